What follows belongs to an exercise in optimizing a design on an open flow for small area, a short achievable clock period and few clock cycles; a production flow would make more cautious choices. Where RTL was checked, it was by simulation tests only, not by an equivalence proof against the original. Order is by start time. A run may have started before the one above it ended, and the first run may already hold edits. Not every run is shown, and edits may drop behaviour that the tests do not exercise. Only the layout flow was run in run 4; the RTL was not checked for function there. Power figures rest on the tool's default switching activity, not on a simulated workload.

[design/flow/config.mk]
export PLATFORM = sky130hd
export DESIGN_NAME = kcpu_core
export DESIGN_NICKNAME = kcpu_core
export VERILOG_FILES = /design/flow/design.v
export SDC_FILE = /design/flow/constraint.sdc
export NUM_CORES = 4
export LEC_CHECK = 0
export CAP_MARGIN = 20
export CORE_MARGIN = 2
export CORE_UTILIZATION = 30
export PLACE_DENSITY = 0.5
export SLEW_MARGIN = 20
[design/flow/constraint.sdc]
create_clock -name core_clock -period 14.0 [get_ports {clk}]
set_input_delay 2.8000 -clock core_clock [delete_from_list [all_inputs] [get_ports {clk}]]
set_output_delay 2.8000 -clock core_clock [all_outputs]
set_load 0.01 [all_outputs]
[design/flow/design.v]
module kcpu_core (
    input  wire        clk,
    input  wire        rst,           
    output reg         mem_req,
    output reg         mem_we,
    output reg  [31:0] mem_addr,
    output reg  [31:0] mem_wdata,
    output reg  [3:0]  mem_wstrb,
    input  wire        mem_gnt,
    input  wire        mem_rvalid,
    input  wire [31:0] mem_rdata,
    output reg         retire,
    output reg  [31:0] retire_pc,
    output reg         fault,
    output reg  [2:0]  fault_code,
    input  wire [3:0]  dbg_idx,
    output wire [31:0] dbg_rdata
);
    localparam [32:0] MEM_CAPACITY = 33'd8192;
    localparam [2:0] F_MEM = 3'd1, F_OPC = 3'd2, F_DIV0 = 3'd3, F_IDX = 3'd4;
    localparam [4:0] OP_LOAD = 5'd1, OP_STORE = 5'd2, OP_ADD = 5'd3,
                     OP_SUB = 5'd4, OP_MUL = 5'd5, OP_DIV = 5'd6, OP_OR = 5'd7,
                     OP_AND = 5'd8, OP_XOR = 5'd9, OP_NOT = 5'd10, OP_SHR = 5'd11,
                     OP_SHL = 5'd12, OP_STK = 5'd13, OP_JUMP = 5'd14;
    localparam [2:0] S_FETCH = 3'd0,    
                     S_RDREQ = 3'd1,    
                     S_RDWAIT = 3'd2,   
                     S_EXEC  = 3'd3,    
                     S_WRITE = 3'd4,    
                     S_DIV   = 3'd5,    
                     S_FAULT = 3'd6,
                     S_LDDONE = 3'd7;   
    reg [2:0]  state;
    reg [31:0] x [0:8];
    wire [31:0] pc = x[8];
    assign dbg_rdata = (dbg_idx <= 4'd8) ? x[dbg_idx] : 32'd0;
    reg         rd_fetch;      
    reg  [10:0] rd_base;
    reg  [1:0]  rd_cnt;
    reg  [1:0]  rd_k;
    reg  [31:0] rbuf [0:2];
    reg  [47:0] ir;
    wire [4:0]  opcode = ir[4:0];
    wire        mode   = ir[5];
    wire [1:0]  width  = ir[7:6];
    wire [3:0]  dest   = ir[11:8];
    wire [3:0]  src    = ir[15:12];
    wire [31:0] imm    = ir[47:16];
    wire [95:0] fetch_words = {(rd_k == 2'd2) ? mem_rdata : rbuf[2],
                               (rd_k == 2'd1) ? mem_rdata : rbuf[1],
                               rbuf[0]};
    wire [95:0] fetch_shift = fetch_words >> {pc[1:0], 3'b000};
    wire op_known = (opcode <= OP_JUMP);
    wire is_logic = (opcode == OP_OR) || (opcode == OP_AND) || (opcode == OP_XOR) ||
                    (opcode == OP_NOT) || (opcode == OP_SHR) || (opcode == OP_SHL);
    wire uses_dest = (opcode >= OP_LOAD) && (opcode <= OP_JUMP) &&
                     !((opcode == OP_NOT) && mode) && !((opcode == OP_JUMP) && mode);
    wire uses_src  = ((opcode == OP_STORE) && !mode) ||
                     (((opcode == OP_ADD) || (opcode == OP_SUB)) && !mode) ||
                     (opcode == OP_MUL) || (opcode == OP_DIV) ||
                     (is_logic && (opcode != OP_NOT) && !mode);
    wire is_load_mem  = (opcode == OP_LOAD)  && mode;
    wire is_store_mem = (opcode == OP_STORE) && mode;
    wire is_push      = (opcode == OP_STK)   && mode;
    wire is_pop       = (opcode == OP_STK)   && !mode;
    wire sized_access = is_load_mem || is_store_mem || is_push;
    wire [31:0] rd_val  = (dest <= 4'd8) ? x[dest] : 32'd0;
    wire [31:0] rs_val  = (src  <= 4'd8) ? x[src]  : 32'd0;
    wire [31:0] c_val   = x[2];
    wire [31:0] sp_val  = x[6];
    wire [31:0] sp_dec  = sp_val - 32'd4;
    wire [31:0] opb = mode ? imm : rs_val;
    wire [2:0]  nbytes = is_pop ? 3'd4 : (width == 2'd0) ? 3'd1 : (width == 2'd1) ? 3'd2 : 3'd4;
    wire [31:0] daddr = is_push ? sp_val : is_pop ? sp_dec : imm;
    wire        daddr_ok = ({1'b0, daddr} + {30'd0, nbytes}) <= MEM_CAPACITY;
    wire [31:0] jtarget = mode ? imm : rd_val;
    wire        jtarget_ok = ({1'b0, jtarget} + 33'd6) <= MEM_CAPACITY;
    reg         jtaken;
    always @(*) begin
        case (width)
            2'd0: jtaken = (c_val == 32'd0);
            2'd1: jtaken = !c_val[31];
            2'd2: jtaken = c_val[31];
            default: jtaken = 1'b1;
        endcase
    end
    reg        exec_fault;
    reg [2:0]  exec_code;
    always @(*) begin
        exec_fault = 1'b1;
        exec_code  = F_OPC;
        if (!op_known)
            exec_code = F_OPC;
        else if ((uses_dest && dest > 4'd8) || (uses_src && src > 4'd8))
            exec_code = F_IDX;
        else if (sized_access && width == 2'd3)
            exec_code = F_OPC;
        else if ((opcode == OP_DIV) && rs_val == 32'd0)
            exec_code = F_DIV0;
        else if ((is_load_mem || is_store_mem || is_push || is_pop) && !daddr_ok)
            exec_code = F_MEM;
        else if ((opcode == OP_JUMP) && !jtarget_ok)
            exec_code = F_MEM;
        else
            exec_fault = 1'b0;
    end
    wire [31:0] shr_res = (opb > 32'd31) ? 32'd0 : (rd_val >> opb[4:0]);
    wire [31:0] shl_res = (opb > 32'd31) ? 32'd0 : (rd_val << opb[4:0]);
    wire [31:0] mul_res = rd_val * rs_val;
    reg [31:0] logic_res;
    always @(*) begin
        case (opcode)
            OP_OR:   logic_res = rd_val | opb;
            OP_AND:  logic_res = rd_val & opb;
            OP_XOR:  logic_res = rd_val ^ opb;
            OP_NOT:  logic_res = mode ? ~imm : ~rd_val;
            OP_SHR:  logic_res = shr_res;
            default: logic_res = shl_res;
        endcase
    end
    wire [63:0] ld_words = {rbuf[1], rbuf[0]};
    wire [63:0] ld_shift = ld_words >> {daddr[1:0], 3'b000};
    wire [31:0] ld_data  = (nbytes == 3'd1) ? {24'd0, ld_shift[7:0]} :
                           (nbytes == 3'd2) ? {16'd0, ld_shift[15:0]} : ld_shift[31:0];
    wire [63:0] st_lane  = {32'd0, rd_val} << {daddr[1:0], 3'b000};
    wire [3:0]  st_mask  = (nbytes == 3'd1) ? 4'b0001 : (nbytes == 3'd2) ? 4'b0011 : 4'b1111;
    wire [7:0]  st_strb  = {4'd0, st_mask} << daddr[1:0];
    reg         wr_k;      
    reg  [31:0] div_q;      
    reg  [31:0] div_r;      
    reg  [31:0] div_d;      
    reg  [5:0]  div_n;
    reg         div_qneg, div_rneg;
    wire [32:0] div_trial = {div_r, div_q[31]} - {1'b0, div_d};
    wire        div_signed = mode;
    wire        n_neg = div_signed && rd_val[31];
    wire        d_neg = div_signed && rs_val[31];
    wire [31:0] quo_res = div_qneg ? (32'd0 - div_q) : div_q;
    wire [31:0] rem_res = div_rneg ? (32'd0 - div_r) : div_r;
    reg         wa_en, wb_en;
    reg  [3:0]  wa_idx, wb_idx;
    reg  [31:0] wa_data, wb_data;
    always @(*) begin
        wa_en = 1'b0; wa_idx = 4'd0; wa_data = 32'd0;
        wb_en = 1'b0; wb_idx = dest; wb_data = 32'd0;
        case (opcode)
            OP_LOAD:  begin wb_en = 1'b1; wb_data = mode ? ld_data : imm; end
            OP_STORE: begin wb_en = !mode; wb_data = rs_val; end
            OP_ADD:   begin wb_en = 1'b1; wb_data = rd_val + opb; end
            OP_SUB:   begin wb_en = 1'b1; wb_data = rd_val - opb; end
            OP_MUL:   begin wb_en = 1'b1; wb_idx = 4'd4; wb_data = mul_res; end
            OP_DIV:   begin
                wa_en = 1'b1; wa_idx = 4'd4; wa_data = rem_res;
                wb_en = 1'b1; wb_idx = 4'd5; wb_data = quo_res;
            end
            OP_OR, OP_AND, OP_XOR, OP_NOT, OP_SHR, OP_SHL: begin
                wb_en = 1'b1; wb_idx = 4'd2; wb_data = logic_res;
            end
            OP_STK: begin
                if (mode) begin
                    wb_en = 1'b1; wb_idx = 4'd6; wb_data = sp_dec;
                end else begin
                    wa_en = 1'b1; wa_idx = 4'd6; wa_data = sp_dec;
                    wb_en = 1'b1; wb_data = ld_data;
                end
            end
            OP_JUMP:  begin wb_en = jtaken; wb_idx = 4'd8; wb_data = jtarget; end
            default: ;
        endcase
    end
    wire exec_simple = !(is_load_mem || is_pop || is_store_mem || is_push || (opcode == OP_DIV));
    wire wr_last     = wr_k || (st_strb[7:4] == 4'd0);
    wire commit = ((state == S_EXEC) && !exec_fault && exec_simple) ||
                  (state == S_LDDONE) ||
                  ((state == S_WRITE) && mem_gnt && wr_last) ||
                  ((state == S_DIV) && (div_n == 6'd32));
    integer i;
    always @(posedge clk) begin
        if (rst) begin
            state      <= S_FETCH;
            for (i = 0; i < 9; i = i + 1) x[i] <= 32'd0;
            fault      <= 1'b0;
            fault_code <= 3'd0;
            retire     <= 1'b0;
            retire_pc  <= 32'd0;
            mem_req    <= 1'b0;
            mem_we     <= 1'b0;
            mem_addr   <= 32'd0;
            mem_wdata  <= 32'd0;
            mem_wstrb  <= 4'd0;
            rd_fetch   <= 1'b0;
            rd_base    <= 11'd0;
            rd_cnt     <= 2'd0;
            rd_k       <= 2'd0;
            wr_k       <= 1'b0;
            ir         <= 48'd0;
            div_q <= 32'd0; div_r <= 32'd0; div_d <= 32'd0; div_n <= 6'd0;
            div_qneg <= 1'b0; div_rneg <= 1'b0;
            for (i = 0; i < 3; i = i + 1) rbuf[i] <= 32'd0;
        end else begin
            retire <= 1'b0;
            case (state)
                S_FETCH: begin
                    if (({1'b0, pc} + 33'd6) > MEM_CAPACITY) begin
                        fault      <= 1'b1;
                        fault_code <= F_MEM;
                        state      <= S_FAULT;
                    end else begin
                        rd_fetch <= 1'b1;
                        rd_base  <= pc[12:2];
                        rd_cnt   <= (pc[1:0] == 2'd3) ? 2'd3 : 2'd2;
                        rd_k     <= 2'd0;
                        mem_req  <= 1'b1;
                        mem_we   <= 1'b0;
                        mem_addr <= {19'd0, pc[12:2], 2'b00};
                        state    <= S_RDREQ;
                    end
                end
                S_RDREQ: begin
                    if (mem_gnt) begin
                        mem_req <= 1'b0;
                        state   <= S_RDWAIT;
                    end
                end
                S_RDWAIT: begin
                    if (mem_rvalid) begin
                        rbuf[rd_k] <= mem_rdata;
                        if (rd_k + 2'd1 == rd_cnt) begin
                            if (rd_fetch) begin
                                ir    <= fetch_shift[47:0];
                                state <= S_EXEC;
                            end else begin
                                state <= S_LDDONE;
                            end
                        end else begin
                            rd_k     <= rd_k + 2'd1;
                            mem_req  <= 1'b1;
                            mem_addr <= {19'd0, rd_base + {9'd0, rd_k} + 11'd1, 2'b00};
                            state    <= S_RDREQ;
                        end
                    end
                end
                S_EXEC: begin
                    if (exec_fault) begin
                        fault      <= 1'b1;
                        fault_code <= exec_code;
                        state      <= S_FAULT;
                    end else if (is_load_mem || is_pop) begin
                        rd_fetch <= 1'b0;
                        rd_base  <= daddr[12:2];
                        rd_cnt   <= ({1'b0, daddr[1:0]} + nbytes > 3'd4) ? 2'd2 : 2'd1;
                        rd_k     <= 2'd0;
                        mem_req  <= 1'b1;
                        mem_we   <= 1'b0;
                        mem_addr <= {19'd0, daddr[12:2], 2'b00};
                        state    <= S_RDREQ;
                    end else if (is_store_mem || is_push) begin
                        wr_k      <= 1'b0;
                        mem_req   <= 1'b1;
                        mem_we    <= 1'b1;
                        mem_addr  <= {19'd0, daddr[12:2], 2'b00};
                        mem_wdata <= st_lane[31:0];
                        mem_wstrb <= st_strb[3:0];
                        state     <= S_WRITE;
                    end else if (opcode == OP_DIV) begin
                        div_q    <= n_neg ? (32'd0 - rd_val) : rd_val;
                        div_d    <= d_neg ? (32'd0 - rs_val) : rs_val;
                        div_r    <= 32'd0;
                        div_n    <= 6'd0;
                        div_qneg <= n_neg ^ d_neg;
                        div_rneg <= n_neg;
                        state    <= S_DIV;
                    end
                end
                S_WRITE: begin
                    if (mem_gnt) begin
                        if (!wr_last) begin
                            wr_k      <= 1'b1;
                            mem_addr  <= {19'd0, daddr[12:2] + 11'd1, 2'b00};
                            mem_wdata <= st_lane[63:32];
                            mem_wstrb <= st_strb[7:4];
                        end else begin
                            mem_req <= 1'b0;
                            mem_we  <= 1'b0;
                        end
                    end
                end
                S_DIV: begin
                    if (div_n != 6'd32) begin
                        if (div_trial[32]) begin
                            div_r <= {div_r[30:0], div_q[31]};
                            div_q <= {div_q[30:0], 1'b0};
                        end else begin
                            div_r <= div_trial[31:0];
                            div_q <= {div_q[30:0], 1'b1};
                        end
                        div_n <= div_n + 6'd1;
                    end
                end
                default: ;  
            endcase
            if (commit) begin
                if (wa_en) x[wa_idx] <= wa_data;
                if (wb_en) x[wb_idx] <= wb_data;
                if (!(wa_en && wa_idx == 4'd8) && !(wb_en && wb_idx == 4'd8))
                    x[8] <= pc + 32'd6;
                retire    <= 1'b1;
                retire_pc <= pc;
                state     <= S_FETCH;
            end
        end
    end
endmodule
[design/flow/run.sh]
#!/bin/bash
# synth_recipe.tcl (not shown) runs the flow's synth.tcl, then flattens the netlist and writes it again
# the make line also repeats each setting of config.mk as NAME=value (left out here)
make -C /OpenROAD-flow-scripts/flow DESIGN_CONFIG=/design/flow/config.mk WORK_HOME=/design/flow/orfs CLKGATE_MAP_FILE= SYNTH_SCRIPT=/design/flow/synth_recipe.tcl finish
==> results of run 1 <==
kinds of logic (layout without fill, tap and decap cells):
logic type,after synthesis,after routing,share of synthesized area (%)
buffers and inverters,1437,1396,7.37
other,1,30,0.00468
AND/OR/NAND/NOR,2748,2748,15.5
adder cells (fa/ha/maj),682,682,14.5
flip-flops,850,850,28.6
multiplexers,772,772,15.3
AO/OA/AOI/OAI,1734,1734,14.3
XOR/XNOR,407,407,4.45
flip-flops by register name (all words and copies together) (netlist names), 4 cells and up, named ones only:
| register | cells |
|---|---|
| x | 512 |
| rbuf | 72 |
| ir | 48 |
| div_d | 32 |
| div_q | 32 |
| div_r | 32 |
| mem_wdata | 32 |
| retire_pc | 32 |
| mem_addr | 11 |
| rd_base | 11 |
| div_n | 6 |
| mem_wstrb | 4 |
layout by cell type (no fill, tap or decap), types with 24 or more instances in the layout:
master           netlist  routed
nor2_1              1092    1082
nand2_1              732     728
inv_1                690     686
edfxtp_1             584     584
fa_1                 412     412
a21oi_1              407     407
o21ai_0              369     366
mux4_2               352     352
mux2i_1              346     345
buf_4                 38     327
xnor2_1              308     307
ha_1                 268     267
dfxtp_1              266     256
nand3_1              202     200
a211oi_1             160     158
clkdlybuf4s50_1        0     153
o22ai_1              143     135
and3_1               118     118
nand2b_1             117     116
nor3_1               124     109
clkbuf_16              0     103
xor2_1                99      99
mux2_2                72      72
a31oi_1               66      65
nor2b_1               64      64
o221ai_1              58      58
o21a_1                52      52
o211ai_1              52      52
or3_1                 53      50
nor4_1                52      48
a221oi_1              50      47
and2_1                47      46
o31ai_1               46      43
nand4_1               40      40
a22oi_1               36      36
clkinv_1              16      35
a21o_1                33      32
o211a_1               27      27
or4_1                 24      24
layer usage:
layer | vias to the layer above | routed length [µm] | GRT usage (%)
li1 | 30466 | - | -
met1 | 37752 | 171000 | 40.5
met2 | 4906 | 177000 | 44.4
met3 | 964 | 47300 | 7.96
met4 | 16 | 28300 | 16.7
met5 | - | 111 | 0
power groups by stage:
stage | registers (mW) | logic (mW) | clock network (mW)
6_report | 2.96 | 4.76 | 2.86
2_1_floorplan | 2.92 | 3.14 | 0
5_1_grt | 2.97 | 5.17 | 2.98
3_3_place_gp | 3.00 | 4.61 | 0
3_5_place_dp | 3.00 | 4.64 | 0
4_1_cts | 2.95 | 4.67 | 2.89
final cells by class:
cell class / count / area (µm²)
Timing Repair Buffer: 490 / 4130
Multi-Input combinational cell: 6364 / 51800
Clock inverter: 54 / 659
Clock buffer: 139 / 2870
Antenna cell: 9 / 22.5
Inverter: 713 / 2680
Fill cell: 27288 / 176000
Tap cell: 3533 / 4420
Sequential cell: 850 / 22900
per-stage QoR:
| stage | area, µm² | hold WS, ns |
|---|---|---|
| final | 89500 | 0.464 |
| after global routing | 89500 | 0.481 |
| after CTS | 89500 | 0.469 |
| after detailed placement | 85900 | 0.458 |
| after global placement | 85800 | 0.453 |
| after floorplan | 80100 | 0.445 |
critical path, delay by kind of cell (launching register included):
family	cells	cell delay (ns)
fa+ha+maj	8	3.38
mux	1	0.61
xor+xnor	1	0.19
compound gates	8	3.46
buf+inv	9	2.42
simple gates	5	1.32
flops	1	0.55
worst max path at each step:
stage          startpoint  cells past startpoint  slack (ns)   endpoint
6_report             flop                     32        1.57  x[13][26]
5_1_grt              flop                     37        1.15  x[12][31]
4_1_cts              flop                     37        1.88  x[12][31]
3_5_place_dp         flop                     37        1.92  x[12][31]
3_3_place_gp         flop                     37        1.99  x[12][31]
2_1_floorplan        flop                     35        4.32  x[10][30]
==> out/metrics.cfg, run 1 <==
[power]
combPwrFrac_pct = 45.0
p_total_mw = 10.6
switchingPower_mw = 4.39
power.leakage_nw = 33.9
seqPwrFrac_pct = 28.0
vdd_drop_max_uv = 330
p_per_area_nw_per_um2 = 118
clockPowerShare_pct = 27.0
p_int_mw = 6.19
p_sw_share_pct = 41.5

[sta]
hold_viol = 0
setup_viol = 0
tightest_slew_ns = 1.34
finClkSkew_ns = 0.0644
min_period_over_period_pct = 88.8
fin_ws_ns = 1.57
fin_tns_setup_ns = 0
slew_headroom_pct = 9.41
slew_viol_final = 0
period_minus_slack_ns = 12.43
rsz0062_at_grt = no
fmax_mhz = 80.5

[critical_path]
cp.arrival_ns = 12.91
endpoint_kind = flop
crit_path_top_delay_cell = buf_4
start_kind = flop
crit_type = flop to flop
reg2reg_depth = 32
r2r-end = x[13][26]
worst-path-max-fanout = 59
critical-path-max-stage-delay_ns = 0.89
rrSetupSlack_ns = 1.57
required_ns = 14.49

[place]
gp_congestion = 1.06
port_buffers = 157
dp_cells = 11948
hpwlAfterDp_um = 314000
place_ws_ns = 1.92

[cells_and_area]
area_growth_pct = 11.8
drive_gt1_share_pct = 12.6
fin_util_pct = 33.7
fin_nets = 9241
final_cells = 12152

[synthesis]
post_synth.cell_area_avg_um2 = 9.28
ys_ff_latch = 850
yosysUniqueCellTypes = 116
synth_flop_cell = edfxtp_1
synth_warnings = 1
netlist_top_cells_count = 1092 x nor2_1, 732 x nand2_1, 690 x inv_1
synth_edf_count = 584
yosys.area.top_type = edfxtp_1
synthCells = 8631
yosysMostFrequentCell = nor2_1
synth_top_area_share_pct = 21.9
ys_seq_area_share_pct = 28.6
syn-cell-area_um2 = 80100
postSynth.asyncResetShare_pct = 0
synth_area_leaders = edfxtp_1 22%, fa_1 10%, mux4_2 9.9%

[clock_network]
cts-root-buf = clkbuf_16
clk_pin_slew_ns = 0.06
cts_setup_buffers = 0
cts_inserted_buffers = 102
cts_resized = 0
cts_hold_buf = 0
clock-sinks = 850
clk_path_buf_depth = 3
insertion_delay_ns = 0.80
cts_tree = done
h-tree-depth = 3

[global_routing]
grt_pass1_wl_um = 580000
track_usage_pct = 30.3
grt_max_degree = 81
grt_antenna_before_repair = 28
overflow = 0
grt_pass1_vias = 71050

[drt]
viasPerCell = 6.10
postRouteAntennaNets = 0
wl_um = 424000
drt_iter0_drc = 10967
drcViolationCount = 0
wire_per_inst_um = 34.9
first_pass_iters = 7
num_vias = 74104

[run]
drv_cap = 0

[min_path]
hold_start = mem_req
hold-path-endpoint = mem_req
hp-class = flop to flop
hold_depth = 2

[floorplan]
core_area_um2 = 265000
die_y_um = 521
core.rowCount = 189
die_w_um = 521
dieArea_um2 = 271000
start_util_pct = 30.2
io_pins = 179

[outcome]
outcome = finished clean

Testbench counts, summed over its fixed seeds: cycles 119,479.
==> run 2, diff against run 1 <==
==> design/flow/design.v (replaced) <==
module kcpu_core (
    input  wire        clk,
    input  wire        rst,           
    output reg         mem_req,
    output reg         mem_we,
    output reg  [31:0] mem_addr,
    output reg  [31:0] mem_wdata,
    output reg  [3:0]  mem_wstrb,
    input  wire        mem_gnt,
    input  wire        mem_rvalid,
    input  wire [31:0] mem_rdata,
    output reg         retire,
    output reg  [31:0] retire_pc,
    output reg         fault,
    output reg  [2:0]  fault_code,
    input  wire [3:0]  dbg_idx,
    output wire [31:0] dbg_rdata
);
    localparam [2:0] F_MEM = 3'd1, F_OPC = 3'd2, F_DIV0 = 3'd3, F_IDX = 3'd4;
    localparam [4:0] OP_LOAD = 5'd1, OP_STORE = 5'd2, OP_ADD = 5'd3,
                     OP_SUB = 5'd4, OP_MUL = 5'd5, OP_DIV = 5'd6, OP_OR = 5'd7,
                     OP_AND = 5'd8, OP_XOR = 5'd9, OP_NOT = 5'd10, OP_SHR = 5'd11,
                     OP_SHL = 5'd12, OP_STK = 5'd13, OP_JUMP = 5'd14;
    localparam [2:0] S_RUN  = 3'd0,    
                     S_LD   = 3'd1,    
                     S_ST2  = 3'd2,    
                     S_MUL  = 3'd3,    
                     S_DV1  = 3'd4,    
                     S_DVI  = 3'd5,    
                     S_DVF  = 3'd6,    
                     S_HALT = 3'd7;    
    reg [2:0] st;
    reg [287:0] xr;
    wire [31:0] pc     = xr[287:256];
    wire [31:0] c_val  = xr[95:64];
    wire [31:0] sp_val = xr[223:192];
    reg [31:0] dbg_r;
    always @(*) begin
        case (dbg_idx)
            4'd0: dbg_r = xr[31:0];
            4'd1: dbg_r = xr[63:32];
            4'd2: dbg_r = xr[95:64];
            4'd3: dbg_r = xr[127:96];
            4'd4: dbg_r = xr[159:128];
            4'd5: dbg_r = xr[191:160];
            4'd6: dbg_r = xr[223:192];
            4'd7: dbg_r = xr[255:224];
            4'd8: dbg_r = xr[287:256];
            default: dbg_r = 32'd0;
        endcase
    end
    assign dbg_rdata = dbg_r;
    reg [31:0] fq0, fq1, fq2;
    reg [1:0]  fcnt;               
    reg [11:0] fa;                 
    reg [1:0]  tg0, tg1;
    reg [1:0]  qn;                 
    wire [1:0]  off = pc[1:0];
    wire [10:0] pcw = pc[12:2];
    wire [95:0] fw  = {fq2, fq1, fq0};
    reg  [47:0] ins;
    always @(*) begin
        case (off)
            2'd0: ins = fw[47:0];
            2'd1: ins = fw[55:8];
            2'd2: ins = fw[63:16];
            default: ins = fw[71:24];
        endcase
    end
    wire ivalid = (off == 2'd3) ? (fcnt == 2'd3) : fcnt[1];
    wire pc_bad = (pc[31:13] != 19'd0) || (pc[12:0] > 13'd8186);
    wire [1:0] kw = off[1] ? 2'd2 : 2'd1;    
    wire [4:0]  opcode = ins[4:0];
    wire        mode   = ins[5];
    wire [1:0]  width  = ins[7:6];
    wire [3:0]  dest   = ins[11:8];
    wire [3:0]  src    = ins[15:12];
    wire [31:0] imm    = ins[47:16];
    reg [31:0] rd_val, rs_val;
    always @(*) begin
        case (dest[2:0])
            3'd0: rd_val = xr[31:0];
            3'd1: rd_val = xr[63:32];
            3'd2: rd_val = xr[95:64];
            3'd3: rd_val = xr[127:96];
            3'd4: rd_val = xr[159:128];
            3'd5: rd_val = xr[191:160];
            3'd6: rd_val = xr[223:192];
            default: rd_val = xr[255:224];
        endcase
        if (dest[3]) rd_val = pc;
        case (src[2:0])
            3'd0: rs_val = xr[31:0];
            3'd1: rs_val = xr[63:32];
            3'd2: rs_val = xr[95:64];
            3'd3: rs_val = xr[127:96];
            3'd4: rs_val = xr[159:128];
            3'd5: rs_val = xr[191:160];
            3'd6: rs_val = xr[223:192];
            default: rs_val = xr[255:224];
        endcase
        if (src[3]) rs_val = pc;
    end
    wire op_ld  = (opcode == OP_LOAD);
    wire op_st  = (opcode == OP_STORE);
    wire op_add = (opcode == OP_ADD);
    wire op_sub = (opcode == OP_SUB);
    wire op_mul = (opcode == OP_MUL);
    wire op_div = (opcode == OP_DIV);
    wire op_stk = (opcode == OP_STK);
    wire op_jmp = (opcode == OP_JUMP);
    wire op_known = (opcode <= OP_JUMP);
    wire is_logic = (opcode >= OP_OR) && (opcode <= OP_SHL);
    wire uses_dest = (opcode != 5'd0) && op_known &&
                     !((opcode == OP_NOT) && mode) && !(op_jmp && mode);
    wire uses_src  = ((op_st || op_add || op_sub) && !mode) || op_mul || op_div ||
                     (is_logic && (opcode != OP_NOT) && !mode);
    wire is_load_mem  = op_ld && mode;
    wire is_store_mem = op_st && mode;
    wire is_push      = op_stk && mode;
    wire is_pop       = op_stk && !mode;
    wire is_rd        = is_load_mem || is_pop;
    wire is_wr        = is_store_mem || is_push;
    wire sized_access = is_load_mem || is_store_mem || is_push;
    wire [31:0] sp_dec = sp_val - 32'd4;
    wire [31:0] opb    = mode ? imm : rs_val;
    wire [2:0]  nbytes = is_pop ? 3'd4 : (width == 2'd0) ? 3'd1 : (width == 2'd1) ? 3'd2 : 3'd4;
    wire [31:0] daddr  = is_push ? sp_val : is_pop ? sp_dec : imm;
    wire [1:0]  doff   = daddr[1:0];
    wire [10:0] dw0    = daddr[12:2];
    wire        d2     = ({1'b0, doff} + nbytes) > 3'd4;
    wire        daddr_ok = (daddr[31:13] == 19'd0) &&
                           ({1'b0, daddr[12:0]} + {11'd0, nbytes} <= 14'd8192);
    wire [31:0] jtarget = mode ? imm : rd_val;
    wire        jt_ok   = (jtarget[31:13] == 19'd0) && (jtarget[12:0] <= 13'd8186);
    reg         jtaken;
    always @(*) begin
        case (width)
            2'd0: jtaken = (c_val == 32'd0);
            2'd1: jtaken = !c_val[31];
            2'd2: jtaken = c_val[31];
            default: jtaken = 1'b1;
        endcase
    end
    reg        exec_fault;
    reg [2:0]  exec_code;
    always @(*) begin
        exec_fault = 1'b1;
        exec_code  = F_OPC;
        if (!op_known)
            exec_code = F_OPC;
        else if ((uses_dest && dest > 4'd8) || (uses_src && src > 4'd8))
            exec_code = F_IDX;
        else if (sized_access && width == 2'd3)
            exec_code = F_OPC;
        else if (op_div && rs_val == 32'd0)
            exec_code = F_DIV0;
        else if ((is_rd || is_wr) && !daddr_ok)
            exec_code = F_MEM;
        else if (op_jmp && !jt_ok)
            exec_code = F_MEM;
        else
            exec_fault = 1'b0;
    end
    wire        sub     = !op_add;
    wire [31:0] addsub  = rd_val + (sub ? ~opb : opb) + {31'd0, sub};
    reg  [31:0] dr;         
    reg  [31:0] dd;         
    reg  [31:0] dq;         
    reg  [4:0]  dcnt;
    reg         qneg, rneg;
    function [31:0] rev32(input [31:0] v);
        integer k;
        for (k = 0; k < 32; k = k + 1) rev32[k] = v[31 - k];
    endfunction
    wire [5:0]  zr, zd;
    wire [6:0]  dsh = {1'b0, zd} - {1'b0, zr};    
    wire        is_shr = (opcode == OP_SHR);
    wire [31:0] sh_in  = (st == S_DV1) ? dd : is_shr ? rev32(rd_val) : rd_val;
    wire [4:0]  sh_amt = (st == S_DV1) ? dsh[4:0] : opb[4:0];
    wire [31:0] sh_out = sh_in << sh_amt;
    wire        sh_big = (opb[31:5] != 27'd0);
    reg [31:0] logic_res;
    always @(*) begin
        case (opcode)
            OP_OR:   logic_res = rd_val | opb;
            OP_AND:  logic_res = rd_val & opb;
            OP_XOR:  logic_res = rd_val ^ opb;
            OP_NOT:  logic_res = ~(mode ? imm : rd_val);
            OP_SHR:  logic_res = sh_big ? 32'd0 : rev32(sh_out);
            default: logic_res = sh_big ? 32'd0 : sh_out;
        endcase
    end
    reg  [2:0] mcnt;
    wire [7:0] nz;
    genvar gi;
    generate
        for (gi = 0; gi < 8; gi = gi + 1) begin : g_nz
            assign nz[gi] = (rs_val[gi*4 +: 4] != 4'd0);
        end
    endgenerate
    reg [2:0] mtop;
    always @(*) begin
        mtop = 3'd0;
        if (nz[1]) mtop = 3'd1;
        if (nz[2]) mtop = 3'd2;
        if (nz[3]) mtop = 3'd3;
        if (nz[4]) mtop = 3'd4;
        if (nz[5]) mtop = 3'd5;
        if (nz[6]) mtop = 3'd6;
        if (nz[7]) mtop = 3'd7;
    end
    wire        in_mul = (st == S_MUL);
    wire [2:0]  midx = in_mul ? mcnt : mtop;
    wire [3:0]  nib  = rs_val[{midx, 2'b00} +: 4];
    wire [31:0] ma   = rd_val;
    wire [31:0] pp0  = in_mul ? {dr[27:0], 4'd0} : 32'd0;
    wire [31:0] pp1  = nib[0] ? ma : 32'd0;
    wire [31:0] pp2  = nib[1] ? {ma[30:0], 1'b0} : 32'd0;
    wire [31:0] pp3  = nib[2] ? {ma[29:0], 2'b0} : 32'd0;
    wire [31:0] pp4  = nib[3] ? {ma[28:0], 3'b0} : 32'd0;
    wire [31:0] s1 = pp0 ^ pp1 ^ pp2;
    wire [31:0] c1 = {((pp0 & pp1) | (pp0 & pp2) | (pp1 & pp2)), 1'b0};
    wire [31:0] s2 = pp3 ^ pp4 ^ s1;
    wire [31:0] c2 = {((pp3 & pp4) | (pp3 & s1) | (pp4 & s1)), 1'b0};
    wire [31:0] s3 = c1 ^ s2 ^ c2;
    wire [31:0] c3 = {((c1 & s2) | (c1 & c2) | (s2 & c2)), 1'b0};
    wire [31:0] mprod = s3 + c3;
    wire        mul_last = in_mul ? (mcnt == 3'd0) : (mtop == 3'd0);
    function [5:0] clz32(input [31:0] v);
        integer k;
        reg found;
        begin
            clz32 = 6'd32;
            found = 1'b0;
            for (k = 31; k >= 0; k = k - 1)
                if (!found && v[k]) begin
                    clz32 = 6'd31 - k[5:0];
                    found = 1'b1;
                end
        end
    endfunction
    assign zr = clz32(dr);
    assign zd = clz32(dd);
    wire        in_dvf = (st == S_DVF);
    wire [31:0] ng1_in = in_dvf ? dr : rd_val;
    wire        ng1_en = in_dvf ? rneg : (mode && rd_val[31]);
    wire [31:0] ng1    = ng1_en ? (32'd0 - ng1_in) : ng1_in;
    wire [31:0] ng2_in = in_dvf ? dq : rs_val;
    wire        ng2_en = in_dvf ? qneg : (mode && rs_val[31]);
    wire [31:0] ng2    = ng2_en ? (32'd0 - ng2_in) : ng2_in;
    wire [32:0] dtrial = {1'b0, dr} - {1'b0, dd};
    wire        dbit   = !dtrial[32];
    reg  [1:0] li;           
    reg        lr;           
    wire [31:0] ld_lo = d2 ? dd : mem_rdata;
    wire [63:0] ld_sh = {mem_rdata, ld_lo} >> {doff, 3'b000};
    wire [31:0] ld_data = (nbytes == 3'd1) ? {24'd0, ld_sh[7:0]} :
                          (nbytes == 3'd2) ? {16'd0, ld_sh[15:0]} : ld_sh[31:0];
    wire [63:0] st_lane = {32'd0, rd_val} << {doff, 3'b000};
    wire [3:0]  st_mask = (nbytes == 3'd1) ? 4'b0001 : (nbytes == 3'd2) ? 4'b0011 : 4'b1111;
    wire [7:0]  st_strb = {4'd0, st_mask} << doff;
    wire [10:0] sdiff   = dw0 - pcw;
    wire        st_hit  = (sdiff[10:2] == 9'd0) || (sdiff == 11'h7FF);
    wire run   = (st == S_RUN);
    wire exok  = run && !pc_bad && ivalid && !exec_fault;
    wire rsp   = mem_rvalid && (qn != 2'd0);
    wire rsp_d = rsp && tg0[1];
    wire rsp_f = rsp && tg0[0];
    wire qfree = (qn != 2'd2);
    wire ex_rd0  = run && !pc_bad && ivalid && is_rd && qfree;
    wire ex_rd1  = (st == S_LD) && d2 && (li == 2'd1) && qfree;
    wire ex_wr0  = exok && is_wr;
    wire ex_wr1  = (st == S_ST2);
    wire ex_jmp  = run && !pc_bad && ivalid && op_jmp && jtaken && qfree;
    wire ex_bus  = ex_rd0 || ex_rd1 || ex_wr0 || ex_wr1 || ex_jmp;
    wire simple  = !(is_rd || is_wr || op_mul || op_div);
    wire ld_last = rsp_d && (!d2 || lr);
    reg  done;
    always @(*) begin
        case (st)
            S_RUN:  done = exok && (simple || (op_mul && mtop == 3'd0) ||
                                    (is_wr && !d2 && mem_gnt));
            S_LD:   done = ld_last;
            S_ST2:  done = mem_gnt;
            S_MUL:  done = (mcnt == 3'd0);
            S_DV1:  done = dsh[6];
            S_DVF:  done = 1'b1;
            default: done = 1'b0;
        endcase
    end
    wire gen_we = op_ld || (op_st && !mode) || op_add || op_sub || is_pop;
    reg [31:0] gen_data;
    always @(*) begin
        if (op_ld && !mode)       gen_data = imm;
        else if (op_ld || is_pop) gen_data = ld_data;
        else if (op_st)           gen_data = rs_val;
        else                      gen_data = addsub;
    end
    wire [31:0] e_data = op_mul ? mprod : (st == S_DV1) ? rd_val : ng1;
    wire [31:0] f_data = (st == S_DV1) ? 32'd0 : ng2;
    wire        jmp_tk = op_jmp && jtaken;
    wire        ip_gen = gen_we && (dest == 4'd8);
    wire [31:0] npc    = pc + 32'd6;
    wire        flush  = done && (jmp_tk || ip_gen || (is_wr && st_hit));
    wire [31:0] newpc  = jmp_tk ? jtarget : ip_gen ? gen_data : npc;
    wire        cons_early = exok && simple && !(op_jmp && jtaken);
    wire [1:0]  nfv = {1'b0, tg0[0] && (qn != 2'd0)} + {1'b0, tg1[0] && (qn == 2'd2)};
    wire [2:0]  fill = {1'b0, fcnt} + {1'b0, nfv};
    wire        space = cons_early ? (fill < 3'd3 + {1'b0, kw}) : (fill < 3'd3);
    wire        f_req = (st != S_HALT) && !fa[11] && qfree && space && !ex_bus;
    always @(*) begin
        mem_req   = ex_bus || f_req;
        mem_we    = ex_wr0 || ex_wr1;
        mem_wdata = ex_wr1 ? st_lane[63:32] : st_lane[31:0];
        mem_wstrb = ex_wr1 ? st_strb[7:4] : st_strb[3:0];
        if (ex_jmp)
            mem_addr = {19'd0, jtarget[12:2], 2'b00};
        else if (ex_rd0 || ex_wr0)
            mem_addr = {19'd0, dw0, 2'b00};
        else if (ex_rd1 || ex_wr1)
            mem_addr = {19'd0, dw0 + 11'd1, 2'b00};
        else
            mem_addr = {19'd0, fa[10:0], 2'b00};
    end
    wire acc   = mem_req && mem_gnt;
    wire push  = acc && !mem_we;
    wire [1:0] push_tag = (ex_rd0 || ex_rd1) ? 2'b10 : {1'b0, !(flush && !ex_jmp)};
    integer i;
    always @(posedge clk) begin
        if (rst) begin
            st     <= S_RUN;
            xr     <= 288'd0;
            fault  <= 1'b0;
            retire <= 1'b0;
            fcnt   <= 2'd0;
            fa     <= 12'd0;
            qn     <= 2'd0;
        end else begin
            retire <= done;
            if (done) retire_pc <= pc;
            begin : tags
                reg [1:0] t0, t1;
                reg [1:0] n;
                t0 = tg0; t1 = tg1; n = qn;
                if (flush) begin t0[0] = 1'b0; t1[0] = 1'b0; end
                if (rsp) begin t0 = t1; n = n - 2'd1; end
                if (push) begin
                    if (n == 2'd0) t0 = push_tag; else t1 = push_tag;
                    n = n + 2'd1;
                end
                tg0 <= t0; tg1 <= t1; qn <= n;
            end
            if (flush) begin
                fcnt <= 2'd0;
                fa   <= {1'b0, newpc[12:2]} + {11'd0, push && ex_jmp};
            end else begin : fq_upd
                reg [1:0] k;
                reg [1:0] base;
                reg [31:0] n0, n1, n2;
                k = done ? kw : 2'd0;
                n0 = fq0; n1 = fq1; n2 = fq2;
                if (k == 2'd1) begin n0 = fq1; n1 = fq2; end
                else if (k == 2'd2) begin n0 = fq2; end
                base = fcnt - k;
                if (rsp_f) begin
                    if (base == 2'd0) n0 = mem_rdata;
                    if (base == 2'd1) n1 = mem_rdata;
                    if (base == 2'd2) n2 = mem_rdata;
                end
                fq0 <= n0; fq1 <= n1; fq2 <= n2;
                fcnt <= base + {1'b0, rsp_f && (base != 2'd3)};
                fa   <= fa + {11'd0, push && !ex_bus};
            end
            case (st)
                S_RUN: begin
                    if (pc_bad) begin
                        fault <= 1'b1; fault_code <= F_MEM; st <= S_HALT;
                    end else if (ivalid) begin
                        if (exec_fault) begin
                            fault <= 1'b1; fault_code <= exec_code; st <= S_HALT;
                        end else if (is_rd) begin
                            if (push) begin li <= 2'd1; lr <= 1'b0; st <= S_LD; end
                        end else if (is_wr) begin
                            if (mem_gnt && d2) st <= S_ST2;
                        end else if (op_mul) begin
                            dr <= mprod; mcnt <= mtop - 3'd1;
                            if (mtop != 3'd0) st <= S_MUL;
                        end else if (op_div) begin
                            dr <= ng1; dd <= ng2;
                            rneg <= mode && rd_val[31];
                            qneg <= mode && (rd_val[31] ^ rs_val[31]);
                            st <= S_DV1;
                        end
                    end
                end
                S_LD: begin
                    if (ex_rd1 && mem_gnt) li <= 2'd2;
                    if (rsp_d) begin
                        lr <= 1'b1;
                        dd <= mem_rdata;
                        if (ld_last) st <= S_RUN;
                    end
                end
                S_ST2: if (mem_gnt) st <= S_RUN;
                S_MUL: begin
                    dr <= mprod; mcnt <= mcnt - 3'd1;
                    if (mcnt == 3'd0) st <= S_RUN;
                end
                S_DV1: begin
                    dd <= sh_out; dq <= 32'd0; dcnt <= dsh[4:0];
                    st <= dsh[6] ? S_RUN : S_DVI;
                end
                S_DVI: begin
                    if (dbit) dr <= dtrial[31:0];
                    dq <= {dq[30:0], dbit};
                    dd <= {1'b0, dd[31:1]};
                    dcnt <= dcnt - 5'd1;
                    if (dcnt == 5'd0) st <= S_DVF;
                end
                S_DVF: st <= S_RUN;
                default: ;
            endcase
            if (done) begin
                if (is_pop)            xr[223:192] <= sp_dec;
                if (is_push)           xr[223:192] <= sp_dec;
                if (is_logic)          xr[95:64]   <= logic_res;
                if (op_mul || op_div)  xr[159:128] <= e_data;
                if (op_div)            xr[191:160] <= f_data;
                xr[287:256] <= newpc;
                if (gen_we)
                    for (i = 0; i < 9; i = i + 1)
                        if (dest == i[3:0]) xr[i*32 +: 32] <= gen_data;
            end
        end
    end
endmodule
==> run 2 against run 1 <==
Effect of this change:
- still clean
- sequential share of layout area decreased by 5.0 points
- synthesized cell count decreased by 13%
- non-clock buffer count increased by 110
- maximum frequency decreased by 2.4%
- global-route usage increased by 16 points
==> out/metrics.cfg, run 2 <==
[outcome]
outcome = finished clean

[critical_path]
cp.arrival_ns = 9.93
endpoint_kind = output port
r2r-start = xr[257]
cpMostUsedCell = a21oi_1
crit_type = flop to output port
critical-path-max-stage-delay_ns = 0.80
crit_path_top_delay_cell = dfxtp_4
required_ns = 11.20
cp-startpoint = xr[257]
start_kind = flop
worst-path-max-fanout = 68
cp_cell_sequence = buf_4 -> mux4_2 -> nand2b_1 -> or2_1 -> buf_4 -> nor2_1 -> a21oi_1 -> inv_1 -> ha_1 -> a21oi_1 -> inv_1 -> o22ai_1 -> a31oi_1 -> o41ai_1 -> a21oi_1 -> a211o_1 -> nor3_1 -> buf_4 -> a21oi_1 -> nor2_1 -> o21ai_0 -> o22ai_1 -> clkdlybuf4s50_1

[drt]
drcViolationCount = 0
wire_per_inst_um = 44.7
num_vias = 68879
first_pass_iters = 9
viasPerCell = 6.74
postRouteAntennaNets = 0
drt_iter0_drc = 11167
wl_um = 457000

[place]
gp_congestion = 1.12
dp_cells = 10040
hpwlAfterDp_um = 351000
port_buffers = 157

[clock_network]
cts_inserted_buffers = 77
clk_path_buf_depth = 3
cts_resized = 0
clock-sinks = 553
cts-root-buf = clkbuf_16
insertion_delay_ns = 0.80
cts_tree = done
cts_setup_buffers = 0
clk_pin_slew_ns = 0.06
h-tree-depth = 3
cts_hold_buf = 0

[sta]
holdWs_ns = 0.459
slew_headroom_pct = 5.97
min_period_over_period_pct = 90.9
slew_viol_final = 0
tightest_slew_ns = 1.41
finClkSkew_ns = 0.0747
rsz0062_at_grt = no
fmax_mhz = 78.6
period_minus_slack_ns = 12.73
setup_viol = 0
hold_viol = 0
fin_tns_setup_ns = 0

[floorplan]
dieArea_um2 = 192000
start_util_pct = 30.1
core.rowCount = 159
die_y_um = 438
core_area_um2 = 188000
die_w_um = 438
io_pins = 179

[synthesis]
synth_edf_count = 244
ys_seq_area_share_pct = 23.9
netlist_top_cells_count = 926 x nor2_1, 916 x nand2_1, 721 x a21oi_1
ys_ff_latch = 553
yosys.area.top_type = edfxtp_1
postSynth.asyncResetShare_pct = 0
synthCells = 7547
post_synth.cell_area_avg_um2 = 7.49
synth_top_area_share_pct = 13.0
synth_flop_cell = dfxtp_1
synth_area_leaders = edfxtp_1 13%, dfxtp_1 11%, a21oi_1 6.4%
yosysUniqueCellTypes = 115
yosysMostFrequentCell = nor2_1
syn-cell-area_um2 = 56500
synth_warnings = 1

[global_routing]
grt_antenna_before_repair = 54
overflow = 0
track_usage_pct = 45.9
grt_max_degree = 85
grt_pass1_vias = 61871
grt_pass1_wl_um = 595000

[cells_and_area]
drive_gt1_share_pct = 11.7
layout_common_cells = 913 x nand2_1, 892 x nor2_1, 711 x a21oi_1
area_growth_pct = 16.2
fillers = 19925
final_common_cell = nand2_1
final_cells = 10226
top_register = xr
fin_nets = 7954
largest_reg_flops = 288

[min_path]
hold_start = fault
hp-class = flop to flop

[run]
drv_cap = 0

==> run 2: changes by cell type in the layout (fill, tap and decap cells not counted), sizes merged, moves of 57 or more <==
| cell | change |
|---|---|
| ha | -72 |
| mux4 | -314 |
| buf | +109 |
| nor2 | -167 |
| o21ai | +71 |
| inv | -427 |
| mux2i | -81 |
| edfxtp | -340 |
| fa | -322 |
| nor3 | +57 |
| xnor2 | -142 |
| a22oi | +98 |
| nand2 | +184 |
| a21oi | +314 |
==> run 2: layer usage <==
metal	up-vias	wire, µm	global-route usage, %
met5	-	314	0.223
li1	27885	-	-
met4	38	44500	36.9
met3	1428	58900	18.3
met1	34054	175000	56.4
met2	5474	178000	62.7
==> run 2: final timing paths <==
path,to,slack (ns),cells after the start
max reg2reg,dr[31],1.94,35
min reg2reg,fault,0.46,1
min,fault,0.46,1
max,mem_addr[8],1.27,23
==> run 2: cell type report <==
| class | count | area [µm²] | share of cell area [%] |
|---|---|---|---|
| diodes | 40 | 100 | 0.152 |
| clock buffers | 103 | 2170 | 3.30 |
| clock inverters | 39 | 484 | 0.737 |
| inverters | 274 | 1030 | 1.57 |
| multi-input cells | 6122 | 40300 | 61.4 |
| flip-flops and latches | 553 | 13500 | 20.6 |
| well taps | 2495 | 3120 | 4.75 |
| repair buffers | 600 | 4960 | 7.54 |
==> run 2: cell families after synthesis <==
logic type | share of synthesized area, %
AND/OR/NAND/NOR | 21.2
AO/OA/AOI/OAI | 29.0
buffers and inverters | 6.47
flip-flops | 23.9
multiplexers | 7.83
adder cells (fa/ha/maj) | 7.52
XOR/XNOR | 4.03
other | 0.00663
==> run 2: stage by stage <==
step / setup WS [ns] / util [%] / instance area (µm²)
floorplan: 2.22 / - / 56600
global placement: 2.20 / 33.4 / 62700
detailed placement: 2.16 / 33.5 / 62900
CTS: 1.60 / 34.9 / 65500
global route: 0.901 / 35.0 / 65600
finish: 1.27 / 35.0 / 65700
==> run 2: critical path: cells and delay by family, from the launching register on <==
kind / cells / cell delay, ns
AOI/OAI and AO/OA: 10 / 2.50
buffers and inverters: 6 / 2.49
and+or+nand+nor: 5 / 2.21
DFF: 1 / 0.80
muxes: 1 / 0.69
adders and majority gates: 1 / 0.39
Testbench counts for the RTL of run 2, summed over its fixed seeds: cycles 37,968.
Power of run 2 is left out: the tool's default activity adds up to more than one toggle a clock period on the data nets, which glitch-free logic cannot reach.
==> run 3, diff against run 2 <==
--- a/design/flow/design.v
+++ b/design/flow/design.v
@@ -50,26 +50,35 @@
         endcase
     end
     assign dbg_rdata = dbg_r;
-    reg [31:0] fq0, fq1, fq2;
-    reg [1:0]  fcnt;               
+    localparam FQN = 4;            
+    reg [31:0] fq [0:FQN-1];
+    reg [2:0]  fcnt;               
     reg [11:0] fa;                 
     reg [1:0]  tg0, tg1;
     reg [1:0]  qn;                 
-    wire [1:0]  off = pc[1:0];
-    wire [10:0] pcw = pc[12:2];
-    wire [95:0] fw  = {fq2, fq1, fq0};
-    reg  [47:0] ins;
+    reg [47:0] ir;
+    reg        irv;
+    wire [1:0]  off  = pc[1:0];
+    wire [10:0] pcw  = pc[12:2];
+    wire [1:0]  hoff = irv ? off + 2'd2 : off;       
+    wire        rsp   = mem_rvalid && (qn != 2'd0);
+    wire        rsp_f = rsp && tg0[0];
+    wire [31:0] vw1 = (fcnt == 3'd1) ? mem_rdata : fq[1];
+    wire [95:0] fw  = {fq[2], vw1, fq[0]};
+    reg  [47:0] ains;
     always @(*) begin
-        case (off)
-            2'd0: ins = fw[47:0];
-            2'd1: ins = fw[55:8];
-            2'd2: ins = fw[63:16];
-            default: ins = fw[71:24];
+        case (hoff)
+            2'd0: ains = fw[47:0];
+            2'd1: ains = fw[55:8];
+            2'd2: ains = fw[63:16];
+            default: ains = fw[71:24];
         endcase
     end
-    wire ivalid = (off == 2'd3) ? (fcnt == 2'd3) : fcnt[1];
+    wire avail_q = (hoff == 2'd3) ? (fcnt >= 3'd3) : (fcnt >= 3'd2);
+    wire avail   = avail_q || ((hoff != 2'd3) && (fcnt == 3'd1) && rsp_f);
+    wire [1:0] kw = hoff[1] ? 2'd2 : 2'd1;    
     wire pc_bad = (pc[31:13] != 19'd0) || (pc[12:0] > 13'd8186);
-    wire [1:0] kw = off[1] ? 2'd2 : 2'd1;    
+    wire [47:0] ins = ir;
     wire [4:0]  opcode = ins[4:0];
     wire        mode   = ins[5];
     wire [1:0]  width  = ins[7:6];
@@ -261,18 +270,16 @@
     wire [3:0]  st_mask = (nbytes == 3'd1) ? 4'b0001 : (nbytes == 3'd2) ? 4'b0011 : 4'b1111;
     wire [7:0]  st_strb = {4'd0, st_mask} << doff;
     wire [10:0] sdiff   = dw0 - pcw;
-    wire        st_hit  = (sdiff[10:2] == 9'd0) || (sdiff == 11'h7FF);
+    wire        st_hit  = (sdiff[10:3] == 8'd0) || (sdiff == 11'h7FF);
     wire run   = (st == S_RUN);
-    wire exok  = run && !pc_bad && ivalid && !exec_fault;
-    wire rsp   = mem_rvalid && (qn != 2'd0);
+    wire exok  = run && !pc_bad && irv && !exec_fault;
     wire rsp_d = rsp && tg0[1];
-    wire rsp_f = rsp && tg0[0];
     wire qfree = (qn != 2'd2);
-    wire ex_rd0  = run && !pc_bad && ivalid && is_rd && qfree;
+    wire ex_rd0  = run && !pc_bad && irv && is_rd && qfree;
     wire ex_rd1  = (st == S_LD) && d2 && (li == 2'd1) && qfree;
     wire ex_wr0  = exok && is_wr;
     wire ex_wr1  = (st == S_ST2);
-    wire ex_jmp  = run && !pc_bad && ivalid && op_jmp && jtaken && qfree;
+    wire ex_jmp  = run && !pc_bad && irv && op_jmp && jtaken && qfree;
     wire ex_bus  = ex_rd0 || ex_rd1 || ex_wr0 || ex_wr1 || ex_jmp;
     wire simple  = !(is_rd || is_wr || op_mul || op_div);
     wire ld_last = rsp_d && (!d2 || lr);
@@ -304,10 +311,11 @@
     wire [31:0] npc    = pc + 32'd6;
     wire        flush  = done && (jmp_tk || ip_gen || (is_wr && st_hit));
     wire [31:0] newpc  = jmp_tk ? jtarget : ip_gen ? gen_data : npc;
-    wire        cons_early = exok && simple && !(op_jmp && jtaken);
+    wire        ld_ir = avail && (!irv || done) && !flush;
+    wire        cons_early = avail_q && (!irv || (run && simple && !(op_jmp && jtaken)));
     wire [1:0]  nfv = {1'b0, tg0[0] && (qn != 2'd0)} + {1'b0, tg1[0] && (qn == 2'd2)};
-    wire [2:0]  fill = {1'b0, fcnt} + {1'b0, nfv};
-    wire        space = cons_early ? (fill < 3'd3 + {1'b0, kw}) : (fill < 3'd3);
+    wire [3:0]  fill = {1'b0, fcnt} + {2'b0, nfv};
+    wire        space = cons_early ? (fill < FQN + {2'b0, kw}) : (fill < FQN);
     wire        f_req = (st != S_HALT) && !fa[11] && qfree && space && !ex_bus;
     always @(*) begin
         mem_req   = ex_bus || f_req;
@@ -333,7 +341,8 @@
             xr     <= 288'd0;
             fault  <= 1'b0;
             retire <= 1'b0;
-            fcnt   <= 2'd0;
+            fcnt   <= 3'd0;
+            irv    <= 1'b0;
             fa     <= 12'd0;
             qn     <= 2'd0;
         end else begin
@@ -352,31 +361,28 @@
                 tg0 <= t0; tg1 <= t1; qn <= n;
             end
             if (flush) begin
-                fcnt <= 2'd0;
+                fcnt <= 3'd0;
+                irv  <= 1'b0;
                 fa   <= {1'b0, newpc[12:2]} + {11'd0, push && ex_jmp};
             end else begin : fq_upd
-                reg [1:0] k;
-                reg [1:0] base;
-                reg [31:0] n0, n1, n2;
-                k = done ? kw : 2'd0;
-                n0 = fq0; n1 = fq1; n2 = fq2;
-                if (k == 2'd1) begin n0 = fq1; n1 = fq2; end
-                else if (k == 2'd2) begin n0 = fq2; end
-                base = fcnt - k;
-                if (rsp_f) begin
-                    if (base == 2'd0) n0 = mem_rdata;
-                    if (base == 2'd1) n1 = mem_rdata;
-                    if (base == 2'd2) n2 = mem_rdata;
+                reg [2:0] k;
+                integer j;
+                k = ld_ir ? {1'b0, kw} : 3'd0;
+                if (ld_ir) ir <= ains;
+                if (ld_ir) irv <= 1'b1; else if (done) irv <= 1'b0;
+                for (j = 0; j < FQN; j = j + 1) begin
+                    if (rsp_f && fcnt + 3'd0 == j + k) fq[j] <= mem_rdata;
+                    else if (k == 3'd1 && j + 1 < FQN) fq[j] <= fq[j+1];
+                    else if (k == 3'd2 && j + 2 < FQN) fq[j] <= fq[j+2];
                 end
-                fq0 <= n0; fq1 <= n1; fq2 <= n2;
-                fcnt <= base + {1'b0, rsp_f && (base != 2'd3)};
+                fcnt <= fcnt + {2'b0, rsp_f && (fcnt < FQN + k)} - k;
                 fa   <= fa + {11'd0, push && !ex_bus};
             end
             case (st)
                 S_RUN: begin
                     if (pc_bad) begin
                         fault <= 1'b1; fault_code <= F_MEM; st <= S_HALT;
-                    end else if (ivalid) begin
+                    end else if (irv) begin
                         if (exec_fault) begin
                             fault <= 1'b1; fault_code <= exec_code; st <= S_HALT;
                         end else if (is_rd) begin
==> run 3 against run 2 <==
Effect of this change:
- first-iteration DRC count is 14% higher
- die area is 7.4% higher
- global-route usage is 2.5 points lower
==> out/metrics.cfg, run 3 <==
[synthesis]
yosysMostFrequentCell = nand2_1
post_synth.cell_area_avg_um2 = 7.74
syn-cell-area_um2 = 60800
synth_top_area_share_pct = 16.0
synthCells = 7850
synth_flop_cell = edfxtp_1
synth_edf_count = 324
synth_area_leaders = edfxtp_1 16%, dfxtp_1 10%, nand2_1 5.7%
ys_seq_area_share_pct = 26.3
ys_ff_latch = 635
synth_warnings = 2
yosys.area.top_type = edfxtp_1
netlist_top_cells_count = 929 x nand2_1, 779 x nor2_1, 591 x a21oi_1
yosysUniqueCellTypes = 116
postSynth.asyncResetShare_pct = 0

[cells_and_area]
final_common_cell = nand2_1
multi_input_area_um2 = 41500
ff_latch_area_um2 = 16000
largestRegisters = xr (288), fq (128), ir (48)
layout_common_cells = 926 x nand2_1, 750 x nor2_1, 578 x a21oi_1
area_growth_pct = 15.5
largest_reg_flops = 288
top_register = xr
fillers = 21259
drive_gt1_share_pct = 12.0
fin_nets = 8224

[power]
seqPwrFrac_pct = 14.6
switchingPower_mw = 11.6
clockPowerShare_pct = 12.5
combPwrFrac_pct = 72.8
power.leakage_nw = 26.3
vdd_drop_max_uv = 158
p_per_area_nw_per_um2 = 267
p_int_mw = 7.13
p_sw_share_pct = 61.9

[floorplan]
core.rowCount = 165
io_pins = 179
start_util_pct = 30.1
die_y_um = 454
dieArea_um2 = 206000
core_area_um2 = 202000
die_w_um = 454

[min_path]
hold-path-endpoint = fault
hold_start = fault
hp-class = flop to flop
hold_depth = 1

[sta]
holdWs_ns = 0.463
hold_viol = 0
slew_viol_final = 0
finClkSkew_ns = 0.0667
rsz0062_at_grt = no
slew_headroom_pct = 8.58
setup_viol = 0
period_minus_slack_ns = 11.11
fin_tns_setup_ns = 0
tightest_slew_ns = 1.36
min_period_over_period_pct = 79.4
fmax_mhz = 90.0

[drt]
first_pass_iters = 10
viasPerCell = 6.74
wire_per_inst_um = 43.4
wl_um = 464000
drt_iter0_drc = 12741
postRouteAntennaNets = 0
num_vias = 72029
drcViolationCount = 0

[critical_path]
r2r-start = ir[14]
crit_family = compound AO/OA/AOI/OAI gates
critical-path-max-stage-delay_ns = 0.87
cp.arrival_ns = 11.66
reg2reg_depth = 32
start_kind = flop
rrSetupSlack_ns = 2.89
crit_type = flop to flop
r2r-end = dr[31]
worst-path-max-fanout = 32
required_ns = 14.55
crit_path_top_delay_cell = o41ai_1
endpoint_kind = flop
cp_num_buf_inv = 4

[clock_network]
cts_tree = done
h-tree-depth = 3
clk_pin_slew_ns = 0.06
cts_hold_buf = 0
clock-sinks = 635
cts_resized = 0
insertion_delay_ns = 0.80
cts_setup_buffers = 0
cts_inserted_buffers = 84
cts-root-buf = clkbuf_16
clk_path_buf_depth = 3

[run]
drv_cap = 0

[place]
hpwlAfterDp_um = 355000
gp_congestion = 1.13
port_buffers = 157

[outcome]
outcome = finished clean

[global_routing]
grt_max_degree = 100
grt_pass1_vias = 64140
overflow = 0
grt_pass1_wl_um = 608000
grt_antenna_before_repair = 76
track_usage_pct = 43.4

[run 3: cell types whose count changed after synthesis, sizes merged, moves of 73 or more]
| cell | change |
|---|---|
| o21ai | +123 |
| clkbuf | +74 |
| edfxtp | +80 |
| inv | +73 |
| nor2 | -149 |
| a21oi | -130 |
[run 3: worst max-delay path by stage]
| stage | startpoint | end | slack [ns] | cells past startpoint |
|---|---|---|---|---|
| 6_report | ir[14] | dr[31] | 2.89 | 32 |
| 5_1_grt | ir[14] | xr[153] | 2.48 | 32 |
| 4_1_cts | ir[0] | mem_addr[11] | 3.25 | 21 |
| 3_5_place_dp | ir[14] | dr[31] | 3.30 | 32 |
| 3_3_place_gp | ir[13] | dr[31] | 3.52 | 32 |
| 2_1_floorplan | ir[1] | fq[3][0] | 3.71 | 28 |
[run 3: layout make-up]
cell class / count / area share, %
Multi-Input combinational cell: 6195 / 59.1
Tap cell: 2672 / 4.76
Timing Repair Buffer: 619 / 7.26
Clock buffer: 120 / 3.36
Inverter: 356 / 1.91
Sequential cell: 635 / 22.7
Antenna cell: 61 / 0.217
Clock inverter: 34 / 0.704
[run 3: cells by family after synthesis]
family,after synthesis,synth area share (%)
other cells,1,0.00617
fa+ha+maj,293,7.16
buf+inv,1040,6.87
flops,635,26.3
simple gates,2608,19.6
compound gates,2598,28.6
xor+xnor,257,3.73
mux,418,7.75
[run 3: worst reg2reg max path, delay by kind of cell, from the launching register on]
kind / cells / cell delay (ns)
AO/OA/AOI/OAI: 17 / 5.33
XOR/XNOR: 1 / 0.15
adder cells (fa/ha/maj): 4 / 1.87
buffers and inverters: 4 / 0.90
flip-flops: 1 / 0.75
multiplexers: 2 / 0.85
AND/OR/NAND/NOR: 4 / 1.05
[run 3: layer usage]
layer	GRT usage, %	vias up	share of wire, %
met5	0.0466	-	0.075
met2	60.8	5751	40
li1	-	29157	-
met4	29.8	26	8.4
met3	15.8	1330	13
met1	55.0	35765	39
[run 3: power groups by stage]
| stage | registers (mW) | clock network, mW | logic [mW] |
|---|---|---|---|
| final | 2.74 | 2.35 | 13.6 |
| after global routing | 2.74 | 2.42 | 13.6 |
| after CTS | 2.71 | 2.35 | 12.8 |
| after detailed placement | 2.75 | 0 | 12.7 |
| after global placement | 2.75 | 0 | 12.7 |
| after floorplan | 2.56 | 0 | 6.09 |
[run 3: per-stage QoR]
stage          instances  setup WS [ns]  utilization [%]  total power [mW]  cell area, µm²
2_1_floorplan       7870           3.71                -              8.66           60900
3_3_place_gp       10474           3.52             33.2              15.5           67100
3_5_place_dp       10475           3.30             33.3              15.5           67100
4_1_cts            10629           3.25             34.7              17.8           70000
5_1_grt            10639           2.48             34.7              18.8           70100
6_report           10692           2.89             34.8              18.7           70200
Testbench counts for the RTL of run 3, summed over its fixed seeds: cycles 34,367.
==> run 4, diff against run 3 <==
==> design/flow/design.v (replaced) <==
module kcpu_core (
    input  wire        clk,
    input  wire        rst,           
    output reg         mem_req,
    output reg         mem_we,
    output reg  [31:0] mem_addr,
    output reg  [31:0] mem_wdata,
    output reg  [3:0]  mem_wstrb,
    input  wire        mem_gnt,
    input  wire        mem_rvalid,
    input  wire [31:0] mem_rdata,
    output reg         retire,
    output reg  [31:0] retire_pc,
    output reg         fault,
    output reg  [2:0]  fault_code,
    input  wire [3:0]  dbg_idx,
    output wire [31:0] dbg_rdata
);
    localparam [2:0] F_MEM = 3'd1, F_OPC = 3'd2, F_DIV0 = 3'd3, F_IDX = 3'd4;
    localparam [4:0] OP_LOAD = 5'd1, OP_STORE = 5'd2, OP_ADD = 5'd3,
                     OP_SUB = 5'd4, OP_MUL = 5'd5, OP_DIV = 5'd6, OP_OR = 5'd7,
                     OP_AND = 5'd8, OP_XOR = 5'd9, OP_NOT = 5'd10, OP_SHR = 5'd11,
                     OP_SHL = 5'd12, OP_STK = 5'd13, OP_JUMP = 5'd14;
    localparam [2:0] S_RUN  = 3'd0,    
                     S_LD   = 3'd1,    
                     S_ST2  = 3'd2,    
                     S_MUL  = 3'd3,    
                     S_DV1  = 3'd4,    
                     S_DVI  = 3'd5,    
                     S_DVF  = 3'd6,    
                     S_HALT = 3'd7;    
    reg [2:0] st;
    reg [287:0] xr;
    wire [31:0] pc     = xr[287:256];
    wire [31:0] c_val  = xr[95:64];
    wire [31:0] sp_val = xr[223:192];
    reg [31:0] dbg_r;
    always @(*) begin
        case (dbg_idx)
            4'd0: dbg_r = xr[31:0];
            4'd1: dbg_r = xr[63:32];
            4'd2: dbg_r = xr[95:64];
            4'd3: dbg_r = xr[127:96];
            4'd4: dbg_r = xr[159:128];
            4'd5: dbg_r = xr[191:160];
            4'd6: dbg_r = xr[223:192];
            4'd7: dbg_r = xr[255:224];
            4'd8: dbg_r = xr[287:256];
            default: dbg_r = 32'd0;
        endcase
    end
    assign dbg_rdata = dbg_r;
    localparam FQN = 4;            
    reg [31:0] fq [0:FQN-1];
    reg [2:0]  fcnt;               
    reg [11:0] fa;                 
    reg [1:0]  tg0, tg1;
    reg [1:0]  qn;                 
    wire [1:0]  off  = pc[1:0];
    wire [10:0] pcw  = pc[12:2];
    reg         irv;
    wire [1:0]  hoff = irv ? off + 2'd2 : off;       
    wire        rsp   = mem_rvalid && (qn != 2'd0);
    wire        rsp_f = rsp && tg0[0];
    wire        rsp_d = rsp && tg0[1];
    wire [31:0] vw1 = (fcnt == 3'd1) ? mem_rdata : fq[1];
    wire [95:0] fw  = {fq[2], vw1, fq[0]};
    reg  [47:0] ains;
    always @(*) begin
        case (hoff)
            2'd0: ains = fw[47:0];
            2'd1: ains = fw[55:8];
            2'd2: ains = fw[63:16];
            default: ains = fw[71:24];
        endcase
    end
    wire avail_q = (hoff == 2'd3) ? (fcnt >= 3'd3) : (fcnt >= 3'd2);
    wire avail   = avail_q || ((hoff != 2'd3) && (fcnt == 3'd1) && rsp_f);
    wire [1:0] kw = hoff[1] ? 2'd2 : 2'd1;    
    wire pc_bad = (pc[31:13] != 19'd0) || (pc[12:0] > 13'd8186);
    wire [4:0]  a_op = ains[4:0];
    wire        a_m  = ains[5];
    wire [1:0]  a_w  = ains[7:6];
    wire [3:0]  a_d  = ains[11:8];
    wire [3:0]  a_s  = ains[15:12];
    wire [31:0] a_imm = ains[47:16];
    wire a_known = (a_op <= OP_JUMP);
    wire a_logic = (a_op >= OP_OR) && (a_op <= OP_SHL);
    wire a_udest = (a_op != 5'd0) && a_known &&
                   !((a_op == OP_NOT) && a_m) && !((a_op == OP_JUMP) && a_m);
    wire a_usrc  = (((a_op == OP_STORE) || (a_op == OP_ADD) || (a_op == OP_SUB)) && !a_m) ||
                   (a_op == OP_MUL) || (a_op == OP_DIV) ||
                   (a_logic && (a_op != OP_NOT) && !a_m);
    wire a_sized = ((a_op == OP_LOAD) || (a_op == OP_STORE) || (a_op == OP_STK)) && a_m;
    reg        a_sf;
    reg [2:0]  a_sc;
    always @(*) begin
        a_sf = 1'b1;
        a_sc = F_OPC;
        if (!a_known)
            a_sc = F_OPC;
        else if ((a_udest && a_d > 4'd8) || (a_usrc && a_s > 4'd8))
            a_sc = F_IDX;
        else if (a_sized && a_w == 2'd3)
            a_sc = F_OPC;
        else
            a_sf = 1'b0;
    end
    wire [2:0] a_n = (a_w == 2'd0) ? 3'd1 : (a_w == 2'd1) ? 3'd2 : 3'd4;
    wire a_immok = (a_imm[31:13] == 19'd0) &&
                   ({1'b0, a_imm[12:0]} + {11'd0, a_n} <= 14'd8192);
    wire a_jimmok = (a_imm[31:13] == 19'd0) && (a_imm[12:0] <= 13'd8186);
    reg [47:0] ir;
    reg        p_ld, p_st, p_add, p_sub, p_mul, p_div, p_logic, p_stk, p_jmp;
    reg        p_shr, p_shl, p_or, p_and, p_xor, p_not;
    reg        p_rd, p_wr, p_simple, p_genwe;
    reg        p_sf;
    reg [2:0]  p_sc;
    reg        p_immok, p_jimmok;
    reg [8:0]  p_dsel;           
    wire        mode   = ir[5];
    wire [1:0]  width  = ir[7:6];
    wire [3:0]  dest   = ir[11:8];
    wire [3:0]  src    = ir[15:12];
    wire [31:0] imm    = ir[47:16];
    reg [31:0] rd_val, rs_val;
    always @(*) begin
        case (dest[2:0])
            3'd0: rd_val = xr[31:0];
            3'd1: rd_val = xr[63:32];
            3'd2: rd_val = xr[95:64];
            3'd3: rd_val = xr[127:96];
            3'd4: rd_val = xr[159:128];
            3'd5: rd_val = xr[191:160];
            3'd6: rd_val = xr[223:192];
            default: rd_val = xr[255:224];
        endcase
        if (dest[3]) rd_val = pc;
        case (src[2:0])
            3'd0: rs_val = xr[31:0];
            3'd1: rs_val = xr[63:32];
            3'd2: rs_val = xr[95:64];
            3'd3: rs_val = xr[127:96];
            3'd4: rs_val = xr[159:128];
            3'd5: rs_val = xr[191:160];
            3'd6: rs_val = xr[223:192];
            default: rs_val = xr[255:224];
        endcase
        if (src[3]) rs_val = pc;
    end
    wire is_push = p_stk && mode;
    wire is_pop  = p_stk && !mode;
    wire [31:0] sp_dec = sp_val - 32'd4;
    wire [31:0] opb    = mode ? imm : rs_val;
    wire [2:0]  nbytes = is_pop ? 3'd4 : (width == 2'd0) ? 3'd1 : (width == 2'd1) ? 3'd2 : 3'd4;
    wire [1:0]  doff   = p_stk ? sp_val[1:0] : imm[1:0];
    wire        d2     = ({1'b0, doff} + nbytes) > 3'd4;
    wire [10:0] spw    = sp_val[12:2];
    wire [10:0] immw   = imm[12:2];
    wire [10:0] spw_m1 = spw - 11'd1;
    wire [10:0] spw_p1 = spw + 11'd1;
    wire [10:0] immw_p1 = immw + 11'd1;
    wire [10:0] dw0    = is_push ? spw : is_pop ? spw_m1 : immw;
    wire [10:0] dw1    = is_push ? spw_p1 : is_pop ? spw : immw_p1;
    wire        push_ok = (sp_val[31:13] == 19'd0) &&
                          ({1'b0, sp_val[12:0]} + {11'd0, nbytes} <= 14'd8192);
    wire        pop_ok  = (sp_val[31:2] != 30'd0) && (sp_val <= 32'd8192);
    wire        daddr_ok = is_push ? push_ok : is_pop ? pop_ok : p_immok;
    wire [31:0] jtarget = mode ? imm : rd_val;
    wire        jt_ok   = mode ? p_jimmok :
                          ((rd_val[31:13] == 19'd0) && (rd_val[12:0] <= 13'd8186));
    reg         jtaken;
    always @(*) begin
        case (width)
            2'd0: jtaken = (c_val == 32'd0);
            2'd1: jtaken = !c_val[31];
            2'd2: jtaken = c_val[31];
            default: jtaken = 1'b1;
        endcase
    end
    wire        div0 = p_div && (rs_val == 32'd0);
    wire        memf = ((p_rd || p_wr) && !daddr_ok) || (p_jmp && !jt_ok);
    wire        exec_fault = p_sf || div0 || memf;
    wire [2:0]  exec_code  = p_sf ? p_sc : div0 ? F_DIV0 : F_MEM;
    wire        wr_fault   = p_sf || (!daddr_ok);
    wire        sub     = !p_add;
    reg  [31:0] dr;
    reg  [31:0] dd;
    reg  [31:0] dq;
    reg  [4:0]  dcnt;
    reg         qneg, rneg;
    function [31:0] rev32(input [31:0] v);
        integer k;
        for (k = 0; k < 32; k = k + 1) rev32[k] = v[31 - k];
    endfunction
    wire [5:0]  zr, zd;
    wire [6:0]  dsh = {1'b0, zd} - {1'b0, zr};    
    wire        in_dv1 = (st == S_DV1);
    wire [31:0] sh_in  = in_dv1 ? dd : p_shr ? rev32(rd_val) : rd_val;
    wire [4:0]  sh_amt = in_dv1 ? dsh[4:0] : opb[4:0];
    wire [31:0] sh_out = sh_in << sh_amt;
    wire        sh_big = (opb[31:5] != 27'd0);
    wire [31:0] logic_res =
        ({32{p_or}}  & (rd_val | opb)) |
        ({32{p_and}} & (rd_val & opb)) |
        ({32{p_xor}} & (rd_val ^ opb)) |
        ({32{p_not}} & ~(mode ? imm : rd_val)) |
        ({32{p_shr && !sh_big}} & rev32(sh_out)) |
        ({32{p_shl && !sh_big}} & sh_out);
    reg  [2:0] mcnt;
    function [2:0] topdig(input [31:0] v);
        integer k;
        begin
            topdig = 3'd0;
            for (k = 1; k < 8; k = k + 1)
                if (v[k*4 +: 4] != 4'd0) topdig = k[2:0];
        end
    endfunction
    wire [2:0]  ta = topdig(rd_val);
    wire [2:0]  tb = topdig(rs_val);
    wire        mswap = (ta < tb);
    wire [3:0]  nib  = dq[{mcnt, 2'b00} +: 4];
    wire [31:0] pp0  = {dr[27:0], 4'd0};
    wire [31:0] pp1  = nib[0] ? dd : 32'd0;
    wire [31:0] pp2  = nib[1] ? {dd[30:0], 1'b0} : 32'd0;
    wire [31:0] pp3  = nib[2] ? {dd[29:0], 2'b0} : 32'd0;
    wire [31:0] pp4  = nib[3] ? {dd[28:0], 3'b0} : 32'd0;
    wire [31:0] s1 = pp0 ^ pp1 ^ pp2;
    wire [31:0] c1 = {((pp0 & pp1) | (pp0 & pp2) | (pp1 & pp2)), 1'b0};
    wire [31:0] s2 = pp3 ^ pp4 ^ s1;
    wire [31:0] c2 = {((pp3 & pp4) | (pp3 & s1) | (pp4 & s1)), 1'b0};
    wire [31:0] s3 = c1 ^ s2 ^ c2;
    wire [31:0] c3 = {((c1 & s2) | (c1 & c2) | (s2 & c2)), 1'b0};
    function [5:0] clz32(input [31:0] v);
        integer k;
        reg found;
        begin
            clz32 = 6'd32;
            found = 1'b0;
            for (k = 31; k >= 0; k = k - 1)
                if (!found && v[k]) begin
                    clz32 = 6'd31 - k[5:0];
                    found = 1'b1;
                end
        end
    endfunction
    assign zr = clz32(dr);
    assign zd = clz32(dd);
    wire        in_dvf = (st == S_DVF);
    wire [31:0] ng2_in = in_dvf ? dq : rs_val;
    wire        ng2_en = in_dvf ? qneg : (mode && rs_val[31]);
    wire [31:0] ng2    = ng2_en ? (32'd0 - ng2_in) : ng2_in;
    wire        nneg = mode && rd_val[31];
    reg  [31:0] add_a, add_b;
    reg         add_c;
    always @(*) begin
        case (st)
            S_MUL: begin add_a = s3; add_b = c3; add_c = 1'b0; end
            S_DVI: begin add_a = dr; add_b = ~dd; add_c = 1'b1; end
            S_DVF: begin add_a = dr ^ {32{rneg}}; add_b = 32'd0; add_c = rneg; end
            default: begin
                if (p_div) begin
                    add_a = rd_val ^ {32{nneg}}; add_b = 32'd0; add_c = nneg;
                end else begin
                    add_a = rd_val; add_b = opb ^ {32{sub}}; add_c = sub;
                end
            end
        endcase
    end
    wire [32:0] add_s  = {1'b0, add_a} + {1'b0, add_b} + {32'd0, add_c};
    wire [31:0] addsub = add_s[31:0];
    wire [31:0] mprod  = add_s[31:0];
    wire        dbit   = add_s[32];
    reg  [1:0] li;           
    reg        lr;           
    wire [31:0] ld_lo = d2 ? dd : mem_rdata;
    wire [63:0] ld_sh = {mem_rdata, ld_lo} >> {doff, 3'b000};
    wire [31:0] ld_data = (nbytes == 3'd1) ? {24'd0, ld_sh[7:0]} :
                          (nbytes == 3'd2) ? {16'd0, ld_sh[15:0]} : ld_sh[31:0];
    wire [63:0] st_lane = {32'd0, rd_val} << {doff, 3'b000};
    wire [3:0]  st_mask = (nbytes == 3'd1) ? 4'b0001 : (nbytes == 3'd2) ? 4'b0011 : 4'b1111;
    wire [7:0]  st_strb = {4'd0, st_mask} << doff;
    wire [10:0] sdiff   = dw0 - pcw;
    wire        st_hit  = (sdiff[10:3] == 8'd0) || (sdiff == 11'h7FF);
    wire run   = (st == S_RUN);
    wire go    = run && !pc_bad && irv;
    wire exok  = go && !exec_fault;
    wire qfree = (qn != 2'd2);
    wire ex_rd0  = go && p_rd && qfree;
    wire ex_rd1  = (st == S_LD) && d2 && (li == 2'd1) && qfree;
    wire ex_wr0  = go && p_wr && !wr_fault;
    wire ex_wr1  = (st == S_ST2);
    wire ex_jmp  = go && p_jmp && jtaken && qfree;
    wire ex_bus  = ex_rd0 || ex_rd1 || ex_wr0 || ex_wr1 || ex_jmp;
    wire ld_last = rsp_d && (!d2 || lr);
    reg  done;
    always @(*) begin
        case (st)
            S_RUN:  done = exok && (p_simple || (p_wr && !d2 && mem_gnt));
            S_LD:   done = ld_last;
            S_ST2:  done = mem_gnt;
            S_MUL:  done = (mcnt == 3'd0);
            S_DV1:  done = dsh[6];
            S_DVF:  done = 1'b1;
            default: done = 1'b0;
        endcase
    end
    reg [31:0] gen_data;
    always @(*) begin
        if (p_ld && !mode)        gen_data = imm;
        else if (p_ld || is_pop)  gen_data = ld_data;
        else if (p_st)            gen_data = rs_val;
        else                      gen_data = addsub;
    end
    wire [31:0] e_data = in_dv1 ? rd_val : add_s[31:0];
    wire [31:0] f_data = in_dv1 ? 32'd0 : ng2;
    wire        jmp_tk = p_jmp && jtaken;
    wire        ip_gen = p_genwe && p_dsel[8];
    wire [31:0] npc    = pc + 32'd6;
    wire        flush  = done && (jmp_tk || ip_gen || (p_wr && st_hit));
    wire [31:0] newpc  = jmp_tk ? jtarget : ip_gen ? gen_data : npc;
    wire        ld_ir = avail && (!irv || done) && !flush;
    wire        cons_early = avail_q && (!irv || (run && p_simple && !jmp_tk));
    wire [1:0]  nfv = {1'b0, tg0[0] && (qn != 2'd0)} + {1'b0, tg1[0] && (qn == 2'd2)};
    wire [3:0]  fill = {1'b0, fcnt} + {2'b0, nfv};
    wire        space = cons_early ? (fill < FQN + {2'b0, kw}) : (fill < FQN);
    wire        f_req = (st != S_HALT) && !fa[11] && qfree && space && !ex_bus;
    always @(*) begin
        mem_req   = ex_bus || f_req;
        mem_we    = ex_wr0 || ex_wr1;
        mem_wdata = ex_wr1 ? st_lane[63:32] : st_lane[31:0];
        mem_wstrb = ex_wr1 ? st_strb[7:4] : st_strb[3:0];
        mem_addr  = {19'd0,
                     ({11{ex_jmp}} & jtarget[12:2]) |
                     ({11{ex_rd0 || ex_wr0}} & dw0) |
                     ({11{ex_rd1 || ex_wr1}} & dw1) |
                     ({11{!ex_bus}} & fa[10:0]),
                     2'b00};
    end
    wire acc   = mem_req && mem_gnt;
    wire push  = acc && !mem_we;
    wire [1:0] push_tag = (ex_rd0 || ex_rd1) ? 2'b10 : {1'b0, !(flush && !ex_jmp)};
    integer i;
    always @(posedge clk) begin
        if (rst) begin
            st     <= S_RUN;
            xr     <= 288'd0;
            fault  <= 1'b0;
            retire <= 1'b0;
            fcnt   <= 3'd0;
            irv    <= 1'b0;
            fa     <= 12'd0;
            qn     <= 2'd0;
        end else begin
            retire <= done;
            if (done) retire_pc <= pc;
            begin : tags
                reg [1:0] t0, t1;
                reg [1:0] n;
                t0 = tg0; t1 = tg1; n = qn;
                if (flush) begin t0[0] = 1'b0; t1[0] = 1'b0; end
                if (rsp) begin t0 = t1; n = n - 2'd1; end
                if (push) begin
                    if (n == 2'd0) t0 = push_tag; else t1 = push_tag;
                    n = n + 2'd1;
                end
                tg0 <= t0; tg1 <= t1; qn <= n;
            end
            if (flush) begin
                fcnt <= 3'd0;
                irv  <= 1'b0;
                fa   <= {1'b0, newpc[12:2]} + {11'd0, push && ex_jmp};
            end else begin : fq_upd
                reg [2:0] k;
                integer j;
                k = ld_ir ? {1'b0, kw} : 3'd0;
                if (ld_ir) irv <= 1'b1; else if (done) irv <= 1'b0;
                for (j = 0; j < FQN; j = j + 1) begin
                    if (rsp_f && fcnt + 3'd0 == j + k) fq[j] <= mem_rdata;
                    else if (k == 3'd1 && j + 1 < FQN) fq[j] <= fq[j+1];
                    else if (k == 3'd2 && j + 2 < FQN) fq[j] <= fq[j+2];
                end
                fcnt <= fcnt + {2'b0, rsp_f && (fcnt < FQN + k)} - k;
                fa   <= fa + {11'd0, push && !ex_bus};
            end
            if (ld_ir) begin
                ir       <= ains;
                p_ld     <= (a_op == OP_LOAD);
                p_st     <= (a_op == OP_STORE);
                p_add    <= (a_op == OP_ADD);
                p_sub    <= (a_op == OP_SUB);
                p_mul    <= (a_op == OP_MUL);
                p_div    <= (a_op == OP_DIV);
                p_logic  <= a_logic;
                p_or     <= (a_op == OP_OR);
                p_and    <= (a_op == OP_AND);
                p_xor    <= (a_op == OP_XOR);
                p_not    <= (a_op == OP_NOT);
                p_shr    <= (a_op == OP_SHR);
                p_shl    <= (a_op == OP_SHL);
                p_stk    <= (a_op == OP_STK);
                p_jmp    <= (a_op == OP_JUMP);
                p_rd     <= ((a_op == OP_LOAD) && a_m) || ((a_op == OP_STK) && !a_m);
                p_wr     <= ((a_op == OP_STORE) && a_m) || ((a_op == OP_STK) && a_m);
                p_simple <= !(((a_op == OP_LOAD) && a_m) || (a_op == OP_STK) ||
                              ((a_op == OP_STORE) && a_m) ||
                              (a_op == OP_MUL) || (a_op == OP_DIV));
                p_genwe  <= (a_op == OP_LOAD) || ((a_op == OP_STORE) && !a_m) ||
                            (a_op == OP_ADD) || (a_op == OP_SUB) ||
                            ((a_op == OP_STK) && !a_m);
                p_sf     <= a_sf;
                p_sc     <= a_sc;
                p_immok  <= a_immok;
                p_jimmok <= a_jimmok;
                for (i = 0; i < 9; i = i + 1)
                    p_dsel[i] <= (a_d == i[3:0]);
            end
            case (st)
                S_RUN: begin
                    if (pc_bad) begin
                        fault <= 1'b1; fault_code <= F_MEM; st <= S_HALT;
                    end else if (irv) begin
                        if (exec_fault) begin
                            fault <= 1'b1; fault_code <= exec_code; st <= S_HALT;
                        end else if (p_rd) begin
                            if (push) begin li <= 2'd1; lr <= 1'b0; st <= S_LD; end
                        end else if (p_wr) begin
                            if (mem_gnt && d2) st <= S_ST2;
                        end else if (p_mul) begin
                            dr   <= 32'd0;
                            dd   <= mswap ? rs_val : rd_val;
                            dq   <= mswap ? rd_val : rs_val;
                            mcnt <= mswap ? ta : tb;
                            st   <= S_MUL;
                        end else if (p_div) begin
                            dr <= add_s[31:0]; dd <= ng2;
                            rneg <= mode && rd_val[31];
                            qneg <= mode && (rd_val[31] ^ rs_val[31]);
                            st <= S_DV1;
                        end
                    end
                end
                S_LD: begin
                    if (ex_rd1 && mem_gnt) li <= 2'd2;
                    if (rsp_d) begin
                        lr <= 1'b1;
                        dd <= mem_rdata;
                        if (ld_last) st <= S_RUN;
                    end
                end
                S_ST2: if (mem_gnt) st <= S_RUN;
                S_MUL: begin
                    dr <= mprod; mcnt <= mcnt - 3'd1;
                    if (mcnt == 3'd0) st <= S_RUN;
                end
                S_DV1: begin
                    dd <= sh_out; dq <= 32'd0; dcnt <= dsh[4:0];
                    st <= dsh[6] ? S_RUN : S_DVI;
                end
                S_DVI: begin
                    if (dbit) dr <= add_s[31:0];
                    dq <= {dq[30:0], dbit};
                    dd <= {1'b0, dd[31:1]};
                    dcnt <= dcnt - 5'd1;
                    if (dcnt == 5'd0) st <= S_DVF;
                end
                S_DVF: st <= S_RUN;
                default: ;
            endcase
            if (done) begin
                if (p_stk)             xr[223:192] <= sp_dec;
                if (p_logic)           xr[95:64]   <= logic_res;
                if (p_mul || p_div)    xr[159:128] <= e_data;
                if (p_div)             xr[191:160] <= f_data;
                xr[287:256] <= newpc;
                if (p_genwe)
                    for (i = 0; i < 9; i = i + 1)
                        if (p_dsel[i]) xr[i*32 +: 32] <= gen_data;
            end
        end
    end
endmodule
==> design/flow/flow/run.sh (new file) <==
#!/bin/bash
# The standard layout (standard.sh: ORFS synthesis to final layout),
# with a larger setup margin for ORFS's timing repair so that it also works on
# paths that already meet the clock period.
set -euo pipefail
bash standard.sh SETUP_SLACK_MARGIN=7 finish > standard.log 2>&1
==> design/flow/standard.sh (new file) <==
#!/bin/bash
# synth_recipe.tcl (not shown) runs the flow's synth.tcl, then flattens the netlist and writes it again
# the make line also repeats each setting of config.mk as NAME=value (left out here)
make -C /OpenROAD-flow-scripts/flow DESIGN_CONFIG=/design/flow/config.mk WORK_HOME=/design/flow/orfs CLKGATE_MAP_FILE= SYNTH_SCRIPT=/design/flow/synth_recipe.tcl "${@:-finish}"
removed: design/flow/run.sh
==> run 4 against run 3 <==
Effect of this change:
- still clean
- hold slack barely moved
- first-iteration DRC count fell by 3.5%
- design area rose by 6.5%
- clock-buffer cell count fell by 8
- via count barely moved
- clock skew fell by 0.020 ns
- sequential share of layout area fell by 0.28 points
- wire length fell by 3.4%
- final cell count fell by 1.3%
- critical path depth fell by 20
- critical path type is now input port to output port
- largest cell class unchanged
==> out/metrics.cfg, run 4 <==
[floorplan]
dieArea_um2 = 205000
die_y_um = 453
core.rowCount = 164
start_util_pct = 30.2
io_pins = 179
core_area_um2 = 200000
die_w_um = 453

[clock_network]
cts-root-buf = clkbuf_16
clk_path_buf_depth = 3
insertion_delay_ns = 0.79
h-tree-depth = 3
clk_pin_slew_ns = 0.06
clock-sinks = 662
cts_inserted_buffers = 90
cts_tree = done

[cells_and_area]
largestRegisters = xr (288), fq (128), ir (43)
final_cells = 10555
area_growth_pct = 23.7
final_common_cell = nand2_1
drive_gt1_share_pct = 18.6
layout_common_cells = 749 x nand2_1, 742 x nor2_1, 502 x o21ai_0
fin_nets = 8069
top_register = xr
largest_reg_flops = 288
fillers = 20640

[drt]
first_pass_iters = 9
wl_um = 448000
postRouteAntennaNets = 0
drcViolationCount = 0
num_vias = 71970
viasPerCell = 6.82
wire_per_inst_um = 42.5
drt_iter0_drc = 12294

[synthesis]
synth_area_leaders = edfxtp_1 17%, dfxtp_1 10%, mux2i_1 5.9%
synth_flop_cell = edfxtp_1
yosysUniqueCellTypes = 106
ys_seq_area_share_pct = 27.7
postSynth.asyncResetShare_pct = 0
syn-cell-area_um2 = 60500
post_synth.cell_area_avg_um2 = 7.98
ys_ff_latch = 662
synth_edf_count = 351
netlist_top_cells_count = 776 x nor2_1, 770 x nand2_1, 545 x o21ai_0
synthCells = 7572
synth_warnings = 2
yosys.area.top_type = edfxtp_1
synth_top_area_share_pct = 17.4
yosysMostFrequentCell = nor2_1

[global_routing]
track_usage_pct = 41.9
grtUsageMet1_pct = 52.2
grt_antenna_before_repair = 48
overflow = 0
top_usage_layer = met2
grt_util_met3_pct = 16.2
grt_pass1_vias = 65032
grt_use_met2_pct = 57.0
grt_max_degree = 84
grt_pass1_wl_um = 590000

[sta]
finClkSkew_ns = 0.0471
min_period_over_period_pct = 53.0
fmax_mhz = 135
tightest_slew_ns = 1.35
slew_headroom_pct = 9.16
hold_viol = 0
rsz0062_at_grt = yes
fin_tns_setup_ns = 0
period_minus_slack_ns = 7.42
setup_viol = 0
slew_viol_final = 0

[place]
hpwlAfterDp_um = 323000
dp_cells = 10100
port_buffers = 157
gp_congestion = 1.10

[critical_path]
start_kind = input port
rrSetupSlack_ns = 6.86
worst-path-max-fanout = 7
crit_type = input port to output port
required_ns = 11.20
cp.arrival_ns = 4.62
endpoint_kind = output port

[outcome]
outcome = finished clean

[run]
drv_cap = 0

[min_path]
hp-class = flop to flop

run 4: changes by cell type in the layout (fill, tap and decap cells not counted), sizes merged, moves of 53 or more:
| cell | change |
|---|---|
| mux2i | +82 |
| clkdlybuf4s50 | -53 |
| a21oi | -105 |
| a211oi | +63 |
| nand2 | -160 |
| buf | +192 |
| nor2b | +63 |
| inv | -96 |
run 4: final cells by class:
cell class | count | area (µm²) | share of cell area (%)
flip-flops and latches | 662 | 16800 | 22.5
clock inverters | 56 | 707 | 0.946
clock buffers | 112 | 2440 | 3.26
well taps | 2656 | 3320 | 4.44
diodes | 37 | 92.6 | 0.124
repair buffers | 787 | 7890 | 10.5
inverters | 266 | 1050 | 1.40
multi-input cells | 5979 | 42500 | 56.8
run 4: what timing repair did:
| action | CTS | global route |
|---|---|---|
| setup buffers | 146 | 64 |
| setup endpoints to repair | 839 | 542 |
| gates cloned | 30 | 8 |
| hold buffers | 0 | 0 |
| gates resized for setup | 589 | 187 |
| pin swaps | 100 | 71 |
run 4: worst max-delay path: stages:
cell and delay, ns:
buf_12 0.08, buf_16 0.10, nand2b_4 0.18, nor3_4 0.06, buf_12 0.15, buf_4 0.19, buf_16 0.18, nand2_1 0.06
o21ai_0 0.08, a221oi_1 0.28, nand3_1 0.24, buf_6 0.20
run 4: per-layer routing:
metal	vias up	part of all wire [%]
li1	28774	-
met1	35495	38
met2	6094	39
met3	1591	13
met4	16	9.8
met5	-	0.049
run 4: logic make-up (layout without fill, tap and decap cells):
kind of cell             after synthesis  after routing  synth area share [%]
XOR/XNOR                             216            216                  3.13
buffers and inverters                955           1221                  6.34
AND/OR/NAND/NOR                     2487           2489                  19.0
other                                  1             58               0.00620
adder cells (fa/ha/maj)              243            243                  6.17
flip-flops                           662            662                  27.7
AO/OA/AOI/OAI                       2496           2498                  28.1
multiplexers                         512            512                  9.49
run 4: path summary, 6_finish.rpt:
check | startpoint | end | depth (start not counted)
setup / recovery | dbg_idx[3] | dbg_rdata[11] | 12
hold reg to reg | fault | fault | 1
hold / removal | fault | fault | 1
setup reg to reg | ir[15] | dd[18] | 17
run 4: metrics by stage:
step,instance area (µm²),setup WS [ns],hold WS [ns],utilization (%)
2_1_floorplan,60900,6.99,0.406,-
3_3_place_gp,66200,4.84,0.442,33.1
3_5_place_dp,66300,5.11,0.451,33.2
4_1_cts,73000,6.62,0.471,36.5
5_1_grt,74700,6.54,0.487,37.3
6_report,74800,6.58,0.463,37.4
Power of run 4 is not shown: the default activity estimate is doubtful for this run.
==> run 5, diff against run 4 <==
--- a/design/flow/design.v
+++ b/design/flow/design.v
@@ -35,19 +35,11 @@
     wire [31:0] c_val  = xr[95:64];
     wire [31:0] sp_val = xr[223:192];
     reg [31:0] dbg_r;
+    integer di;
     always @(*) begin
-        case (dbg_idx)
-            4'd0: dbg_r = xr[31:0];
-            4'd1: dbg_r = xr[63:32];
-            4'd2: dbg_r = xr[95:64];
-            4'd3: dbg_r = xr[127:96];
-            4'd4: dbg_r = xr[159:128];
-            4'd5: dbg_r = xr[191:160];
-            4'd6: dbg_r = xr[223:192];
-            4'd7: dbg_r = xr[255:224];
-            4'd8: dbg_r = xr[287:256];
-            default: dbg_r = 32'd0;
-        endcase
+        dbg_r = 32'd0;
+        for (di = 0; di < 9; di = di + 1)
+            dbg_r = dbg_r | ({32{dbg_idx == di[3:0]}} & xr[di*32 +: 32]);
     end
     assign dbg_rdata = dbg_r;
     localparam FQN = 4;            
@@ -116,37 +108,23 @@
     reg        p_rd, p_wr, p_simple, p_genwe;
     reg        p_sf;
     reg [2:0]  p_sc;
-    reg        p_immok, p_jimmok;
+    reg        p_immok, p_jimmok, p_d2imm;
     reg [8:0]  p_dsel;           
+    reg [8:0]  p_ssel;           
     wire        mode   = ir[5];
     wire [1:0]  width  = ir[7:6];
     wire [3:0]  dest   = ir[11:8];
     wire [3:0]  src    = ir[15:12];
     wire [31:0] imm    = ir[47:16];
     reg [31:0] rd_val, rs_val;
+    integer ri;
     always @(*) begin
-        case (dest[2:0])
-            3'd0: rd_val = xr[31:0];
-            3'd1: rd_val = xr[63:32];
-            3'd2: rd_val = xr[95:64];
-            3'd3: rd_val = xr[127:96];
-            3'd4: rd_val = xr[159:128];
-            3'd5: rd_val = xr[191:160];
-            3'd6: rd_val = xr[223:192];
-            default: rd_val = xr[255:224];
-        endcase
-        if (dest[3]) rd_val = pc;
-        case (src[2:0])
-            3'd0: rs_val = xr[31:0];
-            3'd1: rs_val = xr[63:32];
-            3'd2: rs_val = xr[95:64];
-            3'd3: rs_val = xr[127:96];
-            3'd4: rs_val = xr[159:128];
-            3'd5: rs_val = xr[191:160];
-            3'd6: rs_val = xr[223:192];
-            default: rs_val = xr[255:224];
-        endcase
-        if (src[3]) rs_val = pc;
+        rd_val = 32'd0;
+        rs_val = 32'd0;
+        for (ri = 0; ri < 9; ri = ri + 1) begin
+            rd_val = rd_val | ({32{p_dsel[ri]}} & xr[ri*32 +: 32]);
+            rs_val = rs_val | ({32{p_ssel[ri]}} & xr[ri*32 +: 32]);
+        end
     end
     wire is_push = p_stk && mode;
     wire is_pop  = p_stk && !mode;
@@ -154,7 +132,10 @@
     wire [31:0] opb    = mode ? imm : rs_val;
     wire [2:0]  nbytes = is_pop ? 3'd4 : (width == 2'd0) ? 3'd1 : (width == 2'd1) ? 3'd2 : 3'd4;
     wire [1:0]  doff   = p_stk ? sp_val[1:0] : imm[1:0];
-    wire        d2     = ({1'b0, doff} + nbytes) > 3'd4;
+    wire        d2_sp  = mode ? ((width == 2'd0) ? 1'b0 :
+                                 (width == 2'd1) ? (sp_val[1:0] == 2'd3) : (sp_val[1:0] != 2'd0))
+                              : (sp_val[1:0] != 2'd0);
+    wire        d2     = p_stk ? d2_sp : p_d2imm;
     wire [10:0] spw    = sp_val[12:2];
     wire [10:0] immw   = imm[12:2];
     wire [10:0] spw_m1 = spw - 11'd1;
@@ -232,16 +213,22 @@
     wire [31:0] s3 = c1 ^ s2 ^ c2;
     wire [31:0] c3 = {((c1 & s2) | (c1 & c2) | (s2 & c2)), 1'b0};
     function [5:0] clz32(input [31:0] v);
-        integer k;
-        reg found;
+        reg z16, z8, z4, z2, z1;
+        reg [15:0] v16;
+        reg [7:0]  v8;
+        reg [3:0]  v4;
+        reg [1:0]  v2;
         begin
-            clz32 = 6'd32;
-            found = 1'b0;
-            for (k = 31; k >= 0; k = k - 1)
-                if (!found && v[k]) begin
-                    clz32 = 6'd31 - k[5:0];
-                    found = 1'b1;
-                end
+            z16 = (v[31:16] == 16'd0);
+            v16 = z16 ? v[15:0] : v[31:16];
+            z8  = (v16[15:8] == 8'd0);
+            v8  = z8 ? v16[7:0] : v16[15:8];
+            z4  = (v8[7:4] == 4'd0);
+            v4  = z4 ? v8[3:0] : v8[7:4];
+            z2  = (v4[3:2] == 2'd0);
+            v2  = z2 ? v4[1:0] : v4[3:2];
+            z1  = !v2[1];
+            clz32 = (v == 32'd0) ? 6'd32 : {1'b0, z16, z8, z4, z2, z1};
         end
     endfunction
     assign zr = clz32(dr);
@@ -256,7 +243,7 @@
     always @(*) begin
         case (st)
             S_MUL: begin add_a = s3; add_b = c3; add_c = 1'b0; end
-            S_DVI: begin add_a = dr; add_b = ~dd; add_c = 1'b1; end
+            S_DV1, S_DVI: begin add_a = dr; add_b = ~dd; add_c = 1'b1; end
             S_DVF: begin add_a = dr ^ {32{rneg}}; add_b = 32'd0; add_c = rneg; end
             default: begin
                 if (p_div) begin
@@ -300,7 +287,7 @@
             S_LD:   done = ld_last;
             S_ST2:  done = mem_gnt;
             S_MUL:  done = (mcnt == 3'd0);
-            S_DV1:  done = dsh[6];
+            S_DV1:  done = !dbit;              
             S_DVF:  done = 1'b1;
             default: done = 1'b0;
         endcase
@@ -324,17 +311,21 @@
     wire [1:0]  nfv = {1'b0, tg0[0] && (qn != 2'd0)} + {1'b0, tg1[0] && (qn == 2'd2)};
     wire [3:0]  fill = {1'b0, fcnt} + {2'b0, nfv};
     wire        space = cons_early ? (fill < FQN + {2'b0, kw}) : (fill < FQN);
-    wire        f_req = (st != S_HALT) && !fa[11] && qfree && space && !ex_bus;
+    wire        f_req = (st != S_HALT) && !fa[11] && qfree && space &&
+                        !(sel_jmp || sel_d0 || sel_d1);
+    wire sel_jmp = run && irv && p_jmp && jtaken;
+    wire sel_d0  = run && irv && (p_rd || p_wr);
+    wire sel_d1  = ((st == S_LD) && d2 && (li == 2'd1)) || (st == S_ST2);
     always @(*) begin
         mem_req   = ex_bus || f_req;
         mem_we    = ex_wr0 || ex_wr1;
         mem_wdata = ex_wr1 ? st_lane[63:32] : st_lane[31:0];
         mem_wstrb = ex_wr1 ? st_strb[7:4] : st_strb[3:0];
         mem_addr  = {19'd0,
-                     ({11{ex_jmp}} & jtarget[12:2]) |
-                     ({11{ex_rd0 || ex_wr0}} & dw0) |
-                     ({11{ex_rd1 || ex_wr1}} & dw1) |
-                     ({11{!ex_bus}} & fa[10:0]),
+                     ({11{sel_jmp}} & jtarget[12:2]) |
+                     ({11{sel_d0}} & dw0) |
+                     ({11{sel_d1}} & dw1) |
+                     ({11{!(sel_jmp || sel_d0 || sel_d1)}} & fa[10:0]),
                      2'b00};
     end
     wire acc   = mem_req && mem_gnt;
@@ -412,8 +403,11 @@
                 p_sc     <= a_sc;
                 p_immok  <= a_immok;
                 p_jimmok <= a_jimmok;
+                p_d2imm  <= ({1'b0, a_imm[1:0]} + a_n) > 3'd4;
                 for (i = 0; i < 9; i = i + 1)
                     p_dsel[i] <= (a_d == i[3:0]);
+                for (i = 0; i < 9; i = i + 1)
+                    p_ssel[i] <= (a_s == i[3:0]);
             end
             case (st)
                 S_RUN: begin
@@ -455,7 +449,7 @@
                 end
                 S_DV1: begin
                     dd <= sh_out; dq <= 32'd0; dcnt <= dsh[4:0];
-                    st <= dsh[6] ? S_RUN : S_DVI;
+                    st <= dbit ? S_DVI : S_RUN;
                 end
                 S_DVI: begin
                     if (dbit) dr <= add_s[31:0];
--- a/design/flow/config.mk
+++ b/design/flow/config.mk
@@ -7,6 +7,6 @@
 export LEC_CHECK = 0
 export CAP_MARGIN = 20
 export CORE_MARGIN = 2
-export CORE_UTILIZATION = 30
-export PLACE_DENSITY = 0.5
+export CORE_UTILIZATION = 50
+export PLACE_DENSITY = 0.65
 export SLEW_MARGIN = 20
==> run 5 against run 4 <==
Effect of this change:
- the run now fails in 5_1_grt
- area after synthesis down 4.2%
- synthesized cell count down 4.3%
==> out/metrics.cfg, run 5 <==
[floorplan]
io_pins = 179
start_util_pct = 50.5
die_w_um = 344
die_y_um = 344
core.rowCount = 124

[clock_network]
h-tree-depth = 3
cts_hold_buf = 0
cts-root-buf = clkbuf_16
cts_inserted_buffers = 80
clk_path_buf_depth = 3
clock-sinks = 664

[synthesis]
ys_ff_latch = 664
synth_edf_count = 353
yosysMostFrequentCell = nand2_1
netlist_top_cells_count = 845 x nand2_1, 748 x nor2_1, 511 x clkbuf_1
synthCells = 7246
yosysUniqueCellTypes = 109
synth_warnings = 2
synth_area_leaders = edfxtp_1 18%, dfxtp_1 11%, nand2_1 5.5%
postSynth.asyncResetShare_pct = 0
synth_top_area_share_pct = 18.3
yosys.area.top_type = edfxtp_1
synth_flop_cell = edfxtp_1
syn-cell-area_um2 = 57900
ys_seq_area_share_pct = 29.1
post_synth.cell_area_avg_um2 = 7.99

[global_routing]
grt_max_degree = 149
grt_pass1_wl_um = 648000
track_usage_pct = 78.7
grt_pass1_vias = 77321
overflow = 4

[outcome]
haltStage = 5_1_grt
outcome = aborted with a tool error
tool.error = [ERROR GRT-0116] Global routing finished with congestion. Check the congestion regions in the DRC Viewer.

[place]
port_buffers = 157
hpwlAfterDp_um = 281000
gp_congestion = 1.18

-- run 5: routing by layer --
layer / overflow / global-route usage [%]
met1: 0 / 81.7
met2: 1 / 89.2
met3: 2 / 67.8
met4: 1 / 72.8
met5: 0 / 48.0
-- run 5: repair_timing --
| item | in CTS |
|---|---|
| endpoints found under the setup margin | 855 |
| resized for setup | 1051 |
| setup buffers | 281 |
| gates cloned | 91 |
| pin swaps | 182 |
-- run 5: how the worst max path moves through the flow --
stage / end / slack (ns) / depth (start not counted)
CTS: fq[3][14] / 5.88 / 35
global placement: fq[1][15] / 3.35 / 25
floorplan: fq[3][0] / 5.75 / 29
detailed placement: fq[1][7] / 3.00 / 26
-- run 5: kinds of logic after synthesis --
logic type / synth area share, %
compound gates: 26.1
xor+xnor: 3.36
fa+ha+maj: 6.35
buf+inv: 6.60
flops: 29.1
mux: 8.42
other cells: 0.00648
simple gates: 20.1
-- run 5: metrics by stage --
stage	hold slack (ns)	setup WS (ns)	instances	instance area [µm²]
3_5_place_dp	0.459	3.00	8588	61700
4_1_cts	0.476	5.88	9106	72700
3_3_place_gp	0.438	3.35	8588	61700
2_1_floorplan	0.406	5.75	7266	58300
Testbench counts for the RTL of run 5, summed over its fixed seeds: cycles 34,165.
==> run 6, diff against run 5 <==
==> design/flow/flow/run.sh (replaced) <==
#!/bin/bash
# The standard layout (standard.sh: ORFS synthesis to final layout),
# with a larger setup margin for ORFS's timing repair so that it also works on
# paths that already meet the clock period.
set -euo pipefail
bash standard.sh SETUP_SLACK_MARGIN=7.5 finish > standard.log 2>&1
--- a/design/flow/config.mk
+++ b/design/flow/config.mk
@@ -7,6 +7,6 @@
 export LEC_CHECK = 0
 export CAP_MARGIN = 20
 export CORE_MARGIN = 2
-export CORE_UTILIZATION = 50
-export PLACE_DENSITY = 0.65
+export CORE_UTILIZATION = 60
+export PLACE_DENSITY = 0.75
 export SLEW_MARGIN = 20
==> run 6 against run 5 <==
Effect of this change:
- the flow again stops in 5_1_grt
- area after synthesis stayed put
- synthesized cell count stayed put
==> out/metrics.cfg, run 6 <==
[clock_network]
clock-sinks = 664
cts_inserted_buffers = 80
cts-root-buf = clkbuf_16
clk_path_buf_depth = 3
cts_hold_buf = 0
h-tree-depth = 3

[place]
port_buffers = 157
gp_congestion = 1.32
hpwlAfterDp_um = 254000

[floorplan]
die_y_um = 315
die_w_um = 315
start_util_pct = 60.7
io_pins = 179
core.rowCount = 113

[synthesis]
ys_seq_area_share_pct = 29.1
synth_edf_count = 353
synthCells = 7246
post_synth.cell_area_avg_um2 = 7.99
postSynth.asyncResetShare_pct = 0
synth_flop_cell = edfxtp_1
yosysMostFrequentCell = nand2_1
ys_ff_latch = 664
yosysUniqueCellTypes = 109
netlist_top_cells_count = 845 x nand2_1, 748 x nor2_1, 511 x clkbuf_1
synth_top_area_share_pct = 18.3
synth_warnings = 2
synth_area_leaders = edfxtp_1 18%, dfxtp_1 11%, nand2_1 5.5%
yosys.area.top_type = edfxtp_1
syn-cell-area_um2 = 57900

[outcome]
tool.error = [ERROR GRT-0116] Global routing finished with congestion. Check the congestion regions in the DRC Viewer.
outcome = aborted with a tool error
haltStage = 5_1_grt

[global_routing]
grt_max_degree = 94
grt_pass1_vias = 84566
overflow = 1631
grt_pass1_wl_um = 672000
track_usage_pct = 92.7

[run 6: cell counts after synthesis]
No cell type changed its count.
[run 6: worst max path at each step]
stage	start	to	depth (start not counted)
global placement	mcnt[0]	fq[1][22]	29
floorplan	mcnt[0]	fq[3][0]	29
CTS	mcnt[0]	fq[3][29]	34
detailed placement	mcnt[0]	fq[1][22]	28
[run 6: kinds of logic after synthesis]
logic type | after synthesis | share of synthesized area, %
DFF | 664 | 29.1
buffers and inverters | 940 | 6.60
AOI/OAI and AO/OA | 2198 | 26.1
xor gates and xnor gates | 222 | 3.36
muxes | 423 | 8.42
adders and majority gates | 239 | 6.35
other | 1 | 0.00648
and+or+nand+nor | 2559 | 20.1
[run 6: timing repair]
item | 4_1_cts
pin swaps | 238
setup buffers | 336
resized for setup | 1105
endpoints found under the setup margin | 871
cloned | 105
[run 6: stage by stage]
step	worst slack (ns)	utilization (%)	hold slack (ns)	instance area, µm²	cells
after floorplan	5.75	-	0.406	58800	7266
after global placement	3.19	64.5	0.439	61400	8318
after detailed placement	2.75	64.5	0.457	61500	8319
after CTS	5.89	77.2	0.472	73600	8908
[run 6: per-layer routing]
| metal | global-route usage, % | GRT overflow |
|---|---|---|
| met1 | 92.6 | 181 |
| met4 | 91.1 | 457 |
| met5 | 70.6 | 34 |
| met3 | 87.3 | 203 |
| met2 | 100 | 756 |
==> run 7, diff against run 6 <==
--- a/design/flow/design.v
+++ b/design/flow/design.v
@@ -287,7 +287,7 @@
             S_LD:   done = ld_last;
             S_ST2:  done = mem_gnt;
             S_MUL:  done = (mcnt == 3'd0);
-            S_DV1:  done = !dbit;              
+            S_DV1:  done = dsh[6];             
             S_DVF:  done = 1'b1;
             default: done = 1'b0;
         endcase
@@ -448,8 +448,14 @@
                     if (mcnt == 3'd0) st <= S_RUN;
                 end
                 S_DV1: begin
-                    dd <= sh_out; dq <= 32'd0; dcnt <= dsh[4:0];
-                    st <= dbit ? S_DVI : S_RUN;
+                    if (dsh == 7'd0) begin
+                        if (dbit) dr <= add_s[31:0];
+                        dq <= {31'd0, dbit};
+                        st <= S_DVF;
+                    end else begin
+                        dd <= sh_out; dq <= 32'd0; dcnt <= dsh[4:0];
+                        st <= dsh[6] ? S_RUN : S_DVI;
+                    end
                 end
                 S_DVI: begin
                     if (dbit) dr <= add_s[31:0];
==> design/flow/flow/run.sh (replaced) <==
#!/bin/bash
# The standard layout (standard.sh: ORFS synthesis to final layout),
# with a larger setup margin for ORFS's timing repair so that it also works on
# paths that already meet the clock period.
set -euo pipefail
bash standard.sh SETUP_SLACK_MARGIN=7 finish > standard.log 2>&1
--- a/design/flow/config.mk
+++ b/design/flow/config.mk
@@ -7,6 +7,6 @@
 export LEC_CHECK = 0
 export CAP_MARGIN = 20
 export CORE_MARGIN = 2
-export CORE_UTILIZATION = 60
-export PLACE_DENSITY = 0.75
+export CORE_UTILIZATION = 30
+export PLACE_DENSITY = 0.5
 export SLEW_MARGIN = 20
==> run 7 against run 6 <==
Effect of this change:
- now fails the layout checks on max-capacitance violations, max-slew violations
- synthesized cell count shrank 1.0%
- area after synthesis fell by 0.42%
==> out/metrics.cfg, run 7 <==
[outcome]
outcome = finished with violations
so_faults = max-capacitance violations, max-slew violations

[global_routing]
grt_antenna_before_repair = 46
grt_pass1_wl_um = 563000
track_usage_pct = 41.7
grt_max_degree = 78
grt_pass1_vias = 62074
overflow = 0

[clock_network]
clk_path_buf_depth = 3
cts_hold_buf = 0
cts_inserted_buffers = 88
clk_pin_slew_ns = 0.05
cts-root-buf = clkbuf_16
insertion_delay_ns = 0.83
clock-sinks = 664
cts_tree = done
h-tree-depth = 3

[cells_and_area]
top_register = xr
drive_gt1_share_pct = 19.4
fin_nets = 7735
layout_common_cells = 777 x nand2_1, 690 x nor2_1, 547 x buf_4
fillers = 19696
largestRegisters = xr (288), fq (128), ir (35)
area_growth_pct = 25.3
final_common_cell = nand2_1
largest_reg_flops = 288
fin_util_pct = 37.9

[drt]
num_vias = 68862
wire_per_inst_um = 42.6
viasPerCell = 6.84
drt_iter0_drc = 13128
wl_um = 429000
drcViolationCount = 0
postRouteAntennaNets = 0
first_pass_iters = 11

[min_path]
hp-class = flop to flop
hold_depth = 0

[synthesis]
synth_flop_cell = edfxtp_1
synth_area_leaders = edfxtp_1 18%, dfxtp_1 11%, nand2_1 5.1%
synth_top_area_share_pct = 18.4
yosys.area.top_type = edfxtp_1
yosysUniqueCellTypes = 100
syn-cell-area_um2 = 57600
synth_edf_count = 353
synth_warnings = 2
netlist_top_cells_count = 786 x nand2_1, 716 x nor2_1, 554 x clkbuf_1
post_synth.cell_area_avg_um2 = 8.04
postSynth.asyncResetShare_pct = 0
ys_seq_area_share_pct = 29.2
yosysMostFrequentCell = nand2_1
synthCells = 7173
ys_ff_latch = 664

[floorplan]
die_w_um = 442
dieArea_um2 = 196000
io_pins = 179
core_area_um2 = 191000
core.rowCount = 160
die_y_um = 442
start_util_pct = 30.2

[place]
hpwlAfterDp_um = 305000
port_buffers = 157
place_ws_ns = 3.30
gp_congestion = 1.10

[critical_path]
required_ns = 11.20
endpoint_kind = output port
reg2reg_depth = 27
crit_type = input port to output port
worst-path-max-fanout = 6
start_kind = input port
cp.arrival_ns = 4.64

[sta]
min_period_over_period_pct = 53.1
slew_viol_final = 3
slew_headroom_pct = -45.8
setup_viol = 0
fin_tns_setup_ns = 0
finClkSkew_ns = 0.0668
tightest_slew_ns = 2.16
period_minus_slack_ns = 7.44
hold_viol = 0
fin_ws_ns = 6.56
rsz0062_at_grt = yes
fmax_mhz = 134
holdWs_ns = 0.436

[run]
drv_cap = 1

[run 7: changes by cell type after synthesis, sizes merged, moves of 19 or more]
cell	before	now
a222oi	84	129
a22o	65	46
a31oi	77	111
buf	175	142
clkbuf	514	554
mux2i	220	195
nand2	845	787
nand3	203	240
nand4	53	34
nor2	753	719
nor2b	74	97
nor3	267	173
o31ai	56	30
[run 7: layout make-up]
class / count / area, µm² / share of cell area, %
clock buffer: 114 / 2440 / 3.38
antenna: 31 / 77.6 / 0.107
clock inverter: 51 / 689 / 0.955
sequential: 664 / 16800 / 23.3
tap: 2511 / 3140 / 4.35
inverter: 240 / 966 / 1.34
timing repair inverter: 1 / 8.76 / 0.0121
multi-input combinational: 5601 / 39700 / 54.9
timing repair buffer: 860 / 8410 / 11.6
[run 7: path summary, 6_finish.rpt]
kind	end	slack, ns	startpoint
worst max-delay path	dbg_rdata[9]	6.56	dbg_idx[1]
worst min-delay path	retire_pc[11]	0.44	xr[267]
worst max register to register	dr[20]	6.94	dq[0]
worst min register to register	retire_pc[11]	0.44	xr[267]
[run 7: cell families (layout without fill, tap and decap cells)]
group                      after synthesis  count (layout)  share of synthesized area [%]
AOI/OAI and AO/OA                     2277            2283                           27.3
xor gates and xnor gates               223             223                           3.39
adders and majority gates              239             239                           6.37
buffers and inverters                  936            1266                           6.49
DFF                                    664             664                           29.2
muxes                                  387             387                           7.72
other                                    1              52                        0.00651
and+or+nand+nor                       2446            2448                           19.5
[run 7: critical path, stage by stage]
cell and delay [ns]:
buf_8 0.07, buf_12 0.13, nand2b_4 0.15, nor3_4 0.04
buf_6 0.14, buf_16 0.13, buf_12 0.13, a222oi_1 0.36
nand3_2 0.39, buf_6 0.26
[run 7: timing repair]
action,in CTS,in global routing
gates cloned,33,7
hold endpoints to repair,0,0
resized for setup,519,230
pin swaps,87,138
setup buffers,157,122
endpoints found under the setup margin,753,647
[run 7: metrics by stage]
stage | cell area (µm²) | std cells
floorplan | 57900 | 7193
global placement | 63100 | 9557
CTS | 69900 | 9912
global route | 72100 | 10044
detailed placement | 63100 | 9557
finish | 72200 | 10073
[run 7: routing by layer]
| layer | global-route usage, % | wire length (µm) | share of wire (%) |
|---|---|---|---|
| met4 | 33.5 | 44400 | 10 |
| met1 | 50.5 | 157000 | 37 |
| met2 | 58.0 | 169000 | 39 |
| met5 | 0.562 | 412 | 0.096 |
| met3 | 16.4 | 57900 | 13 |
Testbench counts for the RTL of run 7, summed over its fixed seeds: cycles 34,035.
Power of run 7 is not shown: default switching activity piles up to over one toggle a cycle in this logic, so the estimate is an artifact.
==> run 8, diff against run 7 <==
--- a/design/flow/config.mk
+++ b/design/flow/config.mk
@@ -5,8 +5,12 @@
 export SDC_FILE = /design/flow/constraint.sdc
 export NUM_CORES = 4
 export LEC_CHECK = 0
-export CAP_MARGIN = 20
+export CAP_MARGIN = 10
 export CORE_MARGIN = 2
 export CORE_UTILIZATION = 30
+export CTS_BUF_LIST = sky130_fd_sc_hd__clkbuf_8
+export CTS_CLUSTER_DIAMETER = 60
+export CTS_CLUSTER_SIZE = 24
 export PLACE_DENSITY = 0.5
-export SLEW_MARGIN = 20
+export SLEW_MARGIN = 10
+export TNS_END_PERCENT = 20
==> run 8 against run 7 <==
Effect of this change:
- the run now finishes clean
- hold slack improved by 0.0040 ns
- sequential share of layout area increased by 0.28 points
- critical path depth is 2 higher
- register-to-register slack worse by 0.20 ns
- largest cell class unchanged
- die area is the same
- clock skew rose by 0.011 ns
==> out/metrics.cfg, run 8 <==
[outcome]
outcome = finished clean

[floorplan]
dieArea_um2 = 196000
io_pins = 179
start_util_pct = 30.2
die_w_um = 442
core.rowCount = 160
core_area_um2 = 191000
die_y_um = 442

[sta]
fin_tns_setup_ns = 0
min_period_over_period_pct = 52.7
setup_viol = 0
hold_viol = 0
period_minus_slack_ns = 7.38
slew_viol_final = 0
slew_headroom_pct = 5.23
finClkSkew_ns = 0.0776
rsz0062_at_grt = yes
fmax_mhz = 136
tightest_slew_ns = 1.41

[clock_network]
insertion_delay_ns = 0.99
clock-sinks = 664
cts_tree = done
clk_pin_slew_ns = 0.09
cts_inserted_buffers = 95
cts-root-buf = clkbuf_8
h-tree-depth = 3
clk_path_buf_depth = 3

[critical_path]
rrSetupSlack_ns = 6.74
start_kind = flop
reg2reg_depth = 24
endpoint_kind = output port
crit_type = flop to output port
worst-path-max-fanout = 24
cp.arrival_ns = 4.58
r2r-start = mcnt[1]
required_ns = 11.20
r2r-end = xr[150]

[drt]
drcViolationCount = 0
postRouteAntennaNets = 0
wl_um = 466000
wire_per_inst_um = 46.1
num_vias = 69107
first_pass_iters = 12
viasPerCell = 6.83
drt_iter0_drc = 12552

[synthesis]
postSynth.asyncResetShare_pct = 0
yosys.area.top_type = edfxtp_1
synth_area_leaders = edfxtp_1 18%, dfxtp_1 11%, nand2_1 5.1%
syn-cell-area_um2 = 57600
synthCells = 7173
yosysMostFrequentCell = nand2_1
ys_ff_latch = 664
yosysUniqueCellTypes = 100
netlist_top_cells_count = 786 x nand2_1, 716 x nor2_1, 554 x clkbuf_1
synth_top_area_share_pct = 18.4
synth_warnings = 2
synth_edf_count = 353
post_synth.cell_area_avg_um2 = 8.04
synth_flop_cell = edfxtp_1
ys_seq_area_share_pct = 29.2

[cells_and_area]
drive_gt1_share_pct = 19.7
final_cells = 10124
fin_nets = 7760
fillers = 19731
multi_input_area_um2 = 39600
design_area_um2 = 71400
layout_common_cells = 775 x nand2_1, 688 x nor2_1, 597 x buf_4
ff_latch_area_um2 = 16800
largestRegisters = xr (288), fq (128), ir (35)
area_growth_pct = 23.9
fin_util_pct = 37.5
final_common_cell = nand2_1
largest_reg_flops = 288
top_register = xr

[global_routing]
overflow = 0
grt_pass1_wl_um = 599000
grt_pass1_vias = 61667
grt_antenna_before_repair = 72
grt_max_degree = 163
track_usage_pct = 45.2

[place]
gp_congestion = 1.05
hpwlAfterDp_um = 343000
dpl_cell_area_um2 = 63600
port_buffers = 157
dp_cells = 9609

[min_path]
hold-path-endpoint = retire_pc[5]
hp-class = flop to flop
hold_depth = 0
hold_start = xr[261]

[run]
drv_cap = 0

[run 8: cell counts after synthesis]
No cell type changed its count.
[run 8: how the worst max path moves through the flow]
stage | from | endpoint | slack [ns] | cells after the start
finish | p_dsel[5] | mem_wdata[18] | 6.62 | 12
global route | dbg_idx[3] | dbg_rdata[4] | 6.68 | 9
CTS | p_dsel[3] | mem_addr[12] | 6.68 | 10
detailed placement | dr[25] | fq[1][14] | 4.00 | 29
global placement | dr[25] | fq[1][14] | 3.86 | 29
floorplan | dr[25] | fq[1][0] | 6.19 | 29
[run 8: cell type report]
cell class | count | area share (%)
multi-input cells | 5597 | 55.4
inverters | 240 | 1.31
well taps | 2511 | 4.40
repair buffers | 883 | 11.7
flip-flops and latches | 664 | 23.6
diodes | 49 | 0.172
clock inverters | 82 | 1.50
clock buffers | 98 | 1.89
[run 8: critical path, cell delays in order, from the launching register on]
cell and delay (ns):
edfxtp_1 0.33, buf_4 0.25, buf_4 0.44, a222oi_1 0.12, and3_1 0.29, and2_1 0.20
buf_4 0.23, inv_1 0.45, nor2_1 0.11, a21oi_1 0.18, a22oi_1 0.09, o22ai_1 0.25
clkdlybuf4s50_1 0.60
[run 8: layer usage]
metal	vias up	wire length [µm]	track usage, %
met4	36	42100	32.0
met5	-	458	0
met3	1417	59900	16.5
met2	5628	184000	63.0
li1	27528	-	-
met1	34498	180000	57.3
[run 8: cells by family after synthesis]
| logic type | share of synthesized area, % |
|---|---|
| AO/OA/AOI/OAI | 27.3 |
| XOR/XNOR | 3.39 |
| adder cells (fa/ha/maj) | 6.37 |
| buffers and inverters | 6.49 |
| flip-flops | 29.2 |
| multiplexers | 7.72 |
| other | 0.00651 |
| AND/OR/NAND/NOR | 19.5 |
[run 8: timing repair]
action,4_1_cts,5_1_grt
hold buffers,0,0
pin swaps,64,147
gates resized for setup,367,311
endpoints found under the setup margin,830,655
setup buffers,123,134
gates cloned,20,7
[run 8: metrics by stage]
step / worst slack (ns) / hold slack (ns)
2_1_floorplan: 6.19 / 0.403
3_3_place_gp: 3.86 / 0.421
3_5_place_dp: 4.00 / 0.420
4_1_cts: 6.68 / 0.446
5_1_grt: 6.68 / 0.470
6_report: 6.62 / 0.440
Power of run 8 is left out for the same reason.
==> run 9, diff against run 8 <==
--- a/design/flow/design.v
+++ b/design/flow/design.v
@@ -200,7 +200,10 @@
     wire [2:0]  ta = topdig(rd_val);
     wire [2:0]  tb = topdig(rs_val);
     wire        mswap = (ta < tb);
-    wire [3:0]  nib  = dq[{mcnt, 2'b00} +: 4];
+    reg  [3:0]  nib;                           
+    wire [2:0]  mnext = mcnt - 3'd1;
+    wire [31:0] mplier = mswap ? rd_val : rs_val;
+    wire [2:0]  mtopd  = mswap ? ta : tb;
     wire [31:0] pp0  = {dr[27:0], 4'd0};
     wire [31:0] pp1  = nib[0] ? dd : 32'd0;
     wire [31:0] pp2  = nib[1] ? {dd[30:0], 1'b0} : 32'd0;
@@ -424,7 +427,8 @@
                             dr   <= 32'd0;
                             dd   <= mswap ? rs_val : rd_val;
                             dq   <= mswap ? rd_val : rs_val;
-                            mcnt <= mswap ? ta : tb;
+                            mcnt <= mtopd;
+                            nib  <= mplier[{mtopd, 2'b00} +: 4];
                             st   <= S_MUL;
                         end else if (p_div) begin
                             dr <= add_s[31:0]; dd <= ng2;
@@ -444,7 +448,8 @@
                 end
                 S_ST2: if (mem_gnt) st <= S_RUN;
                 S_MUL: begin
-                    dr <= mprod; mcnt <= mcnt - 3'd1;
+                    dr <= mprod; mcnt <= mnext;
+                    nib <= dq[{mnext, 2'b00} +: 4];
                     if (mcnt == 3'd0) st <= S_RUN;
                 end
                 S_DV1: begin
==> design/flow/flow/run.sh (replaced) <==
#!/bin/bash
# The standard layout (standard.sh: ORFS synthesis to final layout),
# with a larger setup margin for ORFS's timing repair so that it also works on
# paths that already meet the clock period.
set -euo pipefail
bash standard.sh SETUP_SLACK_MARGIN=6.7 finish > standard.log 2>&1
--- a/design/flow/config.mk
+++ b/design/flow/config.mk
@@ -9,8 +9,8 @@
 export CORE_MARGIN = 2
 export CORE_UTILIZATION = 30
 export CTS_BUF_LIST = sky130_fd_sc_hd__clkbuf_8
-export CTS_CLUSTER_DIAMETER = 60
-export CTS_CLUSTER_SIZE = 24
+export CTS_CLUSTER_DIAMETER = 50
+export CTS_CLUSTER_SIZE = 20
 export PLACE_DENSITY = 0.5
 export SLEW_MARGIN = 10
 export TNS_END_PERCENT = 20
==> run 9 against run 8 <==
Effect of this change:
- first-iteration DRC count up 6.0%
- clock-buffer cell count up 21
- die area is 0.59% higher
- register-to-register slack worse by 0.27 ns
- critical endpoint is now mem_wdata[3]
- clock skew increased by 0.040 ns
- now fails the layout checks on max-capacitance violations, max-slew violations
- synthesized cell count increased by 1.5%
==> out/metrics.cfg, run 9 <==
[clock_network]
insertion_delay_ns = 1.01
h-tree-depth = 3
cts-root-buf = clkbuf_8
clk_pin_slew_ns = 0.09
cts_hold_buf = 0
cts_tree = done
clock-sinks = 668
cts_inserted_buffers = 112
clk_path_buf_depth = 3

[place]
gp_congestion = 1.13
hpwlAfterDp_um = 300000
port_buffers = 157

[sta]
hold_viol = 0
setup_viol = 0
min_period_over_period_pct = 55.6
tightest_slew_ns = 1.59
slew_viol_final = 8
fin_tns_setup_ns = 0
fmax_mhz = 128
rsz0062_at_grt = yes
finClkSkew_ns = 0.117
slew_headroom_pct = -6.68
period_minus_slack_ns = 7.78

[synthesis]
synth_warnings = 2
ys_seq_area_share_pct = 29.2
post_synth.cell_area_avg_um2 = 7.97
postSynth.asyncResetShare_pct = 0
yosysUniqueCellTypes = 98
synth_edf_count = 357
ys_ff_latch = 668
yosys.area.top_type = edfxtp_1
synth_flop_cell = edfxtp_1
yosysMostFrequentCell = nor2_1
netlist_top_cells_count = 833 x nor2_1, 790 x nand2_1, 522 x clkbuf_1
syn-cell-area_um2 = 58000
synth_area_leaders = edfxtp_1 18%, dfxtp_1 11%, nor2_1 5.4%
synth_top_area_share_pct = 18.5
synthCells = 7279

[critical_path]
crit_type = flop to output port
crit_path_top_delay_cell = inv_1
cp.arrival_ns = 4.98
cp_cell_sequence = buf_4 -> a222oi_1 -> nand3_1 -> or2_2 -> inv_1 -> a21oi_1 -> a22oi_1 -> o22ai_1 -> clkdlybuf4s50_1
start_kind = flop
endpoint_kind = output port
critical-path-max-stage-delay_ns = 0.69
required_ns = 11.20
worst-path-max-fanout = 34

[global_routing]
grt_max_degree = 195
grtUsageMet1_pct = 48.9
track_usage_pct = 40.0
top_usage_layer = met2
overflow = 0
grt_pass1_wl_um = 545000
grt_antenna_before_repair = 62
grt_use_met2_pct = 54.8
grt_pass1_vias = 62075
grt_util_met3_pct = 16.5

[cells_and_area]
fin_nets = 7625
final_common_cell = nor2_1
largest_reg_flops = 288
area_growth_pct = 17.1
layout_common_cells = 813 x nor2_1, 788 x nand2_1, 504 x a21oi_1
drive_gt1_share_pct = 14.1
top_register = xr
largestRegisters = xr (288), fq (128), ir (35)

[drt]
drcViolationCount = 0
first_pass_iters = 13
num_vias = 68095
viasPerCell = 6.81
postRouteAntennaNets = 0
wire_per_inst_um = 41.1
wl_um = 411000
drt_iter0_drc = 13309

[floorplan]
dieArea_um2 = 197000
die_w_um = 444
core_area_um2 = 192000
io_pins = 179
core.rowCount = 161
die_y_um = 444
start_util_pct = 30.1

[min_path]
hp-class = flop to flop

[outcome]
so_faults = max-capacitance violations, max-slew violations
outcome = finished with violations

[run]
drv_cap = 3

[run 9: final timing paths]
| kind | endpoint | slack [ns] | start | cells past startpoint |
|---|---|---|---|---|
| worst max-delay path | mem_wdata[3] | 6.22 | p_dsel[4] | 9 |
| worst min-delay path | fault | 0.49 | fault | 1 |
| worst max register to register | p_genwe | 6.47 | p_dsel[2] | 16 |
| worst min register to register | fault | 0.49 | fault | 1 |
[run 9: cells by family (layout without fill, tap and decap cells)]
group | count (synthesis) | after routing | share of synthesized area [%]
other cells | 1 | 56 | 0.00647
buf+inv | 909 | 1052 | 6.34
xor+xnor | 232 | 232 | 3.50
mux | 425 | 425 | 8.14
fa+ha+maj | 239 | 239 | 6.33
simple gates | 2488 | 2490 | 19.3
compound gates | 2317 | 2318 | 27.2
flops | 668 | 668 | 29.2
[run 9: repair_timing]
item	CTS	global route
resized for setup	197	52
cloned	13	3
pin swaps	28	16
setup endpoints to repair	607	585
setup buffers	57	35
[run 9: layout make-up]
| class | count | area [µm²] |
|---|---|---|
| Antenna cell | 35 | 87.6 |
| Timing Repair Buffer | 624 | 5630 |
| Clock inverter | 94 | 1160 |
| Fill cell | 20159 | 124000 |
| Multi-Input combinational cell | 5725 | 38500 |
| Tap cell | 2526 | 3160 |
| Inverter | 215 | 815 |
| Clock buffer | 119 | 1640 |
| Sequential cell | 668 | 17000 |
[run 9: per-layer routing]
| metal | part of all wire, % | vias up |
|---|---|---|
| met2 | 39 | 5823 |
| met3 | 14 | 1635 |
| met4 | 9.8 | 30 |
| met1 | 37 | 33430 |
| li1 | - | 27177 |
| met5 | 0.056 | - |
[run 9: worst max-delay path: cells and delay by family (launching register included)]
kind,cells,cell delay [ns]
AOI/OAI and AO/OA,4,0.89
buffers and inverters,3,1.55
DFF,1,0.37
and+or+nand+nor,2,1.15
[run 9: metrics by stage]
step           util [%]  cells  setup WS, ns  area (µm²)  hold WS (ns)
4_1_cts            35.0   9931          6.46       67300         0.491
2_1_floorplan         -   7299          6.22       58100         0.403
6_report           35.3  10006          6.22       67900         0.487
3_3_place_gp       32.8   9647          3.83       63100         0.479
5_1_grt            35.3   9977          6.33       67900         0.510
3_5_place_dp       32.8   9648          4.01       63100         0.481
Testbench counts for the RTL of run 9, summed over its fixed seeds: cycles 34,035.
Power of run 9 is left out for the same reason.
==> run 10, diff against run 9 <==
==> design/flow/flow/run.sh (replaced) <==
#!/bin/bash
# The standard layout (standard.sh: ORFS synthesis to final layout),
# with a larger setup margin for ORFS's timing repair so that it also works on
# paths that already meet the clock period, and without gate cloning in that
# repair. All tool output goes to standard.log and ORFS's own logs.
set -euo pipefail
bash standard.sh SETUP_SLACK_MARGIN=6.7 SKIP_GATE_CLONING=1 finish > standard.log 2>&1
==> run 10 against run 9 <==
Effect of this change:
- the layout still fails its checks (max-capacitance violations, max-slew violations)
- die area did not move
- utilization hardly changed
- critical path depth rose by 13
- critical path type is now flop to flop
- highest routed layer unchanged
==> out/metrics.cfg, run 10 <==
[outcome]
outcome = finished with violations
so_faults = max-capacitance violations, max-slew violations

[sta]
fmax_mhz = 129
slew_headroom_pct = -5.24
period_minus_slack_ns = 7.77
rsz0062_at_grt = yes
setup_viol = 0
finClkSkew_ns = 0.103
fin_tns_setup_ns = 0
hold_viol = 0
tightest_slew_ns = 1.57
fin_ws_ns = 6.23
slew_viol_final = 11
holdWs_ns = 0.485
min_period_over_period_pct = 55.5

[critical_path]
crit_cells = 22
endpoint_kind = flop
required_ns = 14.77
cpMostUsedCell = buf_4
worst-path-max-fanout = 33
cp_num_buf_inv = 3
cp_cell_sequence = buf_4 -> a222oi_1 -> nand3_1 -> a221o_1 -> buf_4 -> o21ai_0 -> xor2_1 -> nand2_1 -> o221ai_1 -> ha_1 -> a21oi_1 -> a21oi_1 -> o211a_1 -> a31o_2 -> and3_1 -> a31o_2 -> xnor2_1 -> buf_4 -> o21a_1 -> o21ai_0 -> nor2_1 -> nor3_1
start_kind = flop
crit_path_top_delay_cell = o21a_1
r2r-start = p_ssel[2]
crit_family = compound AO/OA/AOI/OAI gates
crit_type = flop to flop
r2r-end = xr[281]
reg2reg_depth = 22
rrSetupSlack_ns = 6.23
critical-path-max-stage-delay_ns = 0.99
cp.arrival_ns = 8.54

[global_routing]
overflow = 0
grt_max_degree = 195
grt_pass1_vias = 62072
track_usage_pct = 39.8
grt_antenna_before_repair = 74
grt_pass1_wl_um = 543000

[cells_and_area]
ff_latch_area_um2 = 17000
layout_common_cells = 813 x nor2_1, 788 x nand2_1, 503 x a21oi_1
fillers = 20137
multi_input_area_um2 = 38400
drive_gt1_share_pct = 14.2
largestRegisters = xr (288), fq (128), ir (35)
top_register = xr
largest_reg_flops = 288
final_cells = 9998
final_common_cell = nor2_1
fin_nets = 7615
area_growth_pct = 17.0

[place]
dp_cells = 9648
place_ws_ns = 4.01
gp_congestion = 1.13
port_buffers = 157
hpwlAfterDp_um = 300000

[min_path]
hold_depth = 1
hold-path-endpoint = fault
hp-class = flop to flop
hold_start = fault

[synthesis]
synth_comb_area_leader = compound AO/OA/AOI/OAI gates
post_synth.cell_area_avg_um2 = 7.97
synthCells = 7279
syn-cell-area_um2 = 58000
yosysUniqueCellTypes = 98
synth-simple-area-share_pct = 19.3
postSynth.asyncResetShare_pct = 0
yosysMostFrequentCell = nor2_1
synth_flop_cell = edfxtp_1
synth_edf_count = 357
ys_ff_latch = 668
netlist_top_cells_count = 833 x nor2_1, 790 x nand2_1, 522 x clkbuf_1
yosys.area_share.xor_xnor_pct = 3.50
ys_seq_area_share_pct = 29.2
synth_warnings = 2
yosys.area_share.adder_pct = 6.33
synth_compound_area_share_pct = 27.2
synth_area_leaders = edfxtp_1 18%, dfxtp_1 11%, nor2_1 5.4%
yosys.area.top_type = edfxtp_1
synthMuxAreaShare_pct = 8.14
synth_top_area_share_pct = 18.5

[floorplan]
core_area_um2 = 192000
core.rowCount = 161
die_w_um = 444
dieArea_um2 = 197000
start_util_pct = 30.1
die_y_um = 444
io_pins = 179

[clock_network]
insertion_delay_ns = 0.99
cts_hold_buf = 0
h-tree-depth = 3
clk_pin_slew_ns = 0.09
cts-root-buf = clkbuf_8
cts_inserted_buffers = 112
clk_path_buf_depth = 3
clock-sinks = 668
cts_tree = done

[drt]
postRouteAntennaNets = 0
drt_iter0_drc = 12514
first_pass_iters = 12
wl_um = 409000
num_vias = 67906
wire_per_inst_um = 40.9
drcViolationCount = 0
viasPerCell = 6.79

[run]
drv_cap = 1

## run 10: cell counts after synthesis
No cell type changed its count.
## run 10: layer usage
layer	vias to the layer above	global-route usage (%)	part of all wire, %
met5	-	0.781	0.11
met4	44	31.9	10
met3	1627	16.3	14
met2	5936	54.5	39
met1	33153	48.6	37
li1	27146	-	-
## run 10: stage by stage
step | util, % | instance area [µm²]
CTS | 35.0 | 67300
global route | 35.2 | 67700
floorplan | - | 58100
detailed placement | 32.8 | 63100
global placement | 32.8 | 63100
finish | 35.3 | 67800
## run 10: worst max-delay path by stage
| stage | startpoint | end | slack, ns |
|---|---|---|---|
| after floorplan | ir[5] | dr[0] | 6.22 |
| after global placement | dr[24] | fq[1][29] | 3.83 |
| after detailed placement | dr[24] | fq[1][14] | 4.01 |
| after CTS | p_dsel[1] | xr[270] | 6.46 |
| after global routing | dr[29] | fcnt[2] | 6.32 |
| final | p_ssel[2] | xr[281] | 6.23 |
## run 10: cell type report
cell class | count | share of cell area (%)
multi-input combinational | 5722 | 56.6
clock inverter | 94 | 1.71
clock buffer | 119 | 2.41
sequential | 668 | 25.0
inverter | 215 | 1.20
antenna | 37 | 0.136
tap | 2526 | 4.66
timing repair buffer | 617 | 8.24
## run 10: kinds of logic (layout without fill, tap and decap cells)
group	count (synthesis)	count (layout)
AND/OR/NAND/NOR	2488	2488
AO/OA/AOI/OAI	2317	2317
buffers and inverters	909	1045
flip-flops	668	668
multiplexers	425	425
adder cells (fa/ha/maj)	239	239
XOR/XNOR	232	232
other	1	58
## run 10: repair_timing
item	CTS	global route
gates resized for setup	221	58
setup buffers	75	25
gates cloned	0	0
endpoints found under the setup margin	607	572
pin swaps	24	14
Power of run 10 is left out for the same reason.
==> run 11, diff against run 10 <==
--- a/design/flow/design.v
+++ b/design/flow/design.v
@@ -42,7 +42,7 @@
             dbg_r = dbg_r | ({32{dbg_idx == di[3:0]}} & xr[di*32 +: 32]);
     end
     assign dbg_rdata = dbg_r;
-    localparam FQN = 4;            
+    localparam FQN = 3;            
     reg [31:0] fq [0:FQN-1];
     reg [2:0]  fcnt;               
     reg [11:0] fa;                 
==> design/flow/flow/run.sh (replaced) <==
#!/bin/bash
# The standard layout (standard.sh: ORFS synthesis to final layout),
# with a larger setup margin for ORFS's timing repair so that it also works on
# paths that already meet the clock period, and without gate cloning in that
# repair. All tool output goes to standard.log and ORFS's own logs.
set -euo pipefail
bash standard.sh SETUP_SLACK_MARGIN=7 SKIP_GATE_CLONING=1 finish > standard.log 2>&1
==> design/flow/config.mk (replaced) <==
export PLATFORM = sky130hd
export DESIGN_NAME = kcpu_core
export DESIGN_NICKNAME = kcpu_core
export VERILOG_FILES = /design/flow/design.v
export SDC_FILE = /design/flow/constraint.sdc
export NUM_CORES = 4
export LEC_CHECK = 0
export CAP_MARGIN = 40
export CORE_MARGIN = 2
export CORE_UTILIZATION = 34
export PLACE_DENSITY = 0.55
export SLEW_MARGIN = 40
==> run 11 against run 10 <==
Effect of this change:
- die area is 14% lower
- via count is 1.9% higher
- the run now finishes clean
- critical endpoint is now dd[11]
- largest cell class unchanged
- maximum frequency is 7.4% higher
- first-iteration DRC count is 9.3% higher
==> out/metrics.cfg, run 11 <==
[drt]
wl_um = 426000
viasPerCell = 7.20
drcViolationCount = 0
wire_per_inst_um = 44.3
postRouteAntennaNets = 0
first_pass_iters = 15
drt_iter0_drc = 13682
num_vias = 69192

[sta]
holdWs_ns = 0.463
setup_viol = 0
rsz0062_at_grt = yes
tightest_slew_ns = 1.04
slew_viol_final = 0
fin_ws_ns = 6.76
slew_headroom_pct = 30.2
period_minus_slack_ns = 7.24
fin_tns_setup_ns = 0
min_period_over_period_pct = 51.7
hold_viol = 0
finClkSkew_ns = 0.0537
fmax_mhz = 138

[critical_path]
r2r-end = dd[11]
rrSetupSlack_ns = 6.76
endpoint_kind = flop
worst-path-max-fanout = 65
required_ns = 14.56
crit_type = flop to flop
cp-startpoint = p_ssel[1]
reg2reg_depth = 15
start_kind = flop
r2r-start = p_ssel[1]
cp.arrival_ns = 7.80
crit_end = dd[11]

[synthesis]
ys_ff_latch = 636
yosys.area.top_type = edfxtp_1
ys_seq_area_share_pct = 28.3
postSynth.asyncResetShare_pct = 0
syn-cell-area_um2 = 56500
yosysMostFrequentCell = nand2_1
post_synth.cell_area_avg_um2 = 7.84
synth_area_leaders = edfxtp_1 17%, dfxtp_1 11%, nand2_1 5.6%
netlist_top_cells_count = 839 x nand2_1, 744 x nor2_1, 516 x clkbuf_1
synth_flop_cell = edfxtp_1
synth_top_area_share_pct = 17.3
synth_edf_count = 325
synthCells = 7210
yosysUniqueCellTypes = 102
synth_warnings = 2

[clock_network]
cts_tree = done
clock-sinks = 636
cts-root-buf = clkbuf_16
cts_inserted_buffers = 83
cts_hold_buf = 0
clk_path_buf_depth = 3
clk_pin_slew_ns = 0.06
h-tree-depth = 3
insertion_delay_ns = 0.77

[global_routing]
overflow = 0
grt_pass1_vias = 61669
grt_max_degree = 184
track_usage_pct = 48.4
grt_antenna_before_repair = 56
grt_pass1_wl_um = 562000

[cells_and_area]
largestRegisters = xr (288), fq (96), ir (35)
final_common_cell = nand2_1
drive_gt1_share_pct = 15.9
fin_nets = 7580
multi_input_area_um2 = 38600
top_register = xr
fillers = 16757
layout_common_cells = 828 x nand2_1, 713 x nor2_1, 485 x a21oi_1
area_growth_pct = 19.0
largest_reg_flops = 288
ff_latch_area_um2 = 16000

[floorplan]
dieArea_um2 = 170000
die_w_um = 412
core_area_um2 = 165000
core.rowCount = 149
die_y_um = 412
io_pins = 179
start_util_pct = 34.3

[place]
hpwlAfterDp_um = 312000
gp_congestion = 1.19
place_ws_ns = 5.16
port_buffers = 157

[outcome]
outcome = finished clean

[run]
drv_cap = 0

[min_path]
hp-class = flop to flop

-- run 11: cell types whose count changed after synthesis, moves of 29 or more --
cell | before | now
nor2_1 | 833 | 744
a211oi_1 | 189 | 248
nand3_1 | 177 | 234
mux2i_1 | 303 | 248
nand2_1 | 790 | 839
a31oi_1 | 40 | 76
edfxtp_1 | 357 | 325
o31ai_1 | 54 | 23
a21o_1 | 56 | 26
mux2_1 | 0 | 30
mux2_4 | 29 | 0
o21ai_0 | 457 | 428
-- run 11: cell type report --
class | instances | area share [%]
Clock buffer | 114 | 3.43
Multi-Input combinational cell | 5673 | 57.4
Antenna cell | 52 | 0.193
Inverter | 229 | 1.29
Sequential cell | 636 | 23.8
Clock inverter | 37 | 0.759
Timing Repair Buffer | 678 | 9.08
Tap cell | 2189 | 4.07
-- run 11: cells by family (layout without fill, tap and decap cells) --
| logic type | Yosys count | count (layout) | synth area share (%) |
|---|---|---|---|
| AND/OR/NAND/NOR | 2504 | 2504 | 20.3 |
| AO/OA/AOI/OAI | 2310 | 2310 | 27.8 |
| buffers and inverters | 921 | 1058 | 6.63 |
| flip-flops | 636 | 636 | 28.3 |
| multiplexers | 375 | 375 | 7.10 |
| adder cells (fa/ha/maj) | 239 | 239 | 6.50 |
| XOR/XNOR | 224 | 224 | 3.47 |
| other | 1 | 73 | 0.00663 |
-- run 11: worst min path at each step --
stage / start / endpoint / slack [ns] / cells past startpoint
global route: fault / fault / 0.47 / 1
global placement: fault / fault / 0.45 / 1
floorplan: xr[256] / retire_pc[0] / 0.41 / 0
finish: fault / fault / 0.46 / 1
detailed placement: fault / fault / 0.45 / 1
CTS: fault / fault / 0.46 / 1
-- run 11: timing repair --
action,CTS,global route
pin swaps,39,69
setup buffers,90,56
setup endpoints to repair,620,421
resized for setup,315,105
-- run 11: critical path, cell delays in order, from the launching register on --
cell and delay (ns):
edfxtp_1 0.37, buf_4 0.30, a222oi_1 0.53, nand3_1 0.51, or2_0 0.73, or4_1 0.64
nand2b_1 0.21, a31oi_1 0.55, ha_1 0.23, inv_1 0.05, a211o_1 0.44, nand2_2 0.50
buf_6 0.56, o21ai_0 0.15, a21oi_1 0.78, o32a_1 0.39
-- run 11: metrics by stage --
stage	area [µm²]	utilization [%]	instances
3_5_place_dp	61900	37.5	9255
6_report	67300	40.8	9608
2_1_floorplan	56900	-	7230
3_3_place_gp	61400	37.2	9242
4_1_cts	66100	40.1	9496
5_1_grt	67100	40.7	9559
-- run 11: layer usage --
layer | up-vias | track usage [%] | part of all wire (%)
met3 | 1869 | 22.0 | 15
met1 | 33695 | 58.0 | 36
met5 | - | 0.989 | 0.087
li1 | 26988 | - | -
met2 | 6614 | 65.5 | 39
met4 | 26 | 39.6 | 10
Testbench counts for the RTL of run 11, summed over its fixed seeds: cycles 34,893.
Power of run 11 is left out for the same reason.
==> run 12, diff against run 11 <==
==> design/flow/run.sh (new file) <==
#!/bin/bash
# synth_recipe.tcl (not shown) runs the flow's synth.tcl, then flattens the netlist and writes it again
# the make line also repeats each setting of config.mk as NAME=value (left out here)
make -C /OpenROAD-flow-scripts/flow DESIGN_CONFIG=/design/flow/config.mk WORK_HOME=/design/flow/orfs CLKGATE_MAP_FILE= SYNTH_SCRIPT=/design/flow/synth_recipe.tcl finish
--- a/design/flow/config.mk
+++ b/design/flow/config.mk
@@ -7,6 +7,7 @@
 export LEC_CHECK = 0
 export CAP_MARGIN = 40
 export CORE_MARGIN = 2
-export CORE_UTILIZATION = 34
-export PLACE_DENSITY = 0.55
+export CORE_UTILIZATION = 30
+export PLACE_DENSITY = 0.5
+export SETUP_SLACK_MARGIN = 5
 export SLEW_MARGIN = 40
removed: design/flow/flow/run.sh
removed: design/flow/standard.sh
==> run 12 against run 11 <==
Effect of this change:
- global-route usage is 6.0 points lower
- flip-flop and latch count did not move
- critical path depth rose by 1
- utilization fell by 5.7 points
- area after synthesis did not move
- design area fell by 2.4%
- wire length is 1.0% lower
- clock-buffer cell count is 6 lower
- sequential share of layout area grew 0.57 points
- clock skew down 0.024 ns
- critical endpoint is now mem_req
- highest routed layer unchanged
==> out/metrics.cfg, run 12 <==
[floorplan]
start_util_pct = 30.2
die_y_um = 438
dieArea_um2 = 192000
core.rowCount = 159
die_w_um = 438
core_area_um2 = 187000
io_pins = 179

[sta]
fmax_mhz = 113
finClkSkew_ns = 0.0300
setup_viol = 0
slew_headroom_pct = 29.4
tightest_slew_ns = 1.05
rsz0062_at_grt = no
min_period_over_period_pct = 62.9
period_minus_slack_ns = 8.81
fin_tns_setup_ns = 0
hold_viol = 0
slew_viol_final = 0

[synthesis]
post_synth.cell_area_avg_um2 = 7.84
yosysUniqueCellTypes = 102
synth_edf_count = 325
synth_top_area_share_pct = 17.3
synth_comb_area_leader = compound AO/OA/AOI/OAI gates
netlist_top_cells_count = 839 x nand2_1, 744 x nor2_1, 516 x clkbuf_1
synth-simple-area-share_pct = 20.3
yosys.area.top_type = edfxtp_1
ys_ff_latch = 636
synthCells = 7210
yosysMostFrequentCell = nand2_1
synth_area_leaders = edfxtp_1 17%, dfxtp_1 11%, nand2_1 5.6%
ys_seq_area_share_pct = 28.3
synthMuxAreaShare_pct = 7.10
synth_flop_cell = edfxtp_1
postSynth.asyncResetShare_pct = 0
yosys.area_share.xor_xnor_pct = 3.47
yosys.area_share.adder_pct = 6.50
synth_compound_area_share_pct = 27.8
synth_warnings = 2
syn-cell-area_um2 = 56500

[cells_and_area]
fillers = 19696
top_register = xr
fin_util_pct = 35.0
fin_nets = 7475
area_growth_pct = 16.1
layout_common_cells = 832 x nand2_1, 712 x nor2_1, 491 x a21oi_1
largest_reg_flops = 288
final_common_cell = nand2_1
largestRegisters = xr (288), fq (96), ir (35)
drive_gt1_share_pct = 12.6

[critical_path]
reg2reg_depth = 28
cp.arrival_ns = 6.01
start_kind = flop
worst-path-max-fanout = 42
cp_cell_sequence = buf_4 -> nor2b_1 -> nor2_2 -> inv_1 -> nor2_1 -> ha_1 -> inv_1 -> fa_1 -> nor2b_1 -> o21ai_0 -> nor3_1 -> mux2i_1 -> o41a_1 -> a21oi_1 -> or3_1 -> clkdlybuf4s50_1
required_ns = 11.20
crit_type = flop to output port
critical-path-max-stage-delay_ns = 0.57
crit_path_top_delay_cell = clkdlybuf4s50_1
endpoint_kind = output port

[clock_network]
cts_tree = done
insertion_delay_ns = 0.75
clock-sinks = 636
cts-root-buf = clkbuf_16
h-tree-depth = 3
clk_path_buf_depth = 3
cts_inserted_buffers = 83
clk_pin_slew_ns = 0.06

[outcome]
outcome = finished clean

[global_routing]
grt_pass1_vias = 60512
grt_pass1_wl_um = 557000
grt_max_degree = 118
overflow = 0
track_usage_pct = 42.3
grt_antenna_before_repair = 60

[drt]
wire_per_inst_um = 43.0
num_vias = 67318
postRouteAntennaNets = 0
drcViolationCount = 0
drt_iter0_drc = 12943
viasPerCell = 6.87
wl_um = 422000
first_pass_iters = 10

[run]
drv_cap = 0

[min_path]
hp-class = flop to flop
hold_depth = 0

[place]
port_buffers = 157
gp_congestion = 1.07
hpwlAfterDp_um = 311000

[run 12: cell count changes in the layout (fill, tap and decap cells not counted), moves of 12 or more]
| cell | delta |
|---|---|
| buf_4 | -34 |
| a221oi_1 | +19 |
| nand3_2 | -13 |
| a221oi_2 | -16 |
| buf_2 | -33 |
| buf_12 | -28 |
| clkdlybuf4s50_1 | +37 |
| nand3_1 | +13 |
| o21ai_0 | +29 |
| o21ai_2 | -12 |
| buf_6 | -33 |
[run 12: logic make-up (layout without fill, tap and decap cells)]
kind of cell / count (synthesis) / count (layout)
AO/OA/AOI/OAI: 2310 / 2310
XOR/XNOR: 224 / 224
adder cells (fa/ha/maj): 239 / 239
buffers and inverters: 921 / 953
flip-flops: 636 / 636
multiplexers: 375 / 375
other: 1 / 64
AND/OR/NAND/NOR: 2504 / 2504
[run 12: worst max-delay path, delay by kind of cell (launching register included)]
family	cells	cell delay, ns
compound gates	3	0.90
buf+inv	4	1.48
mux	1	0.11
flops	1	0.36
fa+ha+maj	2	0.66
simple gates	6	1.77
[run 12: metal layers]
metal | vias up | share of wire (%) | track usage (%)
met5 | - | 0.047 | 0.0993
met4 | 32 | 9.6 | 32.2
met2 | 5918 | 39 | 58.7
met3 | 1605 | 14 | 17.2
li1 | 26759 | - | -
met1 | 33004 | 37 | 51.8
[run 12: cell type report]
type | instances | area, µm² | area share, %
Multi-Input combinational cell | 5673 | 37800 | 57.6
Sequential cell | 636 | 16000 | 24.4
Timing Repair Buffer | 573 | 4820 | 7.34
Tap cell | 2495 | 3120 | 4.76
Clock buffer | 108 | 2270 | 3.46
Inverter | 229 | 860 | 1.31
Clock inverter | 43 | 642 | 0.978
Antenna cell | 43 | 108 | 0.164
[run 12: through the flow]
stage / cells / setup slack [ns] / hold WS, ns / area [µm²]
after floorplan: 7230 / 5.43 / 0.406 / 56600
after global placement: 9586 / 3.44 / 0.416 / 61900
after detailed placement: 9594 / 3.90 / 0.422 / 62300
after CTS: 9746 / 4.96 / 0.439 / 65300
after global routing: 9762 / 5.05 / 0.459 / 65600
final: 9800 / 5.19 / 0.435 / 65700
[run 12: path summary, 6_finish.rpt]
check	startpoint	to	slack, ns
worst max-delay path	ir[5]	mem_req	5.19
worst min-delay path	xr[274]	retire_pc[18]	0.43
worst max register to register	p_dsel[3]	fcnt[2]	5.21
worst min register to register	xr[274]	retire_pc[18]	0.43
[run 12: what timing repair did]
action / in CTS / in global routing
pin swaps: 0 / 1
setup endpoints to repair: 169 / 94
gates resized for setup: 8 / 9
setup buffers: 1 / 9
hold buffers: 0 / 0
Power of run 12 is left out for the same reason.
==> run 13, diff against run 12 <==
==> design/flow/flow/run.sh (new file) <==
#!/bin/bash
# The standard layout (standard.sh: ORFS synthesis to final layout),
# with a larger setup margin for ORFS's timing repair so that it also works on
# paths that already meet the clock period, and without gate cloning in that
# repair. All tool output goes to standard.log and ORFS's own logs.
set -euo pipefail
bash standard.sh SETUP_SLACK_MARGIN=7 SKIP_GATE_CLONING=1 finish > standard.log 2>&1
==> design/flow/standard.sh (new file) <==
#!/bin/bash
# synth_recipe.tcl (not shown) runs the flow's synth.tcl, then flattens the netlist and writes it again
# the make line also repeats each setting of config.mk as NAME=value (left out here)
make -C /OpenROAD-flow-scripts/flow DESIGN_CONFIG=/design/flow/config.mk WORK_HOME=/design/flow/orfs CLKGATE_MAP_FILE= SYNTH_SCRIPT=/design/flow/synth_recipe.tcl "${@:-finish}"
--- a/design/flow/config.mk
+++ b/design/flow/config.mk
@@ -7,7 +7,7 @@
 export LEC_CHECK = 0
 export CAP_MARGIN = 40
 export CORE_MARGIN = 2
-export CORE_UTILIZATION = 30
-export PLACE_DENSITY = 0.5
-export SETUP_SLACK_MARGIN = 5
+export CORE_UTILIZATION = 34
+export PLACE_DENSITY = 0.55
 export SLEW_MARGIN = 40
+export TNS_END_PERCENT = 20
removed: design/flow/run.sh
==> run 13 against run 12 <==
Effect of this change:
- still clean on timing, DRC and antenna
- wire length up 4.9%
- critical path depth down 7
- clock-buffer cell count down 1
- critical path type is now input port to output port
- highest routed layer unchanged
==> out/metrics.cfg, run 13 <==
[min_path]
hp-class = flop to flop
hold-path-endpoint = fault
hold_depth = 1
hold_start = fault

[critical_path]
start_kind = input port
worst-path-max-fanout = 16
r2r-end = dd[9]
r2r-start = p_ssel[1]
rrSetupSlack_ns = 6.67
crit_type = input port to output port
reg2reg_depth = 15
cp.arrival_ns = 4.54
required_ns = 11.20
endpoint_kind = output port

[sta]
holdWs_ns = 0.453
slew_viol_final = 0
rsz0062_at_grt = yes
setup_viol = 0
finClkSkew_ns = 0.0621
slew_headroom_pct = 28.3
fin_ws_ns = 6.66
fmax_mhz = 136
min_period_over_period_pct = 52.4
fin_tns_setup_ns = 0
hold_viol = 0
period_minus_slack_ns = 7.34
tightest_slew_ns = 1.07

[place]
place_ws_ns = 5.04
hpwlAfterDp_um = 323000
gp_congestion = 1.15
port_buffers = 157

[synthesis]
yosysMostFrequentCell = nand2_1
syn-cell-area_um2 = 56500
yosys.area.top_type = edfxtp_1
synth_warnings = 2
synth_area_leaders = edfxtp_1 17%, dfxtp_1 11%, nand2_1 5.6%
synth_flop_cell = edfxtp_1
synth_edf_count = 325
yosysUniqueCellTypes = 102
ys_ff_latch = 636
yosys.area_share.adder_pct = 6.50
synth_top_area_share_pct = 17.3
ys_seq_area_share_pct = 28.3
synthCells = 7210
synth_compound_area_share_pct = 27.8
synth_comb_area_leader = compound AO/OA/AOI/OAI gates
yosys.area_share.xor_xnor_pct = 3.47
synthMuxAreaShare_pct = 7.10
postSynth.asyncResetShare_pct = 0
netlist_top_cells_count = 839 x nand2_1, 744 x nor2_1, 516 x clkbuf_1
synth-simple-area-share_pct = 20.3
post_synth.cell_area_avg_um2 = 7.84

[cells_and_area]
final_common_cell = nand2_1
top_register = xr
drive_gt1_share_pct = 16.3
area_growth_pct = 19.8
layout_common_cells = 827 x nand2_1, 709 x nor2_1, 485 x buf_4
largestRegisters = xr (288), fq (96), ir (35)
fillers = 16885
fin_nets = 7619
largest_reg_flops = 288

[clock_network]
cts_inserted_buffers = 83
h-tree-depth = 3
cts-root-buf = clkbuf_16
clk_path_buf_depth = 3
insertion_delay_ns = 0.77
clock-sinks = 636
cts_tree = done
clk_pin_slew_ns = 0.06

[global_routing]
grt_pass1_wl_um = 579000
overflow = 0
track_usage_pct = 50.0
grt_pass1_vias = 62955
grt_antenna_before_repair = 64
grt_max_degree = 136

[run]
drv_cap = 0

[floorplan]
io_pins = 179
core_area_um2 = 165000
start_util_pct = 34.3
die_y_um = 412
dieArea_um2 = 170000
core.rowCount = 149
die_w_um = 412

[drt]
postRouteAntennaNets = 0
drcViolationCount = 0
first_pass_iters = 17
wl_um = 442000
wire_per_inst_um = 45.9
num_vias = 70039
drt_iter0_drc = 13442
viasPerCell = 7.27

[outcome]
outcome = finished clean

## run 13: cell counts after synthesis
Identical to the previous run, type by type.
## run 13: timing repair
action                     4_1_cts  5_1_grt
gates resized for setup        272      105
pin swaps                       43       43
setup endpoints to repair      680      566
setup buffers                  104       52
hold buffers                     0        0
## run 13: per-stage QoR
step | utilization, % | cell area, µm² | instances
floorplan | - | 56800 | 7230
global placement | 37.3 | 61600 | 9271
detailed placement | 37.7 | 62100 | 9288
CTS | 40.4 | 66700 | 9544
global route | 41.0 | 67700 | 9599
finish | 41.1 | 67700 | 9630
## run 13: critical path: stages
cell,delay [ns]
buf_16,0.12
nand2_2,0.09
nor3_2,0.06
buf_12,0.16
buf_16,0.18
a222oi_1,0.43
nand3_1,0.12
a221o_1,0.29
clkdlybuf4s15_1,0.27
## run 13: worst max path at each step
stage / from / endpoint / slack, ns / depth (start not counted)
finish: dbg_idx[0] / dbg_rdata[28] / 6.66 / 9
global route: dbg_idx[3] / dbg_rdata[0] / 6.64 / 8
CTS: dd[26] / fcnt[2] / 6.78 / 37
detailed placement: dd[18] / fcnt[2] / 5.04 / 37
global placement: dd[18] / fq[0][6] / 4.93 / 27
floorplan: dbg_idx[1] / dbg_rdata[10] / 6.88 / 7
## run 13: layout make-up
class                           instances  area [µm²]  area share [%]
Clock buffer                          107        2310            3.40
Multi-Input combinational cell       5673       38500            56.9
Clock inverter                         45         666           0.983
Timing Repair Buffer                  717        6520            9.62
Tap cell                             2189        2740            4.04
Sequential cell                       636       16000            23.6
Antenna cell                           34        85.1           0.126
Inverter                              229         880            1.30
## run 13: cell families (layout without fill, tap and decap cells)
family / count (synthesis) / count (layout)
mux: 375 / 375
xor+xnor: 224 / 224
compound gates: 2310 / 2310
other cells: 1 / 55
fa+ha+maj: 239 / 239
flops: 636 / 636
buf+inv: 921 / 1098
simple gates: 2504 / 2504
## run 13: routing by layer
metal | global-route usage (%) | up-vias | part of all wire (%)
met1 | 59.9 | 34377 | 36
met2 | 68.6 | 6631 | 39
met5 | 2.40 | - | 0.20
met4 | 40.5 | 36 | 10
met3 | 21.8 | 1944 | 15
li1 | - | 27051 | -
Power of run 13 is left out for the same reason.
==> run 14, diff against run 13 <==
--- a/design/flow/config.mk
+++ b/design/flow/config.mk
@@ -8,6 +8,9 @@
 export CAP_MARGIN = 40
 export CORE_MARGIN = 2
 export CORE_UTILIZATION = 34
+export CTS_BUF_LIST = sky130_fd_sc_hd__clkbuf_8
+export CTS_CLUSTER_DIAMETER = 40
+export CTS_CLUSTER_SIZE = 16
 export PLACE_DENSITY = 0.55
 export SLEW_MARGIN = 40
 export TNS_END_PERCENT = 20
==> run 14 against run 13 <==
Effect of this change:
- non-clock buffer count is 31 lower
- maximum frequency is 0.83% lower
- still clean on timing, DRC and antenna
- sequential share of layout area hardly changed
- clock skew is 0.0045 ns higher
- wire length hardly changed
==> out/metrics.cfg, run 14 <==
[floorplan]
die_w_um = 412
start_util_pct = 34.3
die_y_um = 412
core_area_um2 = 165000
core.rowCount = 149
dieArea_um2 = 170000
io_pins = 179

[drt]
wl_um = 443000
first_pass_iters = 13
postRouteAntennaNets = 0
viasPerCell = 7.27
wire_per_inst_um = 45.5
num_vias = 70687
drt_iter0_drc = 13425
drcViolationCount = 0

[synthesis]
synth_warnings = 2
synth_top_area_share_pct = 17.3
yosysUniqueCellTypes = 102
yosys.area.top_type = edfxtp_1
synth_flop_cell = edfxtp_1
synthCells = 7210
syn-cell-area_um2 = 56500
ys_seq_area_share_pct = 28.3
ys_ff_latch = 636
synth_area_leaders = edfxtp_1 17%, dfxtp_1 11%, nand2_1 5.6%
synth_edf_count = 325
postSynth.asyncResetShare_pct = 0
post_synth.cell_area_avg_um2 = 7.84
netlist_top_cells_count = 839 x nand2_1, 744 x nor2_1, 516 x clkbuf_1
yosysMostFrequentCell = nand2_1

[min_path]
hold_depth = 1
hp-class = flop to flop

[critical_path]
critical-path-max-stage-delay_ns = 0.83
crit_type = flop to flop
cp_cell_sequence = buf_4 -> a222oi_1 -> nand3_2 -> or2_0 -> or4_1 -> nand2b_1 -> a31oi_1 -> ha_1 -> inv_1 -> a211o_1 -> nand2_2 -> buf_6 -> nand2_1 -> a31oi_1 -> a21oi_1
start_kind = flop
worst-path-max-fanout = 57
reg2reg_depth = 15
crit_path_top_delay_cell = a31oi_1
cp.arrival_ns = 8.10
required_ns = 14.69
cpMostUsedCell = a31oi_1
endpoint_kind = flop

[place]
hpwlAfterDp_um = 323000
gp_congestion = 1.15
dp_cells = 9288
place_ws_ns = 5.04
port_buffers = 157

[clock_network]
insertion_delay_ns = 1.02
clk_path_buf_depth = 3
cts_inserted_buffers = 140
cts_tree = done
clk_pin_slew_ns = 0.07
h-tree-depth = 4
cts-root-buf = clkbuf_8
clock-sinks = 636

[sta]
fin_tns_setup_ns = 0
rsz0062_at_grt = yes
slew_viol_final = 0
fin_ws_ns = 6.60
period_minus_slack_ns = 7.40
fmax_mhz = 135
finClkSkew_ns = 0.0666
tightest_slew_ns = 1.11
min_period_over_period_pct = 52.9
holdWs_ns = 0.455
setup_viol = 0
hold_viol = 0
slew_headroom_pct = 25.3

[global_routing]
track_usage_pct = 50.3
grt_pass1_vias = 63431
overflow = 0
grt_pass1_wl_um = 581000
grt_antenna_before_repair = 64
grt_max_degree = 136

[run]
drv_cap = 0

[cells_and_area]
largestRegisters = xr (288), fq (96), ir (35)
largest_reg_flops = 288
top_register = xr
area_growth_pct = 19.9
drive_gt1_share_pct = 17.1
layout_common_cells = 830 x nand2_1, 707 x nor2_1, 480 x a21oi_1
fin_nets = 7645
fillers = 16989
final_cells = 9723
final_common_cell = nand2_1

[outcome]
outcome = finished clean

[run 14: what timing repair did]
action | in CTS | in global routing
hold endpoints to repair | 0 | 0
setup buffers | 103 | 22
resized for setup | 312 | 85
hold buffers | 0 | 0
pin swaps | 54 | 30
setup endpoints to repair | 672 | 489
[run 14: kinds of logic (layout without fill, tap and decap cells)]
family / count (synthesis) / after routing / share of synthesized area [%]
xor gates and xnor gates: 224 / 224 / 3.47
and+or+nand+nor: 2504 / 2504 / 20.3
adders and majority gates: 239 / 239 / 6.50
AOI/OAI and AO/OA: 2310 / 2310 / 27.8
DFF: 636 / 636 / 28.3
other: 1 / 72 / 0.00663
buffers and inverters: 921 / 1174 / 6.63
muxes: 375 / 375 / 7.10
[run 14: worst paths after layout]
| path | from | to | slack, ns |
|---|---|---|---|
| max reg2reg | p_ssel[1] | dd[8] | 6.60 |
| min reg2reg | fault | fault | 0.45 |
| max | p_ssel[1] | dd[8] | 6.60 |
| min | fault | fault | 0.45 |
[run 14: metal layers]
layer	routed length [µm]	vias up	track usage, %
met2	171000	6634	68.3
li1	-	27167	-
met1	158000	34797	59.5
met5	878	-	2.29
met4	46100	46	41.8
met3	65900	2043	23.5
[run 14: area by class of cell]
class	instances	area [µm²]	area share, %
inverter	229	878	1.30
clock inverter	109	1090	1.61
tap	2189	2740	4.04
multi-input combinational	5673	38500	56.8
antenna	51	128	0.188
sequential	636	16000	23.6
timing repair buffer	686	6340	9.36
clock buffer	150	2060	3.05
[run 14: worst max-delay path, delay by kind of cell (launching register included)]
family,cells,cell delay (ns)
DFF,1,0.37
and+or+nand+nor,6,2.73
adders and majority gates,1,0.25
buffers and inverters,3,0.87
AOI/OAI and AO/OA,5,2.78
[run 14: per-stage QoR]
| stage | instance area [µm²] | util, % |
|---|---|---|
| after CTS | 67000 | 40.6 |
| after global routing | 67600 | 41.0 |
| after global placement | 61600 | 37.3 |
| after detailed placement | 62100 | 37.7 |
| final | 67800 | 41.1 |
| after floorplan | 56800 | - |
Power of run 14 is left out for the same reason.
==> run 15, diff against run 14 <==
==> design/flow/flow/run.sh (replaced) <==
#!/bin/bash
# The standard layout (standard.sh: ORFS synthesis to final layout),
# with a larger setup margin for ORFS's timing repair so that it also works on
# paths that already meet the clock period, and without gate cloning in that
# repair. All tool output goes to standard.log and ORFS's own logs.
set -euo pipefail
bash standard.sh SETUP_SLACK_MARGIN=7.3 SKIP_GATE_CLONING=1 finish > standard.log 2>&1
--- a/design/flow/config.mk
+++ b/design/flow/config.mk
@@ -8,9 +8,5 @@
 export CAP_MARGIN = 40
 export CORE_MARGIN = 2
 export CORE_UTILIZATION = 34
-export CTS_BUF_LIST = sky130_fd_sc_hd__clkbuf_8
-export CTS_CLUSTER_DIAMETER = 40
-export CTS_CLUSTER_SIZE = 16
 export PLACE_DENSITY = 0.55
 export SLEW_MARGIN = 40
-export TNS_END_PERCENT = 20
==> run 15 against run 14 <==
Effect of this change:
- register-to-register slack better by 0.29 ns
- synthesized cell count unchanged
- die area is the same
==> out/metrics.cfg, run 15 <==
[outcome]
outcome = finished clean

[floorplan]
dieArea_um2 = 170000
core.rowCount = 149
die_y_um = 412
die_w_um = 412
io_pins = 179
core_area_um2 = 165000
start_util_pct = 34.3

[place]
hpwlAfterDp_um = 330000
port_buffers = 157
gp_congestion = 1.12

[sta]
min_period_over_period_pct = 52.5
setup_viol = 0
slew_viol_final = 0
fmax_mhz = 136
rsz0062_at_grt = yes
finClkSkew_ns = 0.0488
period_minus_slack_ns = 7.35
tightest_slew_ns = 1.06
hold_viol = 0
slew_headroom_pct = 28.8
fin_tns_setup_ns = 0

[synthesis]
yosysUniqueCellTypes = 102
yosys.area.top_type = edfxtp_1
synth_compound_area_share_pct = 27.8
synth_warnings = 2
synth-simple-area-share_pct = 20.3
ys_seq_area_share_pct = 28.3
synth_area_leaders = edfxtp_1 17%, dfxtp_1 11%, nand2_1 5.6%
synthCells = 7210
synth_comb_area_leader = compound AO/OA/AOI/OAI gates
yosys.area_share.adder_pct = 6.50
post_synth.cell_area_avg_um2 = 7.84
synthMuxAreaShare_pct = 7.10
syn-cell-area_um2 = 56500
yosys.area_share.xor_xnor_pct = 3.47
ys_ff_latch = 636
synth_flop_cell = edfxtp_1
synth_top_area_share_pct = 17.3
synth_edf_count = 325
yosysMostFrequentCell = nand2_1
postSynth.asyncResetShare_pct = 0
netlist_top_cells_count = 839 x nand2_1, 744 x nor2_1, 516 x clkbuf_1

[clock_network]
cts_inserted_buffers = 84
clk_pin_slew_ns = 0.06
h-tree-depth = 3
insertion_delay_ns = 0.77
cts_tree = done
clk_path_buf_depth = 3
clock-sinks = 636
cts_hold_buf = 0
cts-root-buf = clkbuf_16

[drt]
num_vias = 70496
postRouteAntennaNets = 0
drcViolationCount = 0
wire_per_inst_um = 47.0
wl_um = 459000
drt_iter0_drc = 13107
viasPerCell = 7.22
first_pass_iters = 19

[cells_and_area]
largestRegisters = xr (288), fq (96), ir (35)
multi_input_area_um2 = 39500
layout_common_cells = 822 x nand2_1, 696 x nor2_1, 499 x buf_4
area_growth_pct = 24.4
final_common_cell = nand2_1
top_register = xr
drive_gt1_share_pct = 19.5
largest_reg_flops = 288
ff_latch_area_um2 = 16000
fin_nets = 7735
fillers = 16615

[critical_path]
worst-path-max-fanout = 14
crit_type = input port to output port
reg2reg_depth = 37
required_ns = 11.20
endpoint_kind = output port
cp.arrival_ns = 4.55
start_kind = input port

[min_path]
hold_depth = 1
hp-class = flop to flop

[global_routing]
grt_pass1_vias = 63209
overflow = 0
grt_antenna_before_repair = 67
grt_max_degree = 108
track_usage_pct = 52.0
grt_pass1_wl_um = 597000

[run]
drv_cap = 0

-- run 15: cell counts after synthesis --
No cell type changed its count.
-- run 15: path summary, 6_finish.rpt --
check             start             to  slack [ns]
min reg2reg       fault          fault        0.46
max reg2reg      dd[24]        fcnt[2]        6.89
max          dbg_idx[0]  dbg_rdata[13]        6.65
min               fault          fault        0.46
-- run 15: worst max-delay path: stages --
cell and delay [ns]:
buf_6 0.07, buf_12 0.11, nand2b_4 0.15, buf_6 0.11, nor3_4 0.04, buf_12 0.16, buf_16 0.18, a22oi_2 0.19
nand2_1 0.08, a221oi_2 0.32, o21ai_1 0.15, buf_2 0.17
-- run 15: cells by family (layout without fill, tap and decap cells) --
| logic type | Yosys count | after routing |
|---|---|---|
| other | 1 | 76 |
| XOR/XNOR | 224 | 224 |
| flip-flops | 636 | 636 |
| AND/OR/NAND/NOR | 2504 | 2504 |
| buffers and inverters | 921 | 1217 |
| AO/OA/AOI/OAI | 2310 | 2310 |
| multiplexers | 375 | 375 |
| adder cells (fa/ha/maj) | 239 | 239 |
-- run 15: area by class of cell --
type	count	area share (%)
Tap cell	2189	3.90
Clock buffer	113	3.30
Multi-Input combinational cell	5673	56.2
Clock inverter	43	0.792
Timing Repair Buffer	832	11.6
Inverter	229	1.28
Sequential cell	636	22.8
Antenna cell	55	0.196
-- run 15: routing by layer --
layer  vias up  part of all wire [%]  global-route usage, %
met2      6380                    38                   70.3
met4        40                    11                   42.2
met1     34760                    36                   61.8
li1      27354                     -                      -
met3      1962                    15                   24.8
met5         -                  0.18                   2.26
-- run 15: through the flow --
step / instance area, µm² / cells / worst slack, ns / utilization (%) / hold WS [ns]
2_1_floorplan: 57100 / 7230 / 7.25 / - / 0.406
3_3_place_gp: 61800 / 9288 / 4.60 / 37.5 / 0.438
3_5_place_dp: 62400 / 9303 / 4.90 / 37.8 / 0.449
4_1_cts: 67700 / 9604 / 6.69 / 41.1 / 0.463
5_1_grt: 70200 / 9731 / 6.61 / 42.6 / 0.484
6_report: 70300 / 9770 / 6.65 / 42.6 / 0.459
-- run 15: repair_timing --
item,4_1_cts,5_1_grt
setup buffers,145,108
endpoints found under the setup margin,730,530
pin swaps,81,96
gates resized for setup,430,298
Power of run 15 is left out for the same reason.
==> run 16, diff against run 15 <==
==> design/flow/flow/run.sh (replaced) <==
#!/bin/bash
# The standard layout (standard.sh: ORFS synthesis to final layout),
# with a larger setup margin for ORFS's timing repair so that it also works on
# paths that already meet the clock period, and without gate cloning in that
# repair. All tool output goes to standard.log and ORFS's own logs.
set -euo pipefail
bash standard.sh SETUP_SLACK_MARGIN=7 SKIP_GATE_CLONING=1 finish > standard.log 2>&1
--- a/design/flow/config.mk
+++ b/design/flow/config.mk
@@ -7,6 +7,6 @@
 export LEC_CHECK = 0
 export CAP_MARGIN = 40
 export CORE_MARGIN = 2
-export CORE_UTILIZATION = 34
-export PLACE_DENSITY = 0.55
+export CORE_UTILIZATION = 37
+export PLACE_DENSITY = 0.6
 export SLEW_MARGIN = 40
==> run 16 against run 15 <==
Effect of this change:
- largest cell class unchanged
- setup slack better by 0.052 ns
- first-iteration DRC count is 0.63% higher
- register-to-register slack better by 0.03 ns
- synthesized cell count stayed put
- clock skew is 0.019 ns lower
- hold slack worse by 0.0027 ns
- critical path type unchanged
- final cell count is 2.8% lower
- still clean on timing, DRC and antenna
==> out/metrics.cfg, run 16 <==
[synthesis]
synth_warnings = 2
post_synth.cell_area_avg_um2 = 7.84
ys_ff_latch = 636
yosysMostFrequentCell = nand2_1
synth_edf_count = 325
syn-cell-area_um2 = 56500
synth_top_area_share_pct = 17.3
yosys.area.top_type = edfxtp_1
yosysUniqueCellTypes = 102
netlist_top_cells_count = 839 x nand2_1, 744 x nor2_1, 516 x clkbuf_1
synth_area_leaders = edfxtp_1 17%, dfxtp_1 11%, nand2_1 5.6%
synthCells = 7210
postSynth.asyncResetShare_pct = 0
synth_flop_cell = edfxtp_1
ys_seq_area_share_pct = 28.3

[sta]
min_period_over_period_pct = 52.1
tightest_slew_ns = 1.07
finClkSkew_ns = 0.0295
slew_headroom_pct = 27.7
hold_viol = 0
slew_viol_final = 0
period_minus_slack_ns = 7.29
fin_tns_setup_ns = 0
rsz0062_at_grt = yes
fmax_mhz = 137
setup_viol = 0

[global_routing]
grt_pass1_wl_um = 569000
grt_antenna_before_repair = 64
track_usage_pct = 53.2
grt_pass1_vias = 62410
grt_max_degree = 167
overflow = 0

[clock_network]
cts_tree = done
clk_path_buf_depth = 3
cts-root-buf = clkbuf_16
cts_inserted_buffers = 81
cts_hold_buf = 0
clk_pin_slew_ns = 0.06
insertion_delay_ns = 0.76
clock-sinks = 636
h-tree-depth = 3

[critical_path]
rrSetupSlack_ns = 6.92
cp_cell_sequence = buf_16 -> nand2b_4 -> buf_6 -> nor3_4 -> buf_12 -> buf_12 -> a222oi_1 -> nand3_1 -> a221o_1 -> buf_2
worst-path-max-fanout = 7
start_kind = input port
crit_type = input port to output port
cp.arrival_ns = 4.49
reg2reg_depth = 37
crit_path_top_delay_cell = a221o_1
cp-startpoint = dbg_idx[1]
cpMostUsedCell = buf_12
r2r-start = dd[21]
endpoint_kind = output port
critical-path-max-stage-delay_ns = 0.35
required_ns = 11.20
r2r-end = fcnt[2]

[drt]
num_vias = 69457
first_pass_iters = 17
wl_um = 433000
viasPerCell = 7.32
wire_per_inst_um = 45.6
drcViolationCount = 0
drt_iter0_drc = 13189
postRouteAntennaNets = 0

[cells_and_area]
area_growth_pct = 20.2
fin_nets = 7629
largestRegisters = xr (288), fq (96), ir (35)
layout_common_cells = 827 x nand2_1, 713 x nor2_1, 486 x a21oi_1
largest_reg_flops = 288
drive_gt1_share_pct = 16.8
top_register = xr
final_common_cell = nand2_1

[place]
gp_congestion = 1.16
port_buffers = 157
hpwlAfterDp_um = 313000

[min_path]
hold_start = fault
hold-path-endpoint = fault
hold_depth = 1
hp-class = flop to flop

[floorplan]
core.rowCount = 143
dieArea_um2 = 156000
start_util_pct = 37.2
core_area_um2 = 152000
die_w_um = 395
io_pins = 179
die_y_um = 395

[run]
drv_cap = 0

[outcome]
outcome = finished clean

-- run 16: metrics by stage --
stage          cell area [µm²]  instances  util (%)  hold WS (ns)  worst slack [ns]
6_report                 67900       9493      44.7         0.456              6.71
5_1_grt                  67800       9451      44.6         0.475              6.69
4_1_cts                  66100       9346      43.5         0.457              6.83
3_5_place_dp             61700       9106      40.6         0.443              4.95
3_3_place_gp             61300       9098      40.3         0.450              4.85
2_1_floorplan            56900       7230         -         0.406              6.99
-- run 16: worst max path at each step --
stage / endpoint / cells after the start
2_1_floorplan: dbg_rdata[30] / 7
3_3_place_gp: fq[0][0] / 26
3_5_place_dp: fcnt[2] / 36
4_1_cts: dbg_rdata[28] / 10
5_1_grt: dbg_rdata[7] / 10
6_report: dbg_rdata[3] / 10
-- run 16: cell families after synthesis --
kind of cell | count (synthesis) | share of synthesized area (%)
AO/OA/AOI/OAI | 2310 | 27.8
XOR/XNOR | 224 | 3.47
adder cells (fa/ha/maj) | 239 | 6.50
buffers and inverters | 921 | 6.63
flip-flops | 636 | 28.3
multiplexers | 375 | 7.10
other | 1 | 0.00663
AND/OR/NAND/NOR | 2504 | 20.3
-- run 16: worst max-delay path: cells and delay by family --
family / cells / cell delay, ns
compound gates: 2 / 0.68
buf+inv: 5 / 0.69
simple gates: 3 / 0.29
-- run 16: what timing repair did --
action	in CTS	in global routing
resized for setup	319	178
pin swaps	66	96
setup buffers	92	94
setup endpoints to repair	697	319
cloned	0	0
-- run 16: layer usage --
layer	vias to the layer above	track usage, %	share of wire [%]
li1	27063	-	-
met4	60	46.8	11
met5	-	3.97	0.43
met2	6547	69.6	37
met3	2055	26.5	15
met1	33732	63.0	35
-- run 16: area by class of cell --
type | count | area, µm²
Multi-Input combinational cell | 5673 | 38800
Sequential cell | 636 | 16000
Clock inverter | 52 | 666
Clock buffer | 96 | 2170
Timing Repair Buffer | 729 | 6760
Inverter | 229 | 887
Fill cell | 15176 | 84000
Antenna cell | 48 | 120
Tap cell | 2030 | 2540
Power of run 16 is left out for the same reason.

re-timing with driven ports:
In the flow no input, the clock included, has a driving cell. The finished layouts below were timed again as built, in two steps. Step 1 sets driving cells, clkbuf_16 on the clock port and buf_2 on the other inputs (assumed; they add their load-dependent delay and slew). Step 2 times the ports against the registers' clock, not the clock port: input delays grow and output delays shrink by t, the midpoint of the rising clock arrivals with the driver on. Three values: ideal, step 1, step 2; two values: the first two.
run | shift t [ns] | setup slack, ns | worst setup path after step 2 | worst slew at a driven data input, ns
run 1 | 0.870 | 1.573 / 1.573 / 1.573 | register to register | 0.07
run 2 | 0.859 | 1.270 / 1.170 / 1.938 | register to register | 0.07
run 3 | 0.868 | 2.888 / 2.864 / 2.888 | register to register | 0.12
run 4 | 0.861 | 6.578 / 6.503 / 6.503 | input to output | 0.07
run 7 | 0.893 | 6.560 / 6.509 / 6.509 | input to output | 0.07
run 8 | 1.042 | 6.621 / 6.528 / 6.610 | input to register | 0.10
run 9 | 1.035 | 6.215 / 6.131 / 6.397 | input to output | 0.06
run 10 | 1.031 | 6.228 / 6.188 / 6.228 | register to register | 0.06
run 11 | 0.838 | 6.761 / 6.688 / 6.688 | input to output | 0.08
run 12 | 0.833 | 5.189 / 5.093 / 5.213 | register to register | 0.08
run 13 | 0.828 | 6.659 / 6.577 / 6.577 | input to output | 0.09
run 14 | 1.068 | 6.598 / 6.598 / 6.598 | register to register | 0.09
run 15 | 0.837 | 6.654 / 6.609 / 6.609 | input to output | 0.09
run 16 | 0.841 | 6.706 / 6.615 / 6.307 | input to register | 0.11
For run 16, which loses most, drivers alone change the setup slack by -0.091 ns; drivers and shift together by -0.399 ns.
